Source: an optimization exercise on an open RTL-to-GDS flow (aim: small area). Production flows keep margins and buffers that such runs may drop.
RTL that was checked went through simulation tests only; none was proved equivalent to the original.
The runs stand in the order in which they began. Some may have run side by side, so a run need not build on the results above it, and the first need not be the original design.
Some runs may be left out. An edit can pass the tests and still lose a function that they never use.
The RTL of run 6 was laid out without a check of its function.
No driver is modelled on the clock port, so clocking that relies on it looks cheaper here than on a real chip.

==> flow/design.v <==
module byte_escape_encoder (
    input  wire [7:0] v,
    output reg  [7:0] first,
    output reg        two,
    output reg  [7:0] second
);
    always @(*) begin
        case (v)
            8'h7D: begin first = 8'h7F; two = 1'b1; second = 8'h2F; end
            8'h7E: begin first = 8'h7F; two = 1'b1; second = 8'h30; end
            8'h7F: begin first = 8'h7F; two = 1'b1; second = 8'h31; end
            default: begin first = v; two = 1'b0; second = 8'h00; end
        endcase
    end
endmodule
module byte_escape_decoder (
    input  wire       esc,
    input  wire [7:0] b,
    output reg        esc_next,
    output reg        out_valid,
    output reg  [7:0] out_value
);
    always @(*) begin
        esc_next  = 1'b0;
        out_valid = 1'b0;
        out_value = 8'h00;
        if (!esc) begin
            if (b == 8'h7F) begin
                esc_next = 1'b1;
            end else if (b == 8'h7D) begin
            end else begin
                out_valid = 1'b1;
                out_value = b;
            end
        end else begin
            case (b)
                8'h2F: begin out_valid = 1'b1; out_value = 8'h7D; end
                8'h30: begin out_valid = 1'b1; out_value = 8'h7E; end
                8'h31: begin out_valid = 1'b1; out_value = 8'h7F; end
                default: ;  
            endcase
        end
    end
endmodule
module frame_sync_detector (
    input  wire       hunting,    
    input  wire       awaiting,   
    input  wire       rx_valid,
    input  wire [7:0] rx_data,
    output wire       sync_seen,  
    output wire       locked,     
    output wire       abort       
);
    assign sync_seen = hunting  & rx_valid & (rx_data == 8'h7E);
    assign locked    = awaiting & rx_valid & (rx_data == 8'h80);
    assign abort     = awaiting & rx_valid & (rx_data != 8'h80);
endmodule
module renard_framer (
    input  wire       clk,
    input  wire       rst,
    input  wire [3:0] phase,
    input  wire       tx_ready,
    input  wire [7:0] buf_rdata,
    output reg  [7:0] tx_data,
    output wire       item_two     
);
    localparam [3:0] W_SYNC = 4'd3, W_CMD = 4'd4, W_DATA = 4'd5, W_CODE = 4'd6;
    reg  [7:0] pend;             
    wire [7:0] enc_first;
    wire [7:0] enc_second;
    byte_escape_encoder u_enc (
        .v      (buf_rdata),
        .first  (enc_first),
        .two    (item_two),
        .second (enc_second)
    );
    always @(*) begin
        case (phase)
            W_SYNC:  tx_data = 8'h7E;
            W_CMD:   tx_data = 8'h80;
            W_DATA:  tx_data = enc_first;
            W_CODE:  tx_data = pend;
            default: tx_data = 8'h00;
        endcase
    end
    always @(posedge clk) begin
        if (rst)
            pend <= 8'h00;
        else if (phase == W_DATA && tx_ready && item_two)
            pend <= enc_second;
    end
endmodule
module renard_codec (
    input  wire        clk,
    input  wire        rst,
    input  wire [31:0] cfg_rate,
    input  wire        cmd_valid,
    output wire        cmd_ready,
    input  wire [1:0]  cmd_op,
    input  wire [9:0]  cmd_n,
    output wire        busy,
    output reg         done,
    output reg  [1:0]  status,
    output wire [9:0]  buf_addr,
    output wire        buf_we,
    output wire [7:0]  buf_wdata,
    input  wire [7:0]  buf_rdata,
    output wire        tx_valid,
    output wire [7:0]  tx_data,
    input  wire        tx_ready,
    input  wire        rx_valid,
    input  wire [7:0]  rx_data,
    output wire        rx_ready,
    output wire        open_valid,
    output wire [31:0] open_rate,
    input  wire        open_ready
);
    localparam [9:0] CAP = 10'd512;
    localparam [3:0] IDLE    = 4'd0,
                     I_FILL  = 4'd1,
                     I_OPEN  = 4'd2,
                     W_SYNC  = 4'd3,
                     W_CMD   = 4'd4,
                     W_DATA  = 4'd5,
                     W_CODE  = 4'd6,
                     R_HUNT  = 4'd7,
                     R_AWAIT = 4'd8,
                     R_DATA  = 4'd9;
    localparam [1:0] OP_INIT = 2'd0, OP_WRITE = 2'd1, OP_READ = 2'd2;
    localparam [1:0] ST_OK = 2'd0, ST_FRAMING = 2'd1, ST_INVALID = 2'd2, ST_ILLEGAL = 2'd3;
    reg [3:0]  phase;
    reg [9:0]  idx;
    reg        esc;
    reg [9:0]  N;
    reg        bound;
    reg [31:0] rate;
    wire last = (idx + 10'd1 == N);
    wire       item_two;
    renard_framer u_framer (
        .clk       (clk),
        .rst       (rst),
        .phase     (phase),
        .tx_ready  (tx_ready),
        .buf_rdata (buf_rdata),
        .tx_data   (tx_data),
        .item_two  (item_two)
    );
    wire fsd_sync, fsd_locked, fsd_abort;
    frame_sync_detector u_fsd (
        .hunting   (phase == R_HUNT),
        .awaiting  (phase == R_AWAIT),
        .rx_valid  (rx_valid),
        .rx_data   (rx_data),
        .sync_seen (fsd_sync),
        .locked    (fsd_locked),
        .abort     (fsd_abort)
    );
    wire       dec_esc_next;
    wire       dec_out_valid;
    wire [7:0] dec_out_value;
    byte_escape_decoder u_dec (
        .esc       (esc),
        .b         (rx_data),
        .esc_next  (dec_esc_next),
        .out_valid (dec_out_valid),
        .out_value (dec_out_value)
    );
    wire store = (phase == R_DATA) & rx_valid & dec_out_valid;
    assign cmd_ready  = (phase == IDLE);
    assign busy       = (phase != IDLE);
    assign buf_addr   = idx;
    assign buf_we     = ~rst & ((phase == I_FILL) | store);
    assign buf_wdata  = (phase == I_FILL) ? 8'h00 : dec_out_value;
    assign tx_valid   = ~rst & ((phase == W_SYNC) | (phase == W_CMD) |
                                (phase == W_DATA) | (phase == W_CODE));
    assign rx_ready   = ~rst & ((phase == R_HUNT) | (phase == R_AWAIT) | (phase == R_DATA));
    assign open_valid = ~rst & (phase == I_OPEN);
    assign open_rate  = rate;
    always @(posedge clk) begin
        if (rst) begin
            phase  <= IDLE;
            idx    <= 10'd0;
            esc    <= 1'b0;
            N      <= 10'd0;
            bound  <= 1'b0;
            rate   <= cfg_rate;
            status <= ST_OK;
            done   <= 1'b0;
        end else begin
            done <= 1'b0;
            case (phase)
                IDLE: begin
                    if (cmd_valid) begin
                        case (cmd_op)
                            OP_INIT: begin
                                if (bound) begin
                                    status <= ST_ILLEGAL;
                                    done   <= 1'b1;
                                end else if (cmd_n > CAP) begin
                                    status <= ST_INVALID;
                                    done   <= 1'b1;
                                end else begin
                                    N     <= cmd_n;
                                    idx   <= 10'd0;
                                    phase <= (cmd_n == 10'd0) ? I_OPEN : I_FILL;
                                end
                            end
                            OP_WRITE: begin
                                if (!bound) begin
                                    status <= ST_ILLEGAL;
                                    done   <= 1'b1;
                                end else begin
                                    idx   <= 10'd0;
                                    phase <= W_SYNC;
                                end
                            end
                            OP_READ: begin
                                if (!bound) begin
                                    status <= ST_ILLEGAL;
                                    done   <= 1'b1;
                                end else begin
                                    idx   <= 10'd0;
                                    esc   <= 1'b0;
                                    phase <= R_HUNT;
                                end
                            end
                            default: begin
                                status <= ST_ILLEGAL;
                                done   <= 1'b1;
                            end
                        endcase
                    end
                end
                I_FILL: begin
                    idx <= idx + 10'd1;
                    if (last)
                        phase <= I_OPEN;
                end
                I_OPEN: begin
                    if (open_ready) begin
                        bound  <= 1'b1;
                        status <= ST_OK;
                        done   <= 1'b1;
                        phase  <= IDLE;
                    end
                end
                W_SYNC: begin
                    if (tx_ready)
                        phase <= W_CMD;
                end
                W_CMD: begin
                    if (tx_ready) begin
                        if (N == 10'd0) begin
                            status <= ST_OK;
                            done   <= 1'b1;
                            phase  <= IDLE;
                        end else begin
                            phase <= W_DATA;
                        end
                    end
                end
                W_DATA: begin
                    if (tx_ready) begin
                        if (item_two) begin
                            phase <= W_CODE;
                        end else begin
                            idx <= idx + 10'd1;
                            if (last) begin
                                status <= ST_OK;
                                done   <= 1'b1;
                                phase  <= IDLE;
                            end
                        end
                    end
                end
                W_CODE: begin
                    if (tx_ready) begin
                        idx <= idx + 10'd1;
                        if (last) begin
                            status <= ST_OK;
                            done   <= 1'b1;
                            phase  <= IDLE;
                        end else begin
                            phase <= W_DATA;
                        end
                    end
                end
                R_HUNT: begin
                    if (fsd_sync)
                        phase <= R_AWAIT;
                end
                R_AWAIT: begin
                    if (fsd_locked) begin
                        esc <= 1'b0;
                        if (N == 10'd0) begin
                            status <= ST_OK;
                            done   <= 1'b1;
                            phase  <= IDLE;
                        end else begin
                            phase <= R_DATA;
                        end
                    end else if (fsd_abort) begin
                        status <= ST_FRAMING;
                        done   <= 1'b1;
                        phase  <= IDLE;
                    end
                end
                R_DATA: begin
                    if (rx_valid) begin
                        esc <= dec_esc_next;
                        if (dec_out_valid) begin
                            idx <= idx + 10'd1;
                            if (last) begin
                                status <= ST_OK;
                                done   <= 1'b1;
                                phase  <= IDLE;
                            end
                        end
                    end
                end
                default: phase <= IDLE;
            endcase
        end
    end
endmodule
==> flow/run.sh <==
#!/bin/bash
# synth_recipe.tcl (not shown) runs the flow's synth.tcl, then flattens the netlist and writes it again
# the make line also repeats each setting of config.mk as NAME=value (left out here)
make -C /OpenROAD-flow-scripts/flow DESIGN_CONFIG=/design/flow/config.mk WORK_HOME=/design/flow/orfs CLKGATE_MAP_FILE= SYNTH_SCRIPT=/design/flow/synth_recipe.tcl finish
==> flow/config.mk <==
export PLATFORM = sky130hd
export DESIGN_NAME = renard_codec
export DESIGN_NICKNAME = renard_codec
export VERILOG_FILES = /design/flow/design.v
export SDC_FILE = /design/flow/constraint.sdc
export NUM_CORES = 4
export LEC_CHECK = 0
export CAP_MARGIN = 20
export CORE_MARGIN = 2
export CORE_UTILIZATION = 40
export PLACE_DENSITY = 0.6
export SLEW_MARGIN = 20
==> flow/constraint.sdc <==
create_clock -name core_clock -period 8.0 [get_ports {clk}]
set_input_delay 1.6000 -clock core_clock [delete_from_list [all_inputs] [get_ports {clk}]]
set_output_delay 1.6000 -clock core_clock [all_outputs]
set_load 0.01 [all_outputs]
==> impl_metrics.csv, run 1 <==
group,metric,value,unit
run_status,status,"timing/DRC/antenna clean",
critical_path,critPathCaptureType,"output port",
clocking,h_tree_levels,3,
cells_and_area,fin_nets,631,
timing,setup_repair_after_global_routing_missed_its_margin,"no",
worst_hold_path,worstHoldPathType,"register to register",
timing,clock.fmax,178.3,MHz
timing,final.setup_skew,12.18,ps
synth,ys_seq_elements,65,
clocking,hold_buffers,0,
grt,grt_overflow,0,
critical_path,critical_path_peak_fanout,6,
routing,drt-total-wl,11560,um
worst_hold_path,hold_path.startpoint,"u_framer.pend[4]$_SDFFE_PP0P_",
routing,drtAntennaViolNets,0,
grt,grt_first_pass_wirelength,17740,um
synth,average_cell_area_after_synthesis,8.838,um2
clocking,clk_sink_count,65,
clocking,clk_transition_reported_paths,70,ps
grt,groute.usage.overall,21.56,%
synth,synth_area,3889,um2
critical_path,cp.arrival,4010,ps
synth,synth_enable_flop_cells,32,
synth,synthArstFlopShare,0,%
floorplanning,io_pins,133,
timing,worst_pin_slew,942.0,ps
floorplanning,start_util,41.69,%
job,maxCapViolCount,0,
cells_and_area,synthToLayoutAreaGrowth,41.28,%
clocking,tritoncts.num_buffers,9,
timing,final_period_minus_worst_setup_slack,5608,ps
floorplanning,design.die.area,10530,um2
cells_and_area,utilization,58.90,%
timing,tns,0,ps
grt,grt_antenna_before_repair,0,
floorplanning,design.core.area,9328,um2
synth,synth.yosys.warnings,4,
grt,pin_count_of_the_biggest_net_entering_global_routing,73,
synth,post_synth_num_cell_types,71,
synth,ys_dominant_reg_cell,"sky130_fd_sc_hd__dfxtp_1",
cells_and_area,n_antenna_cell,0,
synth,post_synthesis_instance_total,440,
routing,avgRoutedWirePerCell,16.68,um
critical_path,rr_startpoint,"phase[0]$_SDFFE_PP0P_",
routing,drtIter0Drc,281,
floorplanning,floorplan.rows,35,
critical_path,crit_type,"input pin to output port",
floorplanning,chipHeight,102.6,um
clocking,cts-root-to-sink-buffers,2,
timing,timing.final.hold_violations,0,
clocking,post-cts-setup-buffers,0,
clocking,tritoncts,"done",
clocking,cts_repair_resized_insts,0,
timing,timing.slew.headroom,37.11,%
clocking,clk-insertion-delay-late,350,ps
routing,drt-vias-per-instance,5.574,
timing,final-setup-viol-count,0,
timing,maxSlewViolCount,0,
placement,hpwl,8354,um
critical_path,crit_start,"rx_data[1]",
clocking,clock_tree.root_cell,"sky130_fd_sc_hd__clkbuf_8",
placement,io_buffers,132,
routing,detailedRoute.firstPassIterationCount,5,
critical_path,startpoint_type,"input pin",
placement,gp_congestion,0.9221,
timing,period_share,70.10,%
synth,synth_nets,512,
critical_path,critical_path_required,6400,ps
grt,grt_pass1_vias,3520,
routing,dr_total_vias,3863,
synth,synth_seq_area_share,41.70,%
routing,drc_errors,0,
cells_and_area,drive_gt1_share,5.496,%
timing,hold_slack,461.7,ps
floorplanning,die_x,102.6,um
## critical path, cell delays in order
cell                              delay (ps)
sky130_fd_sc_hd__clkdlybuf4s50_1         500
sky130_fd_sc_hd__nor4b_1                 560
sky130_fd_sc_hd__a21oi_1                 120
sky130_fd_sc_hd__nor2_1                  300
sky130_fd_sc_hd__nor2_1                  120
sky130_fd_sc_hd__nor2_1                  120
sky130_fd_sc_hd__nor2_1                   50
sky130_fd_sc_hd__nor2_1                   80
sky130_fd_sc_hd__clkdlybuf4s50_1         550
## path summary, 6_finish.rpt
path	endpoint	cells after the start	slack, ps
setup / recovery	buf_we	9	2390
hold / removal	u_framer.pend[4]$_SDFFE_PP0P_	2	460
setup reg to reg	idx[2]$_SDFFE_PP0P_	8	4520
hold reg to reg	u_framer.pend[4]$_SDFFE_PP0P_	2	460
## cell usage after synthesis (all sizes together) (3+ instances only)
cell / instances / area (um2)
nor3: 17 / 85.08
nor2b: 14 / 87.58
nand3: 14 / 70.07
nand3b: 7 / 52.55
a2111oi: 3 / 26.28
nor4: 8 / 56.30
nand2: 34 / 135.1
a31oi: 8 / 50.05
a21oi: 46 / 230.2
buf: 9 / 51.30
xor2: 5 / 43.79
ha: 6 / 75.07
nand4: 6 / 37.54
and3: 3 / 18.77
dfxtp: 33 / 660.6
or3: 4 / 30.03
nand2b: 8 / 50.05
nor2: 53 / 222.7
clkbuf: 18 / 68.81
mux2i: 12 / 120.1
nor4b: 3 / 26.28
and4: 3 / 26.28
inv: 9 / 33.78
xnor2: 6 / 52.55
edfxtp: 32 / 960.9
o21ai: 20 / 100.1
or4: 10 / 75.07
a22oi: 3 / 22.52
## area by class of cell
class | count | area, um2
flip-flops and latches | 65 | 1622
multi-input cells | 338 | 2105
clock buffers | 9 | 123.9
inverters | 10 | 42.54
fillers | 838 | 3834
clock inverters | 7 | 101.3
repair buffers | 135 | 1339
well taps | 129 | 161.4
## layout by cell type (no fill, tap or decap), types with 3 or more instances in the layout
cell,n
sky130_fd_sc_hd__nor4b_1,3
sky130_fd_sc_hd__nand2_1,33
sky130_fd_sc_hd__mux2i_1,12
sky130_fd_sc_hd__and3_1,3
sky130_fd_sc_hd__nand3b_1,7
sky130_fd_sc_hd__edfxtp_1,32
sky130_fd_sc_hd__or3_1,3
sky130_fd_sc_hd__clkdlybuf4s50_1,131
sky130_fd_sc_hd__a2111oi_0,3
sky130_fd_sc_hd__or4_1,10
sky130_fd_sc_hd__inv_1,9
sky130_fd_sc_hd__xor2_1,5
sky130_fd_sc_hd__and4_1,3
sky130_fd_sc_hd__dfxtp_1,33
sky130_fd_sc_hd__nor4_1,7
sky130_fd_sc_hd__nand2b_1,8
sky130_fd_sc_hd__a22oi_1,3
sky130_fd_sc_hd__clkbuf_8,9
sky130_fd_sc_hd__o21ai_0,20
sky130_fd_sc_hd__nand4_1,6
sky130_fd_sc_hd__nor3_1,17
sky130_fd_sc_hd__buf_4,3
sky130_fd_sc_hd__nor2b_1,14
sky130_fd_sc_hd__a21oi_1,46
sky130_fd_sc_hd__xnor2_1,6
sky130_fd_sc_hd__ha_1,6
sky130_fd_sc_hd__nand3_1,14
sky130_fd_sc_hd__a31oi_1,8
sky130_fd_sc_hd__nor2_1,51
## kinds of logic after synthesis
family	count (synthesis)	share of synthesized area [%]
compound gates	112	18.44
flops	65	41.70
mux	12	3.089
fa+ha+maj	6	1.930
xor+xnor	11	2.477
buf+inv	37	4.183
simple gates	197	28.19
## flip-flops by register name (all words and copies together), names as in the netlist
signal,flops
phase,4
bound,1
rate,32
status,2
u_framer.pend,4
N,10
done,1
idx,10
esc,1
## per-layer routing
layer	part of all wire (%)	routed length (um)	track usage, %
met5	0	0	0
met4	1.1	128	7.282
met3	8.7	1004	4.678
met2	44	5055	32.68
met1	46	5372	30.52
## per-stage QoR
| step | cells | setup WS [ps] | instance area, um2 |
|---|---|---|---|
| 2_1_floorplan | 440 | 3652 | 3889 |
| 3_3_place_gp | 677 | 2535 | 5269 |
| 3_5_place_dp | 677 | 2422 | 5269 |
| 4_1_cts | 693 | 2415 | 5494 |
| 5_1_grt | 693 | 2209 | 5494 |
| 6_report | 693 | 2392 | 5494 |
Power of run 1 is not shown: the default activity estimate is doubtful for this run.
==> run 2, diff against run 1 <==
==> flow/design.v (replaced) <==
module byte_escape_encoder (
    input  wire [7:0] v,
    input  wire       code,
    output wire [7:0] out,
    output wire       two
);
    assign two = (v[7:2] == 6'b011111) & (v[1] | v[0]);
    assign out = code ? (v[1] ? {7'b0011000, v[0]} : 8'h2F)
                      : (two ? 8'h7F : v);
endmodule
module byte_escape_decoder (
    input  wire       esc,
    input  wire [7:0] b,
    output wire       esc_next,
    output wire       out_valid,
    output wire [7:0] out_value
);
    wire hi7 = (b[7:2] == 6'b011111);
    assign esc_next  = ~esc & hi7 & b[1] & b[0];
    assign out_valid = esc ? ((b == 8'h2F) | (b[7:1] == 7'b0011000))
                           : ~(hi7 & b[0]);
    assign out_value = esc ? {6'b011111, ~b[1], b[1] | b[0]} : b;
endmodule
module frame_sync_detector (
    input  wire [7:0] rx_data,
    output wire       is_sync,
    output wire       is_cmd
);
    assign is_sync = (rx_data == 8'h7E);
    assign is_cmd  = (rx_data == 8'h80);
endmodule
module renard_framer (
    input  wire [1:0] ph,
    input  wire [7:0] buf_rdata,
    output wire [7:0] tx_data,
    output wire       item_two
);
    wire [7:0] enc;
    byte_escape_encoder u_enc (
        .v    (buf_rdata),
        .code (ph[0]),
        .out  (enc),
        .two  (item_two)
    );
    assign tx_data = ph[1] ? enc : (ph[0] ? 8'h80 : 8'h7E);
endmodule
module renard_codec (
    input  wire        clk,
    input  wire        rst,
    input  wire [31:0] cfg_rate,
    input  wire        cmd_valid,
    output wire        cmd_ready,
    input  wire [1:0]  cmd_op,
    input  wire [9:0]  cmd_n,
    output wire        busy,
    output reg         done,
    output reg  [1:0]  status,
    output wire [9:0]  buf_addr,
    output wire        buf_we,
    output wire [7:0]  buf_wdata,
    input  wire [7:0]  buf_rdata,
    output wire        tx_valid,
    output wire [7:0]  tx_data,
    input  wire        tx_ready,
    input  wire        rx_valid,
    input  wire [7:0]  rx_data,
    output wire        rx_ready,
    output wire        open_valid,
    output wire [31:0] open_rate,
    input  wire        open_ready
);
    localparam [3:0] IDLE    = 4'b0000,
                     I_FILL  = 4'b0001,
                     I_OPEN  = 4'b0010,
                     W_SYNC  = 4'b0100,
                     W_CMD   = 4'b0101,
                     W_DATA  = 4'b0110,
                     W_CODE  = 4'b0111,
                     R_HUNT  = 4'b1000,
                     R_AWAIT = 4'b1001,
                     R_DATA  = 4'b1010,
                     R_ESC   = 4'b1011;    
    localparam [1:0] ST_OK = 2'd0, ST_FRAMING = 2'd1, ST_INVALID = 2'd2, ST_ILLEGAL = 2'd3;
    reg [3:0]  phase;
    reg [8:0]  idx;       
    reg [9:0]  N;         
    reg        bound;     
    reg [31:0] rate;
    wire idle    = (phase == IDLE);
    wire in_fill = (phase == I_FILL);
    wire in_open = (phase == I_OPEN);
    wire in_w    = ~phase[3] & phase[2];
    wire in_r    =  phase[3];
    wire in_data =  phase[3] & phase[1];
    wire esc     =  phase[0];
    wire [9:0] idx_inc = {1'b0, idx} + 10'd1;
    wire       last    = (idx_inc == N);
    wire       n_zero  = (N == 10'd0);
    wire item_two;
    renard_framer u_framer (
        .ph        (phase[1:0]),
        .buf_rdata (buf_rdata),
        .tx_data   (tx_data),
        .item_two  (item_two)
    );
    wire is_sync, is_cmd;
    frame_sync_detector u_fsd (
        .rx_data (rx_data),
        .is_sync (is_sync),
        .is_cmd  (is_cmd)
    );
    wire       dec_esc_next;
    wire       dec_out_valid;
    wire [7:0] dec_out_value;
    byte_escape_decoder u_dec (
        .esc       (esc),
        .b         (rx_data),
        .esc_next  (dec_esc_next),
        .out_valid (dec_out_valid),
        .out_value (dec_out_value)
    );
    wire store = in_data & rx_valid & dec_out_valid;
    assign cmd_ready  = idle;
    assign busy       = ~idle;
    assign buf_addr   = {1'b0, idx};
    assign buf_we     = ~rst & (in_fill | store);
    assign buf_wdata  = in_fill ? 8'h00 : dec_out_value;
    assign tx_valid   = ~rst & in_w;
    assign rx_ready   = ~rst & in_r;
    assign open_valid = ~rst & in_open;
    assign open_rate  = rate;
    reg [3:0] phase_n;
    reg       fin;        
    reg [1:0] fin_st;
    reg       step;       
    always @(*) begin
        phase_n = phase;
        fin     = 1'b0;
        fin_st  = ST_OK;
        step    = 1'b0;
        case (phase)
            IDLE: begin
                if (cmd_valid) begin
                    fin    = 1'b1;
                    fin_st = ST_ILLEGAL;
                    case (cmd_op)
                        2'd0: begin
                            if (!bound) begin
                                if (cmd_n[9] & (|cmd_n[8:0])) begin
                                    fin_st = ST_INVALID;
                                end else begin
                                    fin     = 1'b0;
                                    phase_n = (cmd_n == 10'd0) ? I_OPEN : I_FILL;
                                end
                            end
                        end
                        2'd1: if (bound) begin fin = 1'b0; phase_n = W_SYNC; end
                        2'd2: if (bound) begin fin = 1'b0; phase_n = R_HUNT; end
                        default: ;
                    endcase
                end
            end
            I_FILL: begin
                step = 1'b1;
                if (last) phase_n = I_OPEN;
            end
            I_OPEN: begin
                if (open_ready) begin
                    fin     = 1'b1;
                    phase_n = IDLE;
                end
            end
            W_SYNC: if (tx_ready) phase_n = W_CMD;
            W_CMD: begin
                if (tx_ready) begin
                    if (n_zero) begin
                        fin     = 1'b1;
                        phase_n = IDLE;
                    end else begin
                        phase_n = W_DATA;
                    end
                end
            end
            W_DATA, W_CODE: begin
                if (tx_ready) begin
                    if (item_two & ~phase[0]) begin
                        phase_n = W_CODE;
                    end else begin
                        step = 1'b1;
                        if (last) begin
                            fin     = 1'b1;
                            phase_n = IDLE;
                        end else begin
                            phase_n = W_DATA;
                        end
                    end
                end
            end
            R_HUNT: if (rx_valid & is_sync) phase_n = R_AWAIT;
            R_AWAIT: begin
                if (rx_valid) begin
                    if (!is_cmd) begin
                        fin     = 1'b1;
                        fin_st  = ST_FRAMING;
                        phase_n = IDLE;
                    end else if (n_zero) begin
                        fin     = 1'b1;
                        phase_n = IDLE;
                    end else begin
                        phase_n = R_DATA;
                    end
                end
            end
            R_DATA, R_ESC: begin
                if (rx_valid) begin
                    phase_n = {3'b101, dec_esc_next};
                    if (dec_out_valid) begin
                        step = 1'b1;
                        if (last) begin
                            fin     = 1'b1;
                            phase_n = IDLE;
                        end
                    end
                end
            end
            default: phase_n = IDLE;
        endcase
    end
    always @(posedge clk) begin
        if (rst) begin
            phase  <= IDLE;
            bound  <= 1'b0;
            status <= ST_OK;
            done   <= 1'b0;
        end else begin
            phase <= phase_n;
            done  <= fin;
            if (fin)
                status <= fin_st;
            if (idle & cmd_valid & (cmd_op == 2'd0) & ~(cmd_n[9] & (|cmd_n[8:0])))
                bound <= 1'b1;
        end
    end
    always @(posedge clk) begin
        if (idle)
            idx <= 9'd0;
        else if (step)
            idx <= idx_inc[8:0];
        if (!bound)
            N <= cmd_n;
        if (rst)
            rate <= cfg_rate;
    end
endmodule
==> run 2 against run 1 <==
Non-clock buffer count decreased by 4. First-iteration DRC count decreased by 29%. Sequential share of layout area increased by 4.3 points. Global-route usage decreased by 1.4 points. Clock skew decreased by 1.0 ps. Largest cell class is now registers. Critical endpoint unchanged.
==> impl_metrics.csv, run 2 <==
group,metric,value,unit
run_status,status,"timing/DRC/antenna clean",
routing,avgRoutedWirePerCell,15.72,um
floorplanning,design.die.area,8494,um2
grt,grt_pass1_vias,2701,
floorplanning,die_x,92.17,um
synth,synth.yosys.warnings,1,
critical_path,critical-path-slowest-cell,"sky130_fd_sc_hd__clkdlybuf4s50_1",
grt,pin_count_of_the_biggest_net_entering_global_routing,42,
critical_path,crit_type,"input pin to output port",
floorplanning,floorplan.rows,32,
routing,drtAntennaViolNets,0,
timing,tns,0,ps
timing,final-setup-viol-count,0,
cells_and_area,most-common-layout-cells,"130 x sky130_fd_sc_hd__clkdlybuf4s50_1, 42 x sky130_fd_sc_hd__edfxtp_1, 35 x sky130_fd_sc_hd__nor2_1, 21 x sky130_fd_sc_hd__a21oi_1, 19 x sky130_fd_sc_hd__nand2_1",
critical_path,timing.critical_path.cells,"clkdlybuf4s50_1, or3b_2, a22oi_1, nand3_1, inv_1, nand3_1, a21oi_1, clkdlybuf4s50_1",
placement,gp_congestion,0.9448,
cells_and_area,largest-register,"rate",
clocking,clock_tree.root_cell,"sky130_fd_sc_hd__clkbuf_8",
critical_path,rr_worst_depth,8,
cells_and_area,n_antenna_cell,0,
critical_path,critical_path_depth,8,
clocking,cts_repair_resized_insts,0,
clocking,cts-root-to-sink-buffers,2,
cells_and_area,fin_nets,511,
routing,drc_errors,0,
synth,synth_enable_flop_cells,42,
clocking,clk-insertion-delay-late,330,ps
grt,grt_first_pass_wirelength,13460,um
clocking,clk_transition_reported_paths,60,ps
cells_and_area,final_cell_count_without_fillers,546,
clocking,tritoncts,"done",
critical_path,critical_path_peak_fanout,4,
synth,ys_seq_elements,59,
timing,timing.slew.headroom,40.27,%
critical_path,ff2ff_setup_slack,5050,ps
critical_path,path_buf_inv,3,
critical_path,startpoint_type,"input pin",
clocking,clk_sink_count,59,
routing,drt-total-wl,8582,um
grt,groute.usage.overall,20.14,%
synth,synth.largest_area_cell,"sky130_fd_sc_hd__edfxtp_1",
cells_and_area,largest_reg_flops,32,
timing,final_period_minus_worst_setup_slack,5502,ps
timing,timing.final.hold_violations,0,
synth,average_cell_area_after_synthesis,10.06,um2
synth,post_synth_num_cell_types,58,
critical_path,crit-reg2reg-capture,"phase[2]$_SDFFE_PP0P_",
job,maxCapViolCount,0,
critical_path,slowest_delay,580,ps
cells_and_area,drive_gt1_share,4.505,%
floorplanning,design.core.area,7647,um2
synth,post_synthesis_share_of_cell_area_spent_on_full_adders_half_adders_and_majority_gates,2.414,%
placement,placed_cells,530,
routing,drt-vias-per-instance,5.304,
placement,io_buffers,131,
critical_path,rr_startpoint,"idx[0]$_SDFFE_PP0P_",
synth,synth_seq_area_share,51.51,%
synth,post_synthesis_instance_total,309,
clocking,tritoncts.num_buffers,9,
timing,clock.fmax,181.8,MHz
timing,worst_pin_slew,894.7,ps
critical_path,cp.arrival,3900,ps
floorplanning,start_util,40.66,%
critical_path,critical_path_required,6400,ps
cells_and_area,final_common_cell,"sky130_fd_sc_hd__clkdlybuf4s50_1",
grt,grt_antenna_before_repair,0,
synth,synth_most_common_cell,"sky130_fd_sc_hd__edfxtp_1",
clocking,h_tree_levels,3,
placement,hpwl,6525,um
cells_and_area,synthToLayoutAreaGrowth,52.27,%
synth,synthArstFlopShare,0,%
synth,synth_compound_gate_area_share,15.94,%
critical_path,timing.critical_path.to,"buf_we",
synth,synth_comb_area_leader,"simple AND/OR/NAND/NOR gates",
grt,grt_overflow,0,
critical_path,critPathCaptureType,"output port",
synth,synthXorXnorAreaFrac,4.668,%
timing,setup_repair_after_global_routing_missed_its_margin,"no",
routing,dr_total_vias,2896,
timing,final.setup_skew,11.14,ps
synth,yosys.area.top_type_share,40.56,%
synth,synth_nets,381,
critical_path,crit_start,"rx_data[5]",
synth,synth.mux.area_fraction,0.3219,%
floorplanning,chipHeight,92.17,um
floorplanning,io_pins,133,
routing,drtIter0Drc,200,
worst_hold_path,hold_path.startpoint,"status[1]$_SDFFE_PP0P_",
clocking,post-cts-setup-buffers,0,
cells_and_area,reg_top3,"rate: 32 flops, N: 10 flops, idx: 9 flops",
synth,post_synth_main_area_contributors,"sky130_fd_sc_hd__edfxtp_1 41%, sky130_fd_sc_hd__dfxtp_1 11%, sky130_fd_sc_hd__nor2_1 4.2%",
timing,period_share,68.77,%
synth,synth_area,3109,um2
synth,ys_dominant_reg_cell,"sky130_fd_sc_hd__edfxtp_1",
timing,maxSlewViolCount,0,
critical_path,crit_family,"buffers and inverters",
clocking,hold_buffers,0,
worst_hold_path,worstHoldPathType,"register to register",
synth,yosys.area_share.simple,21.21,%
routing,detailedRoute.firstPassIterationCount,4,
synth,synth_commonest_cells,"42 x sky130_fd_sc_hd__edfxtp_1, 35 x sky130_fd_sc_hd__nor2_1, 21 x sky130_fd_sc_hd__a21oi_1",
[run 2: changes by cell type in the layout (fill, tap and decap cells not counted), sizes merged, moves of 6 or more]
cell    previous run  this run
mux2i             12         1
inv               11        18
dfxtp             33        17
nor2b             14         6
nor2              53        35
nand2             34        19
nand2b             8         2
or4               10         0
a21oi             46        21
nor3              17         8
edfxtp            32        42
[run 2: cells by family (layout without fill, tap and decap cells)]
| family | after synthesis | in the layout |
|---|---|---|
| compound gates | 75 | 75 |
| mux | 1 | 1 |
| xor+xnor | 15 | 15 |
| simple gates | 122 | 122 |
| flops | 59 | 59 |
| fa+ha+maj | 6 | 6 |
| buf+inv | 30 | 165 |
| other cells | 1 | 1 |
[run 2: final cells by class]
type / count / area, um2
repair buffers: 131 / 1306
inverters: 18 / 67.56
clock inverters: 4 / 97.59
flip-flops and latches: 59 / 1602
fillers: 664 / 2913
clock buffers: 12 / 145.1
multi-input cells: 220 / 1389
well taps: 102 / 127.6
[run 2: worst min-delay path, stage by stage, from the launching register on]
cell and delay [ps]:
sky130_fd_sc_hd__dfxtp_1 310, sky130_fd_sc_hd__nand2_1 60, sky130_fd_sc_hd__o21ai_0 60
[run 2: per-stage QoR]
stage | util (%) | hold WS, ps | area, um2 | setup WS (ps)
finish | 61.91 | 477.2 | 4735 | 2498
global route | 61.91 | 528.3 | 4735 | 2383
CTS | 61.91 | 485.6 | 4735 | 2523
detailed placement | 58.74 | 458.7 | 4492 | 2524
global placement | 58.74 | 445.9 | 4492 | 2525
floorplan | - | 480.2 | 3109 | 3613
[run 2: worst min-delay path by stage]
stage	endpoint	slack, ps	cells past startpoint
final	status[1]$_SDFFE_PP0P_	480	2
after global routing	status[1]$_SDFFE_PP0P_	530	2
after CTS	status[1]$_SDFFE_PP0P_	490	2
after detailed placement	status[1]$_SDFFE_PP0P_	460	2
after global placement	status[1]$_SDFFE_PP0P_	450	2
after floorplan	status[1]$_SDFFE_PP0P_	480	2
[run 2: metal layers]
layer | up-vias | global-route usage [%] | part of all wire [%]
li1 | 1413 | - | -
met1 | 1359 | 27.95 | 46
met3 | 4 | 4.684 | 6.1
met4 | 0 | 5.100 | 0.49
met5 | - | 0 | 0
met2 | 120 | 31.92 | 47
Power of run 2 is not shown: the default activity estimate is doubtful for this run.
==> run 3, diff against run 2 <==
==> flow/flow/run.sh (new file) <==
#!/bin/bash
# Standard ORFS layout with minimum-size port buffers and a lighter clock tree.
set -euo pipefail
export BUFFER_PORTS_ARGS="-buffer_cell sky130_fd_sc_hd__buf_1"
export CTS_ARGS="-sink_clustering_enable -repair_clock_nets -dont_use_dummy_load"
bash standard.sh > standard.log 2>&1
==> flow/standard.sh (new file) <==
#!/bin/bash
# synth_recipe.tcl (not shown) runs the flow's synth.tcl, then flattens the netlist and writes it again
# the make line also repeats each setting of config.mk as NAME=value (left out here)
make -C /OpenROAD-flow-scripts/flow DESIGN_CONFIG=/design/flow/config.mk WORK_HOME=/design/flow/orfs CLKGATE_MAP_FILE= SYNTH_SCRIPT=/design/flow/synth_recipe.tcl "${@:-finish}"
removed: flow/run.sh
==> run 3 against run 2 <==
Die area stayed put. Design area shrank 20%. Register-to-register slack better by 80 ps. Largest cell class unchanged. Hold slack got worse by 15 ps. Sequential share of layout area rose by 8.3 points. Highest routed layer unchanged. Fmax grew 16%.
==> impl_metrics.csv, run 3 <==
group,metric,value,unit
run_status,status,"timing/DRC/antenna clean",
synth,average_cell_area_after_synthesis,10.06,um2
synth,post_synth_main_area_contributors,"sky130_fd_sc_hd__edfxtp_1 41%, sky130_fd_sc_hd__dfxtp_1 11%, sky130_fd_sc_hd__nor2_1 4.2%",
grt,pin_count_of_the_biggest_net_entering_global_routing,42,
grt,grt_pass1_vias,2698,
worst_hold_path,endpoint_of_the_worst_hold_path,"status[1]$_SDFFE_PP0P_",
critical_path,critical_path_required,6400,ps
clocking,tritoncts,"done",
routing,drt-vias-per-instance,5.327,
synth,synth_area,3109,um2
synth,synth_commonest_cells,"42 x sky130_fd_sc_hd__edfxtp_1, 35 x sky130_fd_sc_hd__nor2_1, 21 x sky130_fd_sc_hd__a21oi_1",
cells_and_area,fin_nets,511,
placement,placed_cells,530,
routing,dr_total_vias,2871,
critical_path,crit_type,"input pin to output port",
timing,maxSlewViolCount,0,
synth,yosys.area.top_type_share,40.56,%
synth,synthArstFlopShare,0,%
floorplanning,design.die.area,8494,um2
cells_and_area,final_cell_count_without_fillers,539,
clocking,post-cts-setup-buffers,0,
routing,detailedRoute.firstPassIterationCount,4,
clocking,clk_sink_count,59,
synth,synth.largest_area_cell,"sky130_fd_sc_hd__edfxtp_1",
timing,tns,0,ps
clocking,clk_transition_reported_paths,60,ps
synth,post_synth_num_cell_types,58,
cells_and_area,synthToLayoutAreaGrowth,22.29,%
timing,period_share,59.38,%
cells_and_area,nFillCells,777,
worst_hold_path,worstHoldPathType,"register to register",
critical_path,critical_path_peak_fanout,4,
timing,final_period_minus_worst_setup_slack,4750,ps
clocking,tritoncts.num_buffers,9,
timing,timing.final.hold_violations,0,
synth,synth_most_common_cell,"sky130_fd_sc_hd__edfxtp_1",
worst_hold_path,holdPathStages,2,
clocking,cts_repair_resized_insts,0,
grt,grt_antenna_before_repair,0,
placement,io_buffers,131,
timing,final-setup-viol-count,0,
clocking,h_tree_levels,3,
floorplanning,io_pins,133,
synth,synth.yosys.warnings,1,
synth,synth_seq_area_share,51.51,%
routing,drtIter0Drc,179,
placement,gp_congestion,0.8933,
timing,setup_repair_after_global_routing_missed_its_margin,"no",
clocking,cts-root-to-sink-buffers,2,
cells_and_area,largest_reg_flops,32,
floorplanning,die_x,92.17,um
synth,synth_nets,381,
cells_and_area,drive_gt1_share,3.432,%
floorplanning,chipHeight,92.17,um
critical_path,rr_startpoint,"idx[0]$_SDFFE_PP0P_",
floorplanning,floorplan.rows,32,
floorplanning,design.core.area,7647,um2
critical_path,cp.arrival,3150,ps
cells_and_area,reg_top3,"rate: 32 flops, N: 10 flops, idx: 9 flops",
clocking,clock_tree.root_cell,"sky130_fd_sc_hd__clkbuf_8",
clocking,clk-insertion-delay-late,320,ps
clocking,hold_buffers,0,
timing,timing.slew.headroom,37.78,%
job,maxCapViolCount,0,
critical_path,critPathCaptureType,"output port",
routing,drtAntennaViolNets,0,
critical_path,rr_worst_depth,8,
timing,worst_pin_slew,933.3,ps
cells_and_area,most-common-layout-cells,"130 x sky130_fd_sc_hd__buf_1, 42 x sky130_fd_sc_hd__edfxtp_1, 35 x sky130_fd_sc_hd__nor2_1, 21 x sky130_fd_sc_hd__a21oi_1, 19 x sky130_fd_sc_hd__nand2_1",
floorplanning,start_util,40.66,%
critical_path,crit-reg2reg-capture,"phase[2]$_SDFFE_PP0P_",
routing,avgRoutedWirePerCell,14.37,um
synth,ys_dominant_reg_cell,"sky130_fd_sc_hd__edfxtp_1",
cells_and_area,n_antenna_cell,0,
cells_and_area,final_common_cell,"sky130_fd_sc_hd__buf_1",
grt,grt_first_pass_wirelength,12450,um
synth,ys_seq_elements,59,
synth,synth_enable_flop_cells,42,
timing,final.setup_skew,15.64,ps
grt,grt_overflow,0,
placement,hpwl,5936,um
routing,drt-total-wl,7743,um
synth,post_synthesis_instance_total,309,
cells_and_area,largest-register,"rate",
timing,clock.fmax,210.5,MHz
grt,groute.usage.overall,18.35,%
routing,drc_errors,0,
critical_path,ff2ff_setup_slack,5130,ps
worst_hold_path,hold_path.startpoint,"status[1]$_SDFFE_PP0P_",
critical_path,startpoint_type,"input pin",
## run 3: area by class of cell
| type | count | area, um2 | share of cell area (%) |
|---|---|---|---|
| Clock buffer | 9 | 123.9 | 3.258 |
| Sequential cell | 59 | 1602 | 42.12 |
| Tap cell | 102 | 127.6 | 3.356 |
| Multi-Input combinational cell | 220 | 1389 | 36.53 |
| Timing Repair Buffer | 131 | 493.0 | 12.96 |
| Inverter | 18 | 67.56 | 1.777 |
## run 3: logic make-up after synthesis
group,after synthesis,share of synthesized area (%)
flops,59,51.51
mux,1,0.3219
other cells,1,0.1206
compound gates,75,15.94
buf+inv,30,3.823
fa+ha+maj,6,2.414
xor+xnor,15,4.668
simple gates,122,21.21
## run 3: layer usage
| layer | vias up | wire length [um] | global-route usage [%] |
|---|---|---|---|
| li1 | 1404 | - | - |
| met3 | 13 | 666 | 4.437 |
| met5 | - | 0 | 0 |
| met2 | 137 | 3494 | 29.17 |
| met4 | 0 | 111 | 6.343 |
| met1 | 1317 | 3470 | 24.55 |
## run 3: worst max-delay path, cell delays in order
cell and delay (ps):
sky130_fd_sc_hd__buf_1 130, sky130_fd_sc_hd__or3b_2 460, sky130_fd_sc_hd__a22oi_1 290, sky130_fd_sc_hd__nand3_1 130
sky130_fd_sc_hd__inv_1 110, sky130_fd_sc_hd__nand3_1 80, sky130_fd_sc_hd__a21oi_1 180, sky130_fd_sc_hd__buf_1 180
## run 3: worst max-delay path by stage
stage	endpoint	startpoint	slack, ps
CTS	buf_we	rx_data[5]	3250
floorplan	buf_we	rx_data[6]	3610
global route	buf_we	rx_data[5]	3110
finish	buf_we	rx_data[5]	3250
global placement	buf_we	rx_data[5]	3280
detailed placement	buf_we	rx_data[5]	3260
## run 3: through the flow
stage / hold WS [ps] / area, um2 / util (%) / setup WS (ps)
after floorplan: 480.2 / 3109 / - / 3613
after global placement: 452.4 / 3679 / 48.10 / 3281
after detailed placement: 456.8 / 3679 / 48.10 / 3260
after CTS: 465.7 / 3802 / 49.72 / 3253
after global routing: 528.0 / 3802 / 49.72 / 3108
final: 462.6 / 3802 / 49.72 / 3250
Power of run 3 is not shown: the default activity estimate is doubtful for this run.
==> run 4, diff against run 3 <==
==> flow/flow/run.sh (replaced) <==
#!/bin/bash
set -euo pipefail
export BUFFER_PORTS_ARGS="-buffer_cell sky130_fd_sc_hd__buf_1"
export CTS_ARGS="-sink_clustering_enable -repair_clock_nets -dont_use_dummy_load -sink_clustering_size 64 -sink_clustering_max_diameter 400 -buf_list sky130_fd_sc_hd__clkbuf_8 -root_buf sky130_fd_sc_hd__clkbuf_8"
bash standard.sh > standard.log 2>&1
==> run 4 against run 3 <==
Wire length unchanged. Sequential share of layout area did not move. Cell count unchanged. Area after synthesis unchanged. Flip-flop and latch count did not move. Synthesized cell count stayed put. Die area unchanged. Non-clock buffer count stayed put. Highest routed layer unchanged.
==> impl_metrics.csv, run 4 <==
group,metric,value,unit
critical_path,cp.arrival,3150,ps
routing,dr_total_vias,2871,
timing,maxSlewViolCount,0,
routing,drt-vias-per-instance,5.327,
floorplanning,io_pins,133,
routing,detailedRoute.firstPassIterationCount,4,
floorplanning,design.core.area,7647,um2
routing,drtAntennaViolNets,0,
timing,period_share,59.38,%
grt,grt_pass1_vias,2698,
cells_and_area,n_antenna_cell,0,
synth,yosys.area.top_type_share,40.56,%
routing,avgRoutedWirePerCell,14.37,um
critical_path,critical_path_required,6400,ps
run_status,status,"timing/DRC/antenna clean",
clocking,cts_repair_resized_insts,0,
cells_and_area,final_common_cell,"sky130_fd_sc_hd__buf_1",
critical_path,slowest_delay,460,ps
critical_path,critical_path_peak_fanout,4,
grt,groute.usage.overall,18.35,%
clocking,clk_transition_reported_paths,60,ps
clocking,clk-insertion-delay-late,320,ps
synth,synth.mux.area_fraction,0.3219,%
synth,synth_nets,381,
synth,synth.largest_area_cell,"sky130_fd_sc_hd__edfxtp_1",
worst_hold_path,worstHoldPathType,"register to register",
cells_and_area,reg_top3,"rate: 32 flops, N: 10 flops, idx: 9 flops",
cells_and_area,fin_nets,511,
clocking,tritoncts.num_buffers,9,
timing,timing.slew.headroom,37.78,%
cells_and_area,utilization,49.72,%
synth,post_synthesis_share_of_cell_area_spent_on_full_adders_half_adders_and_majority_gates,2.414,%
synth,synth_seq_area_share,51.51,%
cells_and_area,drive_gt1_share,3.432,%
clocking,h_tree_levels,3,
timing,setup_repair_after_global_routing_missed_its_margin,"no",
timing,worst_pin_slew,933.3,ps
routing,drtIter0Drc,179,
clocking,post-cts-setup-buffers,0,
synth,ys_seq_elements,59,
timing,clock.fmax,210.5,MHz
synth,synth_area,3109,um2
routing,drc_errors,0,
synth,yosys.area_share.simple,21.21,%
synth,synth_comb_area_leader,"simple AND/OR/NAND/NOR gates",
clocking,clk_sink_count,59,
floorplanning,floorplan.rows,32,
grt,grt_first_pass_wirelength,12450,um
floorplanning,start_util,40.66,%
synth,synth_most_common_cell,"sky130_fd_sc_hd__edfxtp_1",
synth,synth_enable_flop_cells,42,
placement,io_buffers,131,
clocking,tritoncts,"done",
critical_path,critical-path-slowest-cell,"sky130_fd_sc_hd__or3b_2",
clocking,clock_tree.root_cell,"sky130_fd_sc_hd__clkbuf_8",
critical_path,critPathCaptureType,"output port",
critical_path,crit_type,"input pin to output port",
timing,final_period_minus_worst_setup_slack,4750,ps
critical_path,crit_family,"simple AND/OR/NAND/NOR gates",
synth,average_cell_area_after_synthesis,10.06,um2
synth,post_synth_main_area_contributors,"sky130_fd_sc_hd__edfxtp_1 41%, sky130_fd_sc_hd__dfxtp_1 11%, sky130_fd_sc_hd__nor2_1 4.2%",
synth,synth_compound_gate_area_share,15.94,%
timing,final.setup_skew,15.64,ps
synth,synth.yosys.warnings,1,
timing,tns,0,ps
critical_path,path_buf_inv,3,
critical_path,timing.critical_path.cells,"buf_1, or3b_2, a22oi_1, nand3_1, inv_1, nand3_1, a21oi_1, buf_1",
job,maxCapViolCount,0,
placement,hpwl,5936,um
synth,post_synthesis_instance_total,309,
cells_and_area,most-common-layout-cells,"130 x sky130_fd_sc_hd__buf_1, 42 x sky130_fd_sc_hd__edfxtp_1, 35 x sky130_fd_sc_hd__nor2_1, 21 x sky130_fd_sc_hd__a21oi_1, 19 x sky130_fd_sc_hd__nand2_1",
cells_and_area,nFillCells,777,
timing,final-setup-viol-count,0,
grt,grt_antenna_before_repair,0,
grt,pin_count_of_the_biggest_net_entering_global_routing,42,
cells_and_area,synthToLayoutAreaGrowth,22.29,%
clocking,hold_buffers,0,
timing,timing.final.hold_violations,0,
clocking,cts-root-to-sink-buffers,2,
critical_path,startpoint_type,"input pin",
floorplanning,design.die.area,8494,um2
synth,post_synth_num_cell_types,58,
cells_and_area,largest-register,"rate",
synth,ys_dominant_reg_cell,"sky130_fd_sc_hd__edfxtp_1",
cells_and_area,largest_reg_flops,32,
synth,synth_commonest_cells,"42 x sky130_fd_sc_hd__edfxtp_1, 35 x sky130_fd_sc_hd__nor2_1, 21 x sky130_fd_sc_hd__a21oi_1",
synth,synthXorXnorAreaFrac,4.668,%
floorplanning,chipHeight,92.17,um
routing,drt-total-wl,7743,um
synth,synthArstFlopShare,0,%
grt,grt_overflow,0,
placement,gp_congestion,0.8933,
floorplanning,die_x,92.17,um
run 4: cell counts after synthesis:
Identical to the previous run, type by type.
run 4: final cells by class:
cell class,instances,area (um2),area share (%)
clock buffer,9,123.9,3.258
inverter,18,67.56,1.777
multi-input combinational,220,1389,36.53
sequential,59,1602,42.12
tap,102,127.6,3.356
timing repair buffer,131,493.0,12.96
run 4: metal layers:
layer  global-route usage, %  vias to the layer above  share of wire, %
li1                        -                     1404                 -
met1                   24.55                     1317                45
met2                   29.17                      137                45
met3                   4.437                       13               8.6
met4                   6.343                        0               1.4
met5                       0                        -                 0
run 4: worst paths after layout:
kind                               start                      to  slack (ps)  depth (start not counted)
setup / recovery              rx_data[5]                  buf_we        3250                          8
hold / removal    status[1]$_SDFFE_PP0P_  status[1]$_SDFFE_PP0P_         460                          2
setup reg to reg     idx[0]$_SDFFE_PP0P_   phase[2]$_SDFFE_PP0P_        5130                          8
hold reg to reg   status[1]$_SDFFE_PP0P_  status[1]$_SDFFE_PP0P_         460                          2
run 4: worst min-delay path, stage by stage, from the launching register on:
cell and delay [ps]:
sky130_fd_sc_hd__dfxtp_1 310, sky130_fd_sc_hd__nand2_1 50, sky130_fd_sc_hd__o21ai_0 60
run 4: through the flow:
stage	instances	hold slack [ps]	worst slack (ps)	cell area, um2
floorplan	309	480.2	3613	3109
global route	539	528.0	3108	3802
finish	539	462.6	3250	3802
detailed placement	530	456.8	3260	3679
global placement	530	452.4	3281	3679
CTS	539	465.7	3253	3802
run 4: cells by family after synthesis:
family | count (synthesis)
adders and majority gates | 6
AOI/OAI and AO/OA | 75
buffers and inverters | 30
DFF | 59
muxes | 1
xor gates and xnor gates | 15
and+or+nand+nor | 122
other | 1
Power of run 4 is not shown: the default activity estimate is doubtful for this run.
==> run 5, diff against run 4 <==
==> flow/flow/run.sh (replaced) <==
#!/bin/bash
set -euo pipefail
export BUFFER_PORTS_ARGS="-buffer_cell sky130_fd_sc_hd__buf_1"
export CTS_ARGS="-sink_clustering_enable -repair_clock_nets -dont_use_dummy_load -sink_clustering_size 30 -sink_clustering_max_diameter 200 -buf_list sky130_fd_sc_hd__clkbuf_4 -root_buf sky130_fd_sc_hd__clkbuf_4"
bash standard.sh > standard.log 2>&1
--- a/flow/config.mk
+++ b/flow/config.mk
@@ -9,4 +9,4 @@
 export CORE_MARGIN = 2
-export CORE_UTILIZATION = 40
-export PLACE_DENSITY = 0.6
+export CORE_UTILIZATION = 70
+export PLACE_DENSITY = 0.8
 export SLEW_MARGIN = 20
==> run 5 against run 4 <==
Non-clock buffer count did not move. Critical path depth did not move. Clock skew rose by 4.9 ps. First-iteration DRC count rose by 66%. Fmax rose by 0.36%. Still clean on timing, DRC and antenna. Count of clock-buffer cells in the layout did not move. Critical path type unchanged. Sequential share of layout area rose by 1.4 points. Design area fell by 3.1%. Die area fell by 41%. Area after synthesis did not move.
==> impl_metrics.csv, run 5 <==
group,metric,value,unit
grt,grt_overflow,0,
cells_and_area,nFillCells,256,
critical_path,critical-path-slowest-cell,"sky130_fd_sc_hd__or3b_2",
cells_and_area,most-common-layout-cells,"130 x sky130_fd_sc_hd__buf_1, 42 x sky130_fd_sc_hd__edfxtp_1, 35 x sky130_fd_sc_hd__nor2_1, 21 x sky130_fd_sc_hd__a21oi_1, 19 x sky130_fd_sc_hd__nand2_1",
synth,synth_most_common_cell,"sky130_fd_sc_hd__edfxtp_1",
routing,drt-vias-per-instance,6.260,
clocking,tritoncts.num_buffers,9,
clocking,clk-insertion-delay-late,400,ps
clocking,h_tree_levels,3,
cells_and_area,synthToLayoutAreaGrowth,18.47,%
clocking,post-cts-setup-buffers,0,
synth,synth_enable_flop_cells,42,
critical_path,critPathCaptureType,"output port",
clocking,hold_buffers,0,
routing,drtAntennaViolNets,0,
synth,yosys.area.top_type_share,40.56,%
floorplanning,design.die.area,4991,um2
floorplanning,floorplan.rows,24,
timing,tns,0,ps
grt,groute.usage.overall,32.51,%
run_status,status,"timing/DRC/antenna clean",
clocking,tritoncts,"done",
job,maxCapViolCount,0,
cells_and_area,largest-register,"rate",
floorplanning,design.core.area,4324,um2
routing,drt-total-wl,7973,um
critical_path,slowest_delay,460,ps
timing,timing.final.hold_violations,0,
routing,avgRoutedWirePerCell,16.30,um
synth,synth_area,3109,um2
critical_path,rr_worst_depth,7,
timing,setup_repair_after_global_routing_missed_its_margin,"no",
routing,drtIter0Drc,298,
grt,grt_pass1_vias,2667,
critical_path,crit_start,"rx_data[5]",
floorplanning,chipHeight,70.65,um
placement,hpwl,6097,um
synth,synth_seq_area_share,51.51,%
cells_and_area,drive_gt1_share,3.432,%
timing,timing.slew.headroom,36.24,%
placement,post_dp_cell_area,3616,um2
cells_and_area,finish.instance_area,3684,um2
cells_and_area,final_cell_count_without_fillers,489,
synth,synth.largest_area_cell,"sky130_fd_sc_hd__edfxtp_1",
cells_and_area,reg_top3,"rate: 32 flops, N: 10 flops, idx: 9 flops",
timing,final.setup_skew,20.58,ps
cells_and_area,utilization,85.19,%
timing,final_period_minus_worst_setup_slack,4733,ps
synth,synth_commonest_cells,"42 x sky130_fd_sc_hd__edfxtp_1, 35 x sky130_fd_sc_hd__nor2_1, 21 x sky130_fd_sc_hd__a21oi_1",
critical_path,timing.critical_path.cells,"buf_1, or3b_2, a22oi_1, nand3_1, inv_1, nand3_1, a21oi_1, buf_1",
critical_path,ff2ff_setup_slack,5060,ps
clocking,clk_sink_count,59,
timing,final-setup-viol-count,0,
cells_and_area,register_area,1602,um2
synth,synth.yosys.warnings,1,
critical_path,crit_type,"input pin to output port",
critical_path,startpoint_type,"input pin",
timing,period_share,59.17,%
routing,detailedRoute.firstPassIterationCount,8,
placement,io_buffers,131,
clocking,clock_tree.root_cell,"sky130_fd_sc_hd__clkbuf_4",
synth,post_synthesis_instance_total,309,
timing,clock.fmax,211.3,MHz
grt,pin_count_of_the_biggest_net_entering_global_routing,42,
synth,average_cell_area_after_synthesis,10.06,um2
critical_path,critical_path_peak_fanout,4,
cells_and_area,final_common_cell,"sky130_fd_sc_hd__buf_1",
cells_and_area,largest_reg_flops,32,
placement,gp_congestion,0.9320,
timing,maxSlewViolCount,0,
floorplanning,io_pins,133,
critical_path,crit-reg2reg-capture,"status[0]$_SDFFE_PP0P_",
cells_and_area,fin_nets,511,
critical_path,timing.critical_path.to,"buf_we",
timing,worst_pin_slew,956.5,ps
grt,grt_antenna_before_repair,0,
worst_hold_path,worstHoldPathType,"register to register",
routing,dr_total_vias,3061,
cells_and_area,n_antenna_cell,0,
critical_path,path_buf_inv,3,
clocking,clk_transition_reported_paths,70,ps
clocking,cts_repair_resized_insts,0,
routing,drc_errors,0,
floorplanning,die_x,70.65,um
synth,post_synth_num_cell_types,58,
critical_path,crit_family,"simple AND/OR/NAND/NOR gates",
synth,post_synth_main_area_contributors,"sky130_fd_sc_hd__edfxtp_1 41%, sky130_fd_sc_hd__dfxtp_1 11%, sky130_fd_sc_hd__nor2_1 4.2%",
cells_and_area,multi_input_comb_area,1389,um2
synth,synth_nets,381,
grt,grt_first_pass_wirelength,12480,um
synth,synthArstFlopShare,0,%
synth,ys_seq_elements,59,
critical_path,rr_startpoint,"phase[0]$_SDFFE_PP0P_",
critical_path,critical_path_depth,8,
floorplanning,start_util,71.90,%
synth,ys_dominant_reg_cell,"sky130_fd_sc_hd__edfxtp_1",
clocking,cts-root-to-sink-buffers,2,
critical_path,cp.arrival,3130,ps
placement,placed_cells,480,
critical_path,critical_path_required,6400,ps
==> run 5: worst min-delay path by stage <==
stage | from | to | slack [ps] | cells past startpoint
2_1_floorplan | status[1]$_SDFFE_PP0P_ | status[1]$_SDFFE_PP0P_ | 480 | 2
3_5_place_dp | status[1]$_SDFFE_PP0P_ | status[1]$_SDFFE_PP0P_ | 460 | 2
6_report | status[1]$_SDFFE_PP0P_ | status[1]$_SDFFE_PP0P_ | 470 | 2
3_3_place_gp | status[1]$_SDFFE_PP0P_ | status[1]$_SDFFE_PP0P_ | 450 | 2
4_1_cts | status[1]$_SDFFE_PP0P_ | status[1]$_SDFFE_PP0P_ | 470 | 2
5_1_grt | status[1]$_SDFFE_PP0P_ | status[1]$_SDFFE_PP0P_ | 510 | 2
==> run 5: worst min-delay path, cell delays in order (launching register included) <==
cell and delay (ps):
sky130_fd_sc_hd__dfxtp_1 310, sky130_fd_sc_hd__nand2_1 50, sky130_fd_sc_hd__o21ai_0 60
==> run 5: layout make-up <==
class                           instances  area share, %
Multi-Input combinational cell        220          37.70
Sequential cell                        59          43.48
Timing Repair Buffer                  131          13.38
Tap cell                               52          1.766
Clock buffer                            9          1.834
Inverter                               18          1.834
==> run 5: per-layer routing <==
metal  share of wire (%)  wire length [um]  track usage (%)  vias up
li1                    -                 -                -     1401
met1                  37              2952            43.06     1377
met2                  47              3771            50.52      249
met3                  13              1000            9.402       34
met4                 3.1               249            14.26        0
met5                   0                 0                0        -
==> run 5: cells by family after synthesis <==
kind of cell             after synthesis  share of synthesized area (%)
buffers and inverters                 30                          3.823
AO/OA/AOI/OAI                         75                          15.94
AND/OR/NAND/NOR                      122                          21.21
XOR/XNOR                              15                          4.668
other                                  1                         0.1206
flip-flops                            59                          51.51
multiplexers                           1                         0.3219
adder cells (fa/ha/maj)                6                          2.414
==> run 5: through the flow <==
step	hold slack, ps	setup slack [ps]
final	473.5	3267
after global routing	505.3	3132
after CTS	473.4	3285
after detailed placement	464.5	3284
after global placement	449.3	3315
after floorplan	480.2	3613
Power of run 5 is not shown: the default activity estimate is doubtful for this run.
==> run 6, diff against run 5 <==
==> flow/design.v (replaced) <==
module byte_escape_encoder (
    input  wire [7:0] v,
    input  wire       code,
    output wire [7:0] out,
    output wire       two
);
    wire hi = (v[7:2] == 6'b011111);
    assign two = hi & (v[1] | v[0]);
    wire [7:0] first = {v[7:2], v[1] | (hi & v[0]), v[0] | (hi & v[1])};
    wire [7:0] second = {3'b001, v[1], ~v[1], ~v[1], ~v[1], v[0]};
    assign out = code ? second : first;
endmodule
module byte_escape_decoder (
    input  wire       esc,
    input  wire [7:0] b,
    output wire       esc_next,
    output wire       out_valid,
    output wire [7:0] out_value
);
    wire hi = (b[7:2] == 6'b011111);
    assign esc_next  = ~esc & hi & b[1] & b[0];
    assign out_valid = esc ? ((b == 8'h2F) | (b[7:1] == 7'b0011000))
                           : ~(hi & b[0]);
    assign out_value = esc ? {6'b011111, b[4], b[0]} : b;
endmodule
module frame_sync_detector (
    input  wire [7:0] rx_data,
    output wire       is_sync,
    output wire       is_cmd
);
    assign is_sync = (rx_data == 8'h7E);
    assign is_cmd  = (rx_data == 8'h80);
endmodule
module renard_framer (
    input  wire [1:0] ph,
    input  wire [7:0] buf_rdata,
    output wire [7:0] tx_data,
    output wire       item_two
);
    wire [7:0] enc;
    byte_escape_encoder u_enc (
        .v    (buf_rdata),
        .code (ph[0]),
        .out  (enc),
        .two  (item_two)
    );
    assign tx_data = ph[1] ? enc : (ph[0] ? 8'h80 : 8'h7E);
endmodule
module renard_codec (
    input  wire        clk,
    input  wire        rst,
    input  wire [31:0] cfg_rate,
    input  wire        cmd_valid,
    output wire        cmd_ready,
    input  wire [1:0]  cmd_op,
    input  wire [9:0]  cmd_n,
    output wire        busy,
    output wire        done,
    output reg  [1:0]  status,
    output wire [9:0]  buf_addr,
    output wire        buf_we,
    output wire [7:0]  buf_wdata,
    input  wire [7:0]  buf_rdata,
    output wire        tx_valid,
    output wire [7:0]  tx_data,
    input  wire        tx_ready,
    input  wire        rx_valid,
    input  wire [7:0]  rx_data,
    output wire        rx_ready,
    output wire        open_valid,
    output wire [31:0] open_rate,
    input  wire        open_ready
);
    localparam [3:0] IDLE    = 4'b0000,
                     IDLE_D  = 4'b0001,    
                     W_SYNC  = 4'b0100,
                     W_CMD   = 4'b0101,
                     W_DATA  = 4'b0110,
                     W_CODE  = 4'b0111,
                     R_HUNT  = 4'b1000,
                     R_AWAIT = 4'b1001,
                     R_DATA  = 4'b1010,
                     R_ESC   = 4'b1011,    
                     I_FILL  = 4'b1100,
                     I_OPEN  = 4'b1101;
    localparam [1:0] ST_OK = 2'd0, ST_FRAMING = 2'd1, ST_INVALID = 2'd2, ST_ILLEGAL = 2'd3;
    reg [3:0]  phase;
    reg [8:0]  idx;       
    reg [9:0]  N;         
    reg        bound;     
    reg [31:0] rate;
    wire idle    = ~phase[3] & ~phase[2];
    wire in_w    = ~phase[3] &  phase[2];
    wire in_r    =  phase[3] & ~phase[2];
    wire in_i    =  phase[3] &  phase[2];
    wire in_fill =  in_i & ~phase[0];
    wire in_open =  in_i &  phase[0];
    wire in_data =  in_r &  phase[1];
    wire esc     =  phase[0];
    reg        step;      
    wire [9:0] idx_sum = {1'b0, idx} + {9'd0, step};
    wire       eq      = (idx_sum == N);
    wire       last    = eq;
    wire       n_zero  = eq;
    wire item_two;
    renard_framer u_framer (
        .ph        (phase[1:0]),
        .buf_rdata (buf_rdata),
        .tx_data   (tx_data),
        .item_two  (item_two)
    );
    wire is_sync, is_cmd;
    frame_sync_detector u_fsd (
        .rx_data (rx_data),
        .is_sync (is_sync),
        .is_cmd  (is_cmd)
    );
    wire       dec_esc_next;
    wire       dec_out_valid;
    wire [7:0] dec_out_value;
    byte_escape_decoder u_dec (
        .esc       (esc),
        .b         (rx_data),
        .esc_next  (dec_esc_next),
        .out_valid (dec_out_valid),
        .out_value (dec_out_value)
    );
    wire store = in_data & rx_valid & dec_out_valid;
    assign cmd_ready  = idle;
    assign busy       = ~idle;
    assign done       = idle & phase[0];
    assign buf_addr   = {1'b0, idx};
    assign buf_we     = ~rst & (in_fill | store);
    assign buf_wdata  = in_r ? dec_out_value : 8'h00;   
    assign tx_valid   = ~rst & in_w;
    assign rx_ready   = ~rst & in_r;
    assign open_valid = ~rst & in_open;
    assign open_rate  = rate;
    wire n_bad = cmd_n[9] & (|cmd_n[8:0]);    
    reg [3:0] phase_n;
    reg [1:0] fin_st;     
    always @(*) begin
        phase_n = phase;
        fin_st  = ST_OK;
        step    = 1'b0;
        casez (phase)
            4'b00??: begin    
                phase_n = IDLE;
                if (cmd_valid) begin
                    phase_n = IDLE_D;
                    fin_st  = ST_ILLEGAL;
                    case (cmd_op)
                        2'd0: begin
                            if (!bound) begin
                                if (n_bad)
                                    fin_st = ST_INVALID;
                                else
                                    phase_n = (cmd_n == 10'd0) ? I_OPEN : I_FILL;
                            end
                        end
                        2'd1: if (bound) phase_n = W_SYNC;
                        2'd2: if (bound) phase_n = R_HUNT;
                        default: ;
                    endcase
                end
            end
            4'b11?0: begin    
                step = 1'b1;
                if (last) phase_n = I_OPEN;
            end
            4'b11?1: begin    
                if (open_ready) phase_n = IDLE_D;
            end
            W_SYNC: if (tx_ready) phase_n = W_CMD;
            W_CMD:  if (tx_ready) phase_n = n_zero ? IDLE_D : W_DATA;
            W_DATA, W_CODE: begin
                if (tx_ready) begin
                    if (item_two & ~phase[0]) begin
                        phase_n = W_CODE;
                    end else begin
                        step    = 1'b1;
                        phase_n = last ? IDLE_D : W_DATA;
                    end
                end
            end
            R_HUNT: if (rx_valid & is_sync) phase_n = R_AWAIT;
            R_AWAIT: begin
                if (rx_valid) begin
                    if (!is_cmd)
                        fin_st = ST_FRAMING;
                    phase_n = (!is_cmd | n_zero) ? IDLE_D : R_DATA;
                end
            end
            default: begin    
                if (rx_valid) begin
                    phase_n = {3'b101, dec_esc_next};
                    if (dec_out_valid) begin
                        step = 1'b1;
                        if (last) phase_n = IDLE_D;
                    end
                end
            end
        endcase
    end
    always @(posedge clk) begin
        if (rst) begin
            phase  <= IDLE;
            bound  <= 1'b0;
            status <= ST_OK;
        end else begin
            phase <= phase_n;
            if (phase_n == IDLE_D)
                status <= fin_st;
            if (idle & cmd_valid & (cmd_op == 2'd0) & ~n_bad)
                bound <= 1'b1;
        end
    end
    always @(posedge clk) begin
        idx <= idle ? 9'd0 : idx_sum[8:0];
        if (!bound)
            N <= cmd_n;
        if (rst)
            rate <= cfg_rate;
    end
endmodule
==> flow/flow/run.sh (replaced) <==
#!/bin/bash
# Standard ORFS layout with minimum-size port buffers and a lighter clock tree.
set -euo pipefail
export BUFFER_PORTS_ARGS="-buffer_cell sky130_fd_sc_hd__buf_1"
export CTS_ARGS="-sink_clustering_enable -repair_clock_nets -dont_use_dummy_load"
bash standard.sh > standard.log 2>&1
--- a/flow/config.mk
+++ b/flow/config.mk
@@ -9,4 +9,4 @@
 export CORE_MARGIN = 2
-export CORE_UTILIZATION = 70
-export PLACE_DENSITY = 0.8
+export CORE_UTILIZATION = 40
+export PLACE_DENSITY = 0.6
 export SLEW_MARGIN = 20
==> run 6 against run 5 <==
Clock skew shrank 6.4 ps. Critical endpoint is now status[0]$_SDFFE_PP0N_. Flip-flop and latch count shrank 1. First-iteration DRC count shrank 73%. Die area grew 63%. Still clean on timing, DRC and antenna. Synthesized cell count shrank 6.1%. Fmax is essentially flat. Critical path type is now input pin to register.
==> impl_metrics.csv, run 6 <==
group,metric,value,unit
clocking,clock_tree.root_cell,"sky130_fd_sc_hd__clkbuf_8",
critical_path,critical_path_peak_fanout,7,
timing,setup_repair_after_global_routing_missed_its_margin,"no",
synth,synthArstFlopShare,0,%
synth,ys_seq_elements,58,
cells_and_area,drive_gt1_share,6.731,%
cells_and_area,reg_top3,"rate: 32 flops, N: 10 flops, idx: 9 flops",
grt,grt_first_pass_wirelength,11620,um
synth,synth.largest_area_cell,"sky130_fd_sc_hd__edfxtp_1",
routing,drc_errors,0,
cells_and_area,n_antenna_cell,0,
synth,yosys.area.top_type_share,42.39,%
synth,synth_seq_area_share,53.15,%
clocking,cts-root-to-sink-buffers,2,
synth,post_synth_num_cell_types,64,
floorplanning,floorplan.rows,31,
clocking,post-cts-setup-buffers,0,
critical_path,startpoint_type,"input pin",
floorplanning,start_util,41.24,%
cells_and_area,most-common-layout-cells,"130 x sky130_fd_sc_hd__buf_1, 42 x sky130_fd_sc_hd__edfxtp_1, 36 x sky130_fd_sc_hd__nor2_1, 24 x sky130_fd_sc_hd__nand2_1",
floorplanning,design.die.area,8144,um2
routing,drtIter0Drc,80,
floorplanning,die_x,90.25,um
clocking,hold_buffers,0,
synth,yosys.area_share.simple,22.67,%
grt,grt_pass1_vias,2322,
synth,synth_compound_gate_area_share,13.29,%
placement,gp_congestion,0.8572,
synth,synthXorXnorAreaFrac,4.878,%
floorplanning,io_pins,133,
synth,synth.yosys.warnings,1,
job,maxCapViolCount,0,
timing,tns,0,ps
timing,period_share,59.15,%
routing,avgRoutedWirePerCell,13.84,um
critical_path,slowest_delay,600,ps
synth,synth_nets,358,
cells_and_area,fin_nets,486,
synth,post_synthesis_instance_total,290,
routing,detailedRoute.firstPassIterationCount,4,
placement,hpwl,5470,um
timing,clock.fmax,211.3,MHz
floorplanning,chipHeight,90.25,um
timing,final-setup-viol-count,0,
timing,timing.final.hold_violations,0,
grt,grt_antenna_before_repair,0,
cells_and_area,largest-register,"rate",
floorplanning,design.core.area,7214,um2
synth,post_synth_main_area_contributors,"sky130_fd_sc_hd__edfxtp_1 42%, sky130_fd_sc_hd__dfxtp_1 11%, sky130_fd_sc_hd__nor2_1 4.5%",
worst_hold_path,holdPathStages,2,
critical_path,critical-path-slowest-cell,"sky130_fd_sc_hd__nor4_1",
cells_and_area,final_common_cell,"sky130_fd_sc_hd__buf_1",
synth,average_cell_area_after_synthesis,10.26,um2
routing,drt-vias-per-instance,5.017,
clocking,cts_repair_resized_insts,0,
grt,groute.usage.overall,18.11,%
routing,drt-total-wl,7126,um
routing,drtAntennaViolNets,0,
clocking,h_tree_levels,3,
clocking,tritoncts.num_buffers,9,
synth,synth.mux.area_fraction,1.388,%
timing,maxSlewViolCount,0,
timing,final_period_minus_worst_setup_slack,4732,ps
placement,io_buffers,131,
run_status,status,"timing/DRC/antenna clean",
timing,worst_pin_slew,645.9,ps
critical_path,critPathCaptureType,"register",
cells_and_area,utilization,50.62,%
grt,pin_count_of_the_biggest_net_entering_global_routing,45,
timing,final.setup_skew,14.17,ps
timing,timing.slew.headroom,56.54,%
clocking,tritoncts,"done",
routing,dr_total_vias,2584,
cells_and_area,largest_reg_flops,32,
critical_path,critical_path_required,8230,ps
critical_path,crit_type,"input pin to register",
clocking,clk-insertion-delay-late,320,ps
synth,synth_commonest_cells,"42 x sky130_fd_sc_hd__edfxtp_1, 36 x sky130_fd_sc_hd__nor2_1, 24 x sky130_fd_sc_hd__nand2_1",
worst_hold_path,worstHoldPathType,"register to register",
clocking,clk_sink_count,58,
critical_path,timing.critical_path.cells,"buf_1, nand4b_1, nor4_1, o31ai_1, nand2_1, o21ai_0, ha_1, nand3_1, nor2_1, xor2_1, a2111o_1, a2111oi_4, o2111ai_2, a221oi_1",
synth,synth_most_common_cell,"sky130_fd_sc_hd__edfxtp_1",
cells_and_area,nFillCells,717,
clocking,clk_transition_reported_paths,60,ps
cells_and_area,synthToLayoutAreaGrowth,22.75,%
synth,ys_dominant_reg_cell,"sky130_fd_sc_hd__edfxtp_1",
synth,synth_area,2975,um2
critical_path,cp.arrival,4960,ps
critical_path,rr_worst_depth,11,
synth,synth_comb_area_leader,"simple AND/OR/NAND/NOR gates",
grt,grt_overflow,0,
synth,synth_enable_flop_cells,42,
synth,post_synthesis_share_of_cell_area_spent_on_full_adders_half_adders_and_majority_gates,0.8410,%
==> run 6: area by class of cell <==
type	count	area [um2]	share of cell area, %
tap	99	123.9	3.392
timing repair buffer	133	508.0	13.91
sequential	58	1582	43.30
inverter	8	30.03	0.8222
clock buffer	9	123.9	3.392
multi-input combinational	208	1285	35.18
==> run 6: logic make-up after synthesis <==
family                     after synthesis
and+or+nand+nor                        130
DFF                                     58
AOI/OAI and AO/OA                       56
buffers and inverters                   24
xor gates and xnor gates                15
muxes                                    4
adders and majority gates                2
other                                    1
==> run 6: worst max-delay path: cells and delay by family <==
kind	cells	cell delay, ps
buf+inv	1	80
compound gates	6	1710
xor+xnor	1	160
fa+ha+maj	1	220
simple gates	5	1190
==> run 6: worst paths after layout <==
path / startpoint / endpoint / slack [ps]
setup / recovery: buf_rdata[7] / status[0]$_SDFFE_PP0N_ / 3270
setup reg to reg: phase[3]$_SDFF_PP0_ / status[0]$_SDFFE_PP0N_ / 4230
hold / removal: status[0]$_SDFFE_PP0N_ / status[0]$_SDFFE_PP0N_ / 480
hold reg to reg: status[0]$_SDFFE_PP0N_ / status[0]$_SDFFE_PP0N_ / 480
==> run 6: per-stage QoR <==
step / setup slack [ps] / std cells / area [um2] / hold slack [ps]
6_report: 3268 / 515 / 3652 / 483.2
3_3_place_gp: 2994 / 506 / 3528 / 463.3
5_1_grt: 2966 / 515 / 3652 / 542.4
4_1_cts: 3238 / 515 / 3652 / 494.6
3_5_place_dp: 2909 / 506 / 3528 / 479.3
2_1_floorplan: 3420 / 290 / 2975 / 489.8
==> run 6: routing by layer <==
layer	global-route usage, %	wire length [um]	vias to the layer above
li1	-	-	1304
met1	23.23	3079	1157
met2	28.95	3438	107
met3	3.772	406	16
met4	9.359	201	0
met5	0	0	-
Power of run 6 is not shown: the default activity estimate is doubtful for this run.
==> run 7, diff against run 6 <==
--- a/flow/design.v
+++ b/flow/design.v
@@ -100,3 +100,13 @@
     reg        step;      
-    wire [9:0] idx_sum = {1'b0, idx} + {9'd0, step};
+    wire [9:0] carry;
+    wire [9:0] idx_sum;
+    assign carry[0] = step;
+    genvar gi;
+    generate
+        for (gi = 0; gi < 9; gi = gi + 1) begin : g_inc
+            assign idx_sum[gi]  = idx[gi] ^ carry[gi];
+            assign carry[gi+1]  = idx[gi] & carry[gi];
+        end
+    endgenerate
+    assign idx_sum[9] = carry[9];
     wire       eq      = (idx_sum == N);
==> flow/flow/run.sh (replaced) <==
#!/bin/bash
# Standard ORFS layout with minimum-size port buffers and a single-buffer clock tree.
set -euo pipefail
here=$(pwd)
export BUFFER_PORTS_ARGS="-buffer_cell sky130_fd_sc_hd__buf_1"
export ONE_CLKBUF=sky130_fd_sc_hd__clkbuf_8
export PRE_CTS_TCL=$here/flow/pre_cts.tcl
export CTS_ARGS="-clk_nets clk -sink_clustering_enable -repair_clock_nets -dont_use_dummy_load -buf_list sky130_fd_sc_hd__clkbuf_4"
bash standard.sh > standard.log 2>&1
==> flow/flow/pre_cts.tcl (new file) <==
# One clock buffer at the centre of the registers drives every register clock pin; the
# clock tree synthesis that follows then only sees the port net with a single sink.
set block [ord::get_db_block]
set sx 0
set sy 0
set n 0
foreach inst [$block getInsts] {
  if { [[$inst getMaster] isSequential] } {
    set bb [$inst getBBox]
    set sx [expr {$sx + [$bb xCenter]}]
    set sy [expr {$sy + [$bb yCenter]}]
    incr n
  }
}
set dbu [$block getDbUnitsPerMicron]
set x [expr {double($sx) / $n / $dbu}]
set y [expr {double($sy) / $n / $dbu}]
puts "pre_cts: $n registers, clock buffer at $x $y"
insert_buffer -buffer_cell $::env(ONE_CLKBUF) -net clk -location [list $x $y] -buffer_name clkbuf_regs
==> run 7 against run 6 <==
The run now fails in clock tree synthesis (4_1_cts). Synthesized cell count down 16%. Area after synthesis is 4.6% lower.
==> impl_metrics.csv, run 7 <==
group,metric,value,unit
run_status,status,"aborted with a tool error",
floorplanning,io_pins,133,
synth,synth.yosys.warnings,1,
synth,average_cell_area_after_synthesis,11.64,um2
placement,io_buffers,131,
synth,ys_seq_elements,58,
synth,post_synthesis_instance_total,244,
synth,synth_seq_area_share,55.71,%
synth,synthArstFlopShare,0,%
placement,hpwl,5003,um
synth,synth.largest_area_cell,"sky130_fd_sc_hd__edfxtp_1",
synth,post_synth_main_area_contributors,"sky130_fd_sc_hd__edfxtp_1 44%, sky130_fd_sc_hd__dfxtp_1 11%, sky130_fd_sc_hd__nor2_1 4.4%",
run_status,run.stop_error,"Error: cts.tcl, 6 Invalid method. Must be one of: configure cget -acquire -disown -delete xMin yMin xMax yMax isVia getTechVia getBlockVia getViaXY getViaBoxes getViaL...",
floorplanning,start_util,41.56,%
synth,synth_most_common_cell,"sky130_fd_sc_hd__edfxtp_1",
synth,post_synth_num_cell_types,59,
floorplanning,chipHeight,88.25,um
placement,gp_congestion,0.8791,
synth,synth_enable_flop_cells,42,
synth,synth_area,2839,um2
run_status,stop_stage,"clock tree synthesis (4_1_cts)",
synth,synth_commonest_cells,"42 x sky130_fd_sc_hd__edfxtp_1, 33 x sky130_fd_sc_hd__nor2_1, 16 x sky130_fd_sc_hd__dfxtp_1",
synth,synth_nets,319,
floorplanning,floorplan.rows,30,
synth,yosys.area.top_type_share,44.42,%
synth,ys_dominant_reg_cell,"sky130_fd_sc_hd__edfxtp_1",
floorplanning,die_x,88.25,um
-- run 7: cell count changes after synthesis, sizes merged, moves of 4 or more --
cell    delta
clkbuf     -6
nand2     -14
nand2b     -4
nor3       -4
ha         +7
xnor2      +4
xor2       -6
o21ai      -5
a21oi     -11
-- run 7: kinds of logic after synthesis --
family          count (synthesis)  share of synthesized area (%)
compound gates                 47                          13.00
xor+xnor                       12                          3.702
fa+ha+maj                       9                          3.967
buf+inv                        19                          3.834
flops                          58                          55.71
mux                             1                         0.3526
other cells                     1                         0.1321
simple gates                   97                          19.30
-- run 7: worst max path at each step --
stage | startpoint | to | slack [ps]
3_5_place_dp | rx_data[4] | status[1]$_SDFFE_PP0N_ | 1790
3_3_place_gp | rx_data[4] | status[1]$_SDFFE_PP0N_ | 1900
2_1_floorplan | rx_data[2] | status[1]$_SDFFE_PP0N_ | 2450
-- run 7: per-stage QoR --
stage	util (%)	hold slack, ps	setup WS (ps)	std cells	area (um2)
detailed placement	49.43	506.1	1791	460	3377
global placement	49.43	487.9	1904	460	3377
floorplan	-	519.4	2454	244	2839
==> run 8, diff against run 7 <==
==> flow/flow/run.sh (replaced) <==
#!/bin/bash
# ORFS layout (standard.sh) with:
#  - the standard flow's synthesis script, with ABC run on an area-oriented script;
#  - minimum-size (buf_1) port buffers;
#  - the clock distributed by four buffers, one per quarter of the registers (pre_cts.tcl),
#    in place of the clock tree synthesis H-tree.
# Every tool's output goes to the ORFS logs under orfs/logs and to standard.log here.
set -euo pipefail
here=$(pwd)
{ head -n 1 synth_recipe.tcl; cat flow/abc_override.tcl; tail -n +2 synth_recipe.tcl; } > own_synth.tcl
export MY_ABC_SCRIPT=$here/flow/abc_area.abc
export BUFFER_PORTS_ARGS="-buffer_cell sky130_fd_sc_hd__buf_1"
export ONE_CLKBUF=sky130_fd_sc_hd__clkbuf_8
export PRE_CTS_TCL=$here/flow/pre_cts.tcl
export CTS_ARGS="-clk_nets clk -sink_clustering_enable -repair_clock_nets -dont_use_dummy_load -buf_list sky130_fd_sc_hd__clkbuf_4"
bash standard.sh SYNTH_SCRIPT=$here/own_synth.tcl finish > standard.log 2>&1
==> flow/flow/abc_area.abc (new file) <==
strash; &get -n; &fraig -x; &put; scorr; dc2; strash; &get -n; &dch -f; &nf -R 1000; &put
==> flow/flow/abc_override.tcl (new file) <==
# Replaces ORFS's ABC call: same liberty and don't-use cells, but an area-oriented script
# (flow/abc_area.abc) instead of the delay-driven one; registers are not passed to ABC.
proc abc {args} {
  set out {}
  set skip 0
  foreach a $args {
    if {$skip} { set skip 0; continue }
    if {$a in {-script -D -constr}} { set skip 1; continue }
    lappend out $a
  }
  yosys abc {*}$out -script $::env(MY_ABC_SCRIPT)
}
==> flow/flow/pre_cts.tcl (replaced) <==
# Clock distribution without a tree: the registers are split into four groups by position
# (halves by x, then halves by y), and one clock buffer at the centre of each group drives
# that group's clock pins. The clock port then feeds only the four buffers.
set block [ord::get_db_block]
set dbu [$block getDbUnitsPerMicron]
set items {}
foreach pin [get_pins -of_objects [get_nets clk]] {
  if { [get_property $pin direction] ne "input" } { continue }
  set iname [get_full_name [get_cells -of_objects $pin]]
  set inst [$block findInst [string map {"\[" "\\\[" "\]" "\\\]"} $iname]]
  set bb [$inst getBBox]
  set x [expr {([$bb xMin] + [$bb xMax]) / 2.0 / $dbu}]
  set y [expr {([$bb yMin] + [$bb yMax]) / 2.0 / $dbu}]
  lappend items [list $x $y $pin]
}
proc halves { l key } {
  set s [lsort -real -index $key $l]
  set h [expr {[llength $s] / 2}]
  return [list [lrange $s 0 [expr {$h - 1}]] [lrange $s $h end]]
}
set groups {}
foreach half [halves $items 0] {
  foreach q [halves $half 1] { lappend groups $q }
}
set i 0
foreach g $groups {
  if { [llength $g] == 0 } { continue }
  set sx 0.0
  set sy 0.0
  set pins {}
  foreach it $g {
    set sx [expr {$sx + [lindex $it 0]}]
    set sy [expr {$sy + [lindex $it 1]}]
    lappend pins [lindex $it 2]
  }
  set n [llength $g]
  set cx [expr {$sx / $n}]
  set cy [expr {$sy / $n}]
  puts "pre_cts: group $i, $n clock pins, buffer at $cx $cy"
  insert_buffer -buffer_cell $::env(ONE_CLKBUF) -net clk -load_pins $pins \
    -location [list $cx $cy] -buffer_name clkbuf_grp$i
  incr i
}
==> run 8 against run 7 <==
Now clean on timing, DRC and antenna. Synthesized cell count shrank 5.7%. Area after synthesis down 8.9%.
==> impl_metrics.csv, run 8 <==
group,metric,value,unit
synth,synth_comb_area_leader,"simple AND/OR/NAND/NOR gates",
critical_path,ff2ff_setup_slack,2680,ps
routing,drtIter0Drc,99,
synth,synth_seq_area_share,61.15,%
clocking,clk-insertion-delay-late,430,ps
timing,final.setup_skew,9.511,ps
timing,final_period_minus_worst_setup_slack,6007,ps
synth,ys_seq_elements,58,
clocking,tritoncts.num_buffers,3,
synth,synth_nets,305,
routing,avgRoutedWirePerCell,13.37,um
floorplanning,design.core.area,6314,um2
worst_hold_path,endpoint_of_the_worst_hold_path,"status[1]$_SDFFE_PP0N_",
cells_and_area,drive_gt1_share,2.710,%
synth,synth_most_common_cell,"sky130_fd_sc_hd__edfxtp_1",
timing,timing.final.hold_violations,0,
synth,post_synth_num_cell_types,40,
clocking,hold_buffers,0,
routing,dr_total_vias,2246,
routing,drtAntennaViolNets,0,
timing,period_share,75.09,%
worst_hold_path,hold_path.startpoint,"status[1]$_SDFFE_PP0N_",
cells_and_area,reg_top3,"rate: 32 flops, N: 10 flops, idx: 9 flops",
timing,worst_pin_slew,1015,ps
job,maxCapViolCount,0,
placement,hpwl,4655,um
floorplanning,design.die.area,7125,um2
clocking,post-cts-setup-buffers,0,
timing,final-setup-viol-count,0,
synth,average_cell_area_after_synthesis,11.24,um2
cells_and_area,fin_nets,446,
critical_path,critical-path-slowest-cell,"sky130_fd_sc_hd__nor4_1",
synth,synth.largest_area_cell,"sky130_fd_sc_hd__edfxtp_1",
synth,synth_compound_gate_area_share,10.16,%
synth,synth.mux.area_fraction,0.3870,%
critical_path,rr_startpoint,"phase[0]$_SDFF_PP0_",
cells_and_area,largest-register,"rate",
cells_and_area,final_common_cell,"sky130_fd_sc_hd__buf_1",
floorplanning,io_pins,133,
clocking,clk_transition_reported_paths,100,ps
timing,maxSlewViolCount,0,
synth,synth_enable_flop_cells,42,
clocking,tritoncts,"done",
critical_path,crit_type,"input pin to register",
synth,post_synth_main_area_contributors,"sky130_fd_sc_hd__edfxtp_1 49%, sky130_fd_sc_hd__dfxtp_1 12%, sky130_fd_sc_hd__nor2_1 5.5%",
grt,grt_first_pass_wirelength,9446,um
cells_and_area,largest_reg_flops,32,
critical_path,cp.arrival,6300,ps
clocking,cts_repair_resized_insts,0,
placement,io_buffers,131,
critical_path,crit_top_cell,"sky130_fd_sc_hd__ha_1",
cells_and_area,nFillCells,598,
critical_path,critical_path_peak_fanout,8,
critical_path,startpoint_type,"input pin",
synth,post_synthesis_share_of_cell_area_spent_on_full_adders_half_adders_and_majority_gates,4.354,%
worst_hold_path,holdPathStages,2,
synth,synth.yosys.warnings,1,
timing,post-route-worst-setup-slack,1993,ps
placement,dp_worst_setup_slack,1558,ps
critical_path,slowest_delay,380,ps
placement,gp_congestion,0.8674,
timing,setup_repair_after_global_routing_missed_its_margin,"no",
grt,pin_count_of_the_biggest_net_entering_global_routing,44,
routing,drc_errors,0,
routing,drt-vias-per-instance,5.025,
routing,detailedRoute.firstPassIterationCount,4,
timing,tns,0,ps
synth,yosys.area_share.simple,19.50,%
synth,ys_dominant_reg_cell,"sky130_fd_sc_hd__edfxtp_1",
timing,clock.fmax,166.5,MHz
synth,post_synthesis_instance_total,230,
run_status,status,"timing/DRC/antenna clean",
grt,grt_overflow,0,
critical_path,critPathCaptureType,"register",
grt,grt_antenna_before_repair,1,
floorplanning,die_x,84.41,um
synth,yosys.area.top_type_share,48.77,%
routing,drt-total-wl,5975,um
cells_and_area,synthToLayoutAreaGrowth,26.17,%
critical_path,rr_worst_depth,25,
critical_path,critical_path_required,8290,ps
worst_hold_path,worstHoldPathType,"register to register",
synth,synth_commonest_cells,"42 x sky130_fd_sc_hd__edfxtp_1, 38 x sky130_fd_sc_hd__nor2_1, 16 x sky130_fd_sc_hd__dfxtp_1",
synth,synth_area,2586,um2
cells_and_area,most-common-layout-cells,"130 x sky130_fd_sc_hd__buf_1, 42 x sky130_fd_sc_hd__edfxtp_1, 38 x sky130_fd_sc_hd__nor2_1, 16 x sky130_fd_sc_hd__dfxtp_1, 15 x sky130_fd_sc_hd__nor2b_1",
synth,synthArstFlopShare,0,%
timing,timing.slew.headroom,32.35,%
grt,grt_pass1_vias,1938,
grt,groute.usage.overall,16.20,%
floorplanning,chipHeight,84.41,um
critical_path,crit-reg2reg-capture,"status[0]$_SDFFE_PP0N_",
floorplanning,start_util,40.96,%
synth,synthXorXnorAreaFrac,2.709,%
floorplanning,floorplan.rows,29,
run 8: cell count changes after synthesis, sizes merged, moves of 5 or more:
cell and change:
buf -6, xnor2 -6, nor2 +5, clkbuf -5
clkinv +9, inv -7
run 8: metrics by stage:
| stage | cell area, um2 | cells | hold WS [ps] | util (%) |
|---|---|---|---|---|
| 5_1_grt | 3263 | 447 | 577.4 | 51.68 |
| 6_report | 3263 | 447 | 536.7 | 51.68 |
| 4_1_cts | 3261 | 446 | 533.6 | 51.64 |
| 3_3_place_gp | 3183 | 439 | 511.2 | 50.42 |
| 3_5_place_dp | 3183 | 439 | 506.6 | 50.42 |
| 2_1_floorplan | 2586 | 230 | 507.3 | - |
run 8: layout make-up, clock buffers not listed:
class | instances | area (um2) | area share [%]
flip-flops and latches | 58 | 1582 | 48.47
inverters | 9 | 33.78 | 1.035
repair buffers | 133 | 508.0 | 15.57
diodes | 1 | 2.502 | 0.07669
multi-input cells | 162 | 963.4 | 29.52
well taps | 77 | 96.34 | 2.952
run 8: critical path, delay by kind of cell:
family / cells / cell delay [ps]
simple gates: 11 / 1900
xor+xnor: 1 / 140
compound gates: 3 / 480
buf+inv: 2 / 380
fa+ha+maj: 8 / 1580
mux: 1 / 200
run 8: kinds of logic after synthesis:
logic type,Yosys count
flip-flops,58
buffers and inverters,10
XOR/XNOR,8
adder cells (fa/ha/maj),9
AO/OA/AOI/OAI,40
other,1
multiplexers,1
AND/OR/NAND/NOR,103
run 8: worst max path at each step:
stage / start / end / slack (ps) / cells after the start
after floorplan: buf_rdata[7] / status[0]$_SDFFE_PP0N_ / 1780 / 23
after global placement: buf_rdata[7] / status[0]$_SDFFE_PP0N_ / 1710 / 25
after detailed placement: rx_data[1] / status[0]$_SDFFE_PP0N_ / 1560 / 27
after CTS: rx_data[1] / status[0]$_SDFFE_PP0N_ / 2020 / 27
after global routing: rx_data[1] / status[0]$_SDFFE_PP0N_ / 1440 / 27
final: rx_data[4] / status[0]$_SDFFE_PP0N_ / 1990 / 26
run 8: per-layer routing:
layer  routed length, um  vias up  global-route usage [%]
met3                 638        4                   4.228
met1                2711      989                   23.69
met4                  21        0                   2.742
li1                    -     1127                       -
met2                2603      126                   24.89
met5                   0        -                       0
Power of run 8 is not shown: the default activity estimate is doubtful for this run.
==> run 9, diff against run 8 <==
--- a/flow/flow/run.sh
+++ b/flow/flow/run.sh
@@ -14,3 +14,3 @@
 export PRE_CTS_TCL=$here/flow/pre_cts.tcl
-export CTS_ARGS="-clk_nets clk -sink_clustering_enable -repair_clock_nets -dont_use_dummy_load -buf_list sky130_fd_sc_hd__clkbuf_4"
+export CTS_ARGS="-clk_nets clk -sink_clustering_enable -repair_clock_nets -dont_use_dummy_load -buf_list sky130_fd_sc_hd__clkbuf_8"
 bash standard.sh SYNTH_SCRIPT=$here/own_synth.tcl finish > standard.log 2>&1
==> run 9 against run 8 <==
Sequential share of layout area rose by 0.37 points. Area after synthesis stayed put. Register-to-register slack improved by 50 ps. Clock skew fell by 4.0 ps. Critical path type unchanged. Critical endpoint unchanged. Via count decreased by 1.8%. Highest routed layer unchanged. Global-route usage decreased by 0.64 points.
==> impl_metrics.csv, run 9 <==
group,metric,value,unit
cells_and_area,fin_nets,443,
critical_path,crit_top_cell,"sky130_fd_sc_hd__ha_1",
synth,synth.largest_area_cell,"sky130_fd_sc_hd__edfxtp_1",
grt,grt.met3_usage,2.163,%
floorplanning,design.die.area,7125,um2
timing,tns,0,ps
floorplanning,floorplan.rows,29,
grt,grt_busiest_layer,"met2",
floorplanning,start_util,40.96,%
cells_and_area,synthToLayoutAreaGrowth,25.21,%
cells_and_area,n_antenna_cell,0,
routing,detailedRoute.firstPassIterationCount,5,
grt,grt_antenna_before_repair,0,
routing,drt-total-wl,5914,um
timing,timing.final.hold_violations,0,
clocking,cts_repair_resized_insts,0,
floorplanning,die_x,84.41,um
synth,synth.yosys.warnings,1,
clocking,post-cts-setup-buffers,0,
critical_path,crit_type,"input pin to register",
routing,drt-vias-per-instance,4.977,
routing,drc_errors,0,
cells_and_area,final_common_cell,"sky130_fd_sc_hd__buf_1",
clocking,clk-insertion-delay-late,150,ps
routing,avgRoutedWirePerCell,13.35,um
synth,post_synth_main_area_contributors,"sky130_fd_sc_hd__edfxtp_1 49%, sky130_fd_sc_hd__dfxtp_1 12%, sky130_fd_sc_hd__nor2_1 5.5%",
timing,setup_repair_after_global_routing_missed_its_margin,"no",
synth,synth_commonest_cells,"42 x sky130_fd_sc_hd__edfxtp_1, 38 x sky130_fd_sc_hd__nor2_1, 16 x sky130_fd_sc_hd__dfxtp_1",
critical_path,critical_path_required,8020,ps
routing,drtAntennaViolNets,0,
grt,grt_pass1_vias,1906,
floorplanning,design.core.area,6314,um2
synth,synth_nets,305,
timing,final.setup_skew,5.528,ps
floorplanning,io_pins,133,
synth,ys_dominant_reg_cell,"sky130_fd_sc_hd__edfxtp_1",
synth,synth_seq_area_share,61.15,%
synth,ys_seq_elements,58,
critical_path,slowest_delay,360,ps
critical_path,cp.arrival,6250,ps
cells_and_area,multi_input_comb_area,963.4,um2
floorplanning,chipHeight,84.41,um
grt,globalRouteMet1Util,23.69,%
job,maxCapViolCount,0,
grt,groute.usage.overall,15.55,%
synth,synth_most_common_cell,"sky130_fd_sc_hd__edfxtp_1",
placement,gp_congestion,0.8674,
cells_and_area,drive_gt1_share,1.913,%
cells_and_area,largest-register,"rate",
timing,final_period_minus_worst_setup_slack,6231,ps
timing,period_share,77.88,%
clocking,clk_transition_reported_paths,100,ps
grt,grt_overflow,0,
clocking,hold_buffers,0,
timing,timing.slew.headroom,32.51,%
routing,drtIter0Drc,87,
synth,synthArstFlopShare,0,%
synth,synth_area,2586,um2
synth,post_synthesis_instance_total,230,
grt,pin_count_of_the_biggest_net_entering_global_routing,44,
synth,synth_enable_flop_cells,42,
worst_hold_path,worstHoldPathType,"register to register",
critical_path,critPathCaptureType,"register",
grt,grt_first_pass_wirelength,9363,um
timing,clock.fmax,160.5,MHz
critical_path,critical-path-slowest-cell,"sky130_fd_sc_hd__nor4_1",
synth,average_cell_area_after_synthesis,11.24,um2
run_status,status,"timing/DRC/antenna clean",
cells_and_area,largest_reg_flops,32,
synth,post_synth_num_cell_types,40,
placement,hpwl,4655,um
timing,maxSlewViolCount,0,
placement,io_buffers,131,
routing,dr_total_vias,2205,
timing,worst_pin_slew,1012,ps
synth,yosys.area.top_type_share,48.77,%
cells_and_area,reg_top3,"rate: 32 flops, N: 10 flops, idx: 9 flops",
grt,grt_use_met2,24.89,%
critical_path,startpoint_type,"input pin",
cells_and_area,register_area,1582,um2
cells_and_area,nFillCells,598,
timing,final-setup-viol-count,0,
critical_path,critical_path_peak_fanout,8,
cells_and_area,most-common-layout-cells,"130 x sky130_fd_sc_hd__buf_1, 42 x sky130_fd_sc_hd__edfxtp_1, 38 x sky130_fd_sc_hd__nor2_1, 16 x sky130_fd_sc_hd__dfxtp_1, 15 x sky130_fd_sc_hd__nor2b_1",
-- run 9: cell counts after synthesis --
No cell type changed its count.
-- run 9: final cells by class, clock buffers not listed --
type	count	share of cell area, %
inverter	9	1.043
sequential	58	48.84
tap	77	2.975
timing repair buffer	133	15.69
multi-input combinational	162	29.75
-- run 9: worst paths after layout --
check                          from                      to  slack [ps]  depth (start not counted)
max                      rx_data[4]  status[0]$_SDFFE_PP0N_        1770                         26
min          status[0]$_SDFFE_PP0N_  status[0]$_SDFFE_PP0N_         540                          2
max reg2reg     phase[0]$_SDFF_PP0_  status[0]$_SDFFE_PP0N_        2730                         25
min reg2reg  status[0]$_SDFFE_PP0N_  status[0]$_SDFFE_PP0N_         540                          2
-- run 9: kinds of logic (layout without fill, tap and decap cells) --
family,Yosys count,count (layout),share of synthesized area (%)
AO/OA/AOI/OAI,40,40,10.16
XOR/XNOR,8,8,2.709
adder cells (fa/ha/maj),9,9,4.354
buffers and inverters,10,146,1.597
flip-flops,58,58,61.15
multiplexers,1,1,0.3870
other,1,1,0.1450
AND/OR/NAND/NOR,103,103,19.50
-- run 9: per-stage QoR --
step | area, um2 | instances | hold WS [ps] | util [%] | setup slack (ps)
2_1_floorplan | 2586 | 230 | 507.3 | - | 1775
3_3_place_gp | 3183 | 439 | 511.2 | 50.42 | 1707
3_5_place_dp | 3183 | 439 | 506.6 | 50.42 | 1558
4_1_cts | 3238 | 443 | 509.7 | 51.29 | 1547
5_1_grt | 3238 | 443 | 577.4 | 51.29 | 1148
6_report | 3238 | 443 | 538.3 | 51.29 | 1769
-- run 9: routing by layer --
metal	up-vias	wire length, um
met4	0	29
met2	121	2587
met3	4	602
li1	1118	-
met5	-	0
met1	962	2695
-- run 9: critical path: cells and delay by family --
family                   cells  cell delay [ps]
adder cells (fa/ha/maj)      8             1580
buffers and inverters        2              380
XOR/XNOR                     1              140
AND/OR/NAND/NOR             11             1880
AO/OA/AOI/OAI                3              470
multiplexers                 1              190
Power of run 9 is not shown: the default activity estimate is doubtful for this run.
==> run 10, diff against run 9 <==
--- a/flow/design.v
+++ b/flow/design.v
@@ -2,11 +2,7 @@
     input  wire [7:0] v,
-    input  wire       code,
-    output wire [7:0] out,
+    output wire       hi,
     output wire       two
 );
-    wire hi = (v[7:2] == 6'b011111);
+    assign hi  = (v[7:2] == 6'b011111);
     assign two = hi & (v[1] | v[0]);
-    wire [7:0] first = {v[7:2], v[1] | (hi & v[0]), v[0] | (hi & v[1])};
-    wire [7:0] second = {3'b001, v[1], ~v[1], ~v[1], ~v[1], v[0]};
-    assign out = code ? second : first;
 endmodule
@@ -39,10 +35,19 @@
 );
-    wire [7:0] enc;
+    wire [7:0] v = buf_rdata;
+    wire       hi;
     byte_escape_encoder u_enc (
-        .v    (buf_rdata),
-        .code (ph[0]),
-        .out  (enc),
+        .v    (v),
+        .hi   (hi),
         .two  (item_two)
     );
-    assign tx_data = ph[1] ? enc : (ph[0] ? 8'h80 : 8'h7E);
+    wire code = ph[0];
+    wire [7:0] item = {v[7],
+                       v[6] & ~code,
+                       v[5],
+                       v[4] & (~code | v[1]),
+                       v[3] & ~(code & v[1]),
+                       v[2] & ~(code & v[1]),
+                       code ? ~v[1] : (v[1] | (hi & v[0])),
+                       v[0] | (~code & hi & v[1])};
+    assign tx_data = ph[1] ? item : (ph[0] ? 8'h80 : 8'h7E);
 endmodule
@@ -88,4 +93,4 @@
     reg [8:0]  idx;       
-    reg [9:0]  N;         
-    reg        bound;     
+    reg [9:0]  N;
+    wire       bound = ~(N[9] & N[0]);
     reg [31:0] rate;
@@ -143,3 +148,3 @@
     assign buf_we     = ~rst & (in_fill | store);
-    assign buf_wdata  = in_r ? dec_out_value : 8'h00;   
+    assign buf_wdata  = phase[2] ? 8'h00 : dec_out_value;   
     assign tx_valid   = ~rst & in_w;
@@ -149,2 +154,3 @@
     wire n_bad = cmd_n[9] & (|cmd_n[8:0]);    
+    wire load_n = idle & cmd_valid & (cmd_op == 2'd0) & ~bound & ~n_bad;
     reg [3:0] phase_n;
@@ -217,3 +223,2 @@
             phase  <= IDLE;
-            bound  <= 1'b0;
             status <= ST_OK;
@@ -223,4 +228,2 @@
                 status <= fin_st;
-            if (idle & cmd_valid & (cmd_op == 2'd0) & ~n_bad)
-                bound <= 1'b1;
         end
@@ -229,4 +232,8 @@
         idx <= idle ? 9'd0 : idx_sum[8:0];
-        if (!bound)
-            N <= cmd_n;
+        if (load_n)
+            N[8:1] <= cmd_n[8:1];
+        if (rst | load_n) begin
+            N[9] <= rst | cmd_n[9];
+            N[0] <= rst | cmd_n[0];
+        end
         if (rst)
==> run 10 against run 9 <==
Hold slack worse by 72 ps. Core utilization up 0.099 points. Synthesized cell count up 0.87%. Area after synthesis about the same. Wire length up 5.7%. First-iteration DRC count down 23%. Global-route usage up 0.82 points. Sequential share of layout area down 0.71 points. Clock skew down 2.7 ps. Design area up 0.19%.
==> impl_metrics.csv, run 10 <==
group,metric,value,unit
routing,route.met3.wl,609,um
routing,drt-total-wl,6249,um
routing,drtIter0Drc,67,
critical_path,cp.arrival,6670,ps
routing,routed.top_layer,"met4",
synth,post_synth_num_cell_types,39,
synth,synth.largest_area_cell,"sky130_fd_sc_hd__edfxtp_1",
timing,post-route-worst-setup-slack,1411,ps
timing,timing.final.hold_violations,0,
placement,hpwl,4948,um
clocking,cts_repair_resized_insts,0,
synth,synth_area,2585,um2
synth,ys_seq_elements,57,
synth,synth_nets,307,
placement,placed_cells,442,
worst_hold_path,worstHoldPathType,"register to register",
floorplanning,design.die.area,7122,um2
cells_and_area,reg_top3,"rate: 32 flops, N: 10 flops, idx: 9 flops",
timing,worst_pin_slew,759.8,ps
critical_path,startpoint_type,"input pin",
placement,dp_worst_setup_slack,1250,ps
timing,timing.slew.headroom,49.27,%
cells_and_area,synthToLayoutAreaGrowth,25.51,%
synth,synth_seq_area_share,60.41,%
cells_and_area,largest-register,"rate",
synth,post_synthesis_instance_total,232,
floorplanning,floorplan.rows,29,
routing,dr_total_vias,2245,
routing,drc_errors,0,
timing,final_period_minus_worst_setup_slack,6589,ps
grt,pin_count_of_the_biggest_net_entering_global_routing,46,
timing,maxSlewViolCount,0,
run_status,status,"timing/DRC/antenna clean",
grt,grt_first_pass_wirelength,9818,um
synth,ys_dominant_reg_cell,"sky130_fd_sc_hd__edfxtp_1",
synth,synthArstFlopShare,0,%
synth,yosys.area.top_type_share,48.79,%
cells_and_area,n_antenna_cell,0,
timing,clock.fmax,151.8,MHz
routing,avgRoutedWirePerCell,14.01,um
timing,setup_repair_after_global_routing_missed_its_margin,"no",
floorplanning,start_util,40.94,%
synth,synth_most_common_cell,"sky130_fd_sc_hd__edfxtp_1",
routing,wl_met2,2751,um
grt,grt_overflow,0,
job,maxCapViolCount,0,
timing,tns,0,ps
routing,wl_met1,2795,um
critical_path,critical-path-slowest-cell,"sky130_fd_sc_hd__a2111oi_0",
grt,grt_pass1_vias,2075,
cells_and_area,drive_gt1_share,2.168,%
critical_path,crit_type,"input pin to register",
routing,detailedRoute.firstPassIterationCount,4,
synth,post_synth_main_area_contributors,"sky130_fd_sc_hd__edfxtp_1 49%, sky130_fd_sc_hd__dfxtp_1 12%, sky130_fd_sc_hd__nor2_1 4.6%",
grt,groute.usage.overall,16.38,%
cells_and_area,most-common-layout-cells,"130 x sky130_fd_sc_hd__buf_1, 42 x sky130_fd_sc_hd__edfxtp_1, 32 x sky130_fd_sc_hd__nor2_1, 17 x sky130_fd_sc_hd__nand2_1, 17 x sky130_fd_sc_hd__nor2b_1",
grt,grt_antenna_before_repair,0,
cells_and_area,largest_reg_flops,32,
synth,average_cell_area_after_synthesis,11.14,um2
cells_and_area,final_cell_count_without_fillers,446,
clocking,hold_buffers,0,
cells_and_area,nFillCells,581,
floorplanning,design.core.area,6314,um2
critical_path,critical_path_peak_fanout,8,
floorplanning,io_pins,133,
timing,final.setup_skew,2.846,ps
routing,drt-vias-per-instance,5.034,
floorplanning,die_x,84.39,um
critical_path,crit_top_cell,"sky130_fd_sc_hd__ha_1",
cells_and_area,final_common_cell,"sky130_fd_sc_hd__buf_1",
synth,synth_commonest_cells,"42 x sky130_fd_sc_hd__edfxtp_1, 32 x sky130_fd_sc_hd__nor2_1, 17 x sky130_fd_sc_hd__nand2_1, 17 x sky130_fd_sc_hd__nor2b_1, 15 x sky130_fd_sc_hd__dfxtp_1",
placement,io_buffers,131,
routing,drtAntennaViolNets,0,
timing,period_share,82.36,%
critical_path,critPathCaptureType,"register",
cells_and_area,fin_nets,446,
critical_path,slowest_delay,390,ps
critical_path,critical_path_required,8080,ps
timing,hold_slack,466.6,ps
clocking,clk-insertion-delay-late,150,ps
clocking,clk_transition_reported_paths,90,ps
timing,final-setup-viol-count,0,
synth,synth.yosys.warnings,1,
clocking,post-cts-setup-buffers,0,
placement,gp_congestion,0.9272,
synth,synth_enable_flop_cells,42,
floorplanning,chipHeight,84.39,um
==> run 10: worst max-delay path: cells and delay by family <==
family	cells	cell delay, ps
AOI/OAI and AO/OA	7	1250
xor gates and xnor gates	1	150
adders and majority gates	8	1580
buffers and inverters	2	390
and+or+nand+nor	10	1680
==> run 10: path summary, 6_finish.rpt <==
path,startpoint,to,slack [ps],depth (start not counted)
worst max register to register,phase[0]$_SDFF_PP0_,status[1]$_SDFFE_PP0N_,2350,25
worst max-delay path,rx_data[4],status[1]$_SDFFE_PP0N_,1410,28
worst min register to register,status[1]$_SDFFE_PP0N_,status[1]$_SDFFE_PP0N_,470,2
worst min-delay path,status[1]$_SDFFE_PP0N_,status[1]$_SDFFE_PP0N_,470,2
==> run 10: through the flow <==
step / utilization (%) / instance area (um2)
after floorplan: - / 2585
after global placement: 50.52 / 3189
after detailed placement: 50.52 / 3189
after CTS: 51.39 / 3244
after global routing: 51.39 / 3244
final: 51.39 / 3244
==> run 10: logic make-up after synthesis <==
logic type / synth area share, %
AND/OR/NAND/NOR: 21.54
buffers and inverters: 1.743
XOR/XNOR: 2.711
adder cells (fa/ha/maj): 4.356
multiplexers: 0.7745
AO/OA/AOI/OAI: 8.325
other: 0.1451
flip-flops: 60.41
==> run 10: layout make-up, clock buffers not listed <==
cell class                 count  area [um2]  area share (%)
timing repair buffer         134       515.5           15.89
tap                           77       96.34           2.970
multi-input combinational    164       978.4           30.16
sequential                    57        1562           48.13
inverter                      10       37.54           1.157
==> run 10: routing by layer <==
layer / global-route usage [%] / vias to the layer above
met3: 1.967 / 9
met2: 27.20 / 119
li1: - / 1114
met1: 23.88 / 1003
met4: 2.165 / 0
met5: 0 / -
Power of run 10 is not shown: the default activity estimate is doubtful for this run.
==> run 11, diff against run 10 <==
==> flow/flow/abc_area.abc (replaced) <==
strash; &get -n; &fraig -x; &put; scorr; dc2; strash; &get -n; &deepsyn -T 20; &dch -f; &nf -R 1000; &put
==> run 11 against run 10 <==
First-iteration DRC count fell by 30%. Cell count fell by 4.0%. Clock skew rose by 0.56 ps. Wire length fell by 4.0%. Die area fell by 2.1%. Register-to-register slack got worse by 200 ps. Critical path depth fell by 3. Sequential share of layout area rose by 1.1 points. Area after synthesis fell by 2.2%. Synthesized cell count fell by 6.0%. Fmax fell by 1.0%. Critical path type unchanged. Largest cell class unchanged.
==> impl_metrics.csv, run 11 <==
group,metric,value,unit
synth,ys_dominant_reg_cell,"sky130_fd_sc_hd__edfxtp_1",
timing,timing.final.hold_violations,0,
clocking,cts_repair_resized_insts,0,
cells_and_area,drive_gt1_share,1.700,%
grt,grt_antenna_before_repair,0,
critical_path,crit_top_cell,"sky130_fd_sc_hd__ha_1",
timing,timing.slew.headroom,34.48,%
routing,drt-total-wl,5997,um
grt,grt_pass1_vias,1938,
timing,maxSlewViolCount,0,
timing,clock.fmax,150.2,MHz
synth,synthArstFlopShare,0,%
synth,synth.largest_area_cell,"sky130_fd_sc_hd__edfxtp_1",
floorplanning,die_x,83.49,um
grt,grt_first_pass_wirelength,9301,um
routing,dr_total_vias,2148,
critical_path,path_buf_inv,1,
cells_and_area,most-common-layout-cells,"130 x sky130_fd_sc_hd__buf_1, 42 x sky130_fd_sc_hd__edfxtp_1, 27 x sky130_fd_sc_hd__nor2_1, 15 x sky130_fd_sc_hd__dfxtp_1, 14 x sky130_fd_sc_hd__clkinv_1",
routing,detailedRoute.firstPassIterationCount,4,
floorplanning,start_util,41.94,%
routing,drtIter0Drc,47,
cells_and_area,largest_reg_flops,32,
synth,synth_most_common_cell,"sky130_fd_sc_hd__edfxtp_1",
cells_and_area,largest-register,"rate",
clocking,clk_transition_reported_paths,90,ps
cells_and_area,reg_top3,"rate: 32 flops, N: 10 flops, idx: 9 flops",
grt,pin_count_of_the_biggest_net_entering_global_routing,42,
cells_and_area,final_common_cell,"sky130_fd_sc_hd__buf_1",
cells_and_area,synthToLayoutAreaGrowth,25.40,%
synth,synth_commonest_cells,"42 x sky130_fd_sc_hd__edfxtp_1, 27 x sky130_fd_sc_hd__nor2_1, 15 x sky130_fd_sc_hd__dfxtp_1",
critical_path,critical_path_peak_fanout,5,
synth,synth.yosys.warnings,1,
critical_path,critPathCaptureType,"register",
timing,worst_pin_slew,982.9,ps
routing,drt-vias-per-instance,5.019,
timing,period_share,83.22,%
critical_path,cp.arrival,6710,ps
run_status,status,"timing/DRC/antenna clean",
critical_path,crit_type,"input pin to register",
synth,synth_seq_area_share,61.78,%
routing,avgRoutedWirePerCell,14.01,um
synth,synth_nets,293,
routing,drc_errors,0,
floorplanning,design.core.area,6026,um2
timing,hold_slack,512.8,ps
floorplanning,floorplan.rows,28,
floorplanning,chipHeight,83.49,um
synth,post_synth_num_cell_types,42,
synth,average_cell_area_after_synthesis,11.59,um2
clocking,hold_buffers,0,
synth,post_synthesis_instance_total,218,
cells_and_area,n_antenna_cell,0,
floorplanning,io_pins,133,
clocking,post-cts-setup-buffers,0,
synth,yosys.area.top_type_share,49.90,%
synth,synth_enable_flop_cells,42,
worst_hold_path,worstHoldPathType,"register to register",
critical_path,slowest_delay,570,ps
timing,setup_repair_after_global_routing_missed_its_margin,"no",
routing,drtAntennaViolNets,0,
placement,io_buffers,131,
timing,final_period_minus_worst_setup_slack,6658,ps
critical_path,critical_path_required,8060,ps
job,maxCapViolCount,0,
placement,hpwl,4732,um
synth,synth_area,2527,um2
timing,tns,0,ps
critical_path,critical-path-slowest-cell,"sky130_fd_sc_hd__nor4_1",
floorplanning,design.die.area,6971,um2
timing,final.setup_skew,3.403,ps
critical_path,startpoint_type,"input pin",
placement,gp_congestion,0.8912,
grt,groute.usage.overall,15.78,%
grt,grt_overflow,0,
cells_and_area,fin_nets,430,
synth,post_synth_main_area_contributors,"sky130_fd_sc_hd__edfxtp_1 50%, sky130_fd_sc_hd__dfxtp_1 12%, sky130_fd_sc_hd__ha_1 4.5%",
clocking,clk-insertion-delay-late,150,ps
critical_path,crit_family,"simple AND/OR/NAND/NOR gates",
timing,final-setup-viol-count,0,
synth,ys_seq_elements,57,
==> run 11: cell count changes in the layout (fill, tap and decap cells not counted), moves of 3 or more <==
cell / delta
sky130_fd_sc_hd__nand2_1: -4
sky130_fd_sc_hd__nor2b_1: -6
sky130_fd_sc_hd__nor2_1: -5
sky130_fd_sc_hd__nand3_1: -4
sky130_fd_sc_hd__clkinv_1: +4
sky130_fd_sc_hd__nand2b_1: -4
sky130_fd_sc_hd__xnor2_1: +3
sky130_fd_sc_hd__o21ai_0: +3
==> run 11: stage by stage <==
step / setup slack (ps) / cells / cell area [um2] / utilization, %
detailed placement: 1164 / 424 / 3114 / 51.68
floorplan: 1895 / 218 / 2527 / -
CTS: 1164 / 428 / 3169 / 52.60
global route: 763.2 / 428 / 3169 / 52.60
finish: 1342 / 428 / 3169 / 52.60
global placement: 1350 / 424 / 3114 / 51.68
==> run 11: layer usage <==
layer	vias up	part of all wire (%)	track usage (%)
met2	104	47	27.13
li1	1076	-	-
met4	0	1.5	2.199
met1	960	43	21.73
met5	-	0	0
met3	8	8.5	2.473
==> run 11: worst paths after layout <==
kind         slack, ps                      to                   start  cells after the start
max               1340  status[0]$_SDFFE_PP0N_              rx_data[4]                     25
min                510  status[0]$_SDFFE_PP0N_  status[0]$_SDFFE_PP0N_                      2
max reg2reg       2150  status[0]$_SDFFE_PP0N_     phase[0]$_SDFF_PP0_                     24
min reg2reg        510  status[0]$_SDFFE_PP0N_  status[0]$_SDFFE_PP0N_                      2
==> run 11: worst reg2reg max path, cell delays in order (launching register included) <==
cell and delay, ps:
sky130_fd_sc_hd__dfxtp_1 790, sky130_fd_sc_hd__nand2_1 150, sky130_fd_sc_hd__o21ai_0 190, sky130_fd_sc_hd__a221oi_1 90, sky130_fd_sc_hd__a31oi_1 240, sky130_fd_sc_hd__o21ai_0 130, sky130_fd_sc_hd__ha_1 200, sky130_fd_sc_hd__ha_1 180
sky130_fd_sc_hd__ha_1 180, sky130_fd_sc_hd__ha_1 180, sky130_fd_sc_hd__ha_1 190, sky130_fd_sc_hd__ha_1 170, sky130_fd_sc_hd__and2_0 160, sky130_fd_sc_hd__ha_1 190, sky130_fd_sc_hd__ha_1 200, sky130_fd_sc_hd__a221oi_1 310
sky130_fd_sc_hd__nand4_1 140, sky130_fd_sc_hd__nor4_1 570, sky130_fd_sc_hd__nor3_1 140, sky130_fd_sc_hd__a211oi_1 190, sky130_fd_sc_hd__nand2_1 60, sky130_fd_sc_hd__or4_1 420, sky130_fd_sc_hd__nor3_1 380, sky130_fd_sc_hd__nor2_1 70
sky130_fd_sc_hd__a311oi_1 230
==> run 11: area by class of cell, clock buffers not listed <==
cell class,instances,area [um2]
fillers,559,2856
well taps,75,93.84
repair buffers,132,500.5
inverters,14,52.55
multi-input cells,146,905.9
flip-flops and latches,57,1562
==> run 11: cells by family (layout without fill, tap and decap cells) <==
kind of cell,after synthesis,in the layout,share of synthesized area (%)
and+or+nand+nor,90,90,18.12
DFF,57,57,61.78
AOI/OAI and AO/OA,37,37,10.00
buffers and inverters,15,150,2.376
adders and majority gates,9,9,4.456
xor gates and xnor gates,9,9,3.119
other,1,1,0.1484
Power of run 11 is not shown: the default activity estimate is doubtful for this run.
==> run 12, diff against run 11 <==
==> flow/flow/abc_area.abc (replaced) <==
strash; &get -n; &fraig -x; &put; scorr; dc2; strash; &get -n; &deepsyn -J 400 -T 600; &dch -f; &nf -R 1000; &put
==> run 12 against run 11 <==
Core utilization shrank 0.11 points. Wire length grew 0.32%. Largest cell class unchanged. Sequential share of layout area grew 0.39 points. Critical path depth grew 1. Register-to-register slack gained 370 ps. Synthesized cell count grew 0.46%. Via count grew 1.4%.
==> impl_metrics.csv, run 12 <==
group,metric,value,unit
timing,timing.slew.headroom,55.69,%
routing,drtAntennaViolNets,0,
placement,io_buffers,131,
floorplanning,design.die.area,6885,um2
critical_path,path_buf_inv,2,
grt,groute.usage.overall,16.27,%
critical_path,crit_type,"input pin to register",
floorplanning,die_x,82.98,um
routing,dr_total_vias,2179,
synth,synth_most_common_cell,"sky130_fd_sc_hd__edfxtp_1",
synth,synth_commonest_cells,"42 x sky130_fd_sc_hd__edfxtp_1, 35 x sky130_fd_sc_hd__nor2_1, 16 x sky130_fd_sc_hd__clkinv_1",
cells_and_area,utilization,52.49,%
grt,grt_overflow,0,
synth,ys_dominant_reg_cell,"sky130_fd_sc_hd__edfxtp_1",
synth,yosys.area.top_type_share,50.55,%
synth,post_synth_num_cell_types,42,
critical_path,slowest_delay,600,ps
synth,synth_area,2495,um2
placement,hpwl,4716,um
critical_path,critical-path-slowest-cell,"sky130_fd_sc_hd__nor4b_1",
critical_path,cp.arrival,6480,ps
critical_path,crit_family,"simple AND/OR/NAND/NOR gates",
cells_and_area,largest_reg_flops,32,
placement,dp_worst_setup_slack,1517,ps
routing,drt-vias-per-instance,5.067,
grt,grt_pass1_vias,2082,
critical_path,critical_path_depth,26,
grt,grt_first_pass_wirelength,9646,um
cells_and_area,drive_gt1_share,1.972,%
routing,drt-total-wl,6016,um
timing,clock.fmax,155.9,MHz
placement,gp_congestion,0.9012,
critical_path,critical_path_required,8060,ps
floorplanning,chipHeight,82.98,um
synth,synth_enable_flop_cells,42,
grt,pin_count_of_the_biggest_net_entering_global_routing,46,
floorplanning,start_util,41.65,%
critical_path,critPathCaptureType,"register",
routing,drc_errors,0,
routing,drtIter0Drc,88,
cells_and_area,fin_nets,432,
cells_and_area,nFillCells,608,
floorplanning,floorplan.rows,28,
clocking,hold_buffers,0,
cells_and_area,n_antenna_cell,0,
cells_and_area,largest-register,"rate",
clocking,clk-insertion-delay-late,150,ps
timing,worst_pin_slew,655.3,ps
run_status,status,"timing/DRC/antenna clean",
timing,final_period_minus_worst_setup_slack,6413,ps
cells_and_area,reg_top3,"rate: 32 flops, N: 10 flops, idx: 9 flops",
cells_and_area,final_common_cell,"sky130_fd_sc_hd__buf_1",
routing,detailedRoute.firstPassIterationCount,4,
worst_hold_path,holdPathStages,2,
cells_and_area,synthToLayoutAreaGrowth,26.03,%
synth,post_synth_main_area_contributors,"sky130_fd_sc_hd__edfxtp_1 51%, sky130_fd_sc_hd__dfxtp_1 12%, sky130_fd_sc_hd__nor2_1 5.3%",
timing,maxSlewViolCount,0,
critical_path,rr_worst_depth,25,
clocking,cts_repair_resized_insts,0,
cells_and_area,finish.instance_area,3144,um2
clocking,clk_transition_reported_paths,90,ps
timing,tns,0,ps
worst_hold_path,worstHoldPathType,"register to register",
floorplanning,io_pins,133,
floorplanning,design.core.area,5991,um2
timing,final.setup_skew,1.238,ps
critical_path,crit_top_cell,"sky130_fd_sc_hd__ha_1",
critical_path,startpoint_type,"input pin",
synth,synth.largest_area_cell,"sky130_fd_sc_hd__edfxtp_1",
synth,post_synthesis_instance_total,219,
cells_and_area,most-common-layout-cells,"130 x sky130_fd_sc_hd__buf_1, 42 x sky130_fd_sc_hd__edfxtp_1, 35 x sky130_fd_sc_hd__nor2_1, 16 x sky130_fd_sc_hd__clkinv_1, 15 x sky130_fd_sc_hd__dfxtp_1",
routing,avgRoutedWirePerCell,13.99,um
grt,grt_antenna_before_repair,0,
placement,post_dp_cell_area,3089,um2
synth,ys_seq_elements,57,
synth,synth.yosys.warnings,1,
timing,post-route-worst-setup-slack,1587,ps
timing,final-setup-viol-count,0,
synth,average_cell_area_after_synthesis,11.39,um2
synth,synthArstFlopShare,0,%
clocking,post-cts-setup-buffers,0,
synth,synth_nets,294,
critical_path,critical_path_peak_fanout,5,
job,maxCapViolCount,0,
synth,synth_seq_area_share,62.59,%
timing,timing.final.hold_violations,0,
timing,period_share,80.16,%
timing,setup_repair_after_global_routing_missed_its_margin,"no",
run 12: tightest hold or removal path: stages (launching register included):
cell and delay [ps]:
sky130_fd_sc_hd__dfxtp_1 320, sky130_fd_sc_hd__nor2_1 100, sky130_fd_sc_hd__a211oi_1 50
run 12: through the flow:
step           instances  hold slack (ps)
3_3_place_gp         426            490.4
6_report             430            520.8
5_1_grt              430            534.5
2_1_floorplan        219            514.9
4_1_cts              430            509.4
3_5_place_dp         426            509.4
run 12: layout make-up, clock buffers not listed:
| type | instances | area [um2] | share of cell area (%) |
|---|---|---|---|
| sequential | 57 | 1562 | 49.66 |
| multi-input combinational | 145 | 865.8 | 27.54 |
| inverter | 16 | 60.06 | 1.910 |
| tap | 75 | 93.84 | 2.984 |
| timing repair buffer | 133 | 508.0 | 16.16 |
run 12: final timing paths:
| kind | start | end | slack (ps) |
|---|---|---|---|
| setup / recovery | rx_data[4] | status[1]$_SDFFE_PP0N_ | 1590 |
| hold / removal | status[0]$_SDFFE_PP0N_ | status[0]$_SDFFE_PP0N_ | 520 |
| setup reg to reg | phase[0]$_SDFF_PP0_ | status[1]$_SDFFE_PP0N_ | 2520 |
| hold reg to reg | status[0]$_SDFFE_PP0N_ | status[0]$_SDFFE_PP0N_ | 520 |
run 12: kinds of logic (layout without fill, tap and decap cells):
kind of cell,after synthesis,count (layout),share of synthesized area (%)
adder cells (fa/ha/maj),9,9,4.514
XOR/XNOR,6,6,2.106
buffers and inverters,17,153,2.708
AND/OR/NAND/NOR,87,87,16.70
other,1,1,0.1503
AO/OA/AOI/OAI,42,42,11.23
flip-flops,57,57,62.59
run 12: layer usage:
layer / track usage (%) / part of all wire [%] / up-vias
met2: 26.83 / 44 / 126
li1: - / - / 1068
met4: 2.683 / 1.7 / 0
met1: 23.16 / 45 / 975
met5: 0 / 0 / -
met3: 2.485 / 9.1 / 10
Power of run 12 is not shown: the default activity estimate is doubtful for this run.
==> run 13, diff against run 12 <==
--- a/flow/config.mk
+++ b/flow/config.mk
@@ -7,3 +7,3 @@
 export LEC_CHECK = 0
-export CAP_MARGIN = 20
+export CAP_MARGIN = 0
 export CORE_MARGIN = 2
@@ -11,2 +11,2 @@
 export PLACE_DENSITY = 0.6
-export SLEW_MARGIN = 20
+export SLEW_MARGIN = 0
==> run 13 against run 12 <==
Cell count unchanged. Fmax is the same. Largest cell class unchanged. Still clean. Die area unchanged.
==> impl_metrics.csv, run 13 <==
group,metric,value,unit
synth,ys_dominant_reg_cell,"sky130_fd_sc_hd__edfxtp_1",
floorplanning,die_x,82.98,um
synth,synth_seq_area_share,62.59,%
synth,synth_commonest_cells,"42 x sky130_fd_sc_hd__edfxtp_1, 35 x sky130_fd_sc_hd__nor2_1, 16 x sky130_fd_sc_hd__clkinv_1",
clocking,clk-insertion-delay-late,150,ps
grt,grt_overflow,0,
floorplanning,floorplan.rows,28,
cells_and_area,drive_gt1_share,1.972,%
synth,post_synth_main_area_contributors,"sky130_fd_sc_hd__edfxtp_1 51%, sky130_fd_sc_hd__dfxtp_1 12%, sky130_fd_sc_hd__nor2_1 5.3%",
placement,hpwl,4716,um
routing,drtAntennaViolNets,0,
critical_path,rr_worst_depth,25,
grt,grt_first_pass_wirelength,9646,um
cells_and_area,most-common-layout-cells,"130 x sky130_fd_sc_hd__buf_1, 42 x sky130_fd_sc_hd__edfxtp_1, 35 x sky130_fd_sc_hd__nor2_1, 16 x sky130_fd_sc_hd__clkinv_1, 15 x sky130_fd_sc_hd__dfxtp_1",
critical_path,crit_top_cell,"sky130_fd_sc_hd__ha_1",
synth,synth_nets,294,
routing,dr_total_vias,2179,
timing,timing.slew.headroom,55.69,%
critical_path,crit_type,"input pin to register",
cells_and_area,multi_input_comb_area,865.8,um2
cells_and_area,largest-register,"rate",
cells_and_area,final_common_cell,"sky130_fd_sc_hd__buf_1",
worst_hold_path,holdPathStages,2,
clocking,post-cts-setup-buffers,0,
synth,synth_area,2495,um2
worst_hold_path,worstHoldPathType,"register to register",
cells_and_area,register_area,1562,um2
grt,pin_count_of_the_biggest_net_entering_global_routing,46,
critical_path,critical_path_depth,26,
synth,average_cell_area_after_synthesis,11.39,um2
clocking,hold_buffers,0,
timing,maxSlewViolCount,0,
cells_and_area,nFillCells,608,
floorplanning,start_util,41.65,%
grt,groute.usage.overall,16.27,%
critical_path,startpoint_type,"input pin",
placement,io_buffers,131,
job,maxCapViolCount,0,
timing,final_period_minus_worst_setup_slack,6413,ps
synth,post_synthesis_instance_total,219,
synth,ys_seq_elements,57,
clocking,clk_transition_reported_paths,90,ps
floorplanning,io_pins,133,
floorplanning,design.die.area,6885,um2
critical_path,slowest_delay,600,ps
grt,grt_antenna_before_repair,0,
synth,post_synth_num_cell_types,42,
timing,setup_repair_after_global_routing_missed_its_margin,"no",
synth,synth_most_common_cell,"sky130_fd_sc_hd__edfxtp_1",
routing,drt-vias-per-instance,5.067,
critical_path,critical-path-slowest-cell,"sky130_fd_sc_hd__nor4b_1",
cells_and_area,reg_top3,"rate: 32 flops, N: 10 flops, idx: 9 flops",
floorplanning,chipHeight,82.98,um
timing,clock.fmax,155.9,MHz
critical_path,path_buf_inv,2,
timing,worst_pin_slew,655.3,ps
synth,yosys.area.top_type_share,50.55,%
critical_path,critical_path_required,8060,ps
critical_path,crit_family,"simple AND/OR/NAND/NOR gates",
routing,avgRoutedWirePerCell,13.99,um
critical_path,critPathCaptureType,"register",
critical_path,cp.arrival,6480,ps
run_status,status,"timing/DRC/antenna clean",
routing,drtIter0Drc,88,
routing,drc_errors,0,
timing,tns,0,ps
critical_path,critical_path_peak_fanout,5,
synth,synth.largest_area_cell,"sky130_fd_sc_hd__edfxtp_1",
placement,gp_congestion,0.9012,
grt,grt_pass1_vias,2082,
cells_and_area,fin_nets,432,
timing,final.setup_skew,1.238,ps
routing,detailedRoute.firstPassIterationCount,4,
synth,synthArstFlopShare,0,%
timing,timing.final.hold_violations,0,
clocking,cts_repair_resized_insts,0,
synth,synth_enable_flop_cells,42,
timing,final-setup-viol-count,0,
synth,synth.yosys.warnings,1,
cells_and_area,synthToLayoutAreaGrowth,26.03,%
cells_and_area,largest_reg_flops,32,
floorplanning,design.core.area,5991,um2
cells_and_area,n_antenna_cell,0,
timing,period_share,80.16,%
routing,drt-total-wl,6016,um
## run 13: cell counts in the layout (fill, tap and decap cells not counted)
Identical to the previous run, type by type.
## run 13: layer usage
layer | track usage, % | vias to the layer above | share of wire (%)
met5 | 0 | - | 0
met4 | 2.683 | 0 | 1.7
met3 | 2.485 | 10 | 9.1
met2 | 26.83 | 126 | 44
met1 | 23.16 | 975 | 45
li1 | - | 1068 | -
## run 13: cell type report, clock buffers not listed
type                    count  share of cell area (%)
multi-input cells         145                   27.54
flip-flops and latches     57                   49.66
well taps                  75                   2.984
repair buffers            133                   16.16
inverters                  16                   1.910
## run 13: metrics by stage
step / area, um2 / hold WS [ps] / worst slack [ps] / instances / util (%)
6_report: 3144 / 520.8 / 1587 / 430 / 52.49
5_1_grt: 3144 / 534.5 / 1177 / 430 / 52.49
4_1_cts: 3144 / 509.4 / 1447 / 430 / 52.49
3_5_place_dp: 3089 / 509.4 / 1517 / 426 / 51.57
3_3_place_gp: 3089 / 490.4 / 1686 / 426 / 51.57
2_1_floorplan: 2495 / 514.9 / 2222 / 219 / -
## run 13: worst reg2reg max path, stage by stage, from the launching register on
cell,delay [ps]
sky130_fd_sc_hd__dfxtp_1,690
sky130_fd_sc_hd__clkinv_1,410
sky130_fd_sc_hd__nand4_1,160
sky130_fd_sc_hd__a21oi_1,60
sky130_fd_sc_hd__nand4_1,130
sky130_fd_sc_hd__nand2_1,100
sky130_fd_sc_hd__o21ai_0,190
sky130_fd_sc_hd__ha_1,170
sky130_fd_sc_hd__ha_1,140
sky130_fd_sc_hd__ha_1,140
sky130_fd_sc_hd__ha_1,140
sky130_fd_sc_hd__ha_1,180
sky130_fd_sc_hd__ha_1,140
sky130_fd_sc_hd__and2_0,120
sky130_fd_sc_hd__ha_1,140
sky130_fd_sc_hd__ha_1,220
sky130_fd_sc_hd__clkinv_1,70
sky130_fd_sc_hd__o22ai_1,70
sky130_fd_sc_hd__nor4_1,250
sky130_fd_sc_hd__and4_1,290
sky130_fd_sc_hd__nand2b_1,100
sky130_fd_sc_hd__nor2b_1,160
sky130_fd_sc_hd__nor4_1,360
sky130_fd_sc_hd__nor4b_1,600
sky130_fd_sc_hd__nor2_1,110
sky130_fd_sc_hd__a211oi_1,260
## run 13: kinds of logic after synthesis
kind of cell    share of synthesized area [%]
other cells                            0.1503
buf+inv                                 2.708
simple gates                            16.70
xor+xnor                                2.106
fa+ha+maj                               4.514
compound gates                          11.23
flops                                   62.59
## run 13: final timing paths
check	start	to	slack (ps)
worst min-delay path	status[0]$_SDFFE_PP0N_	status[0]$_SDFFE_PP0N_	520
worst max-delay path	rx_data[4]	status[1]$_SDFFE_PP0N_	1590
worst min register to register	status[0]$_SDFFE_PP0N_	status[0]$_SDFFE_PP0N_	520
worst max register to register	phase[0]$_SDFF_PP0_	status[1]$_SDFFE_PP0N_	2520
Power of run 13 is not shown: the default activity estimate is doubtful for this run.
==> run 14, diff against run 13 <==
--- a/flow/design.v
+++ b/flow/design.v
@@ -30,3 +30,5 @@
 module renard_framer (
-    input  wire [1:0] ph,
+    input  wire       item,
+    input  wire       code,
+    input  wire       cmd,
     input  wire [7:0] buf_rdata,
@@ -42,12 +44,11 @@
     );
-    wire code = ph[0];
-    wire [7:0] item = {v[7],
-                       v[6] & ~code,
-                       v[5],
-                       v[4] & (~code | v[1]),
-                       v[3] & ~(code & v[1]),
-                       v[2] & ~(code & v[1]),
-                       code ? ~v[1] : (v[1] | (hi & v[0])),
-                       v[0] | (~code & hi & v[1])};
-    assign tx_data = ph[1] ? item : (ph[0] ? 8'h80 : 8'h7E);
+    wire [7:0] itemb = {v[7],
+                        v[6] & ~code,
+                        v[5],
+                        v[4] & (~code | v[1]),
+                        v[3] & ~(code & v[1]),
+                        v[2] & ~(code & v[1]),
+                        code ? ~v[1] : (v[1] | (hi & v[0])),
+                        v[0] | (~code & hi & v[1])};
+    assign tx_data = item ? itemb : (cmd ? 8'h80 : 8'h7E);
 endmodule
@@ -78,14 +79,14 @@
 );
-    localparam [3:0] IDLE    = 4'b0000,
-                     IDLE_D  = 4'b0001,    
-                     W_SYNC  = 4'b0100,
-                     W_CMD   = 4'b0101,
-                     W_DATA  = 4'b0110,
-                     W_CODE  = 4'b0111,
-                     R_HUNT  = 4'b1000,
-                     R_AWAIT = 4'b1001,
-                     R_DATA  = 4'b1010,
-                     R_ESC   = 4'b1011,    
-                     I_FILL  = 4'b1100,
-                     I_OPEN  = 4'b1101;
+    localparam [3:0] IDLE    = 4'b0110,
+                     IDLE_D  = 4'b0111,    
+                     I_FILL  = 4'b1010,
+                     I_OPEN  = 4'b1011,
+                     W_SYNC  = 4'b0010,
+                     W_CMD   = 4'b0011,
+                     W_DATA  = 4'b0000,
+                     W_CODE  = 4'b0001,
+                     R_HUNT  = 4'b1110,
+                     R_AWAIT = 4'b1111,
+                     R_DATA  = 4'b1100,
+                     R_ESC   = 4'b1101;    
     localparam [1:0] ST_OK = 2'd0, ST_FRAMING = 2'd1, ST_INVALID = 2'd2, ST_ILLEGAL = 2'd3;
@@ -96,10 +97,13 @@
     reg [31:0] rate;
-    wire idle    = ~phase[3] & ~phase[2];
-    wire in_w    = ~phase[3] &  phase[2];
-    wire in_r    =  phase[3] & ~phase[2];
-    wire in_i    =  phase[3] &  phase[2];
-    wire in_fill =  in_i & ~phase[0];
-    wire in_open =  in_i &  phase[0];
-    wire in_data =  in_r &  phase[1];
-    wire esc     =  phase[0];
+    wire idle    = (~phase[3] & phase[2]);
+    wire in_w    = (~phase[3] & ~phase[2]);
+    wire in_r    = (phase[3] & phase[2]);
+    wire in_fill = (phase[3] & ~phase[2] & ~phase[0]);
+    wire in_open = (phase[3] & ~phase[2] & phase[0]);
+    wire in_data = (phase[3] & ~phase[1]);
+    wire esc     = (phase[0]);        
+    wire wzero   = (~phase[2]);         
+    wire fr_item = (~phase[1]);    
+    wire fr_code = (phase[0]);    
+    wire fr_cmd  = (phase[0]);     
     reg        step;      
@@ -121,3 +125,5 @@
     renard_framer u_framer (
-        .ph        (phase[1:0]),
+        .item      (fr_item),
+        .code      (fr_code),
+        .cmd       (fr_cmd),
         .buf_rdata (buf_rdata),
@@ -145,6 +151,6 @@
     assign busy       = ~idle;
-    assign done       = idle & phase[0];
+    assign done       = (~phase[3] & phase[2] & phase[0]);
     assign buf_addr   = {1'b0, idx};
     assign buf_we     = ~rst & (in_fill | store);
-    assign buf_wdata  = phase[2] ? 8'h00 : dec_out_value;   
+    assign buf_wdata  = wzero ? 8'h00 : dec_out_value;
     assign tx_valid   = ~rst & in_w;
@@ -162,3 +168,3 @@
         casez (phase)
-            4'b00??: begin    
+            4'b01?0, 4'b01?1: begin
                 phase_n = IDLE;
@@ -182,3 +188,3 @@
             end
-            4'b11?0: begin    
+            4'b10?0: begin
                 step = 1'b1;
@@ -186,10 +192,10 @@
             end
-            4'b11?1: begin    
+            4'b10?1: begin
                 if (open_ready) phase_n = IDLE_D;
             end
-            W_SYNC: if (tx_ready) phase_n = W_CMD;
-            W_CMD:  if (tx_ready) phase_n = n_zero ? IDLE_D : W_DATA;
-            W_DATA, W_CODE: begin
+            4'b0010: if (tx_ready) phase_n = W_CMD;
+            4'b0011:  if (tx_ready) phase_n = n_zero ? IDLE_D : W_DATA;
+            4'b0?00, 4'b0?01: begin
                 if (tx_ready) begin
-                    if (item_two & ~phase[0]) begin
+                    if (item_two & ~fr_code) begin
                         phase_n = W_CODE;
@@ -201,4 +207,4 @@
             end
-            R_HUNT: if (rx_valid & is_sync) phase_n = R_AWAIT;
-            R_AWAIT: begin
+            4'b1110: if (rx_valid & is_sync) phase_n = R_AWAIT;
+            4'b1111: begin
                 if (rx_valid) begin
@@ -209,5 +215,5 @@
             end
-            default: begin    
+            4'b1?00, 4'b1?01: begin
                 if (rx_valid) begin
-                    phase_n = {3'b101, dec_esc_next};
+                    phase_n = dec_esc_next ? R_ESC : R_DATA;
                     if (dec_out_valid) begin
@@ -218,2 +224,3 @@
             end
+            default: phase_n = IDLE;
         endcase
--- a/flow/config.mk
+++ b/flow/config.mk
@@ -7,3 +7,3 @@
 export LEC_CHECK = 0
-export CAP_MARGIN = 0
+export CAP_MARGIN = 20
 export CORE_MARGIN = 2
@@ -11,2 +11,2 @@
 export PLACE_DENSITY = 0.6
-export SLEW_MARGIN = 0
+export SLEW_MARGIN = 20
==> run 14 against run 13 <==
Flip-flop and latch count is the same. Design area decreased by 1.1%. Fmax decreased by 0.94%. Core utilization is 0.26 points lower. Cell count is 2.3% lower. Hold slack lost 12 ps. Synthesized cell count decreased by 3.7%. First-iteration DRC count decreased by 32%. Wire length is 1.0% lower. Area after synthesis down 0.75%. Largest cell class unchanged.
==> impl_metrics.csv, run 14 <==
group,metric,value,unit
critical_path,critPathCaptureType,"register",
cells_and_area,drive_gt1_share,1.449,%
timing,clock.fmax,154.5,MHz
synth,post_synthesis_instance_total,211,
routing,detailedRoute.firstPassIterationCount,4,
cells_and_area,n_antenna_cell,0,
synth,synth_most_common_cell,"sky130_fd_sc_hd__edfxtp_1",
critical_path,critical_path_peak_fanout,4,
synth,average_cell_area_after_synthesis,11.74,um2
critical_path,slowest_delay,560,ps
timing,setup_repair_after_global_routing_missed_its_margin,"no",
floorplanning,die_x,82.68,um
critical_path,timing.critical_path.to,"status[0]$_SDFFE_PP0N_",
synth,synth_enable_flop_cells,42,
synth,ys_dominant_reg_cell,"sky130_fd_sc_hd__edfxtp_1",
clocking,post-cts-setup-buffers,0,
critical_path,crit_family,"simple AND/OR/NAND/NOR gates",
cells_and_area,most-common-layout-cells,"130 x sky130_fd_sc_hd__buf_1, 42 x sky130_fd_sc_hd__edfxtp_1, 34 x sky130_fd_sc_hd__nor2_1, 15 x sky130_fd_sc_hd__dfxtp_1, 13 x sky130_fd_sc_hd__nand2_1",
timing,final-setup-viol-count,0,
critical_path,cp.arrival,6470,ps
synth,synth_commonest_cells,"42 x sky130_fd_sc_hd__edfxtp_1, 34 x sky130_fd_sc_hd__nor2_1, 15 x sky130_fd_sc_hd__dfxtp_1",
timing,period_share,80.92,%
floorplanning,design.die.area,6836,um2
worst_hold_path,hold_path.startpoint,"status[1]$_SDFFE_PP0N_",
critical_path,path_buf_inv,2,
floorplanning,floorplan.rows,28,
routing,avgRoutedWirePerCell,14.18,um
worst_hold_path,worstHoldPathType,"register to register",
critical_path,crit_type,"input pin to register",
critical_path,crit-reg2reg-capture,"status[0]$_SDFFE_PP0N_",
critical_path,rr_worst_depth,24,
synth,synth_nets,286,
routing,dr_total_vias,2090,
placement,hpwl,4713,um
floorplanning,design.core.area,5956,um2
synth,synthArstFlopShare,0,%
clocking,clk-insertion-delay-late,150,ps
cells_and_area,synthToLayoutAreaGrowth,25.62,%
timing,maxSlewViolCount,0,
critical_path,crit_top_cell,"sky130_fd_sc_hd__ha_1",
critical_path,timing.critical_path.cells,"buf_1, nand3_1, or4_1, a31oi_1, a21oi_1, ha_1, ha_1, ha_1, ha_1, ha_1, ha_1, and2_0, ha_1, ha_1, clkinv_1, o221ai_1, nor4_1, o22ai_1, nor2_1, nand2_1, a311oi_1, nor3b_1, mux2i_1, a21oi_1",
timing,timing.slew.headroom,33.50,%
routing,drc_errors,0,
timing,timing.final.hold_violations,0,
routing,drtAntennaViolNets,0,
clocking,clk_transition_reported_paths,90,ps
cells_and_area,fin_nets,422,
placement,gp_congestion,0.7742,
placement,io_buffers,131,
timing,worst_pin_slew,997.4,ps
grt,groute.usage.overall,16.45,%
cells_and_area,final_common_cell,"sky130_fd_sc_hd__buf_1",
synth,post_synth_main_area_contributors,"sky130_fd_sc_hd__edfxtp_1 51%, sky130_fd_sc_hd__dfxtp_1 12%, sky130_fd_sc_hd__nor2_1 5.2%",
synth,yosys.area.top_type_share,50.93,%
routing,drt-vias-per-instance,4.976,
cells_and_area,reg_top3,"rate: 32 flops, N: 10 flops, idx: 9 flops",
clocking,cts_repair_resized_insts,0,
grt,pin_count_of_the_biggest_net_entering_global_routing,46,
critical_path,critical_path_required,7990,ps
synth,post_synth_num_cell_types,40,
synth,synth_seq_area_share,63.06,%
critical_path,ff2ff_setup_slack,2370,ps
timing,tns,0,ps
grt,grt_first_pass_wirelength,8990,um
clocking,hold_buffers,0,
critical_path,crit_start,"buf_rdata[3]",
grt,grt_overflow,0,
synth,synth.largest_area_cell,"sky130_fd_sc_hd__edfxtp_1",
grt,grt_pass1_vias,1964,
synth,synth.yosys.warnings,1,
critical_path,rr_startpoint,"phase[0]$_SDFF_PP0_",
run_status,status,"timing/DRC/antenna clean",
timing,final.setup_skew,1.763,ps
floorplanning,io_pins,133,
grt,grt_antenna_before_repair,0,
synth,ys_seq_elements,57,
floorplanning,start_util,41.58,%
critical_path,critical_path_depth,24,
critical_path,critical-path-slowest-cell,"sky130_fd_sc_hd__or4_1",
routing,drtIter0Drc,60,
cells_and_area,largest-register,"rate",
critical_path,startpoint_type,"input pin",
job,maxCapViolCount,0,
floorplanning,chipHeight,82.68,um
synth,synth_area,2476,um2
timing,final_period_minus_worst_setup_slack,6474,ps
routing,drt-total-wl,5954,um
cells_and_area,largest_reg_flops,32,
[run 14: cell types whose count changed after synthesis, moves of 3 or more]
cell / change
sky130_fd_sc_hd__nor2b_1: -6
sky130_fd_sc_hd__and2_0: +5
sky130_fd_sc_hd__clkinv_1: -5
sky130_fd_sc_hd__a21oi_1: -4
sky130_fd_sc_hd__nor3b_1: +4
sky130_fd_sc_hd__xnor2_1: +3
[run 14: metal layers]
| metal | GRT usage, % | vias to the layer above | wire length, um |
|---|---|---|---|
| met5 | 0 | - | 0 |
| met4 | 1.475 | 0 | 48 |
| met3 | 3.370 | 2 | 629 |
| met2 | 29.52 | 115 | 2659 |
| met1 | 21.29 | 934 | 2616 |
| li1 | - | 1039 | - |
[run 14: cells by family (layout without fill, tap and decap cells)]
family / Yosys count / in the layout / share of synthesized area [%]
AO/OA/AOI/OAI: 32 / 32 / 8.591
XOR/XNOR: 8 / 8 / 2.830
adder cells (fa/ha/maj): 9 / 9 / 4.548
buffers and inverters: 12 / 146 / 1.971
flip-flops: 57 / 57 / 63.06
multiplexers: 2 / 2 / 0.8085
other: 1 / 1 / 0.1514
AND/OR/NAND/NOR: 90 / 90 / 18.04
[run 14: worst min-delay path, cell delays in order, from the launching register on]
cell and delay, ps:
sky130_fd_sc_hd__dfxtp_1 320, sky130_fd_sc_hd__nor2_1 100, sky130_fd_sc_hd__a211oi_1 50
[run 14: per-stage QoR]
step                instances  hold WS, ps  utilization [%]  instance area, um2  setup slack [ps]
finish                    420        508.9            52.23                3110              1526
global placement          416        494.6            51.30                3055              1489
floorplan                 211        514.9                -                2476              2067
CTS                       420        501.8            52.23                3110              1318
global route              420        568.4            52.23                3110              1152
detailed placement        416        501.8            51.30                3055              1345
[run 14: how the worst min path moves through the flow]
stage | to | slack (ps) | cells past startpoint
floorplan | status[1]$_SDFFE_PP0N_ | 510 | 2
global placement | status[1]$_SDFFE_PP0N_ | 490 | 2
detailed placement | status[1]$_SDFFE_PP0N_ | 500 | 2
CTS | status[1]$_SDFFE_PP0N_ | 500 | 2
global route | status[1]$_SDFFE_PP0N_ | 570 | 2
finish | status[1]$_SDFFE_PP0N_ | 510 | 2
[run 14: final cells by class, clock buffers not listed]
type | instances | area (um2)
Multi-Input combinational cell | 142 | 865.8
Inverter | 11 | 41.29
Timing Repair Buffer | 131 | 493.0
Tap cell | 75 | 93.84
Fill cell | 588 | 2845
Sequential cell | 57 | 1562
Power of run 14 is not shown: the default activity estimate is doubtful for this run.
==> run 15, diff against run 14 <==
--- a/flow/flow/run.sh
+++ b/flow/flow/run.sh
@@ -13,2 +13,3 @@
 export ONE_CLKBUF=sky130_fd_sc_hd__clkbuf_8
+export CLK_GROUPS=3
 export PRE_CTS_TCL=$here/flow/pre_cts.tcl
--- a/flow/flow/pre_cts.tcl
+++ b/flow/flow/pre_cts.tcl
@@ -1,4 +1 @@
-# Clock distribution without a tree: the registers are split into four groups by position
-# (halves by x, then halves by y), and one clock buffer at the centre of each group drives
-# that group's clock pins. The clock port then feeds only the four buffers.
 set block [ord::get_db_block]
@@ -21,4 +18,14 @@
 set groups {}
-foreach half [halves $items 0] {
-  foreach q [halves $half 1] { lappend groups $q }
+if { $::env(CLK_GROUPS) == 4 } {
+  foreach half [halves $items 0] {
+    foreach q [halves $half 1] { lappend groups $q }
+  }
+} else {
+  # CLK_GROUPS slices by x
+  set k $::env(CLK_GROUPS)
+  set s [lsort -real -index 0 $items]
+  set n [llength $s]
+  for {set j 0} {$j < $k} {incr j} {
+    lappend groups [lrange $s [expr {$j * $n / $k}] [expr {($j + 1) * $n / $k - 1}]]
+  }
 }
--- a/flow/config.mk
+++ b/flow/config.mk
@@ -10,3 +10,3 @@
 export CORE_UTILIZATION = 40
-export PLACE_DENSITY = 0.6
+export PLACE_DENSITY = 0.8
 export SLEW_MARGIN = 20
==> run 15 against run 14 <==
Via count grew 0.96%. Critical path type unchanged. Highest routed layer unchanged. Worst setup slack lost 85 ps. Sequential share of layout area grew 0.22 points. Largest cell class unchanged.
==> impl_metrics.csv, run 15 <==
group,metric,value,unit
placement,hpwl,4842,um
timing,period_share,81.98,%
cells_and_area,fin_nets,421,
job,maxCapViolCount,0,
critical_path,slowest_delay,570,ps
critical_path,crit_top_cell,"sky130_fd_sc_hd__ha_1",
worst_hold_path,hold_path.startpoint,"status[1]$_SDFFE_PP0N_",
critical_path,crit_type,"input pin to register",
critical_path,cp.arrival,6580,ps
critical_path,startpoint_type,"input pin",
timing,final.setup_skew,3.908,ps
timing,hold_slack,523.9,ps
synth,synth_most_common_cell,"sky130_fd_sc_hd__edfxtp_1",
routing,drtAntennaViolNets,0,
clocking,clk-insertion-delay-late,170,ps
timing,tns,0,ps
floorplanning,start_util,41.58,%
critical_path,critical-path-slowest-cell,"sky130_fd_sc_hd__or4_1",
floorplanning,chipHeight,82.68,um
worst_hold_path,worstHoldPathType,"register to register",
synth,post_synth_main_area_contributors,"sky130_fd_sc_hd__edfxtp_1 51%, sky130_fd_sc_hd__dfxtp_1 12%, sky130_fd_sc_hd__nor2_1 5.2%",
cells_and_area,synthToLayoutAreaGrowth,25.06,%
floorplanning,design.core.area,5956,um2
synth,synth.yosys.warnings,1,
synth,yosys.area.top_type_share,50.93,%
critical_path,ff2ff_setup_slack,2300,ps
synth,synth_nets,286,
critical_path,critical_path_required,8020,ps
floorplanning,floorplan.rows,28,
routing,drtIter0Drc,98,
routing,avgRoutedWirePerCell,14.27,um
synth,synth_enable_flop_cells,42,
timing,final-setup-viol-count,0,
critical_path,timing.critical_path.cells,"buf_1, nand3_1, or4_1, a31oi_1, a21oi_1, ha_1, ha_1, ha_1, ha_1, ha_1, ha_1, and2_0, ha_1, ha_1, clkinv_1, o221ai_1, nor4_1, o22ai_1, nor2_1, nand2_1, a311oi_1, nor3b_1, mux2i_1, a21oi_1",
placement,gp_congestion,0.8583,
synth,average_cell_area_after_synthesis,11.74,um2
cells_and_area,final_common_cell,"sky130_fd_sc_hd__buf_1",
clocking,post-cts-setup-buffers,0,
placement,io_buffers,131,
routing,drt-vias-per-instance,5.036,
grt,grt_pass1_vias,1864,
cells_and_area,largest-register,"rate",
cells_and_area,largest_reg_flops,32,
timing,worst_pin_slew,1000,ps
clocking,hold_buffers,0,
synth,post_synthesis_instance_total,211,
synth,synthArstFlopShare,0,%
timing,clock.fmax,152.5,MHz
floorplanning,die_x,82.68,um
grt,grt_antenna_before_repair,0,
synth,ys_dominant_reg_cell,"sky130_fd_sc_hd__edfxtp_1",
critical_path,critPathCaptureType,"register",
grt,grt_first_pass_wirelength,8507,um
critical_path,crit-reg2reg-capture,"status[0]$_SDFFE_PP0N_",
critical_path,rr_worst_depth,24,
synth,post_synth_num_cell_types,40,
clocking,cts_repair_resized_insts,0,
routing,detailedRoute.firstPassIterationCount,4,
floorplanning,io_pins,133,
synth,synth_commonest_cells,"42 x sky130_fd_sc_hd__edfxtp_1, 34 x sky130_fd_sc_hd__nor2_1, 15 x sky130_fd_sc_hd__dfxtp_1",
timing,timing.final.hold_violations,0,
floorplanning,design.die.area,6836,um2
grt,groute.usage.overall,15.54,%
cells_and_area,finish.instance_area,3097,um2
routing,drc_errors,0,
cells_and_area,reg_top3,"rate: 32 flops, N: 10 flops, idx: 9 flops",
grt,grt_overflow,0,
timing,timing.slew.headroom,33.32,%
timing,setup_repair_after_global_routing_missed_its_margin,"no",
timing,maxSlewViolCount,0,
cells_and_area,utilization,52.00,%
worst_hold_path,endpoint_of_the_worst_hold_path,"status[1]$_SDFFE_PP0N_",
synth,ys_seq_elements,57,
critical_path,rr_startpoint,"phase[0]$_SDFF_PP0_",
cells_and_area,n_antenna_cell,0,
routing,dr_total_vias,2110,
synth,synth_area,2476,um2
clocking,clk_transition_reported_paths,110,ps
placement,post_dp_cell_area,3055,um2
worst_hold_path,holdPathStages,2,
routing,drt-total-wl,5978,um
synth,synth.largest_area_cell,"sky130_fd_sc_hd__edfxtp_1",
cells_and_area,most-common-layout-cells,"130 x sky130_fd_sc_hd__buf_1, 42 x sky130_fd_sc_hd__edfxtp_1, 34 x sky130_fd_sc_hd__nor2_1, 15 x sky130_fd_sc_hd__dfxtp_1, 13 x sky130_fd_sc_hd__nand2_1",
synth,synth_seq_area_share,63.06,%
timing,final_period_minus_worst_setup_slack,6559,ps
run_status,status,"timing/DRC/antenna clean",
cells_and_area,drive_gt1_share,1.163,%
critical_path,critical_path_peak_fanout,4,
grt,pin_count_of_the_biggest_net_entering_global_routing,46,
-- run 15: cell types whose count changed in the layout (fill, tap and decap cells not counted) --
cell / delta
sky130_fd_sc_hd__clkbuf_8: -1
-- run 15: per-layer routing --
| metal | track usage, % | vias up | routed length, um |
|---|---|---|---|
| li1 | - | 1040 | - |
| met1 | 18.09 | 958 | 2217 |
| met3 | 2.174 | 9 | 602 |
| met5 | 0 | - | 0 |
| met4 | 2.459 | 0 | 77 |
| met2 | 30.40 | 103 | 3080 |
-- run 15: how the worst max path moves through the flow --
stage / from / end / slack (ps)
detailed placement: buf_rdata[2] / status[0]$_SDFFE_PP0N_ / 1300
global route: buf_rdata[3] / status[0]$_SDFFE_PP0N_ / 990
CTS: buf_rdata[2] / status[0]$_SDFFE_PP0N_ / 1280
floorplan: buf_rdata[3] / status[0]$_SDFFE_PP0N_ / 2070
finish: buf_rdata[2] / status[0]$_SDFFE_PP0N_ / 1440
global placement: buf_rdata[3] / status[0]$_SDFFE_PP0N_ / 1530
-- run 15: critical path, delay by kind of cell --
kind            cells  cell delay, ps
compound gates      6            1110
fa+ha+maj           8            1590
buf+inv             2             170
mux                 1             230
simple gates        7            1900
-- run 15: layout make-up, clock buffers not listed --
| cell class | instances | area, um2 |
|---|---|---|
| Sequential cell | 57 | 1562 |
| Multi-Input combinational cell | 142 | 865.8 |
| Inverter | 11 | 41.29 |
| Tap cell | 75 | 93.84 |
| Timing Repair Buffer | 131 | 493.0 |
| Fill cell | 560 | 2859 |
-- run 15: cell families after synthesis --
group           share of synthesized area (%)
simple gates                            18.04
flops                                   63.06
compound gates                          8.591
buf+inv                                 1.971
fa+ha+maj                               4.548
xor+xnor                                2.830
mux                                    0.8085
other cells                            0.1514
-- run 15: metrics by stage --
step                      cells  worst slack [ps]
final                       419              1441
after global routing        419             992.7
after CTS                   419              1278
after detailed placement    416              1297
after global placement      416              1527
after floorplan             211              2067
Power of run 15 is not shown: the default activity estimate is doubtful for this run.
==> run 16, diff against run 15 <==
--- a/flow/design.v
+++ b/flow/design.v
@@ -79,14 +79,14 @@
 );
-    localparam [3:0] IDLE    = 4'b0110,
-                     IDLE_D  = 4'b0111,    
-                     I_FILL  = 4'b1010,
-                     I_OPEN  = 4'b1011,
-                     W_SYNC  = 4'b0010,
-                     W_CMD   = 4'b0011,
-                     W_DATA  = 4'b0000,
-                     W_CODE  = 4'b0001,
-                     R_HUNT  = 4'b1110,
-                     R_AWAIT = 4'b1111,
-                     R_DATA  = 4'b1100,
-                     R_ESC   = 4'b1101;    
+    localparam [3:0] IDLE    = 4'b0111,
+                     IDLE_D  = 4'b0110,    
+                     I_FILL  = 4'b1001,
+                     I_OPEN  = 4'b1000,
+                     W_SYNC  = 4'b1101,
+                     W_CMD   = 4'b1100,
+                     W_DATA  = 4'b1110,
+                     W_CODE  = 4'b1111,
+                     R_HUNT  = 4'b0001,
+                     R_AWAIT = 4'b0011,
+                     R_DATA  = 4'b0000,
+                     R_ESC   = 4'b0010;    
     localparam [1:0] ST_OK = 2'd0, ST_FRAMING = 2'd1, ST_INVALID = 2'd2, ST_ILLEGAL = 2'd3;
@@ -98,12 +98,12 @@
     wire idle    = (~phase[3] & phase[2]);
-    wire in_w    = (~phase[3] & ~phase[2]);
-    wire in_r    = (phase[3] & phase[2]);
-    wire in_fill = (phase[3] & ~phase[2] & ~phase[0]);
-    wire in_open = (phase[3] & ~phase[2] & phase[0]);
-    wire in_data = (phase[3] & ~phase[1]);
-    wire esc     = (phase[0]);        
-    wire wzero   = (~phase[2]);         
-    wire fr_item = (~phase[1]);    
+    wire in_w    = (phase[3] & phase[2]);
+    wire in_r    = (~phase[3] & ~phase[2]);
+    wire in_fill = (phase[3] & ~phase[2] & phase[0]);
+    wire in_open = (phase[3] & ~phase[2] & ~phase[0]);
+    wire in_data = (~phase[3] & ~phase[2] & ~phase[0]);
+    wire esc     = (phase[1]);        
+    wire wzero   = (phase[3]);         
+    wire fr_item = (phase[1]);    
     wire fr_code = (phase[0]);    
-    wire fr_cmd  = (phase[0]);     
+    wire fr_cmd  = (~phase[0]);     
     reg        step;      
@@ -151,3 +151,3 @@
     assign busy       = ~idle;
-    assign done       = (~phase[3] & phase[2] & phase[0]);
+    assign done       = (~phase[3] & phase[2] & ~phase[0]);
     assign buf_addr   = {1'b0, idx};
@@ -168,3 +168,3 @@
         casez (phase)
-            4'b01?0, 4'b01?1: begin
+            4'b01?1, 4'b01?0: begin
                 phase_n = IDLE;
@@ -188,3 +188,3 @@
             end
-            4'b10?0: begin
+            4'b10?1: begin
                 step = 1'b1;
@@ -192,8 +192,8 @@
             end
-            4'b10?1: begin
+            4'b10?0: begin
                 if (open_ready) phase_n = IDLE_D;
             end
-            4'b0010: if (tx_ready) phase_n = W_CMD;
-            4'b0011:  if (tx_ready) phase_n = n_zero ? IDLE_D : W_DATA;
-            4'b0?00, 4'b0?01: begin
+            4'b?101: if (tx_ready) phase_n = W_CMD;
+            4'b?100:  if (tx_ready) phase_n = n_zero ? IDLE_D : W_DATA;
+            4'b1?10, 4'b1?11: begin
                 if (tx_ready) begin
@@ -207,4 +207,4 @@
             end
-            4'b1110: if (rx_valid & is_sync) phase_n = R_AWAIT;
-            4'b1111: begin
+            4'b0?01: if (rx_valid & is_sync) phase_n = R_AWAIT;
+            4'b?011: begin
                 if (rx_valid) begin
@@ -215,3 +215,3 @@
             end
-            4'b1?00, 4'b1?01: begin
+            4'b0?00, 4'b?010: begin
                 if (rx_valid) begin
==> run 16 against run 15 <==
Still clean. Flip-flop and latch count did not move. Register-to-register slack improved by 350 ps. Critical path depth fell by 2. Global-route usage fell by 1.3 points. Cell count fell by 0.72%.
==> impl_metrics.csv, run 16 <==
group,metric,value,unit
placement,hpwl,4558,um
floorplanning,design.die.area,6780,um2
synth,average_cell_area_after_synthesis,11.86,um2
synth,synthArstFlopShare,0,%
timing,timing.final.hold_violations,0,
worst_hold_path,holdPathStages,2,
critical_path,startpoint_type,"input pin",
placement,io_buffers,131,
critical_path,slowest_delay,580,ps
synth,synth_nets,282,
floorplanning,floorplan.rows,28,
synth,post_synth_main_area_contributors,"sky130_fd_sc_hd__edfxtp_1 51%, sky130_fd_sc_hd__dfxtp_1 12%, sky130_fd_sc_hd__ha_1 4.6%",
timing,final-setup-viol-count,0,
synth,synth_seq_area_share,63.61,%
cells_and_area,fin_nets,418,
timing,setup_repair_after_global_routing_missed_its_margin,"no",
timing,clock.fmax,165.2,MHz
cells_and_area,final_common_cell,"sky130_fd_sc_hd__buf_1",
placement,post_dp_cell_area,3042,um2
timing,timing.slew.headroom,59.41,%
critical_path,critPathCaptureType,"register",
timing,maxSlewViolCount,0,
worst_hold_path,endpoint_of_the_worst_hold_path,"status[0]$_SDFFE_PP0N_",
clocking,cts_repair_resized_insts,0,
worst_hold_path,worstHoldPathType,"register to register",
routing,drt-vias-per-instance,5.077,
cells_and_area,reg_top3,"rate: 32 flops, N: 10 flops, idx: 9 flops",
routing,drc_errors,0,
critical_path,crit-reg2reg-capture,"status[1]$_SDFFE_PP0N_",
timing,tns,0,ps
critical_path,crit_type,"input pin to register",
placement,gp_congestion,0.9645,
synth,post_synth_num_cell_types,39,
timing,period_share,75.65,%
synth,synth_most_common_cell,"sky130_fd_sc_hd__edfxtp_1",
cells_and_area,largest-register,"rate",
clocking,clk_transition_reported_paths,100,ps
placement,dp_worst_setup_slack,1794,ps
grt,grt_first_pass_wirelength,7748,um
synth,synth.largest_area_cell,"sky130_fd_sc_hd__edfxtp_1",
cells_and_area,n_antenna_cell,0,
routing,drtAntennaViolNets,0,
cells_and_area,largest_reg_flops,32,
routing,dr_total_vias,2112,
synth,synth_area,2455,um2
cells_and_area,most-common-layout-cells,"130 x sky130_fd_sc_hd__buf_1, 42 x sky130_fd_sc_hd__edfxtp_1, 22 x sky130_fd_sc_hd__nand2_1, 22 x sky130_fd_sc_hd__nor2_1, 15 x sky130_fd_sc_hd__dfxtp_1",
critical_path,ff2ff_setup_slack,2650,ps
floorplanning,start_util,41.46,%
timing,final_period_minus_worst_setup_slack,6052,ps
timing,final.setup_skew,4.514,ps
routing,detailedRoute.firstPassIterationCount,4,
grt,groute.usage.overall,14.28,%
grt,grt_pass1_vias,1792,
critical_path,timing.critical_path.cells,"buf_1, nand3_1, or4_1, nor2b_1, nand2_1, o21ai_0, ha_1, ha_1, ha_1, ha_1, ha_1, ha_1, and2_0, ha_1, ha_1, xor2_1, nor4_1, nand3_1, o31ai_1, a311oi_1, a221o_1, mux2_1",
critical_path,critical_path_peak_fanout,3,
synth,yosys.area.top_type_share,51.38,%
grt,grt_antenna_before_repair,0,
clocking,clk-insertion-delay-late,160,ps
clocking,hold_buffers,0,
floorplanning,design.core.area,5921,um2
routing,drt-total-wl,5640,um
timing,hold_slack,477.3,ps
run_status,status,"timing/DRC/antenna clean",
worst_hold_path,hold_path.startpoint,"status[0]$_SDFFE_PP0N_",
critical_path,critical_path_required,8060,ps
critical_path,crit_top_cell,"sky130_fd_sc_hd__ha_1",
clocking,post-cts-setup-buffers,0,
synth,synth_enable_flop_cells,42,
job,maxCapViolCount,0,
floorplanning,io_pins,133,
synth,ys_dominant_reg_cell,"sky130_fd_sc_hd__edfxtp_1",
synth,post_synthesis_instance_total,207,
grt,grt_overflow,0,
floorplanning,chipHeight,82.34,um
synth,ys_seq_elements,57,
cells_and_area,finish.instance_area,3083,um2
floorplanning,die_x,82.34,um
critical_path,critical-path-slowest-cell,"sky130_fd_sc_hd__or4_1",
routing,avgRoutedWirePerCell,13.56,um
critical_path,cp.arrival,6110,ps
cells_and_area,drive_gt1_share,1.466,%
routing,drtIter0Drc,61,
critical_path,rr_worst_depth,21,
timing,worst_pin_slew,608.0,ps
timing,post-route-worst-setup-slack,1948,ps
critical_path,rr_startpoint,"phase[1]$_SDFF_PP1_",
synth,synth.yosys.warnings,1,
synth,synth_commonest_cells,"42 x sky130_fd_sc_hd__edfxtp_1, 22 x sky130_fd_sc_hd__nand2_1, 22 x sky130_fd_sc_hd__nor2_1",
cells_and_area,synthToLayoutAreaGrowth,25.59,%
grt,pin_count_of_the_biggest_net_entering_global_routing,44,
## run 16: cell types whose count changed in the layout (fill, tap and decap cells not counted), sizes merged, moves of 3 or more
cell    change
o21ai       +3
nor2       -12
nand2       +9
xnor2       -4
o221ai      -3
xor2        +7
## run 16: layout make-up, clock buffers not listed
type	count	area, um2
Fill cell	544	2838
Inverter	9	33.78
Multi-Input combinational cell	140	852.1
Sequential cell	57	1562
Tap cell	75	93.84
Timing Repair Buffer	132	500.5
## run 16: worst max-delay path: cells and delay by family
family	cells	cell delay (ps)
compound gates	4	880
mux	1	310
fa+ha+maj	8	1590
buf+inv	1	70
xor+xnor	1	150
simple gates	7	1500
## run 16: per-stage QoR
step | util (%) | std cells
after floorplan | - | 207
after global placement | 51.37 | 413
after detailed placement | 51.37 | 413
after CTS | 52.07 | 416
after global routing | 52.07 | 416
final | 52.07 | 416
## run 16: metal layers
| layer | vias up | part of all wire, % | GRT usage [%] |
|---|---|---|---|
| li1 | 1030 | - | - |
| met1 | 961 | 38 | 16.52 |
| met2 | 115 | 50 | 28.15 |
| met3 | 6 | 11 | 1.957 |
| met4 | 0 | 0.82 | 2.000 |
| met5 | - | 0 | 0 |
## run 16: how the worst max path moves through the flow
| stage | from | slack, ps | endpoint |
|---|---|---|---|
| after global placement | buf_rdata[6] | 1910 | status[1]$_SDFFE_PP0N_ |
| after detailed placement | buf_rdata[6] | 1790 | status[1]$_SDFFE_PP0N_ |
| after CTS | buf_rdata[6] | 1770 | status[1]$_SDFFE_PP0N_ |
| final | buf_rdata[6] | 1950 | status[1]$_SDFFE_PP0N_ |
| after floorplan | buf_rdata[6] | 2220 | status[1]$_SDFFE_PP0N_ |
| after global routing | buf_rdata[6] | 1600 | status[1]$_SDFFE_PP0N_ |
## run 16: cells by family (layout without fill, tap and decap cells)
kind of cell	Yosys count	in the layout	share of synthesized area [%]
XOR/XNOR	11	11	3.924
other	1	1	0.1528
AO/OA/AOI/OAI	34	34	8.971
multiplexers	1	1	0.4587
buffers and inverters	10	144	1.682
flip-flops	57	57	63.61
AND/OR/NAND/NOR	84	84	16.62
adder cells (fa/ha/maj)	9	9	4.587
Power of run 16 is not shown: the default activity estimate is doubtful for this run.
==> run 17, diff against run 16 <==
--- a/flow/flow/run.sh
+++ b/flow/flow/run.sh
@@ -4,4 +4,5 @@
 #  - minimum-size (buf_1) port buffers;
-#  - the clock distributed by four buffers, one per quarter of the registers (pre_cts.tcl),
-#    in place of the clock tree synthesis H-tree.
+#  - the clock distributed by CLK_GROUPS (3) clock buffers, each driving the registers of one
+#    slice of the core (pre_cts.tcl), in place of the clock tree synthesis H-tree; CTS then
+#    finds the clock net already buffered and adds nothing.
 # Every tool's output goes to the ORFS logs under orfs/logs and to standard.log here.
==> run 17 against run 16 <==
Still clean on timing, DRC and antenna. Flip-flop and latch count did not move. Wire length stayed put. Die area unchanged. Via count stayed put. First-iteration DRC count stayed put. Clock skew unchanged. Cell count unchanged. Critical path depth stayed put.
==> impl_metrics.csv, run 17 <==
group,metric,value,unit
run_status,status,"timing/DRC/antenna clean",
critical_path,crit_type,"input pin to register",
cells_and_area,reg_top3,"rate: 32 flops, N: 10 flops, idx: 9 flops",
critical_path,cp.arrival,6110,ps
timing,timing.final.hold_violations,0,
timing,worst_pin_slew,608.0,ps
grt,grt_pass1_vias,1792,
timing,maxSlewViolCount,0,
cells_and_area,final_common_cell,"sky130_fd_sc_hd__buf_1",
timing,final.setup_skew,4.514,ps
floorplanning,start_util,41.46,%
clocking,hold_buffers,0,
timing,post-route-worst-setup-slack,1948,ps
critical_path,crit_top_cell,"sky130_fd_sc_hd__ha_1",
routing,drt-vias-per-instance,5.077,
synth,synthArstFlopShare,0,%
clocking,cts_repair_resized_insts,0,
timing,period_share,75.65,%
grt,pin_count_of_the_biggest_net_entering_global_routing,44,
placement,io_buffers,131,
floorplanning,design.core.area,5921,um2
synth,synth.largest_area_cell,"sky130_fd_sc_hd__edfxtp_1",
routing,drc_errors,0,
cells_and_area,largest_reg_flops,32,
cells_and_area,most-common-layout-cells,"130 x sky130_fd_sc_hd__buf_1, 42 x sky130_fd_sc_hd__edfxtp_1, 22 x sky130_fd_sc_hd__nand2_1, 22 x sky130_fd_sc_hd__nor2_1, 15 x sky130_fd_sc_hd__dfxtp_1",
floorplanning,chipHeight,82.34,um
timing,clock.fmax,165.2,MHz
routing,detailedRoute.firstPassIterationCount,4,
floorplanning,io_pins,133,
synth,post_synthesis_instance_total,207,
synth,post_synth_main_area_contributors,"sky130_fd_sc_hd__edfxtp_1 51%, sky130_fd_sc_hd__dfxtp_1 12%, sky130_fd_sc_hd__ha_1 4.6%",
grt,groute.usage.overall,14.28,%
grt,grt_overflow,0,
timing,final_period_minus_worst_setup_slack,6052,ps
synth,ys_seq_elements,57,
clocking,clk_transition_reported_paths,100,ps
critical_path,slowest_delay,580,ps
synth,synth_area,2455,um2
cells_and_area,fin_nets,418,
timing,final-setup-viol-count,0,
grt,grt_first_pass_wirelength,7748,um
clocking,post-cts-setup-buffers,0,
critical_path,critPathCaptureType,"register",
critical_path,critical_path_peak_fanout,3,
routing,drtIter0Drc,61,
job,maxCapViolCount,0,
placement,hpwl,4558,um
synth,ys_dominant_reg_cell,"sky130_fd_sc_hd__edfxtp_1",
synth,synth_most_common_cell,"sky130_fd_sc_hd__edfxtp_1",
cells_and_area,drive_gt1_share,1.466,%
timing,setup_repair_after_global_routing_missed_its_margin,"no",
routing,avgRoutedWirePerCell,13.56,um
synth,synth_commonest_cells,"42 x sky130_fd_sc_hd__edfxtp_1, 22 x sky130_fd_sc_hd__nand2_1, 22 x sky130_fd_sc_hd__nor2_1",
placement,dp_worst_setup_slack,1794,ps
routing,drt-total-wl,5640,um
cells_and_area,utilization,52.07,%
synth,synth_enable_flop_cells,42,
grt,grt_antenna_before_repair,0,
placement,gp_congestion,0.9645,
cells_and_area,n_antenna_cell,0,
floorplanning,die_x,82.34,um
synth,post_synth_num_cell_types,39,
cells_and_area,synthToLayoutAreaGrowth,25.59,%
synth,average_cell_area_after_synthesis,11.86,um2
clocking,clk-insertion-delay-late,160,ps
routing,drtAntennaViolNets,0,
critical_path,startpoint_type,"input pin",
critical_path,path_buf_inv,1,
synth,synth_nets,282,
critical_path,crit_family,"adder cells",
timing,timing.slew.headroom,59.41,%
synth,synth_seq_area_share,63.61,%
floorplanning,floorplan.rows,28,
cells_and_area,largest-register,"rate",
timing,tns,0,ps
synth,yosys.area.top_type_share,51.38,%
routing,dr_total_vias,2112,
critical_path,timing.critical_path.cells,"buf_1, nand3_1, or4_1, nor2b_1, nand2_1, o21ai_0, ha_1, ha_1, ha_1, ha_1, ha_1, ha_1, and2_0, ha_1, ha_1, xor2_1, nor4_1, nand3_1, o31ai_1, a311oi_1, a221o_1, mux2_1",
critical_path,critical-path-slowest-cell,"sky130_fd_sc_hd__or4_1",
floorplanning,design.die.area,6780,um2
critical_path,critical_path_required,8060,ps
synth,synth.yosys.warnings,1,
worst_hold_path,worstHoldPathType,"register to register",
==> run 17: cell counts in the layout (fill, tap and decap cells not counted) <==
Identical to the previous run, type by type.
==> run 17: per-stage QoR <==
step                      area, um2  std cells  hold slack, ps
after global placement         3042        413           461.5
after detailed placement       3042        413           459.7
after CTS                      3083        416           459.7
after global routing           3083        416           508.7
after floorplan                2455        207           483.7
final                          3083        416           477.3
==> run 17: kinds of logic after synthesis <==
| kind of cell | Yosys count | synth area share [%] |
|---|---|---|
| mux | 1 | 0.4587 |
| xor+xnor | 11 | 3.924 |
| other cells | 1 | 0.1528 |
| fa+ha+maj | 9 | 4.587 |
| buf+inv | 10 | 1.682 |
| simple gates | 84 | 16.62 |
| compound gates | 34 | 8.971 |
| flops | 57 | 63.61 |
==> run 17: routing by layer <==
metal	GRT usage [%]	vias up	part of all wire [%]
met5	0	-	0
met4	2.000	0	0.82
met3	1.957	6	11
met2	28.15	115	50
met1	16.52	961	38
li1	-	1030	-
==> run 17: path summary, 6_finish.rpt <==
path                                        startpoint                      to  slack (ps)  cells after the start
worst min-delay path            status[0]$_SDFFE_PP0N_  status[0]$_SDFFE_PP0N_         480                      2
worst max register to register     phase[1]$_SDFF_PP1_  status[1]$_SDFFE_PP0N_        2650                     21
worst min register to register  status[0]$_SDFFE_PP0N_  status[0]$_SDFFE_PP0N_         480                      2
worst max-delay path                      buf_rdata[6]  status[1]$_SDFFE_PP0N_        1950                     22
==> run 17: cell type report, clock buffers not listed <==
type	count	area, um2
fillers	544	2838
flip-flops and latches	57	1562
inverters	9	33.78
well taps	75	93.84
multi-input cells	140	852.1
repair buffers	132	500.5
==> run 17: worst min-delay path: stages (launching register included) <==
cell and delay [ps]:
sky130_fd_sc_hd__dfxtp_1 340, sky130_fd_sc_hd__nand2_1 50, sky130_fd_sc_hd__o21ai_0 60
Power of run 17 is not shown: the default activity estimate is doubtful for this run.

re-timing with driven ports:
Ports are ideal in the flow. The routed layouts listed here were re-timed in OpenROAD.
Step 1 (the two cells are an assumption about what drives the block):
set clk [get_ports {clk}]
set_driving_cell -lib_cell sky130_fd_sc_hd__clkbuf_16 $clk
set_driving_cell -lib_cell sky130_fd_sc_hd__buf_2 [delete_from_list [all_inputs] $clk]
Step 2 adds t to the input delays and takes it off the output delays; t is the mean of the earliest and latest rising clock arrival at the registers after step 1. Input paths then give back, and output paths get back, about the clock's delay inside the block.
a / b / c = ideal / step 1 / step 2; a / b = the first two.
| run | t, ns | slack for setup (ns) | hold WS [ns] | clock arrival spread, ns | worst slew at a driven data input, ns |
|---|---|---|---|---|---|
| run 1 | 0.373 | 2.392 / 2.369 / 2.369 | 0.462 / 0.462 / 0.462 | 0.012 / 0.013 | 0.05 |
| run 2 | 0.350 | 2.498 / 2.463 / 2.463 | 0.477 / 0.477 / 0.477 | 0.015 / 0.016 | 0.05 |
| run 3 | 0.340 | 3.250 / 3.223 / 3.223 | 0.463 / 0.463 / 0.463 | 0.015 / 0.016 | 0.04 |
| run 4 | 0.340 | 3.250 / 3.223 / 3.223 | 0.463 / 0.463 / 0.463 | 0.015 / 0.016 | 0.04 |
| run 5 | 0.416 | 3.267 / 3.243 / 3.243 | 0.474 / 0.474 / 0.474 | 0.022 / 0.022 | 0.05 |
| run 6 | 0.350 | 3.268 / 3.271 / 2.921 | 0.483 / 0.483 / 0.483 | 0.019 / 0.018 | 0.05 |
| run 8 | 0.445 | 1.993 / 1.995 / 1.550 | 0.537 / 0.537 / 0.537 | 0.020 / 0.019 | 0.04 |
| run 9 | 0.200 | 1.769 / 1.800 / 1.601 | 0.538 / 0.538 / 0.538 | 0.015 / 0.015 | 0.04 |
| run 10 | 0.202 | 1.411 / 1.447 / 1.245 | 0.467 / 0.467 / 0.467 | 0.007 / 0.006 | 0.04 |
| run 11 | 0.202 | 1.342 / 1.377 / 1.176 | 0.513 / 0.513 / 0.513 | 0.012 / 0.013 | 0.04 |
| run 12 | 0.206 | 1.587 / 1.623 / 1.417 | 0.521 / 0.521 / 0.521 | 0.010 / 0.010 | 0.04 |
| run 13 | 0.206 | 1.587 / 1.623 / 1.417 | 0.521 / 0.521 / 0.521 | 0.010 / 0.010 | 0.04 |
| run 14 | 0.202 | 1.526 / 1.561 / 1.359 | 0.509 / 0.509 / 0.509 | 0.004 / 0.004 | 0.06 |
| run 15 | 0.210 | 1.441 / 1.460 / 1.250 | 0.524 / 0.524 / 0.524 | 0.007 / 0.006 | 0.04 |
| run 16 | 0.202 | 1.948 / 1.967 / 1.765 | 0.477 / 0.477 / 0.477 | 0.006 / 0.006 | 0.04 |
| run 17 | 0.202 | 1.948 / 1.967 / 1.765 | 0.477 / 0.477 / 0.477 | 0.006 / 0.006 | 0.04 |
After both steps setup and hold are still met in every run listed. For run 8, which loses most, drivers alone change the setup slack by +0.002 ns; drivers and shift together by -0.443 ns.
